Context: an optimization exercise on an open-source flow, tuned for a short achievable clock period and few clock cycles per item. The choices shown serve that exercise and are no tape-out recipe. RTL that was checked went through simulation tests only; none was proved equivalent to the original. Runs are listed by start time; runs that overlapped did not see each other's results, and the first one shown may already differ from the original design. Some runs may be left out. An edit can pass the tests and still lose a function that they never use. No functional check of the RTL was part of runs 2 to 4, 7 and 8. Power is estimated from default activity; no workload was simulated.

`design/flow/design.v`:
```
module bitshift_option_deriver (
    input  wire [7:0] od_in,
    output wire [7:0] opt0,
    output wire [7:0] opt1,
    output wire [7:0] opt2,
    output wire [7:0] opt3
);
    assign opt0 = od_in | {od_in[6:0], 1'b0};
    assign opt1 = od_in & {od_in[6:0], 1'b0};
    assign opt2 = od_in | {1'b0, od_in[7:1]};
    assign opt3 = od_in & {1'b0, od_in[7:1]};
endmodule
module compression_encoder_fsm (
    input  wire       clk,
    input  wire       rst,
    input  wire       in_valid,
    output wire       in_ready,
    input  wire       in_end,
    input  wire [7:0] in_data,
    output wire       out_valid,
    input  wire       out_ready,
    output wire [7:0] out_data,
    output wire       enc_done,
    output wire       enc_collision
);
    localparam S_IN   = 3'd0;   
    localparam S_OUT  = 3'd1;   
    localparam S_PAD  = 3'd2;   
    localparam S_SENT = 3'd3;   
    localparam S_DONE = 3'd4;
    reg  [2:0] state;
    reg        ret_pad;         
    reg        p0_def, p1_def;
    reg  [7:0] p0, p1;
    reg  [9:0] acc;
    reg  [3:0] accn;
    reg  [7:0] lit0, lit1, lit2, lit3;
    reg  [2:0] litn;
    reg        coll;
    reg  [7:0] obuf0, obuf1, obuf2, obuf3, obuf4;
    reg  [2:0] ocnt;            
    reg  [2:0] oidx;            
    wire [7:0] opt0, opt1, opt2, opt3;
    bitshift_option_deriver u_odr (
        .od_in(p1), .opt0(opt0), .opt1(opt1), .opt2(opt2), .opt3(opt3)
    );
    wire       take_tok = in_valid && in_ready;
    wire       do_pass  = (take_tok && !in_end) || (state == S_PAD && accn != 4'd0);
    wire [7:0] b        = (state == S_PAD) ? 8'h00 : in_data;
    reg  [3:0] field;           
    reg  [2:0] fw;              
    reg        is_lit;
    always @(*) begin
        is_lit = 1'b0;
        fw     = 3'd2;
        field  = 4'b0000;
        if (p1_def && p1 == b) begin
            field = 4'b0011;                        
        end else if (p0_def && p0 == b) begin
            field = 4'b0010;                        
        end else if (p1_def && opt0 == b) begin
            field = 4'b0100; fw = 3'd4;             
        end else if (p1_def && opt1 == b) begin
            field = 4'b0101; fw = 3'd4;             
        end else if (p1_def && opt2 == b) begin
            field = 4'b0110; fw = 3'd4;             
        end else if (p1_def && opt3 == b) begin
            field = 4'b0111; fw = 3'd4;             
        end else begin
            field = 4'b0000; is_lit = 1'b1;         
        end
    end
    wire [9:0] acc_app  = (fw == 3'd4) ? {acc[5:0], field} : {acc[7:0], field[1:0]};
    wire [3:0] accn_app = accn + {1'b0, fw};
    wire       flush    = (accn_app >= 4'd8);
    wire [7:0] ctrl     = (accn_app == 4'd10) ? acc_app[9:2] : acc_app[7:0];
    wire [2:0] litn_app = litn + {2'b00, is_lit};
    wire [7:0] nlit0 = (is_lit && litn == 3'd0) ? b : lit0;
    wire [7:0] nlit1 = (is_lit && litn == 3'd1) ? b : lit1;
    wire [7:0] nlit2 = (is_lit && litn == 3'd2) ? b : lit2;
    wire [7:0] nlit3 = (is_lit && litn == 3'd3) ? b : lit3;
    reg [7:0] obyte;
    always @(*) begin
        case (oidx)
            3'd0:    obyte = obuf0;
            3'd1:    obyte = obuf1;
            3'd2:    obyte = obuf2;
            3'd3:    obyte = obuf3;
            default: obyte = obuf4;
        endcase
    end
    assign in_ready      = !rst && (state == S_IN);
    assign out_valid     = !rst && (state == S_OUT || state == S_SENT);
    assign out_data      = (state == S_SENT) ? 8'h01 : obyte;
    assign enc_done      = (state == S_DONE);
    assign enc_collision = coll;
    wire put = out_valid && out_ready;
    always @(posedge clk) begin
        if (rst) begin
            state   <= S_IN;
            ret_pad <= 1'b0;
            p0_def  <= 1'b0;
            p1_def  <= 1'b0;
            p0      <= 8'h00;
            p1      <= 8'h00;
            acc     <= 10'd0;
            accn    <= 4'd0;
            lit0    <= 8'h00;
            lit1    <= 8'h00;
            lit2    <= 8'h00;
            lit3    <= 8'h00;
            litn    <= 3'd0;
            coll    <= 1'b0;
            obuf0   <= 8'h00;
            obuf1   <= 8'h00;
            obuf2   <= 8'h00;
            obuf3   <= 8'h00;
            obuf4   <= 8'h00;
            ocnt    <= 3'd0;
            oidx    <= 3'd0;
        end else begin
            if (do_pass) begin
                p0_def <= p1_def;
                p0     <= p1;
                p1_def <= 1'b1;
                p1     <= b;
                if (flush) begin
                    acc   <= (accn_app == 4'd10) ? {8'h00, acc_app[1:0]} : 10'd0;
                    accn  <= accn_app - 4'd8;
                    litn  <= 3'd0;
                    obuf0 <= ctrl;
                    obuf1 <= nlit0;
                    obuf2 <= nlit1;
                    obuf3 <= nlit2;
                    obuf4 <= nlit3;
                    ocnt  <= litn_app + 3'd1;
                    oidx  <= 3'd0;
                    if (ctrl == 8'h01)
                        coll <= 1'b1;
                    ret_pad <= (state == S_PAD);
                    state   <= S_OUT;
                end else begin
                    acc  <= acc_app;
                    accn <= accn_app;
                    litn <= litn_app;
                    lit0 <= nlit0;
                    lit1 <= nlit1;
                    lit2 <= nlit2;
                    lit3 <= nlit3;
                end
            end
            case (state)
                S_IN: begin
                    if (take_tok && in_end)
                        state <= (accn == 4'd0) ? S_SENT : S_PAD;
                end
                S_PAD: begin
                    if (accn == 4'd0)
                        state <= S_SENT;
                end
                S_OUT: begin
                    if (put) begin
                        if (oidx + 3'd1 == ocnt)
                            state <= ret_pad ? S_PAD : S_IN;
                        else
                            oidx <= oidx + 3'd1;
                    end
                end
                S_SENT: begin
                    if (put)
                        state <= S_DONE;
                end
                default: ;
            endcase
        end
    end
endmodule
module compression_decoder_fsm (
    input  wire       clk,
    input  wire       rst,
    input  wire       in_valid,
    output wire       in_ready,
    input  wire       in_eof,
    input  wire [7:0] in_data,
    output wire       out_valid,
    input  wire       out_ready,
    output wire [7:0] out_data,
    output wire       dec_done,
    output wire [2:0] dec_status
);
    localparam ST_NONE      = 3'd0;
    localparam ST_SENTINEL  = 3'd1;
    localparam ST_EOF_CTRL  = 3'd2;
    localparam ST_EOF_LIT   = 3'd3;
    localparam ST_EOF_SEL   = 3'd4;
    localparam ST_UNDEF_REF = 3'd5;
    localparam S_RUN  = 2'd0;   
    localparam S_SEL  = 2'd1;   
    localparam S_DONE = 2'd2;
    localparam OP_LIT  = 2'b00;
    localparam OP_MODP = 2'b01;
    localparam OP_REP2 = 2'b10;
    localparam OP_REP1 = 2'b11;
    reg  [1:0] state;
    reg  [2:0] status;
    reg        p0_def, p1_def;
    reg  [7:0] p0, p1;
    reg  [7:0] ctrl;
    reg  [3:0] rem;
    reg        ovalid;
    reg  [7:0] odata;
    wire [7:0] opt0, opt1, opt2, opt3;
    bitshift_option_deriver u_odr (
        .od_in(p1), .opt0(opt0), .opt1(opt1), .opt2(opt2), .opt3(opt3)
    );
    reg [1:0] op, sel_in;
    always @(*) begin
        case (rem)
            4'd8:    begin op = ctrl[7:6]; sel_in = ctrl[5:4]; end
            4'd6:    begin op = ctrl[5:4]; sel_in = ctrl[3:2]; end
            4'd4:    begin op = ctrl[3:2]; sel_in = ctrl[1:0]; end
            default: begin op = ctrl[1:0]; sel_in = 2'b00;     end
        endcase
    end
    wire can_step = (!ovalid || out_ready);
    wire need_tok = (state == S_SEL) ||
                    (state == S_RUN && (rem == 4'd0 || op == OP_LIT));
    assign in_ready   = !rst && can_step && need_tok;
    assign out_valid  = !rst && ovalid;
    assign out_data   = odata;
    assign dec_done   = (state == S_DONE);
    assign dec_status = status;
    wire take = in_valid && in_ready;
    reg [1:0] sel;
    reg [7:0] modp_val;
    always @(*) begin
        sel = (state == S_SEL) ? in_data[7:6] : sel_in;
        case (sel)
            2'd0:    modp_val = opt0;
            2'd1:    modp_val = opt1;
            2'd2:    modp_val = opt2;
            default: modp_val = opt3;
        endcase
    end
    task emit(input [7:0] v);
        begin
            ovalid <= 1'b1;
            odata  <= v;
            p0_def <= p1_def;
            p0     <= p1;
            p1_def <= 1'b1;
            p1     <= v;
        end
    endtask
    task stop(input [2:0] s);
        begin
            status <= s;
            state  <= S_DONE;
        end
    endtask
    always @(posedge clk) begin
        if (rst) begin
            state  <= S_RUN;
            status <= ST_NONE;
            p0_def <= 1'b0;
            p1_def <= 1'b0;
            p0     <= 8'h00;
            p1     <= 8'h00;
            ctrl   <= 8'h00;
            rem    <= 4'd0;
            ovalid <= 1'b0;
            odata  <= 8'h00;
        end else begin
            if (ovalid && out_ready)
                ovalid <= 1'b0;
            if (can_step) begin
                case (state)
                    S_RUN: begin
                        if (rem == 4'd0) begin
                            if (take) begin
                                if (in_eof)
                                    stop(ST_EOF_CTRL);
                                else if (in_data == 8'h01)
                                    stop(ST_SENTINEL);
                                else begin
                                    ctrl <= in_data;
                                    rem  <= 4'd8;
                                end
                            end
                        end else begin
                            case (op)
                                OP_REP1: begin
                                    if (!p1_def) stop(ST_UNDEF_REF);
                                    else begin
                                        emit(p1);
                                        rem <= rem - 4'd2;
                                    end
                                end
                                OP_REP2: begin
                                    if (!p0_def) stop(ST_UNDEF_REF);
                                    else begin
                                        emit(p0);
                                        rem <= rem - 4'd2;
                                    end
                                end
                                OP_LIT: begin
                                    if (take) begin
                                        if (in_eof) stop(ST_EOF_LIT);
                                        else begin
                                            emit(in_data);
                                            rem <= rem - 4'd2;
                                        end
                                    end
                                end
                                default: begin   
                                    if (rem == 4'd2) begin
                                        rem   <= 4'd0;
                                        state <= S_SEL;
                                    end else if (!p1_def) begin
                                        stop(ST_UNDEF_REF);
                                    end else begin
                                        emit(modp_val);
                                        rem <= rem - 4'd4;
                                    end
                                end
                            endcase
                        end
                    end
                    S_SEL: begin
                        if (take) begin
                            if (in_eof)
                                stop(ST_EOF_SEL);
                            else if (in_data == 8'h01)
                                stop(ST_SENTINEL);
                            else begin
                                ctrl  <= in_data;
                                rem   <= 4'd6;
                                state <= S_RUN;
                                if (!p1_def) stop(ST_UNDEF_REF);
                                else emit(modp_val);
                            end
                        end
                    end
                    default: ;
                endcase
            end
        end
    end
endmodule
module bitpack_codec (
    input  wire       clk,
    input  wire       rst,
    input  wire       enc_in_valid,
    output wire       enc_in_ready,
    input  wire       enc_in_end,
    input  wire [7:0] enc_in_data,
    output wire       enc_out_valid,
    input  wire       enc_out_ready,
    output wire [7:0] enc_out_data,
    output wire       enc_done,
    output wire       enc_collision,
    input  wire       dec_in_valid,
    output wire       dec_in_ready,
    input  wire       dec_in_eof,
    input  wire [7:0] dec_in_data,
    output wire       dec_out_valid,
    input  wire       dec_out_ready,
    output wire [7:0] dec_out_data,
    output wire       dec_done,
    output wire [2:0] dec_status
);
    compression_encoder_fsm u_enc (
        .clk(clk), .rst(rst),
        .in_valid(enc_in_valid), .in_ready(enc_in_ready),
        .in_end(enc_in_end), .in_data(enc_in_data),
        .out_valid(enc_out_valid), .out_ready(enc_out_ready),
        .out_data(enc_out_data),
        .enc_done(enc_done), .enc_collision(enc_collision)
    );
    compression_decoder_fsm u_dec (
        .clk(clk), .rst(rst),
        .in_valid(dec_in_valid), .in_ready(dec_in_ready),
        .in_eof(dec_in_eof), .in_data(dec_in_data),
        .out_valid(dec_out_valid), .out_ready(dec_out_ready),
        .out_data(dec_out_data),
        .dec_done(dec_done), .dec_status(dec_status)
    );
endmodule
```
`design/flow/run.sh`:
```
#!/bin/bash
# synth_recipe.tcl (not shown) runs the flow's synth.tcl, then flattens the netlist and writes it again
# the make line also repeats each setting of config.mk as NAME=value (left out here)
make -C /OpenROAD-flow-scripts/flow DESIGN_CONFIG=/design/flow/config.mk WORK_HOME=/design/flow/orfs CLKGATE_MAP_FILE= SYNTH_SCRIPT=/design/flow/synth_recipe.tcl finish
```
`design/flow/config.mk`:
```
export PLATFORM = sky130hd
export DESIGN_NAME = bitpack_codec
export DESIGN_NICKNAME = bitpack_codec
export VERILOG_FILES = /design/flow/design.v
export SDC_FILE = /design/flow/constraint.sdc
export NUM_CORES = 4
export LEC_CHECK = 0
export CAP_MARGIN = 20
export CORE_MARGIN = 2
export CORE_UTILIZATION = 40
export SLEW_MARGIN = 20
```
`design/flow/constraint.sdc`:
```
create_clock -name core_clock -period 6.0 [get_ports {clk}]
set_input_delay 1.2000 -clock core_clock [delete_from_list [all_inputs] [get_ports {clk}]]
set_output_delay 1.2000 -clock core_clock [all_outputs]
set_load 0.01 [all_outputs]
```
==> flow_summary.yaml, run 1 <==
layout:
  stdcell_count: 1527
  multi_input_area_sq_mm: 0.00570
  nNetsFinal: 1231
  antenna_cells: 0
  post-route-util: 0.458
  syn_to_final_growth_pct: 13.2
  post_route_cells_drive_above_1_share: 0.0803
  nFillCells: 2342
  final-seq-area_sq_mm: 0.00316
setup_path:
  cp_top_family: "simple AND/OR/NAND/NOR gates"
  critPathCaptureType: "flop"
  cpMostUsedCell: "or3_1"
  startpoint_type: "input port"
  r2r-start: "u_enc.state[1]"
  cp_max_fo: 8
  cp_slowest_cell: "or4b_1"
  path_buf_inv: 2
  crit_start: "enc_in_data[2]"
  cp.required_ns: 6.35
  path_class: "in -> reg"
  cp.arrival_ns: 5.90
  path_cells: "clkdlybuf4s50_1 -> or3_1 -> a2111oi_0 -> a211oi_1 -> or4b_1 -> and4_4 -> nor2_8 -> inv_4 -> ha_1 -> fa_1 -> xor2_1 -> nand2b_1 -> nand3_1 -> o22ai_1 -> or3_1 -> a21oi_1"
  slowest_delay_ns: 0.62
detailed_routing:
  final_antenna_net_count: 0
  routedWlPerCell_um: 17.9
  wl_um: 27400
  firstDrtPassIters: 7
  drt-vias-per-instance: 5.85
  drt_iter0_markers: 674
  drc_errors: 0
  via_count: 8934
min_path:
  min_from: "u_enc.ret_pad"
  hold_class: "reg -> reg"
clock_tree:
  clk_latency_ns: 0.43
  cts_sinks: 158
  cts_resized: 0
  cts_buffer_depth: 2
  cts-root-buf: "clkbuf_16"
  cts_tree: "done"
  hold_buffers: 0
  path_clk_slew_ns: 0.06
  htree_levels: 4
  cts-buffers-inserted: 17
  post-cts-setup-buffers: 0
timing:
  rsz0062_at_grt: "false"
  setup_viol: 0
  relSlewSlack: 0.337
  fin_crit_sh: 0.924
  clock_skew_ns: 0.0154
  hold_violations: 0
  tightestPinTransition_ns: 0.993
  slew_violations: 0
  max_freq_ghz: 0.180
  min_period_ns: 5.54
  tns_ns: 0
logic_synthesis:
  synth_ff_type: "dfxtp_1"
  syn_inst: 1202
  yosysTopAreaCellShare: 0.336
  yosysSeqAreaShare: 0.336
  synth_cell_type_count: 93
  synth_edf_count: 0
  async_reset_ff_frac: 0
  ys_warn_count: 2
  synth.avg_cell_area_sq_um: 7.83
  ys_ff_latch: 158
  synth_area_sq_mm: 0.00941
  synth.top_cells.by_area: "dfxtp_1, mux2i_1, a21oi_1"
  synth_top_area_cell: "dfxtp_1"
power:
  power_frac_comb: 0.211
  switching_share: 0.324
  powerDensity_mw_per_mm2: 264
  total_leakage_power_uw: 0.00418
  seq_power_share: 0.403
  p_clk_frac: 0.386
  p_int_uw: 1900
  power_uw: 2810
  power_switching_uw: 911
  ir_drop_mv: 0.210
global_routing:
  grtUsageTotal: 0.226
  grt_first_pass_wirelength_um: 44600
  antenna_found_initial: 0
  grt_start_max_net_pins: 57
  grt_pass1_vias: 8289
  overflow: 0
floorplanning:
  placeableCoreArea_sq_mm: 0.0233
  dieArea_sq_mm: 0.0248
  num_io_pins: 50
  initial_core_util: 0.404
  die-width_um: 157
  die_h_um: 157
  num_rows: 56
job:
  cap_violations: 0
placement:
  dpl.cell_count: 1495
  post-dp-hpwl_um: 18500
  numPortBuffers: 49
  routabilityCongestion: 0.865
run_status:
  status: "complete, no violations"
[tightest hold or removal path, cell delays in order (launching register included)]
cell and delay (ns):
dfxtp_1 0.31, nand2_1 0.05, a21oi_1 0.05
[through the flow]
step	setup WS [ns]	area, sq um	hold slack, ns
3_3_place_gp	0.196	10100	0.445
2_1_floorplan	0.922	9410	0.431
4_1_cts	0.497	10700	0.461
3_5_place_dp	0.0638	10100	0.451
6_report	0.458	10700	0.460
5_1_grt	0.136	10700	0.469
[Yosys cell counts, drive strengths merged (8+ instances only)]
library cell,instances
inv,26
a31oi,11
a222oi,8
o211ai,8
ha,11
mux2i,75
clkbuf,74
and3,14
nand3,23
or4,9
a21oi,116
nand2b,11
or3,16
a32oi,11
a221oi,21
buf,30
nor4,8
o22ai,10
nor3,23
xnor2,10
o21ai,82
nor2,148
a22oi,24
a211oi,13
nand2,135
dfxtp,158
[final cells by class]
type                            instances  share of cell area
Clock buffer                           18              0.0412
Clock inverter                         14              0.0137
Inverter                               27             0.00975
Multi-Input combinational cell        913               0.535
Sequential cell                       158               0.297
Tap cell                              319              0.0375
Timing Repair Buffer                   78              0.0662
[cell usage in the layout, fill, tap and decap left out, types with 5 or more instances in the layout]
cell type and n:
inv_6 5, a22oi_1 24, dfxtp_1 158, clkbuf_16 17, a221oi_1 21, nor3_1 21
a31oi_1 11, o21ai_0 77, xor2_1 5, a21o_1 6, clkdlybuf4s50_1 48, or4_1 8
and2_1 5, nand4b_1 5, inv_1 25, o22ai_1 10, nor2b_1 5, and3_1 14
xnor2_1 10, nor4_1 7, o211ai_1 8, o32ai_1 5, a211oi_1 12, o21a_1 7
nand2_1 135, maj3_1 6, nand3_1 22, mux2_2 6, mux2i_1 75, nor2_1 144
ha_1 11, a21oi_1 114, a32oi_1 11, or3_1 16, a211o_1 5, buf_4 30
a222oi_1 8, nand2b_1 11
[cells by family after synthesis]
| logic type | after synthesis | synth area share |
|---|---|---|
| compound gates | 361 | 0.249 |
| xor+xnor | 15 | 0.0140 |
| fa+ha+maj | 18 | 0.0231 |
| buf+inv | 131 | 0.0604 |
| flops | 158 | 0.336 |
| mux | 82 | 0.0882 |
| simple gates | 437 | 0.229 |
[power by group through the flow]
stage	registers (uW)	logic, uW	clock network [uW]
2_1_floorplan	1130	442	0
6_report	1130	592	1090
5_1_grt	1140	651	1150
4_1_cts	1130	588	1100
3_5_place_dp	1150	585	0
3_3_place_gp	1150	583	0
[per-layer routing]
layer / vias up / track usage / wire length (um)
met5: - / 0 / 0
met4: 0 / 0.0848 / 752
met3: 49 / 0.0341 / 1510
met2: 294 / 0.359 / 12500
met1: 4233 / 0.309 / 12600
li1: 4358 / - / -
[final timing paths]
check,cells past startpoint,endpoint,slack [ns]
max reg2reg,15,u_enc.obuf0[5],0.71
min reg2reg,2,u_enc.ret_pad,0.46
max,16,u_enc.obuf0[5],0.46
min,2,u_enc.ret_pad,0.46
Testbench counts, summed over its fixed seeds: cycles 83,434, items 54,748.
==> inputs of run 2 (changes only) <==
==> design/flow/design.v (replaced) <==
module bitshift_option_deriver (
    input  wire [7:0] od_in,
    output wire [7:0] opt0,
    output wire [7:0] opt1,
    output wire [7:0] opt2,
    output wire [7:0] opt3
);
    assign opt0 = od_in | {od_in[6:0], 1'b0};
    assign opt1 = od_in & {od_in[6:0], 1'b0};
    assign opt2 = od_in | {1'b0, od_in[7:1]};
    assign opt3 = od_in & {1'b0, od_in[7:1]};
endmodule
module compression_encoder_fsm (
    input  wire       clk,
    input  wire       rst,
    input  wire       in_valid,
    output wire       in_ready,
    input  wire       in_end,
    input  wire [7:0] in_data,
    output wire       out_valid,
    input  wire       out_ready,
    output wire [7:0] out_data,
    output wire       enc_done,
    output wire       enc_collision
);
    localparam Q = 8;
    reg        nrdy;            
    wire       take = in_valid && !nrdy;
    wire [7:0] a_b  = in_end ? 8'h00 : in_data;
    assign in_ready = !(rst || nrdy);
    reg        h0d, h1d;
    reg  [7:0] h0, h1;
    wire [7:0] opt0, opt1, opt2, opt3;
    bitshift_option_deriver u_odr (
        .od_in(h1), .opt0(opt0), .opt1(opt1), .opt2(opt2), .opt3(opt3)
    );
    reg  [1:0] f_op, f_sel;
    always @(*) begin
        f_sel = 2'd0;
        if (h1d && h1 == a_b)            f_op = 2'b11;
        else if (h0d && h0 == a_b)       f_op = 2'b10;
        else if (h1d && opt0 == a_b)     f_op = 2'b01;
        else if (h1d && opt1 == a_b) begin f_op = 2'b01; f_sel = 2'd1; end
        else if (h1d && opt2 == a_b) begin f_op = 2'b01; f_sel = 2'd2; end
        else if (h1d && opt3 == a_b) begin f_op = 2'b01; f_sel = 2'd3; end
        else                             f_op = 2'b00;
    end
    reg        b_v, b_end;
    reg  [1:0] b_op, b_sel;
    reg  [7:0] b_lit;
    reg  [1:0] k;               
    reg  [7:0] cb;              
    reg  [1:0] litn;            
    reg  [7:0] l0, l1, l2;
    reg        coll;
    reg        ended;
    wire       is_lit = (b_op == 2'b00);
    wire       w4     = (b_op == 2'b01);
    wire [2:0] kk     = {1'b0, k} + 3'd1 + {2'b00, w4};
    reg  [7:0] ctrl_f;
    always @(*) begin
        ctrl_f = cb;
        case (k)
            2'd0: begin ctrl_f[7:6] = b_op; if (w4) ctrl_f[5:4] = b_sel; end
            2'd1: begin ctrl_f[5:4] = b_op; if (w4) ctrl_f[3:2] = b_sel; end
            2'd2: begin ctrl_f[3:2] = b_op; if (w4) ctrl_f[1:0] = b_sel; end
            default: ctrl_f[1:0] = b_op;
        endcase
    end
    reg  [7:0] fillm;
    always @(*) begin
        case (kk)
            3'd1:    fillm = 8'h3F;
            3'd2:    fillm = 8'h0F;
            3'd3:    fillm = 8'h03;
            default: fillm = 8'h00;
        endcase
    end
    wire       x5     = (kk == 3'd5);
    wire [7:0] ctrl1  = b_end ? (ctrl_f | fillm) : ctrl_f;
    wire [7:0] ctrl2  = {b_sel, 6'b111111};
    wire [7:0] nl0 = (is_lit && litn == 2'd0) ? b_lit : l0;
    wire [7:0] nl1 = (is_lit && litn == 2'd1) ? b_lit : l1;
    wire [7:0] nl2 = (is_lit && litn == 2'd2) ? b_lit : l2;
    wire [7:0] nl3 = b_lit;
    wire [2:0] nl  = {1'b0, litn} + {2'b00, is_lit};
    wire       endk0  = b_end && (k == 2'd0);
    wire       flush  = (b_v && kk[2]) || (b_end && !endk0);
    wire       push   = flush || endk0;
    wire [7:0] t1 = x5 ? ctrl2 : 8'h01;    
    reg  [7:0] e0, e1, e2, e3, e4, e5;
    reg  [2:0] en;
    always @(*) begin
        e0 = endk0 ? 8'h01 : ctrl1;
        e1 = nl0; e2 = nl1; e3 = nl2; e4 = nl3; e5 = 8'h01;
        if (b_end) begin
            case (nl)
                3'd0: begin e1 = t1; e2 = 8'h01; end
                3'd1: begin e2 = t1; e3 = 8'h01; end
                3'd2: begin e3 = t1; e4 = 8'h01; end
                3'd3: begin e4 = t1; e5 = 8'h01; end
                default: e5 = 8'h01;
            endcase
        end
        if (endk0)       en = 3'd0;
        else if (b_end)  en = nl + 3'd1 + {2'b00, x5};
        else             en = nl;
    end
    reg  [7:0] q0 [0:Q-1];
    reg  [7:0] q1 [0:Q-1];
    reg  [7:0] q2 [0:Q-1];
    reg  [7:0] q3 [0:Q-1];
    reg  [7:0] q4 [0:Q-1];
    reg  [7:0] q5 [0:Q-1];
    reg  [2:0] qn [0:Q-1];
    reg        ql [0:Q-1];
    reg  [2:0] wp, rp;
    reg  [3:0] qc;
    reg  [7:0] c0, c1, c2, c3, c4, c5;    
    reg  [2:0] cn;                        
    reg        cl;                        
    reg        s0v, s1v, s0l, s1l;
    reg  [7:0] s0d, s1d;
    reg        done;
    wire       mv   = s0v && out_ready;
    wire       ce   = (cn == 3'd0);
    wire       qe   = (qc == 4'd0);
    wire       use_q = ce && !qe;
    wire       use_e = ce && qe;
    wire       avail = !ce || !qe || push;
    wire       rd    = avail && !s1v;
    reg  [7:0] g0, g1, g2, g3, g4, g5;
    reg  [2:0] gn;                        
    reg        gl;
    always @(*) begin
        if (!ce) begin
            g0 = c0; g1 = c1; g2 = c2; g3 = c3; g4 = c4; g5 = c5;
            gn = cn - 3'd1; gl = cl;
        end else if (!qe) begin
            g0 = q0[rp]; g1 = q1[rp]; g2 = q2[rp]; g3 = q3[rp]; g4 = q4[rp]; g5 = q5[rp];
            gn = qn[rp]; gl = ql[rp];
        end else begin
            g0 = e0; g1 = e1; g2 = e2; g3 = e3; g4 = e4; g5 = e5;
            gn = en; gl = b_end;
        end
    end
    wire       glast = gl && (gn == 3'd0);
    wire       qpop  = use_q && avail;           
    wire       qpush = push && !(use_e);         
    wire [3:0] qc_n  = qc - {3'd0, qpop} + {3'd0, qpush};
    assign out_valid     = s0v && !rst;
    assign out_data      = s0d;
    assign enc_done      = done;
    assign enc_collision = coll;
    always @(posedge clk) begin
        b_lit <= a_b;
        b_op  <= f_op;
        b_sel <= f_sel;
        if (take && !in_end) begin
            h0 <= h1;
            h1 <= in_data;
        end
        if (b_v && is_lit) begin
            if (litn == 2'd0) l0 <= b_lit;
            if (litn == 2'd1) l1 <= b_lit;
            if (litn == 2'd2) l2 <= b_lit;
        end
        if (b_v) cb <= kk[2] ? (x5 ? {b_sel, 6'b0} : 8'h00) : ctrl_f;
        if (qpush) begin
            q0[wp] <= e0; q1[wp] <= e1; q2[wp] <= e2;
            q3[wp] <= e3; q4[wp] <= e4; q5[wp] <= e5;
            qn[wp] <= en; ql[wp] <= b_end;
        end
        if (rd) begin
            c0 <= g1; c1 <= g2; c2 <= g3; c3 <= g4; c4 <= g5;
        end else if (ce) begin
            c0 <= g0; c1 <= g1; c2 <= g2; c3 <= g3; c4 <= g4; c5 <= g5;
        end
        cl <= gl;
        if (!s0v || mv) begin
            s0d <= s1v ? s1d : g0;
            s0l <= s1v ? s1l : glast;
        end
        if (rd) begin
            s1d <= g0;
            s1l <= glast;
        end
        if (rst) begin
            nrdy  <= 1'b0;
            h0d   <= 1'b0;
            h1d   <= 1'b0;
            b_v   <= 1'b0;
            b_end <= 1'b0;
            k     <= 2'd0;
            litn  <= 2'd0;
            coll  <= 1'b0;
            ended <= 1'b0;
            wp    <= 3'd0;
            rp    <= 3'd0;
            qc    <= 4'd0;
            cn    <= 3'd0;
            s0v   <= 1'b0;
            s1v   <= 1'b0;
            done  <= 1'b0;
        end else begin
            if (take && !in_end) begin
                h0d <= h1d;
                h1d <= 1'b1;
            end
            b_v   <= take && !in_end;
            b_end <= take && in_end;
            if (take && in_end) ended <= 1'b1;
            nrdy  <= ended || (take && in_end) || (qc_n >= 4'd6);
            if (b_v) begin
                k    <= kk[1:0];
                litn <= kk[2] ? 2'd0 : nl[1:0];
            end
            if (flush && ctrl1 == 8'h01) coll <= 1'b1;
            if (qpush) wp <= wp + 3'd1;
            if (qpop)  rp <= rp + 3'd1;
            qc <= qc_n;
            if (rd)               cn <= gn;
            else if (ce && avail) cn <= gn + 3'd1;
            if (!s0v || mv) begin
                s0v <= s1v || rd;
                s1v <= 1'b0;
            end else if (rd) begin
                s1v <= 1'b1;
            end
            if (mv && s0l) done <= 1'b1;
        end
    end
endmodule
module compression_decoder_fsm (
    input  wire       clk,
    input  wire       rst,
    input  wire       in_valid,
    output wire       in_ready,
    input  wire       in_eof,
    input  wire [7:0] in_data,
    output wire       out_valid,
    input  wire       out_ready,
    output wire [7:0] out_data,
    output wire       dec_done,
    output wire [2:0] dec_status
);
    localparam ST_NONE      = 3'd0;
    localparam ST_SENTINEL  = 3'd1;
    localparam ST_EOF_CTRL  = 3'd2;
    localparam ST_EOF_LIT   = 3'd3;
    localparam ST_EOF_SEL   = 3'd4;
    localparam ST_UNDEF_REF = 3'd5;
    localparam OP_LIT  = 2'b00;
    localparam OP_MODP = 2'b01;
    localparam OP_REP2 = 2'b10;
    localparam OP_REP1 = 2'b11;
    reg        nrdy;
    reg        stopped;
    reg  [2:0] status;
    reg  [2:0] r;           
    reg        udp;         
    reg        sp;          
    reg  [1:0] nout;        
    assign in_ready = !(rst || nrdy);
    wire take = in_valid && !nrdy;
    reg        p_ud, p_sp;
    reg  [1:0] p_nout;
    reg  [2:0] p_nlit;
    reg [15:0] p_f;
    reg  [2:0] p_n;
    always @(*) begin : parse
        reg   [1:0] n;
        reg         skip;
        reg   [1:0] op;
        integer     i;
        n = nout; p_nlit = 3'd0; p_ud = 1'b0; p_sp = 1'b0; skip = sp;
        p_f = 16'd0; p_n = 3'd0;
        if (sp) begin
            if (n == 2'd0) p_ud = 1'b1;
            else begin
                n = 2'd2;
                p_f[15:12] = {OP_MODP, in_data[7:6]};
                p_n = 3'd1;
            end
        end
        for (i = 0; i < 4; i = i + 1) begin
            op = in_data[7-2*i -: 2];
            if (p_ud) ;
            else if (skip) skip = 1'b0;
            else begin
                case (op)
                    OP_LIT: begin
                        p_nlit = p_nlit + 3'd1;
                        n = (n == 2'd0) ? 2'd1 : 2'd2;
                        p_f[15-4*p_n -: 4] = {op, 2'b00}; p_n = p_n + 3'd1;
                    end
                    OP_REP1: begin
                        if (n == 2'd0) p_ud = 1'b1;
                        else begin n = 2'd2; p_f[15-4*p_n -: 4] = {op, 2'b00}; p_n = p_n + 3'd1; end
                    end
                    OP_REP2: begin
                        if (n != 2'd2) p_ud = 1'b1;
                        else begin p_f[15-4*p_n -: 4] = {op, 2'b00}; p_n = p_n + 3'd1; end
                    end
                    default: begin
                        if (i == 3) p_sp = 1'b1;
                        else if (n == 2'd0) p_ud = 1'b1;
                        else begin
                            n = 2'd2; skip = 1'b1;
                            p_f[15-4*p_n -: 4] = {op, in_data[5-2*i -: 2]};
                            p_n = p_n + 3'd1;
                        end
                    end
                endcase
            end
        end
        p_nout = n;
    end
    wire       is_ctl = (r == 3'd0);
    wire       is_snt = (in_data == 8'h01);
    reg        t_v;
    reg [15:0] t_f;
    reg  [2:0] t_n;
    reg  [3:0] fq [0:15];
    reg  [3:0] fwp, frp;
    reg  [4:0] fc;
    reg        fne;         
    reg  [7:0] lq [0:15];
    reg  [3:0] lwp, lrp;
    reg  [4:0] lc;
    reg        lne;         
    reg  [7:0] p0, p1;
    reg        s0v, s1v;
    reg  [7:0] s0d, s1d;
    reg        done;
    wire [7:0] opt0, opt1, opt2, opt3;
    bitshift_option_deriver u_odr (
        .od_in(p1), .opt0(opt0), .opt1(opt1), .opt2(opt2), .opt3(opt3)
    );
    wire [3:0] hf    = fq[frp];
    wire [1:0] h_op  = hf[3:2];
    wire [1:0] h_sel = hf[1:0];
    wire       h_lit = (h_op == OP_LIT);
    wire [7:0] hl    = lq[lrp];
    wire       ex    = fne && (!h_lit || lne) && !s1v;
    reg  [7:0] xb;
    always @(*) begin
        case (h_op)
            OP_LIT:  xb = hl;
            OP_REP2: xb = p0;
            OP_REP1: xb = p1;
            default: case (h_sel)
                2'd0:    xb = opt0;
                2'd1:    xb = opt1;
                2'd2:    xb = opt2;
                default: xb = opt3;
            endcase
        endcase
    end
    wire       mv    = s0v && out_ready;
    wire       lpop  = ex && h_lit;
    wire [4:0] fc_n  = fc - {4'd0, ex} + (t_v ? {2'd0, t_n} : 5'd0);
    assign out_valid  = s0v && !rst;
    assign out_data   = s0d;
    assign dec_done   = done;
    assign dec_status = status;
    reg        stop_n;
    reg  [2:0] st_n;
    always @(*) begin
        stop_n = 1'b0;
        st_n   = ST_NONE;
        if (take) begin
            if (is_ctl) begin
                if (in_eof)        begin stop_n = 1'b1; st_n = sp ? ST_EOF_SEL : ST_EOF_CTRL; end
                else if (is_snt)   begin stop_n = 1'b1; st_n = ST_SENTINEL; end
                else if (p_ud && p_nlit == 3'd0) begin stop_n = 1'b1; st_n = ST_UNDEF_REF; end
            end else begin
                if (in_eof)        begin stop_n = 1'b1; st_n = ST_EOF_LIT; end
                else if (r == 3'd1 && udp) begin stop_n = 1'b1; st_n = ST_UNDEF_REF; end
            end
        end
    end
    wire       tok_ctl = take && is_ctl && !in_eof && !is_snt;
    wire       tok_lit = take && !is_ctl && !in_eof;
    wire [2:0] r_n     = tok_ctl ? p_nlit : (tok_lit ? r - 3'd1 : r);
    wire [4:0] lc_n    = lc - {4'd0, lpop} + {4'd0, tok_lit};
    wire [3:0] fw0 = fwp;
    wire [3:0] fw1 = fwp + 4'd1;
    wire [3:0] fw2 = fwp + 4'd2;
    wire [3:0] fw3 = fwp + 4'd3;
    integer j;
    always @(posedge clk) begin
        t_f <= p_f;
        t_n <= p_n;
        for (j = 0; j < 16; j = j + 1) begin
            if (t_v && t_n > 3'd0 && fw0 == j)       fq[j] <= t_f[15:12];
            else if (t_v && t_n > 3'd1 && fw1 == j)  fq[j] <= t_f[11:8];
            else if (t_v && t_n > 3'd2 && fw2 == j)  fq[j] <= t_f[7:4];
            else if (t_v && t_n > 3'd3 && fw3 == j)  fq[j] <= t_f[3:0];
        end
        if (tok_lit)
            lq[lwp] <= in_data;
        if (ex) begin
            p0 <= p1;
            p1 <= xb;
        end
        if (!s0v || mv)
            s0d <= s1v ? s1d : xb;
        if (ex)
            s1d <= xb;
        if (rst) begin
            nrdy    <= 1'b0;
            stopped <= 1'b0;
            status  <= ST_NONE;
            r       <= 3'd0;
            udp     <= 1'b0;
            sp      <= 1'b0;
            nout    <= 2'd0;
            t_v     <= 1'b0;
            fwp     <= 4'd0;
            frp     <= 4'd0;
            fc      <= 5'd0;
            fne     <= 1'b0;
            lwp     <= 4'd0;
            lrp     <= 4'd0;
            lc      <= 5'd0;
            lne     <= 1'b0;
            s0v     <= 1'b0;
            s1v     <= 1'b0;
            done    <= 1'b0;
        end else begin
            t_v <= tok_ctl;
            if (tok_ctl) begin
                udp  <= p_ud;
                sp   <= p_sp;
                nout <= p_nout;
            end
            r <= r_n;
            if (stop_n) begin
                stopped <= 1'b1;
                status  <= st_n;
            end
            nrdy <= stopped || stop_n || (r_n == 3'd0 && fc_n > 5'd8);
            if (t_v) fwp <= fwp + {1'b0, t_n};
            if (ex)  frp <= frp + 4'd1;
            fc  <= fc_n;
            fne <= (fc_n != 5'd0);
            if (tok_lit) lwp <= lwp + 4'd1;
            if (lpop)    lrp <= lrp + 4'd1;
            lc  <= lc_n;
            lne <= (lc_n != 5'd0);
            if (!s0v || mv) begin
                s0v <= s1v || ex;
                s1v <= 1'b0;
            end else if (ex) begin
                s1v <= 1'b1;
            end
            if (stopped && !t_v && (!fne || (h_lit && !lne)) && !s1v && (!s0v || mv))
                done <= 1'b1;
        end
    end
endmodule
module bitpack_codec (
    input  wire       clk,
    input  wire       rst,
    input  wire       enc_in_valid,
    output wire       enc_in_ready,
    input  wire       enc_in_end,
    input  wire [7:0] enc_in_data,
    output wire       enc_out_valid,
    input  wire       enc_out_ready,
    output wire [7:0] enc_out_data,
    output wire       enc_done,
    output wire       enc_collision,
    input  wire       dec_in_valid,
    output wire       dec_in_ready,
    input  wire       dec_in_eof,
    input  wire [7:0] dec_in_data,
    output wire       dec_out_valid,
    input  wire       dec_out_ready,
    output wire [7:0] dec_out_data,
    output wire       dec_done,
    output wire [2:0] dec_status
);
    compression_encoder_fsm u_enc (
        .clk(clk), .rst(rst),
        .in_valid(enc_in_valid), .in_ready(enc_in_ready),
        .in_end(enc_in_end), .in_data(enc_in_data),
        .out_valid(enc_out_valid), .out_ready(enc_out_ready),
        .out_data(enc_out_data),
        .enc_done(enc_done), .enc_collision(enc_collision)
    );
    compression_decoder_fsm u_dec (
        .clk(clk), .rst(rst),
        .in_valid(dec_in_valid), .in_ready(dec_in_ready),
        .in_eof(dec_in_eof), .in_data(dec_in_data),
        .out_valid(dec_out_valid), .out_ready(dec_out_ready),
        .out_data(dec_out_data),
        .dec_done(dec_done), .dec_status(dec_status)
    );
endmodule
--- a/design/flow/config.mk
+++ b/design/flow/config.mk
@@ -6,6 +6,8 @@
 export NUM_CORES = 4
 export LEC_CHECK = 0
+export ABC_CLOCK_PERIOD_IN_PS = 2500
 export CAP_MARGIN = 20
 export CORE_MARGIN = 2
 export CORE_UTILIZATION = 40
+export SETUP_SLACK_MARGIN = 3.0
 export SLEW_MARGIN = 20
==> run 2 against run 1 <==
Effect of this change:
- total power rose to 6.4 times the previous value
- clock power rose to 4.6 times the previous value
- still clean
- critical endpoint is now u_dec.t_f[10]
- die area rose to 3.9 times the previous value
- routed wire length rose to 3.7 times the previous value
- largest cell class is now sequential cells
- utilization grew 2.5 points
- sequential share of layout area increased by 21 points
==> flow_summary.yaml, run 2 <==
timing:
  tns_ns: 0
  min_period_ns: 4.28
  clock_skew_ns: 0.0294
  rsz0062_at_grt: "true"
  hold_violations: 0
  setup_viol: 0
  setup_slack_ns: 1.72
  max_freq_ghz: 0.234
  relSlewSlack: 0.308
  slew_violations: 0
  tightestPinTransition_ns: 1.03
  fin_crit_sh: 0.713
logic_synthesis:
  synth.top_cells.by_area: "edfxtp_1, mux4_2, dfxtp_1"
  yosysSeqAreaShare: 0.606
  ys_warn_count: 3
  syn_inst: 2912
  synth_top_area_cell: "edfxtp_1"
  yosysTopAreaCellShare: 0.548
  synth_area_sq_mm: 0.0374
  synth_ff_type: "edfxtp_1"
  synth_edf_count: 682
  synth_cell_type_count: 93
  synth.avg_cell_area_sq_um: 12.8
  synthMostInstantiatedCell: "edfxtp_1"
  async_reset_ff_frac: 0
  ys_ff_latch: 792
  synthTopCellsByCount: "edfxtp_1, nand2_1, nor2_1"
run_status:
  status: "complete, no violations"
detailed_routing:
  final_antenna_net_count: 0
  drt_iter0_markers: 2489
  drc_errors: 0
  via_count: 25031
  routedWlPerCell_um: 23.2
  drt-vias-per-instance: 5.69
  firstDrtPassIters: 7
  wl_um: 102000
setup_path:
  reg2reg_depth: 18
  critPathCaptureType: "flop"
  startpoint_type: "input port"
  path_class: "in -> reg"
  cp.arrival_ns: 4.83
  cp_max_fo: 5
  cpMostUsedCell: "ha_4"
  cp_slowest_cell: "or4_4"
  path_cells: "buf_8 -> or3_4 -> clkinv_4 -> nor3_4 -> o41ai_4 -> inv_4 -> ha_4 -> inv_4 -> ha_4 -> nand2_2 -> o21a_4 -> and3_4 -> ha_4 -> or4_4 -> buf_6 -> a211oi_4 -> a21boi_4 -> a21oi_2 -> o22ai_1"
  cp.required_ns: 6.55
  slowest_delay_ns: 0.55
clock_tree:
  cts_sinks: 792
  clk_latency_ns: 0.66
  cts-buffers-inserted: 85
  path_clk_slew_ns: 0.06
  cts_tree: "done"
  cts-root-buf: "clkbuf_16"
  htree_levels: 3
  cts_buffer_depth: 3
layout:
  final_cell_mix: "edfxtp_1, nand2_1, nor2_1, a21oi_1, buf_4"
  syn_to_final_growth_pct: 20.2
  largest_register_ff_count: 128
  regMostFlops: "u_dec.lq"
  nNetsFinal: 3168
  final_cell_area_sq_mm: 0.0449
  layout_commonest_cell: "edfxtp_1"
  post_route_cells_drive_above_1_share: 0.251
  stdcell_count: 4396
power:
  powerDensity_mw_per_mm2: 402
  p_clk_frac: 0.276
  power_frac_comb: 0.329
  ir_drop_mv: 0.277
  total_leakage_power_uw: 0.0148
  switching_share: 0.323
  power_uw: 18000
  seq_power_share: 0.395
  p_int_uw: 12200
  power_switching_uw: 5840
placement:
  numPortBuffers: 49
  place_area_sq_mm: 0.0397
  pre_cts_slack_ns: 0.264
  routabilityCongestion: 0.940
  post-dp-hpwl_um: 62200
  dpl.cell_count: 4089
floorplanning:
  num_rows: 112
  placeableCoreArea_sq_mm: 0.0930
  num_io_pins: 50
  die-width_um: 310
  die_h_um: 310
  dieArea_sq_mm: 0.0960
  initial_core_util: 0.402
global_routing:
  grt_pass1_vias: 24537
  grt_first_pass_wirelength_um: 151000
  antenna_found_initial: 2
  grtUsageTotal: 0.209
  overflow: 0
  grt_start_max_net_pins: 71
job:
  cap_violations: 0
min_path:
  hold_class: "reg -> reg"
  worstHoldPathCells: 1
[run 2: stage by stage]
step / utilization / hold WS, ns
5_1_grt: 0.483 / 0.485
6_report: 0.483 / 0.457
4_1_cts: 0.470 / 0.463
3_5_place_dp: 0.426 / 0.449
3_3_place_gp: 0.426 / 0.432
2_1_floorplan: - / 0.418
[run 2: layer usage]
layer	part of all wire	track usage
met3	0.055	0.0320
met2	0.50	0.357
met5	0.00024	0
met4	0.030	0.0638
met1	0.42	0.273
[run 2: power by group through the flow]
stage / Clock (uW) / Combinational [uW] / Sequential, uW
2_1_floorplan: 0 / 3710 / 7050
3_5_place_dp: 0 / 4860 / 7320
5_1_grt: 5290 / 6450 / 7180
4_1_cts: 5070 / 5350 / 7160
3_3_place_gp: 0 / 4750 / 7290
6_report: 4990 / 5930 / 7130
[run 2: kinds of logic after synthesis]
family,after synthesis,share of synthesized area
simple gates,818,0.104
flops,792,0.606
compound gates,617,0.102
mux,289,0.122
buf+inv,267,0.0283
fa+ha+maj,74,0.0258
xor+xnor,53,0.0124
other cells,2,0.000201
[run 2: final timing paths]
kind,endpoint,slack [ns],startpoint
worst min-delay path,u_enc.ended,0.46,u_enc.ended
worst min register to register,u_enc.ended,0.46,u_enc.ended
worst max-delay path,u_dec.t_f[10],1.72,dec_in_data[6]
worst max register to register,u_dec.t_f[10],1.90,u_dec.sp
[run 2: layout make-up]
| class | count | area [sq um] |
|---|---|---|
| fill | 8114 | 48100 |
| sequential | 792 | 22700 |
| multi-input combinational | 1857 | 15400 |
| clock buffer | 107 | 2250 |
| timing repair buffer | 244 | 2200 |
| tap | 1254 | 1570 |
| clock inverter | 51 | 395 |
| inverter | 90 | 379 |
| antenna | 1 | 2.50 |
[run 2: timing repair]
| action | CTS | global route |
|---|---|---|
| setup endpoints to repair | 904 | 472 |
| resized for setup | 219 | 164 |
| setup buffers | 74 | 70 |
| cloned | 3 | 1 |
| pin swaps | 52 | 76 |
| hold buffers | 0 | 0 |
[run 2: critical path: cells and delay by family]
family                   cells  cell delay (ns)
AO/OA/AOI/OAI                6             1.32
AND/OR/NAND/NOR              5             1.26
adder cells (fa/ha/maj)      3             0.58
buffers and inverters        5             0.44
==> inputs of run 3 (changes only) <==
--- a/design/flow/config.mk
+++ b/design/flow/config.mk
@@ -6,8 +6,8 @@
 export NUM_CORES = 4
 export LEC_CHECK = 0
-export ABC_CLOCK_PERIOD_IN_PS = 2500
+export ABC_CLOCK_PERIOD_IN_PS = 3000
 export CAP_MARGIN = 20
 export CORE_MARGIN = 2
 export CORE_UTILIZATION = 40
-export SETUP_SLACK_MARGIN = 3.0
+export SETUP_SLACK_MARGIN = 1.5
 export SLEW_MARGIN = 20
==> run 3 against run 2 <==
Effect of this change:
- maximum frequency decreased by 4.2%
- still clean on timing, DRC and antenna
- largest power group unchanged
- sequential share of layout area increased by 3.0 points
- total power decreased by 4.5%
- synthesized cell count unchanged
- routed wire length decreased by 3.9%
==> flow_summary.yaml, run 3 <==
detailed_routing:
  firstDrtPassIters: 6
  drc_errors: 0
  final_antenna_net_count: 0
  via_count: 24437
  drt-vias-per-instance: 5.74
  routedWlPerCell_um: 23.1
  drt_iter0_markers: 2083
  wl_um: 98200
placement:
  place_area_sq_mm: 0.0394
  routabilityCongestion: 0.911
  numPortBuffers: 49
  post-dp-hpwl_um: 63100
clock_tree:
  cts-buffers-inserted: 84
  cts_buffer_depth: 3
  path_clk_slew_ns: 0.06
  cts-root-buf: "clkbuf_16"
  cts_sinks: 792
  clk_latency_ns: 0.63
  htree_levels: 3
  cts_tree: "done"
layout:
  nFillCells: 8313
  antenna_cells: 0
  post-route-util: 0.456
  regMostFlops: "u_dec.lq"
  final_cell_area_sq_mm: 0.0424
  final_cell_mix: "edfxtp_1, nand2_1, nor2_1, a21oi_1, o21ai_0"
  layout_commonest_cell: "edfxtp_1"
  final-seq-area_sq_mm: 0.0227
  multi_input_area_sq_mm: 0.0141
  largest_register_ff_count: 128
  nNetsFinal: 3037
  post_route_cells_drive_above_1_share: 0.150
  syn_to_final_growth_pct: 13.5
setup_path:
  slowest_delay_ns: 0.54
  cp_max_fo: 8
  path_buf_inv: 5
  crit_start: "dec_in_data[6]"
  cp.required_ns: 6.54
  crit_end: "u_dec.t_f[10]"
  regToRegEndpoint: "u_dec.t_f[10]"
  critPathCaptureType: "flop"
  cp.depth: 19
  cp_top_family: "compound AO/OA/AOI/OAI gates"
  path_cells: "buf_4 -> or3_4 -> clkinv_4 -> nor3_4 -> o41ai_4 -> inv_4 -> ha_4 -> inv_2 -> ha_4 -> nand2_2 -> o21a_4 -> and3_4 -> ha_4 -> or4_4 -> buf_4 -> a211oi_4 -> a21boi_2 -> a21oi_1 -> o22ai_1"
  startpoint_type: "input port"
  path_class: "in -> reg"
  r2r_slack_ns: 1.69
  cp.arrival_ns: 5.00
  reg2reg_depth: 18
  cp_slowest_cell: "or4_4"
  r2r-start: "u_dec.sp"
  cpMostUsedCell: "ha_4"
timing:
  min_period_ns: 4.47
  finalHoldWorstSlack_ns: 0.445
  max_freq_ghz: 0.224
  setup_viol: 0
  relSlewSlack: 0.251
  tightestPinTransition_ns: 1.11
  fin_crit_sh: 0.744
  tns_ns: 0
  rsz0062_at_grt: "true"
  clock_skew_ns: 0.0301
  hold_violations: 0
  slew_violations: 0
min_path:
  hold_class: "reg -> reg"
  min_from: "u_enc.ended"
logic_synthesis:
  yosysSeqAreaShare: 0.606
  synth_cell_type_count: 93
  synth_top_area_cell: "edfxtp_1"
  ys_warn_count: 3
  async_reset_ff_frac: 0
  ys_ff_latch: 792
  synthTopCellsByCount: "edfxtp_1, nand2_1, nor2_1"
  synth_area_sq_mm: 0.0374
  syn_inst: 2912
  yosysTopAreaCellShare: 0.548
  synthMostInstantiatedCell: "edfxtp_1"
  synth.avg_cell_area_sq_um: 12.8
  synth_edf_count: 682
  synth_ff_type: "edfxtp_1"
  synth.top_cells.by_area: "edfxtp_1, mux4_2, dfxtp_1"
global_routing:
  overflow: 0
  antenna_found_initial: 0
  grt_pass1_vias: 24326
  grtUsageTotal: 0.204
  grt_start_max_net_pins: 55
  grt_first_pass_wirelength_um: 149000
power:
  ir_drop_mv: 0.215
  total_leakage_power_uw: 0.0139
  powerDensity_mw_per_mm2: 406
floorplanning:
  num_rows: 112
  num_io_pins: 50
  die-width_um: 310
  initial_core_util: 0.402
  placeableCoreArea_sq_mm: 0.0930
  die_h_um: 310
  dieArea_sq_mm: 0.0960
run_status:
  status: "complete, no violations"
job:
  cap_violations: 0
[run 3: cell counts after synthesis]
Identical to the previous run, type by type.
[run 3: where the power goes]
part	switching [uW]	leakage, uW	total (uW)	internal (uW)
logic	2780	0.00542	4870	2090
registers	460	0.00715	7210	6750
clock network	2120	0.00133	5150	3030
[run 3: final cells by class]
class | instances | area share
clock buffer | 107 | 0.0528
multi-input combinational | 1855 | 0.332
timing repair buffer | 116 | 0.0239
inverter | 90 | 0.00814
tap | 1254 | 0.0370
clock inverter | 43 | 0.0112
sequential | 792 | 0.535
[run 3: routing by layer]
metal,global-route usage,up-vias,share of wire
li1,-,11095,-
met1,0.271,12337,0.43
met2,0.342,814,0.49
met3,0.0337,191,0.055
met4,0.0635,0,0.029
met5,0,-,0
[run 3: worst min-delay path by stage]
stage                  endpoint  slack (ns)  cells after the start
finish              u_enc.ended        0.44                      1
global route        u_enc.ended        0.48                      1
CTS                 u_enc.ended        0.45                      1
detailed placement  u_enc.ended        0.43                      1
global placement    u_enc.ended        0.43                      1
floorplan           u_enc.ended        0.42                      1
[run 3: timing repair]
action,4_1_cts,5_1_grt
gates resized for setup,33,28
hold buffers,0,0
pin swaps,6,10
endpoints found under the setup margin,18,14
setup buffers,4,13
[run 3: through the flow]
step                      std cells  setup WS (ns)  power, uW
after floorplan                2914          0.376      10600
after global placement         4090          0.483      11900
after detailed placement       4090          0.391      12100
after CTS                      4244           1.53      17300
after global routing           4257           1.44      18100
final                          4257           1.53      17200
[run 3: cell families (layout without fill, tap and decap cells)]
family                   after synthesis  in the layout  share of synthesized area
multiplexers                         289            289                      0.122
other                                  2              4                   0.000201
AO/OA/AOI/OAI                        617            617                      0.102
XOR/XNOR                              53             53                     0.0124
AND/OR/NAND/NOR                      818            818                      0.104
adder cells (fa/ha/maj)               74             74                     0.0258
buffers and inverters                267            356                     0.0283
flip-flops                           792            792                      0.606
==> inputs of run 4 (changes only) <==
==> design/flow/design.v (replaced) <==
module bitshift_option_deriver (
    input  wire [7:0] od_in,
    output wire [7:0] opt0,
    output wire [7:0] opt1,
    output wire [7:0] opt2,
    output wire [7:0] opt3
);
    assign opt0 = od_in | {od_in[6:0], 1'b0};
    assign opt1 = od_in & {od_in[6:0], 1'b0};
    assign opt2 = od_in | {1'b0, od_in[7:1]};
    assign opt3 = od_in & {1'b0, od_in[7:1]};
endmodule
module compression_encoder_fsm (
    input  wire       clk,
    input  wire       rst,
    input  wire       in_valid,
    output wire       in_ready,
    input  wire       in_end,
    input  wire [7:0] in_data,
    output wire       out_valid,
    input  wire       out_ready,
    output wire [7:0] out_data,
    output wire       enc_done,
    output wire       enc_collision
);
    localparam Q = 8;
    reg        nrdy;            
    wire       take = in_valid && !nrdy;
    wire [7:0] a_b  = in_end ? 8'h00 : in_data;
    assign in_ready = !(rst || nrdy);
    reg        h0d, h1d;
    reg  [7:0] h0, h1;
    wire [7:0] opt0, opt1, opt2, opt3;
    bitshift_option_deriver u_odr (
        .od_in(h1), .opt0(opt0), .opt1(opt1), .opt2(opt2), .opt3(opt3)
    );
    wire       m_r1 = h1d && h1 == a_b;
    wire       m_r2 = h0d && h0 == a_b;
    wire       m_o0 = h1d && opt0 == a_b;
    wire       m_o1 = h1d && opt1 == a_b;
    wire       m_o2 = h1d && opt2 == a_b;
    wire       m_o3 = h1d && opt3 == a_b;
    wire       f_lit = !(m_r1 || m_r2 || m_o0 || m_o1 || m_o2 || m_o3);
    wire       f_mod = !m_r1 && !m_r2 && (m_o0 || m_o1 || m_o2 || m_o3);
    wire [1:0] f_op  = m_r1 ? 2'b11 : m_r2 ? 2'b10 : f_lit ? 2'b00 : 2'b01;
    wire [1:0] f_sel = m_o0 ? 2'd0 : m_o1 ? 2'd1 : m_o2 ? 2'd2 : 2'd3;
    reg        b_v, b_end;
    reg        b_fl, b_fm;      
    reg  [1:0] b_op, b_sel;
    reg  [7:0] b_lit;
    reg  [3:0] kh;              
    reg  [7:0] cb;              
    reg  [2:0] lt;              
    reg  [7:0] l0, l1, l2;
    reg        coll;
    reg        ended;
    reg  [7:0] ctrl_f;
    always @(*) begin
        ctrl_f = cb;
        if (kh[0]) begin ctrl_f[7:6] = b_op; if (b_fm) ctrl_f[5:4] = b_sel; end
        if (kh[1]) begin ctrl_f[5:4] = b_op; if (b_fm) ctrl_f[3:2] = b_sel; end
        if (kh[2]) begin ctrl_f[3:2] = b_op; if (b_fm) ctrl_f[1:0] = b_sel; end
        if (kh[3]) ctrl_f[1:0] = b_op;
    end
    wire       kk1 = kh[0] && !b_fm;
    wire       kk2 = (kh[1] && !b_fm) || (kh[0] && b_fm);
    wire       kk3 = (kh[2] && !b_fm) || (kh[1] && b_fm);
    wire       x5  = kh[3] && b_fm;
    wire       kfull = kh[3] || (kh[2] && b_fm);           
    wire [7:0] fillm = kk1 ? 8'h3F : kk2 ? 8'h0F : kk3 ? 8'h03 : 8'h00;
    wire [7:0] ctrl1 = b_end ? (ctrl_f | fillm) : ctrl_f;
    wire [7:0] ctrl2 = {b_sel, 6'b111111};
    wire [3:0] nlt = b_fl ? {lt, 1'b1} : {1'b0, lt};
    wire [7:0] nl0 = (b_fl && !lt[0])          ? b_lit : l0;
    wire [7:0] nl1 = (b_fl && lt[0] && !lt[1]) ? b_lit : l1;
    wire [7:0] nl2 = (b_fl && lt[1] && !lt[2]) ? b_lit : l2;
    wire [7:0] nl3 = b_lit;
    wire       endk0 = b_end && kh[0];
    wire       flush = (b_v && kfull) || (b_end && !kh[0]);
    wire       push  = (b_v && kfull) || b_end;
    wire [7:0] t1 = x5 ? ctrl2 : 8'h01;    
    wire [4:0] m5 = {nlt, 1'b1};           
    reg  [7:0] e0, e1, e2, e3, e4, e5;
    reg  [5:0] em;
    always @(*) begin
        e0 = endk0 ? 8'h01 : ctrl1;
        e1 = nlt[0] ? nl0 : t1;
        e2 = nlt[1] ? nl1 : (nlt[0] ? t1 : 8'h01);
        e3 = nlt[2] ? nl2 : (nlt[1] ? t1 : 8'h01);
        e4 = nlt[3] ? nl3 : (nlt[2] ? t1 : 8'h01);
        e5 = nlt[3] ? t1 : 8'h01;
        if (endk0)       em = 6'b000001;
        else if (!b_end) em = {1'b0, m5};
        else if (x5)     em = {m5[3:0], 2'b11};
        else             em = {m5, 1'b1};
    end
    reg  [7:0] q0 [0:Q-1];
    reg  [7:0] q1 [0:Q-1];
    reg  [7:0] q2 [0:Q-1];
    reg  [7:0] q3 [0:Q-1];
    reg  [7:0] q4 [0:Q-1];
    reg  [7:0] q5 [0:Q-1];
    reg  [5:0] qm [0:Q-1];
    reg        ql [0:Q-1];
    reg  [2:0] wp, rp;
    reg  [3:0] qc;
    reg  [7:0] c0, c1, c2, c3, c4, c5;    
    reg  [5:0] cm;                        
    reg        cl;                        
    reg        s0v, s1v, s0l, s1l;
    reg  [7:0] s0d, s1d;
    reg        done;
    wire       mv   = s0v && out_ready;
    wire       ce   = !cm[0];
    wire       qe   = (qc == 4'd0);
    wire       avail = !ce || !qe || push;
    wire       rd    = avail && !s1v;
    reg  [7:0] g0, g1, g2, g3, g4, g5;
    reg  [5:0] gm;
    reg        gl;
    always @(*) begin
        if (!ce) begin
            g0 = c0; g1 = c1; g2 = c2; g3 = c3; g4 = c4; g5 = c5;
            gm = cm; gl = cl;
        end else if (!qe) begin
            g0 = q0[rp]; g1 = q1[rp]; g2 = q2[rp]; g3 = q3[rp]; g4 = q4[rp]; g5 = q5[rp];
            gm = qm[rp]; gl = ql[rp];
        end else begin
            g0 = e0; g1 = e1; g2 = e2; g3 = e3; g4 = e4; g5 = e5;
            gm = em; gl = b_end;
        end
    end
    wire       glast = gl && !gm[1];
    wire       qpop  = ce && !qe;            
    wire       qpush = push && !(ce && qe);  
    assign out_valid     = s0v && !rst;
    assign out_data      = s0d;
    assign enc_done      = done;
    assign enc_collision = coll;
    always @(posedge clk) begin
        b_lit <= a_b;
        b_op  <= f_op;
        b_sel <= f_sel;
        b_fl  <= f_lit;
        b_fm  <= f_mod;
        if (take && !in_end) begin
            h0 <= h1;
            h1 <= in_data;
        end
        if (b_v && b_fl) begin
            if (!lt[0])          l0 <= b_lit;
            if (lt[0] && !lt[1]) l1 <= b_lit;
            if (lt[1] && !lt[2]) l2 <= b_lit;
        end
        if (b_v) cb <= kfull ? (x5 ? {b_sel, 6'b0} : 8'h00) : ctrl_f;
        if (qpush) begin
            q0[wp] <= e0; q1[wp] <= e1; q2[wp] <= e2;
            q3[wp] <= e3; q4[wp] <= e4; q5[wp] <= e5;
            qm[wp] <= em; ql[wp] <= b_end;
        end
        if (rd) begin
            c0 <= g1; c1 <= g2; c2 <= g3; c3 <= g4; c4 <= g5;
        end else if (ce) begin
            c0 <= g0; c1 <= g1; c2 <= g2; c3 <= g3; c4 <= g4; c5 <= g5;
        end
        cl <= gl;
        if (!s0v || mv) begin
            s0d <= s1v ? s1d : g0;
            s0l <= s1v ? s1l : glast;
        end
        if (rd) begin
            s1d <= g0;
            s1l <= glast;
        end
        if (rst) begin
            nrdy  <= 1'b0;
            h0d   <= 1'b0;
            h1d   <= 1'b0;
            b_v   <= 1'b0;
            b_end <= 1'b0;
            kh    <= 4'b0001;
            lt    <= 3'b000;
            coll  <= 1'b0;
            ended <= 1'b0;
            wp    <= 3'd0;
            rp    <= 3'd0;
            qc    <= 4'd0;
            cm    <= 6'd0;
            s0v   <= 1'b0;
            s1v   <= 1'b0;
            done  <= 1'b0;
        end else begin
            if (take && !in_end) begin
                h0d <= h1d;
                h1d <= 1'b1;
            end
            b_v   <= take && !in_end;
            b_end <= take && in_end;
            if (take && in_end) ended <= 1'b1;
            nrdy  <= ended || (take && in_end) || (qc > 4'd4);
            if (b_v) begin
                kh <= b_fm ? {kh[1:0], kh[3:2]} : {kh[2:0], kh[3]};
                lt <= kfull ? 3'b000 : nlt[2:0];
            end
            if (flush && ctrl1 == 8'h01) coll <= 1'b1;
            if (qpush) wp <= wp + 3'd1;
            if (qpop)  rp <= rp + 3'd1;
            qc <= qc + {3'd0, qpush} - {3'd0, qpop};
            if (rd)               cm <= {1'b0, gm[5:1]};
            else if (ce && avail) cm <= gm;
            if (!s0v || mv) begin
                s0v <= s1v || rd;
                s1v <= 1'b0;
            end else if (rd) begin
                s1v <= 1'b1;
            end
            if (mv && s0l) done <= 1'b1;
        end
    end
endmodule
module compression_decoder_fsm (
    input  wire       clk,
    input  wire       rst,
    input  wire       in_valid,
    output wire       in_ready,
    input  wire       in_eof,
    input  wire [7:0] in_data,
    output wire       out_valid,
    input  wire       out_ready,
    output wire [7:0] out_data,
    output wire       dec_done,
    output wire [2:0] dec_status
);
    localparam ST_NONE      = 3'd0;
    localparam ST_SENTINEL  = 3'd1;
    localparam ST_EOF_CTRL  = 3'd2;
    localparam ST_EOF_LIT   = 3'd3;
    localparam ST_EOF_SEL   = 3'd4;
    localparam ST_UNDEF_REF = 3'd5;
    localparam OP_LIT  = 2'b00;
    localparam OP_MODP = 2'b01;
    localparam OP_REP2 = 2'b10;
    localparam OP_REP1 = 2'b11;
    reg        nrdy;
    reg        stopped;
    reg  [2:0] status;
    reg  [2:0] r;           
    reg        udp;         
    reg        sp;          
    reg        first;       
    assign in_ready = !(rst || nrdy);
    wire take = in_valid && !nrdy;
    wire [1:0] s0 = in_data[7:6], s1 = in_data[5:4], s2 = in_data[3:2], s3 = in_data[1:0];
    wire       o0 = !sp;
    wire       o1 = !(o0 && s0 == OP_MODP);
    wire       o2 = !(o1 && s1 == OP_MODP);
    wire       o3 = !(o2 && s2 == OP_MODP);
    wire       g0 = o0 && s0 == OP_LIT;
    wire       g1 = o1 && s1 == OP_LIT;
    wire       g2 = o2 && s2 == OP_LIT;
    wire       g3 = o3 && s3 == OP_LIT;
    wire [2:0] p_nall = {2'b00, g0} + {2'b00, g1} + {2'b00, g2} + {2'b00, g3};
    wire       p_sp   = o3 && s3 == OP_MODP;
    wire       ud0    = first && s0 != OP_LIT;                   
    wire       ud1    = first && s0 == OP_LIT && s1 == OP_REP2;  
    wire [2:0] p_nlit = ud1 ? 3'd1 : p_nall;
    wire       q0 = o0, q1 = o1, q2 = o2, q3 = o3 && s3 != OP_MODP;
    wire [2:0] p_nf = {2'b00, sp} + {2'b00, q0} + {2'b00, q1} + {2'b00, q2} + {2'b00, q3};
    wire [2:0] p_n  = ud0 ? 3'd0 : ud1 ? 3'd1 : p_nf;
    wire       is_ctl = (r == 3'd0);
    wire       is_snt = (in_data == 8'h01);
    reg        t_v, t_sp;
    reg  [7:0] t_c;
    reg [15:0] t_f;
    reg  [2:0] t_n;
    reg  [2:0] t_nx;
    always @(*) begin : fields
        reg         skip;
        reg   [1:0] op;
        integer     i;
        t_f = 16'd0; t_nx = 3'd0; skip = t_sp;
        if (t_sp) begin
            t_f[15:12] = {OP_MODP, t_c[7:6]};
            t_nx = 3'd1;
        end
        for (i = 0; i < 4; i = i + 1) begin
            op = t_c[7-2*i -: 2];
            if (skip) skip = 1'b0;
            else if (op == OP_MODP) begin
                if (i != 3) begin
                    t_f[15-4*t_nx -: 4] = {op, t_c[5-2*i -: 2]};
                    t_nx = t_nx + 3'd1;
                    skip = 1'b1;
                end
            end else begin
                t_f[15-4*t_nx -: 4] = {op, 2'b00};
                t_nx = t_nx + 3'd1;
            end
        end
    end
    reg  [3:0] fq [0:31];
    reg  [4:0] fwp, frp;
    reg  [5:0] fc;
    reg        fne;         
    reg  [7:0] lq [0:31];
    reg  [4:0] lwp, lrp;
    reg  [5:0] lc;
    reg        lne;         
    reg  [7:0] p0, p1;
    reg        s0v, s1v;
    reg  [7:0] s0d, s1d;
    reg        done;
    wire [7:0] opt0, opt1, opt2, opt3;
    bitshift_option_deriver u_odr (
        .od_in(p1), .opt0(opt0), .opt1(opt1), .opt2(opt2), .opt3(opt3)
    );
    wire [3:0] hf    = fq[frp];
    wire [1:0] h_op  = hf[3:2];
    wire [1:0] h_sel = hf[1:0];
    wire       h_lit = (h_op == OP_LIT);
    wire [7:0] hl    = lq[lrp];
    wire       ex    = fne && (!h_lit || lne) && !s1v;
    reg  [7:0] xb;
    always @(*) begin
        case (h_op)
            OP_LIT:  xb = hl;
            OP_REP2: xb = p0;
            OP_REP1: xb = p1;
            default: case (h_sel)
                2'd0:    xb = opt0;
                2'd1:    xb = opt1;
                2'd2:    xb = opt2;
                default: xb = opt3;
            endcase
        endcase
    end
    wire       mv    = s0v && out_ready;
    wire       lpop  = ex && h_lit;
    wire [5:0] fc_n  = fc - {5'd0, ex} + (t_v ? {3'd0, t_n} : 6'd0);
    assign out_valid  = s0v && !rst;
    assign out_data   = s0d;
    assign dec_done   = done;
    assign dec_status = status;
    reg        stop_n;
    reg  [2:0] st_n;
    always @(*) begin
        stop_n = 1'b0;
        st_n   = ST_NONE;
        if (take) begin
            if (is_ctl) begin
                if (in_eof)        begin stop_n = 1'b1; st_n = sp ? ST_EOF_SEL : ST_EOF_CTRL; end
                else if (is_snt)   begin stop_n = 1'b1; st_n = ST_SENTINEL; end
                else if (ud0)      begin stop_n = 1'b1; st_n = ST_UNDEF_REF; end
            end else begin
                if (in_eof)        begin stop_n = 1'b1; st_n = ST_EOF_LIT; end
                else if (r == 3'd1 && udp) begin stop_n = 1'b1; st_n = ST_UNDEF_REF; end
            end
        end
    end
    wire       tok_ctl = take && is_ctl && !in_eof && !is_snt;
    wire       tok_lit = take && !is_ctl && !in_eof;
    wire [2:0] r_n     = tok_ctl ? p_nlit : (tok_lit ? r - 3'd1 : r);
    wire [5:0] lc_n    = lc - {5'd0, lpop} + {5'd0, tok_lit};
    wire [4:0] fw0 = fwp;
    wire [4:0] fw1 = fwp + 5'd1;
    wire [4:0] fw2 = fwp + 5'd2;
    wire [4:0] fw3 = fwp + 5'd3;
    integer j;
    always @(posedge clk) begin
        t_c     <= in_data;
        t_sp    <= sp;
        t_n     <= p_n;
        for (j = 0; j < 32; j = j + 1) begin
            if (t_v && t_n > 3'd0 && fw0 == j)       fq[j] <= t_f[15:12];
            else if (t_v && t_n > 3'd1 && fw1 == j)  fq[j] <= t_f[11:8];
            else if (t_v && t_n > 3'd2 && fw2 == j)  fq[j] <= t_f[7:4];
            else if (t_v && t_n > 3'd3 && fw3 == j)  fq[j] <= t_f[3:0];
        end
        lq[lwp] <= in_data;
        if (ex) begin
            p0 <= p1;
            p1 <= xb;
        end
        if (!s0v || mv)
            s0d <= s1v ? s1d : xb;
        if (ex)
            s1d <= xb;
        if (rst) begin
            nrdy    <= 1'b0;
            stopped <= 1'b0;
            status  <= ST_NONE;
            r       <= 3'd0;
            udp     <= 1'b0;
            sp      <= 1'b0;
            first   <= 1'b1;
            t_v     <= 1'b0;
            fwp     <= 5'd0;
            frp     <= 5'd0;
            fc      <= 6'd0;
            fne     <= 1'b0;
            lwp     <= 5'd0;
            lrp     <= 5'd0;
            lc      <= 6'd0;
            lne     <= 1'b0;
            s0v     <= 1'b0;
            s1v     <= 1'b0;
            done    <= 1'b0;
        end else begin
            t_v <= tok_ctl;
            if (tok_ctl) begin
                udp   <= ud1;
                sp    <= p_sp;
                first <= 1'b0;
            end
            r <= r_n;
            if (stop_n) begin
                stopped <= 1'b1;
                status  <= st_n;
            end
            nrdy <= stopped || stop_n || (r_n == 3'd0 && fc > 6'd16);
            if (t_v) fwp <= fwp + {2'b00, t_n};
            if (ex)  frp <= frp + 5'd1;
            fc  <= fc_n;
            fne <= (fc > 6'd1) || (fc == 6'd1 && !ex) || (t_v && t_n != 3'd0);
            if (tok_lit) lwp <= lwp + 5'd1;
            if (lpop)    lrp <= lrp + 5'd1;
            lc  <= lc_n;
            lne <= (lc > 6'd1) || (lc == 6'd1 && !lpop) || tok_lit;
            if (!s0v || mv) begin
                s0v <= s1v || ex;
                s1v <= 1'b0;
            end else if (ex) begin
                s1v <= 1'b1;
            end
            if (stopped && !t_v && (!fne || (h_lit && !lne)) && !s1v && (!s0v || mv))
                done <= 1'b1;
        end
    end
endmodule
module bitpack_codec (
    input  wire       clk,
    input  wire       rst,
    input  wire       enc_in_valid,
    output wire       enc_in_ready,
    input  wire       enc_in_end,
    input  wire [7:0] enc_in_data,
    output wire       enc_out_valid,
    input  wire       enc_out_ready,
    output wire [7:0] enc_out_data,
    output wire       enc_done,
    output wire       enc_collision,
    input  wire       dec_in_valid,
    output wire       dec_in_ready,
    input  wire       dec_in_eof,
    input  wire [7:0] dec_in_data,
    output wire       dec_out_valid,
    input  wire       dec_out_ready,
    output wire [7:0] dec_out_data,
    output wire       dec_done,
    output wire [2:0] dec_status
);
    compression_encoder_fsm u_enc (
        .clk(clk), .rst(rst),
        .in_valid(enc_in_valid), .in_ready(enc_in_ready),
        .in_end(enc_in_end), .in_data(enc_in_data),
        .out_valid(enc_out_valid), .out_ready(enc_out_ready),
        .out_data(enc_out_data),
        .enc_done(enc_done), .enc_collision(enc_collision)
    );
    compression_decoder_fsm u_dec (
        .clk(clk), .rst(rst),
        .in_valid(dec_in_valid), .in_ready(dec_in_ready),
        .in_eof(dec_in_eof), .in_data(dec_in_data),
        .out_valid(dec_out_valid), .out_ready(dec_out_ready),
        .out_data(dec_out_data),
        .dec_done(dec_done), .dec_status(dec_status)
    );
endmodule
--- a/design/flow/config.mk
+++ b/design/flow/config.mk
@@ -6,8 +6,8 @@
 export NUM_CORES = 4
 export LEC_CHECK = 0
-export ABC_CLOCK_PERIOD_IN_PS = 3000
+export ABC_CLOCK_PERIOD_IN_PS = 2000
 export CAP_MARGIN = 20
 export CORE_MARGIN = 2
 export CORE_UTILIZATION = 40
-export SETUP_SLACK_MARGIN = 1.5
+export SETUP_SLACK_MARGIN = 3.2
 export SLEW_MARGIN = 20
==> run 4 against run 3 <==
Effect of this change:
- largest power group unchanged
- first-iteration DRC count rose by 110%
- combinational power rose by 36%
- hold slack improved by 0.0050 ns
- still clean
==> flow_summary.yaml, run 4 <==
layout:
  largestRegisters: "u_dec.lq: 256 flops, u_dec.fq: 128 flops"
  largest_register_ff_count: 256
  stdcell_count: 5143
  post-route-util: 0.477
  layout_commonest_cell: "edfxtp_1"
  nFillCells: 9978
  final-seq-area_sq_mm: 0.0299
  final_cell_mix: "edfxtp_1, nor2_1, nand2_1, mux4_2, mux2i_1"
  syn_to_final_growth_pct: 17.9
  nNetsFinal: 3611
  post_route_cells_drive_above_1_share: 0.222
  multi_input_area_sq_mm: 0.0174
  regMostFlops: "u_dec.lq"
clock_tree:
  cts-buffers-inserted: 104
  hold_buffers: 0
  cts_tree: "done"
  path_clk_slew_ns: 0.06
  htree_levels: 3
  clk_latency_ns: 0.71
  cts_sinks: 1031
  cts_buffer_depth: 3
  cts-root-buf: "clkbuf_16"
logic_synthesis:
  synth_area_sq_mm: 0.0471
  synth_edf_count: 914
  ys_ff_latch: 1031
  synth.top_cells.by_area: "edfxtp_1, mux4_2, dfxtp_1"
  synth_ff_type: "edfxtp_1"
  yosysTopAreaCellShare: 0.583
  synthTopCellsByCount: "edfxtp_1, nor2_1, nand2_1"
  syn_inst: 3410
  ys_warn_count: 3
  yosysSeqAreaShare: 0.632
  synth.avg_cell_area_sq_um: 13.8
  async_reset_ff_frac: 0
  synthMostInstantiatedCell: "edfxtp_1"
  synth_cell_type_count: 86
  synth_top_area_cell: "edfxtp_1"
setup_path:
  startpoint_type: "flop"
  path_class: "reg -> reg"
  critPathCaptureType: "flop"
  cp_max_fo: 4
  r2r_slack_ns: 2.25
  path_cells: "ha_4 -> inv_4 -> nor2_4 -> ha_4 -> a22oi_2 -> nand4_1 -> or4_4 -> o31ai_4 -> buf_6 -> and2_4 -> nand2_4 -> clkinv_4 -> ha_4 -> inv_2 -> ha_4 -> fa_2 -> a21oi_2 -> nor2_1 -> nor2_1 -> xor2_1 -> nor2_1"
  cpMostUsedCell: "ha_4"
  r2r-start: "u_dec.frp[0]"
  cp.arrival_ns: 4.30
  cp.required_ns: 6.55
  cp_slowest_cell: "or4_4"
  slowest_delay_ns: 0.58
  crit_start: "u_dec.frp[0]"
detailed_routing:
  routedWlPerCell_um: 26.7
  drt-vias-per-instance: 6.07
  drc_errors: 0
  drt_iter0_markers: 4427
  wl_um: 138000
  via_count: 31215
  final_antenna_net_count: 0
  firstDrtPassIters: 9
power:
  power_uw: 22400
  seq_power_share: 0.404
  power_switching_uw: 6850
  p_int_uw: 15500
  total_leakage_power_uw: 0.0183
  ir_drop_mv: 0.296
  powerDensity_mw_per_mm2: 403
  p_clk_frac: 0.301
  power_frac_comb: 0.295
  switching_share: 0.306
timing:
  rsz0062_at_grt: "true"
  setup_viol: 0
  clock_skew_ns: 0.0666
  fin_crit_sh: 0.625
  relSlewSlack: 0.195
  setup_slack_ns: 2.25
  tightestPinTransition_ns: 1.21
  min_period_ns: 3.75
  tns_ns: 0
  hold_violations: 0
  max_freq_ghz: 0.267
  slew_violations: 0
job:
  cap_violations: 0
floorplanning:
  initial_core_util: 0.404
  num_rows: 125
  die_h_um: 347
  num_io_pins: 50
  die-width_um: 347
  placeableCoreArea_sq_mm: 0.117
  dieArea_sq_mm: 0.121
min_path:
  hold_class: "reg -> reg"
  min_from: "u_enc.ended"
placement:
  routabilityCongestion: 0.976
  pre_cts_slack_ns: 1.33
  numPortBuffers: 49
  dpl.cell_count: 4836
  post-dp-hpwl_um: 85000
global_routing:
  grt_first_pass_wirelength_um: 201000
  antenna_found_initial: 5
  grt_start_max_net_pins: 59
  overflow: 0
  grtUsageTotal: 0.222
  grt_pass1_vias: 29886
run_status:
  status: "complete, no violations"
run 4: cell types whose count changed after synthesis, sizes merged, moves of 25 or more:
| cell | delta |
|---|---|
| edfxtp | +232 |
| nor2 | +97 |
| a21oi | -80 |
| o221ai | +55 |
| mux4 | +51 |
| nand2 | +46 |
| clkbuf | +37 |
| mux2i | +34 |
| a22oi | +30 |
| o211ai | +25 |
run 4: power by group through the flow:
stage | combinational, uW | sequential [uW] | clock [uW]
after floorplan | 3970 | 8920 | 0
after detailed placement | 5210 | 9260 | 0
final | 6600 | 9030 | 6730
after CTS | 6360 | 9010 | 6830
after global placement | 5170 | 9260 | 0
after global routing | 7080 | 9080 | 7100
run 4: what timing repair did:
| item | CTS | global route |
|---|---|---|
| pin swaps | 48 | 18 |
| resized for setup | 219 | 118 |
| setup buffers | 79 | 15 |
| gates cloned | 9 | 6 |
| endpoints found under the setup margin | 889 | 466 |
| hold endpoints to repair | 0 | 0 |
run 4: final timing paths:
| check | endpoint | depth (start not counted) |
|---|---|---|
| min | u_enc.ended | 1 |
| min reg2reg | u_enc.ended | 1 |
| max reg2reg | u_dec.lc[4] | 21 |
| max | u_dec.lc[4] | 21 |
run 4: per-stage QoR:
stage,hold slack (ns),instance area (sq um)
3_3_place_gp,0.431,49500
2_1_floorplan,0.387,47600
6_report,0.450,55500
3_5_place_dp,0.439,49500
4_1_cts,0.453,54900
5_1_grt,0.479,55500
run 4: final cells by class:
class,instances,share of cell area
Inverter,89,0.00633
Clock buffer,133,0.0495
Tap cell,1524,0.0343
Antenna cell,2,0.0000901
Timing Repair inverter,1,0.000135
Sequential cell,1031,0.537
Timing Repair Buffer,217,0.0434
Multi-Input combinational cell,2084,0.314
Clock inverter,62,0.0147
run 4: kinds of logic (layout without fill, tap and decap cells):
group,Yosys count,after routing,share of synthesized area
AOI/OAI and AO/OA,639,640,0.0921
xor gates and xnor gates,60,60,0.0112
adders and majority gates,65,65,0.0178
buffers and inverters,300,502,0.0256
DFF,1031,1031,0.632
muxes,391,391,0.132
other,0,2,0
and+or+nand+nor,924,928,0.0886
run 4: layer usage:
layer	vias to the layer above	share of wire	GRT usage	wire length (um)
met3	267	0.093	0.0397	12800
met1	15840	0.44	0.331	60200
met2	1618	0.44	0.332	60300
met4	2	0.031	0.0639	4200
met5	-	0.000051	0	7
li1	13488	-	-	-
run 4: worst max-delay path, delay by kind of cell (launching register included):
| family | cells | cell delay (ns) |
|---|---|---|
| adder cells (fa/ha/maj) | 5 | 1.01 |
| flip-flops | 1 | 0.36 |
| XOR/XNOR | 1 | 0.16 |
| buffers and inverters | 4 | 0.31 |
| AND/OR/NAND/NOR | 8 | 1.18 |
| AO/OA/AOI/OAI | 3 | 0.56 |
==> inputs of run 5 (changes only) <==
--- a/design/flow/design.v
+++ b/design/flow/design.v
@@ -299,12 +299,13 @@
         end
     end
-    reg  [3:0] fq [0:31];
-    reg  [4:0] fwp, frp;
-    reg  [5:0] fc;
+    localparam DT = 8;
+    localparam DF = DT + 12;
+    reg  [3:0] fq [0:DF-1];
+    reg  [4:0] fc;
     reg        fne;         
-    reg  [7:0] lq [0:31];
-    reg  [4:0] lwp, lrp;
-    reg  [5:0] lc;
+    reg  [7:0] lq [0:DF-1];
+    reg  [4:0] lc;
     reg        lne;         
+    reg  [3:0] t_m;         
     reg  [7:0] p0, p1;
     reg        s0v, s1v;
@@ -315,9 +316,9 @@
         .od_in(p1), .opt0(opt0), .opt1(opt1), .opt2(opt2), .opt3(opt3)
     );
-    wire [3:0] hf    = fq[frp];
+    wire [3:0] hf    = fq[0];
     wire [1:0] h_op  = hf[3:2];
     wire [1:0] h_sel = hf[1:0];
     wire       h_lit = (h_op == OP_LIT);
-    wire [7:0] hl    = lq[lrp];
+    wire [7:0] hl    = lq[0];
     wire       ex    = fne && (!h_lit || lne) && !s1v;
     reg  [7:0] xb;
@@ -337,5 +338,7 @@
     wire       mv    = s0v && out_ready;
     wire       lpop  = ex && h_lit;
-    wire [5:0] fc_n  = fc - {5'd0, ex} + (t_v ? {3'd0, t_n} : 6'd0);
+    wire [4:0] fsum  = fc + {2'b00, t_n & {3{t_v}}};
+    wire [4:0] fc_n  = ex ? fsum - 5'd1 : fsum;
+    wire       fne_n = ex ? (fsum > 5'd1) : (fsum != 5'd0);
     assign out_valid  = s0v && !rst;
     assign out_data   = s0d;
@@ -361,9 +364,22 @@
     wire       tok_lit = take && !is_ctl && !in_eof;
     wire [2:0] r_n     = tok_ctl ? p_nlit : (tok_lit ? r - 3'd1 : r);
-    wire [5:0] lc_n    = lc - {5'd0, lpop} + {5'd0, tok_lit};
-    wire [4:0] fw0 = fwp;
-    wire [4:0] fw1 = fwp + 5'd1;
-    wire [4:0] fw2 = fwp + 5'd2;
-    wire [4:0] fw3 = fwp + 5'd3;
+    wire [4:0] lc_p    = lpop ? lc - 5'd1 : lc;
+    wire [4:0] lc_n    = tok_lit ? lc_p + 5'd1 : lc_p;
+    wire       lne_n   = tok_lit || (lpop ? (lc > 5'd1) : (lc != 5'd0));
+    reg  [3:0] fq_d [0:DF-1];
+    always @(*) begin : fqd
+        integer jj, ii;
+        reg hit;
+        for (jj = 0; jj < DF; jj = jj + 1) begin
+            fq_d[jj] = (ex && jj < DF - 1) ? fq[jj+1] : fq[jj];
+            hit = 1'b0;
+            for (ii = 0; ii < 4; ii = ii + 1) begin
+                if (!hit && t_m[ii] && (ex ? (fc == jj + 1 - ii) : (fc == jj - ii))) begin
+                    fq_d[jj] = t_f[15-4*ii -: 4];
+                    hit = 1'b1;
+                end
+            end
+        end
+    end
     integer j;
     always @(posedge clk) begin
@@ -371,11 +387,12 @@
         t_sp    <= sp;
         t_n     <= p_n;
-        for (j = 0; j < 32; j = j + 1) begin
-            if (t_v && t_n > 3'd0 && fw0 == j)       fq[j] <= t_f[15:12];
-            else if (t_v && t_n > 3'd1 && fw1 == j)  fq[j] <= t_f[11:8];
-            else if (t_v && t_n > 3'd2 && fw2 == j)  fq[j] <= t_f[7:4];
-            else if (t_v && t_n > 3'd3 && fw3 == j)  fq[j] <= t_f[3:0];
+        t_m     <= {p_n > 3'd3, p_n > 3'd2, p_n > 3'd1, p_n > 3'd0} & {4{tok_ctl}};
+        for (j = 0; j < DF; j = j + 1) begin
+            fq[j] <= fq_d[j];
+            if (lpop ? (lc == j + 1) : (lc == j))
+                lq[j] <= in_data;
+            else if (lpop && j < DF - 1)
+                lq[j] <= lq[j+1];
         end
-        lq[lwp] <= in_data;
         if (ex) begin
             p0 <= p1;
@@ -395,11 +412,7 @@
             first   <= 1'b1;
             t_v     <= 1'b0;
-            fwp     <= 5'd0;
-            frp     <= 5'd0;
-            fc      <= 6'd0;
+            fc      <= 5'd0;
             fne     <= 1'b0;
-            lwp     <= 5'd0;
-            lrp     <= 5'd0;
-            lc      <= 6'd0;
+            lc      <= 5'd0;
             lne     <= 1'b0;
             s0v     <= 1'b0;
@@ -418,13 +431,9 @@
                 status  <= st_n;
             end
-            nrdy <= stopped || stop_n || (r_n == 3'd0 && fc > 6'd16);
-            if (t_v) fwp <= fwp + {2'b00, t_n};
-            if (ex)  frp <= frp + 5'd1;
+            nrdy <= stopped || stop_n || (r_n == 3'd0 && fc > DT);
             fc  <= fc_n;
-            fne <= (fc > 6'd1) || (fc == 6'd1 && !ex) || (t_v && t_n != 3'd0);
-            if (tok_lit) lwp <= lwp + 5'd1;
-            if (lpop)    lrp <= lrp + 5'd1;
+            fne <= fne_n;
             lc  <= lc_n;
-            lne <= (lc > 6'd1) || (lc == 6'd1 && !lpop) || tok_lit;
+            lne <= lne_n;
             if (!s0v || mv) begin
                 s0v <= s1v || ex;
==> run 5 against run 4 <==
Effect of this change:
- setup slack gained 0.77 ns
- sequential power shrank 12%
- area after synthesis shrank 15%
- register-to-register slack gained 0.98 ns
- sequential share of layout area grew 0.57 points
- highest routed layer unchanged
- critical path type is now in -> out
- hold slack gained 0.0078 ns
==> flow_summary.yaml, run 5 <==
clock_tree:
  cts_tree: "done"
  path_clk_slew_ns: 0.06
  cts_buffer_depth: 3
  hold_buffers: 0
  cts-buffers-inserted: 94
  htree_levels: 3
  cts-root-buf: "clkbuf_16"
  clk_latency_ns: 0.68
  cts_sinks: 864
logic_synthesis:
  synthMostInstantiatedCell: "edfxtp_1"
  yosysSeqAreaShare: 0.628
  synth_ff_type: "edfxtp_1"
  synth.top_cells.by_area: "edfxtp_1, mux4_2, mux2_2"
  synth_area_sq_mm: 0.0398
  synth_edf_count: 770
  synth.avg_cell_area_sq_um: 13.9
  ys_ff_latch: 864
  synthTopCellsByCount: "edfxtp_1, nand2_1, mux2_2"
  syn_inst: 2871
  synth_top_area_cell: "edfxtp_1"
  ys_warn_count: 5
  async_reset_ff_frac: 0
  yosysTopAreaCellShare: 0.581
  synth_cell_type_count: 92
detailed_routing:
  final_antenna_net_count: 0
  via_count: 25913
  routedWlPerCell_um: 24.3
  wl_um: 105000
  drt_iter0_markers: 3050
  drc_errors: 0
  firstDrtPassIters: 7
  drt-vias-per-instance: 6.03
timing:
  max_freq_ghz: 0.336
  hold_violations: 0
  relSlewSlack: 0.178
  setup_viol: 0
  tightestPinTransition_ns: 1.22
  slew_violations: 0
  clock_skew_ns: 0.0353
  setup_slack_ns: 3.03
  min_period_ns: 2.97
  rsz0062_at_grt: "true"
  tns_ns: 0
  fin_crit_sh: 0.496
global_routing:
  grt_first_pass_wirelength_um: 158000
  grt_pass1_vias: 25894
  antenna_found_initial: 4
  overflow: 0
  grt_start_max_net_pins: 60
  grtUsageTotal: 0.200
power:
  total_leakage_power_uw: 0.0155
  switching_share: 0.310
  power_switching_uw: 5740
  p_int_uw: 12800
  p_clk_frac: 0.310
  seq_power_share: 0.430
  power_frac_comb: 0.260
  powerDensity_mw_per_mm2: 402
  ir_drop_mv: 0.222
layout:
  nNetsFinal: 2984
  syn_to_final_growth_pct: 15.8
  layout_commonest_cell: "edfxtp_1"
  regMostFlops: "u_dec.lq"
  largest_register_ff_count: 160
  antenna_cells: 0
  stdcell_count: 4297
  nFillCells: 8494
  largestRegisters: "u_dec.lq: 160 flops, u_dec.fq: 80 flops"
  final-seq-area_sq_mm: 0.0250
  multi_input_area_sq_mm: 0.0144
  final_cell_mix: "edfxtp_1, mux2_2, nand2_1, nor2_1, mux4_2"
  post_route_cells_drive_above_1_share: 0.243
floorplanning:
  die_h_um: 319
  die-width_um: 319
  num_rows: 115
  dieArea_sq_mm: 0.102
  initial_core_util: 0.404
  num_io_pins: 50
  placeableCoreArea_sq_mm: 0.0986
placement:
  post-dp-hpwl_um: 62900
  dpl.cell_count: 4054
  numPortBuffers: 49
  pre_cts_slack_ns: 1.49
  routabilityCongestion: 0.925
setup_path:
  startpoint_type: "input port"
  path_cells: "buf_16 -> buf_12 -> nor2b_4 -> buf_6"
  cp.arrival_ns: 1.77
  cp_max_fo: 6
  cp.required_ns: 4.80
  cp_top_family: "buffers and inverters"
  critPathCaptureType: "output port"
  slowest_delay_ns: 0.17
  path_buf_inv: 3
  cp_slowest_cell: "nor2b_4"
  path_class: "in -> out"
job:
  cap_violations: 0
run_status:
  status: "complete, no violations"
min_path:
  hold_class: "reg -> reg"
run 5: changes by cell type after synthesis, sizes merged, moves of 74 or more:
cell	change
nand2	-98
nor2	-145
mux2i	-104
edfxtp	-144
mux2	+152
mux4	-82
o21ai	-74
run 5: cell type report:
class / instances / area share
sequential: 864 / 0.543
multi-input combinational: 1755 / 0.313
clock buffer: 121 / 0.0550
timing repair buffer: 169 / 0.0372
tap: 1287 / 0.0349
clock inverter: 56 / 0.0125
inverter: 45 / 0.00375
run 5: cell families (layout without fill, tap and decap cells):
family | count (synthesis) | in the layout | synth area share
xor+xnor | 40 | 40 | 0.00880
mux | 357 | 357 | 0.128
buf+inv | 253 | 391 | 0.0257
flops | 864 | 864 | 0.628
compound gates | 581 | 581 | 0.103
fa+ha+maj | 31 | 31 | 0.0103
simple gates | 745 | 746 | 0.0958
run 5: worst reg2reg max path: stages, from the launching register on:
cell and delay, ns:
dfxtp_1 0.85, nor2b_1 0.62, o21ai_0 0.24, o21ai_0 0.24
a22oi_1 0.25, nand3_1 0.25
run 5: metrics by stage:
step                      utilization  power (uW)  hold slack (ns)  cell area [sq um]
after floorplan                     -       11100            0.418              40100
after global placement          0.423       12400            0.429              41700
after detailed placement        0.423       12500            0.435              41700
after CTS                       0.462       18500            0.454              45600
after global routing            0.468       19300            0.479              46100
final                           0.468       18500            0.457              46100
run 5: repair_timing:
| action | in CTS | in global routing |
|---|---|---|
| pin swaps | 13 | 11 |
| cloned | 4 | 1 |
| gates resized for setup | 141 | 72 |
| setup buffers | 38 | 22 |
| endpoints found under the setup margin | 819 | 245 |
run 5: final timing paths:
| check | start | depth (start not counted) | slack [ns] | to |
|---|---|---|---|---|
| worst max-delay path | rst | 4 | 3.03 | enc_out_valid |
| worst min-delay path | u_enc.ended | 1 | 0.46 | u_enc.ended |
| worst max register to register | u_dec.t_m[2] | 5 | 3.23 | u_dec.fq[12][3] |
| worst min register to register | u_enc.ended | 1 | 0.46 | u_enc.ended |
run 5: power groups by stage:
stage	Combinational [uW]	Sequential, uW	Clock (uW)
after floorplan	3290	7810	0
after detailed placement	4320	8180	0
final	4810	7970	5750
after CTS	4660	7960	5870
after global routing	5180	8050	6100
after global placement	4220	8160	0
run 5: metal layers:
metal | routed length, um | global-route usage | up-vias
met5 | 8 | 0 | -
met4 | 3290 | 0.0729 | 2
met3 | 7520 | 0.0286 | 251
met2 | 48800 | 0.319 | 1192
met1 | 44900 | 0.280 | 13050
li1 | - | - | 11418
Testbench counts for the RTL of run 5, summed over its fixed seeds: cycles 55,811, items 54,748.
==> inputs of run 6 (changes only) <==
--- a/design/flow/config.mk
+++ b/design/flow/config.mk
@@ -6,8 +6,8 @@
 export NUM_CORES = 4
 export LEC_CHECK = 0
-export ABC_CLOCK_PERIOD_IN_PS = 2000
 export CAP_MARGIN = 20
 export CORE_MARGIN = 2
 export CORE_UTILIZATION = 40
-export SETUP_SLACK_MARGIN = 3.2
+export SETUP_SLACK_MARGIN = 3.4
 export SLEW_MARGIN = 20
+export TNS_END_PERCENT = 100
==> run 6 against run 5 <==
Effect of this change:
- still clean on timing, DRC and antenna
- final cell count grew 1.3%
- combinational power increased by 5.6%
- clock power shrank 2%
- sequential power increased by 0.6%
- area after synthesis did not move
- register-to-register slack improved by 0.14 ns
- final area rose by 2.5%
- sequential share of layout area fell by 1.3 points
- total power up 1.0%
- global-route usage rose by 0.24 points
- die area did not move
- maximum frequency grew 1.1%
- critical path type unchanged
- largest cell class unchanged
- largest power group unchanged
==> flow_summary.yaml, run 6 <==
floorplanning:
  initial_core_util: 0.404
  dieArea_sq_mm: 0.102
  die-width_um: 319
  die_h_um: 319
  placeableCoreArea_sq_mm: 0.0986
  num_rows: 115
  num_io_pins: 50
global_routing:
  grt_first_pass_wirelength_um: 160000
  overflow: 0
  grt_start_max_net_pins: 50
  antenna_found_initial: 1
  grtUsageTotal: 0.203
  grt_pass1_vias: 26062
timing:
  fin_crit_sh: 0.490
  tns_ns: 0
  relSlewSlack: 0.212
  tightestPinTransition_ns: 1.17
  slew_violations: 0
  hold_violations: 0
  clock_skew_ns: 0.0214
  setup_viol: 0
  setup_slack_ns: 3.06
  max_freq_ghz: 0.340
  min_period_ns: 2.94
  rsz0062_at_grt: "true"
  finalHoldWorstSlack_ns: 0.451
placement:
  routabilityCongestion: 0.908
  post-dp-hpwl_um: 61500
  pre_cts_slack_ns: 1.60
  numPortBuffers: 49
  place_area_sq_mm: 0.0417
logic_synthesis:
  syn_inst: 2871
  synth_cell_type_count: 92
  synth_ff_type: "edfxtp_1"
  yosysTopAreaCellShare: 0.581
  muxShareOfSynthArea: 0.128
  synthTopCellsByCount: "edfxtp_1, nand2_1, mux2_2"
  synth_xor_area_frac: 0.00880
  synth_edf_count: 770
  synth_comb_area_leader: "multiplexers"
  synthMostInstantiatedCell: "edfxtp_1"
  synthAdderAreaFrac: 0.0103
  ys_warn_count: 5
  synth_top_area_cell: "edfxtp_1"
  synth.avg_cell_area_sq_um: 13.9
  yosysSeqAreaShare: 0.628
  synth-compound-area-share: 0.103
  async_reset_ff_frac: 0
  synth.top_cells.by_area: "edfxtp_1, mux4_2, mux2_2"
  synth_area_sq_mm: 0.0398
  synth-simple-area-share: 0.0958
  ys_ff_latch: 864
power:
  switching_share: 0.309
  powerDensity_mw_per_mm2: 396
  total_leakage_power_uw: 0.0159
  power_frac_comb: 0.272
  power_switching_uw: 5790
  ir_drop_mv: 0.260
  seq_power_share: 0.429
  p_int_uw: 12900
  p_clk_frac: 0.300
layout:
  regMostFlops: "u_dec.lq"
  largestRegisters: "u_dec.lq: 160 flops, u_dec.fq: 80 flops"
  antenna_cells: 0
  nFillCells: 8274
  layout_commonest_cell: "edfxtp_1"
  largest_register_ff_count: 160
  syn_to_final_growth_pct: 18.7
  post_route_cells_drive_above_1_share: 0.278
  nNetsFinal: 3040
  final_cell_mix: "edfxtp_1, mux2_2, nand2_1, nor2_1, buf_4"
  final_cell_area_sq_mm: 0.0472
setup_path:
  cp.depth: 4
  critPathCaptureType: "output port"
  path_class: "in -> out"
  cp.required_ns: 4.80
  cp_top_family: "buffers and inverters"
  cp_slowest_cell: "nor2b_4"
  reg2reg_depth: 8
  startpoint_type: "input port"
  cp.arrival_ns: 1.74
  path_buf_inv: 3
  cp_max_fo: 6
  slowest_delay_ns: 0.14
  path_cells: "buf_16 -> buf_12 -> nor2b_4 -> buf_6"
clock_tree:
  cts_buffer_depth: 3
  path_clk_slew_ns: 0.06
  cts_tree: "done"
  cts-buffers-inserted: 92
  cts_sinks: 864
  clk_latency_ns: 0.68
  cts-root-buf: "clkbuf_16"
  htree_levels: 3
  hold_buffers: 0
detailed_routing:
  wl_um: 107000
  drt-vias-per-instance: 6.04
  via_count: 26293
  routedWlPerCell_um: 24.6
  drc_errors: 0
  drt_iter0_markers: 3094
  final_antenna_net_count: 0
  firstDrtPassIters: 10
min_path:
  worstHoldPathCells: 1
  hold_class: "reg -> reg"
run_status:
  status: "complete, no violations"
job:
  cap_violations: 0
## run 6: cell count changes in the layout (fill, tap and decap cells not counted), moves of 7 or more
cell	previous run	this run
buf_4	94	110
clkdlybuf4s50_1	18	6
dfxtp_4	4	11
buf_8	2	9
clkbuf_2	0	8
nor4_2	2	9
nor2_1	166	159
buf_12	13	30
buf_6	9	21
nand3_1	47	37
nand3_2	2	12
nor4_1	12	5
## run 6: kinds of logic after synthesis
| kind of cell | after synthesis |
|---|---|
| AO/OA/AOI/OAI | 581 |
| XOR/XNOR | 40 |
| adder cells (fa/ha/maj) | 31 |
| buffers and inverters | 253 |
| flip-flops | 864 |
| multiplexers | 357 |
| AND/OR/NAND/NOR | 745 |
## run 6: area by class of cell
type | instances | area (sq um) | area share
timing repair buffer | 224 | 2510 | 0.0532
sequential | 864 | 25100 | 0.531
tap | 1287 | 1610 | 0.0341
multi-input combinational | 1758 | 14900 | 0.315
clock buffer | 124 | 2540 | 0.0537
inverter | 45 | 176 | 0.00374
clock inverter | 50 | 462 | 0.00978
## run 6: what timing repair did
action,CTS,global route
pin swaps,27,36
setup buffers,74,36
gates cloned,10,6
endpoints found under the hold margin,0,0
resized for setup,246,135
endpoints found under the setup margin,1057,488
## run 6: layer usage
metal,global-route usage,vias up,share of wire
met5,0,-,0.000084
met3,0.0333,237,0.074
met1,0.276,13305,0.42
met2,0.332,1190,0.48
li1,-,11559,-
met4,0.0622,2,0.026
## run 6: path summary, 6_finish.rpt
check / start / to / slack [ns]
setup / recovery: rst / enc_out_valid / 3.06
hold / removal: u_enc.ended / u_enc.ended / 0.45
setup reg to reg: u_dec.fq[0][3] / u_dec.lq[11][2] / 3.37
hold reg to reg: u_enc.ended / u_enc.ended / 0.45
## run 6: power groups by stage
stage / clock (uW) / combinational, uW / sequential, uW
after floorplan: 0 / 3310 / 7810
after global placement: 0 / 4120 / 8210
after detailed placement: 0 / 4190 / 8230
after CTS: 5710 / 4780 / 8010
after global routing: 5940 / 5470 / 8090
final: 5610 / 5080 / 8020
## run 6: through the flow
step | power (uW) | instances | utilization
floorplan | 11100 | 2871 | -
global placement | 12300 | 4049 | 0.423
detailed placement | 12400 | 4051 | 0.423
CTS | 18500 | 4309 | 0.470
global route | 19500 | 4352 | 0.479
finish | 18700 | 4352 | 0.479
==> inputs of run 7 (changes only) <==
--- a/design/flow/design.v
+++ b/design/flow/design.v
@@ -28,4 +28,6 @@
     wire       take = in_valid && !nrdy;
     wire [7:0] a_b  = in_end ? 8'h00 : in_data;
+    reg        rst_q;
+    reg        s0n;             
     assign in_ready = !(rst || nrdy);
     reg        h0d, h1d;
@@ -134,5 +136,5 @@
     wire       qpop  = ce && !qe;            
     wire       qpush = push && !(ce && qe);  
-    assign out_valid     = s0v && !rst;
+    assign out_valid     = !(rst || s0n);
     assign out_data      = s0d;
     assign enc_done      = done;
@@ -173,5 +175,6 @@
             s1l <= glast;
         end
-        if (rst) begin
+        rst_q <= rst;
+        if (rst_q) begin
             nrdy  <= 1'b0;
             h0d   <= 1'b0;
@@ -188,4 +191,5 @@
             cm    <= 6'd0;
             s0v   <= 1'b0;
+            s0n   <= 1'b1;
             s1v   <= 1'b0;
             done  <= 1'b0;
@@ -211,4 +215,5 @@
             if (!s0v || mv) begin
                 s0v <= s1v || rd;
+                s0n <= !(s1v || rd);
                 s1v <= 1'b0;
             end else if (rd) begin
@@ -217,4 +222,10 @@
             if (mv && s0l) done <= 1'b1;
         end
+        if (rst) begin
+            nrdy <= 1'b1;
+            s0v  <= 1'b0;
+            s0n  <= 1'b1;
+            done <= 1'b0;
+        end
     end
 endmodule
@@ -249,4 +260,6 @@
     reg        sp;          
     reg        first;       
+    reg        rst_q;
+    reg        s0n;             
     assign in_ready = !(rst || nrdy);
     wire take = in_valid && !nrdy;
@@ -341,5 +354,5 @@
     wire [4:0] fc_n  = ex ? fsum - 5'd1 : fsum;
     wire       fne_n = ex ? (fsum > 5'd1) : (fsum != 5'd0);
-    assign out_valid  = s0v && !rst;
+    assign out_valid  = !(rst || s0n);
     assign out_data   = s0d;
     assign dec_done   = done;
@@ -403,5 +416,6 @@
         if (ex)
             s1d <= xb;
-        if (rst) begin
+        rst_q <= rst;
+        if (rst_q) begin
             nrdy    <= 1'b0;
             stopped <= 1'b0;
@@ -417,4 +431,5 @@
             lne     <= 1'b0;
             s0v     <= 1'b0;
+            s0n     <= 1'b1;
             s1v     <= 1'b0;
             done    <= 1'b0;
@@ -438,4 +453,5 @@
             if (!s0v || mv) begin
                 s0v <= s1v || ex;
+                s0n <= !(s1v || ex);
                 s1v <= 1'b0;
             end else if (ex) begin
@@ -445,4 +461,10 @@
                 done <= 1'b1;
         end
+        if (rst) begin
+            nrdy <= 1'b1;
+            s0v  <= 1'b0;
+            s0n  <= 1'b1;
+            done <= 1'b0;
+        end
     end
 endmodule
--- a/design/flow/config.mk
+++ b/design/flow/config.mk
@@ -6,8 +6,8 @@
 export NUM_CORES = 4
 export LEC_CHECK = 0
+export ABC_CLOCK_PERIOD_IN_PS = 2000
 export CAP_MARGIN = 20
 export CORE_MARGIN = 2
 export CORE_UTILIZATION = 40
-export SETUP_SLACK_MARGIN = 3.4
+export SETUP_SLACK_MARGIN = 3.2
 export SLEW_MARGIN = 20
-export TNS_END_PERCENT = 100
==> run 7 against run 6 <==
Effect of this change:
- still clean on timing, DRC and antenna
- final area decreased by 2.8%
- via count down 0.98%
- flip-flop and latch count up 3
- sequential share of layout area up 1.6 points
- critical endpoint is now u_dec.nrdy
- largest cell class unchanged
- largest power group unchanged
==> flow_summary.yaml, run 7 <==
run_status:
  status: "complete, no violations"
logic_synthesis:
  synth.avg_cell_area_sq_um: 13.7
  muxShareOfSynthArea: 0.130
  synthMostInstantiatedCell: "edfxtp_1"
  synth_xor_area_frac: 0.00764
  ys_warn_count: 5
  synth_area_sq_mm: 0.0401
  synth_cell_type_count: 97
  synth-simple-area-share: 0.0936
  async_reset_ff_frac: 0
  yosysSeqAreaShare: 0.625
  synth.top_cells.by_area: "edfxtp_1, mux2_2, mux4_2"
  ys_ff_latch: 867
  syn_inst: 2927
  synthTopCellsByCount: "edfxtp_1, nand2_1, mux2_2"
  synthAdderAreaFrac: 0.0102
  synth_ff_type: "edfxtp_1"
  synth_comb_area_leader: "multiplexers"
  synth_top_area_cell: "edfxtp_1"
  synth_edf_count: 770
  synth-compound-area-share: 0.108
  yosysTopAreaCellShare: 0.576
timing:
  hold_violations: 0
  tns_ns: 0
  rsz0062_at_grt: "true"
  tightestPinTransition_ns: 1.07
  fin_crit_sh: 0.484
  clock_skew_ns: 0.0234
  slew_violations: 0
  relSlewSlack: 0.285
  min_period_ns: 2.91
  setup_viol: 0
  max_freq_ghz: 0.344
setup_path:
  cp_slowest_cell: "or4_1"
  critPathCaptureType: "flop"
  r2r-start: "u_dec.s1v"
  reg2reg_depth: 9
  regToRegEndpoint: "u_dec.fq[15][1]"
  cp.arrival_ns: 3.51
  slowest_delay_ns: 0.51
  path_cells: "buf_8 -> buf_12 -> nor3b_4 -> buf_6 -> nor3b_4 -> nor2_2 -> a211oi_2 -> fa_2 -> or4_1 -> o21ai_1 -> a311o_1"
  cp_max_fo: 3
  cpMostUsedCell: "nor3b_4"
  cp.required_ns: 6.61
  r2r_slack_ns: 3.23
  path_class: "in -> reg"
  startpoint_type: "input port"
power:
  ir_drop_mv: 0.269
  seq_power_share: 0.437
  p_clk_frac: 0.305
  power_switching_uw: 5350
  powerDensity_mw_per_mm2: 387
  switching_share: 0.301
  power_frac_comb: 0.257
  total_leakage_power_uw: 0.0151
  p_int_uw: 12400
floorplanning:
  die-width_um: 321
  num_io_pins: 50
  die_h_um: 321
  dieArea_sq_mm: 0.103
  initial_core_util: 0.402
  placeableCoreArea_sq_mm: 0.0997
  num_rows: 116
clock_tree:
  cts-buffers-inserted: 90
  htree_levels: 3
  cts_buffer_depth: 3
  hold_buffers: 0
  cts_sinks: 867
  cts_tree: "done"
  clk_latency_ns: 0.66
  path_clk_slew_ns: 0.07
  cts-root-buf: "clkbuf_16"
detailed_routing:
  drt-vias-per-instance: 5.99
  routedWlPerCell_um: 23.5
  drt_iter0_markers: 3074
  final_antenna_net_count: 0
  firstDrtPassIters: 9
  via_count: 26035
  wl_um: 102000
  drc_errors: 0
global_routing:
  grt_pass1_vias: 26218
  grt_start_max_net_pins: 65
  grt_first_pass_wirelength_um: 157000
  antenna_found_initial: 2
  grtUsageTotal: 0.196
  overflow: 0
min_path:
  worstHoldPathCells: 2
  holdPathEnd: "u_enc.cm[4]"
  min_from: "u_enc.cm[4]"
  hold_class: "reg -> reg"
layout:
  nFillCells: 8597
  largestRegisters: "u_dec.lq: 160 flops, u_dec.fq: 80 flops"
  largest_register_ff_count: 160
  post_route_cells_drive_above_1_share: 0.227
  syn_to_final_growth_pct: 14.4
  final_cell_area_sq_mm: 0.0459
  antenna_cells: 0
  layout_commonest_cell: "edfxtp_1"
  nNetsFinal: 3028
  regMostFlops: "u_dec.lq"
  final_cell_mix: "edfxtp_1, nand2_1, mux2_2, nor2_1, mux4_2"
job:
  cap_violations: 0
placement:
  place_area_sq_mm: 0.0420
  routabilityCongestion: 0.913
  numPortBuffers: 49
  post-dp-hpwl_um: 61700
[run 7: through the flow]
step / util / instances / power [uW] / worst slack [ns] / hold slack [ns]
after floorplan: - / 2927 / 10800 / 2.81 / 0.406
after global placement: 0.421 / 4117 / 12000 / 1.70 / 0.431
after detailed placement: 0.421 / 4118 / 12100 / 1.61 / 0.436
after CTS: 0.457 / 4322 / 17800 / 3.07 / 0.444
after global routing: 0.460 / 4345 / 18600 / 3.06 / 0.467
final: 0.460 / 4345 / 17800 / 3.09 / 0.445
[run 7: how the worst max path moves through the flow]
| stage | startpoint | to | slack, ns | cells past startpoint |
|---|---|---|---|---|
| after floorplan | u_enc.kh[2] | u_enc.q0[0][0] | 2.81 | 6 |
| after global placement | dec_in_data[5] | u_dec.nrdy | 1.70 | 9 |
| after detailed placement | dec_in_data[4] | u_dec.nrdy | 1.61 | 8 |
| after CTS | rst | enc_in_ready | 3.07 | 3 |
| after global routing | dec_in_data[6] | u_dec.nrdy | 3.06 | 11 |
| final | dec_in_data[6] | u_dec.nrdy | 3.09 | 11 |
[run 7: per-layer routing]
layer,wire length (um),track usage,up-vias
met5,13,0,-
met4,2240,0.0597,2
met3,7670,0.0344,188
met2,47500,0.310,1070
met1,44700,0.276,13205
li1,-,-,11570
[run 7: cell type report]
type	count	area, sq um	area share
Multi-Input combinational cell	1798	14500	0.316
Inverter	54	208	0.00453
Clock inverter	53	459	0.0100
Timing Repair Buffer	162	1590	0.0347
Tap cell	1298	1620	0.0354
Clock buffer	113	2400	0.0523
Sequential cell	867	25100	0.547
[run 7: power by group through the flow]
stage               clock, uW  sequential, uW  combinational [uW]
finish                   5430            7770                4580
global route             5790            7830                4930
CTS                      5540            7770                4460
detailed placement          0            7970                4110
global placement            0            7950                4030
floorplan                   0            7680                3120
[run 7: logic make-up after synthesis]
kind of cell / Yosys count
fa+ha+maj: 31
mux: 374
compound gates: 612
simple gates: 745
flops: 867
buf+inv: 263
xor+xnor: 35
[run 7: worst max-delay path, delay by kind of cell]
family,cells,cell delay (ns)
AO/OA/AOI/OAI,3,0.49
buffers and inverters,3,0.35
adder cells (fa/ha/maj),1,0.48
AND/OR/NAND/NOR,4,0.97
[run 7: repair_timing]
action | 4_1_cts | 5_1_grt
resized for setup | 131 | 52
gates cloned | 3 | 1
pin swaps | 18 | 12
setup buffers | 35 | 22
setup endpoints to repair | 948 | 344
==> inputs of run 8 (changes only) <==
--- a/design/flow/design.v
+++ b/design/flow/design.v
@@ -256,5 +256,5 @@
     reg        stopped;
     reg  [2:0] status;
-    reg  [2:0] r;           
+    reg  [3:0] lm;          
     reg        udp;         
     reg        sp;          
@@ -273,18 +273,23 @@
     wire       g2 = o2 && s2 == OP_LIT;
     wire       g3 = o3 && s3 == OP_LIT;
-    wire [2:0] p_nall = {2'b00, g0} + {2'b00, g1} + {2'b00, g2} + {2'b00, g3};
     wire       p_sp   = o3 && s3 == OP_MODP;
     wire       ud0    = first && s0 != OP_LIT;                   
     wire       ud1    = first && s0 == OP_LIT && s1 == OP_REP2;  
-    wire [2:0] p_nlit = ud1 ? 3'd1 : p_nall;
+    wire [3:0] p_lm   = ud1 ? 4'b1000 : {g0, g1, g2, g3};
     wire       q0 = o0, q1 = o1, q2 = o2, q3 = o3 && s3 != OP_MODP;
-    wire [2:0] p_nf = {2'b00, sp} + {2'b00, q0} + {2'b00, q1} + {2'b00, q2} + {2'b00, q3};
-    wire [2:0] p_n  = ud0 ? 3'd0 : ud1 ? 3'd1 : p_nf;
-    wire       is_ctl = (r == 3'd0);
+    wire       a1 = sp || q0 || q1, a2 = (sp && q0) || (sp && q1) || (q0 && q1), a3 = sp && q0 && q1;
+    wire       b1 = q2 || q3, b2 = q2 && q3;
+    wire [3:0] p_nf = {(a3 && b1) || (a2 && b2),
+                       a3 || (a2 && b1) || (a1 && b2),
+                       a2 || (a1 && b1) || b2,
+                       a1 || b1};
+    wire [3:0] p_m  = ud0 ? 4'b0000 : ud1 ? 4'b0001 : p_nf;
+    wire       is_ctl = (lm == 4'd0);
+    wire [3:0] lm_dec = lm & (lm - 4'd1);    
     wire       is_snt = (in_data == 8'h01);
     reg        t_v, t_sp;
     reg  [7:0] t_c;
     reg [15:0] t_f;
-    reg  [2:0] t_n;
+    wire [2:0] t_n = {t_m[3], t_m[1] && !t_m[3], (t_m[0] && !t_m[1]) || (t_m[2] && !t_m[3])};
     reg  [2:0] t_nx;
     always @(*) begin : fields
@@ -370,5 +375,5 @@
             end else begin
                 if (in_eof)        begin stop_n = 1'b1; st_n = ST_EOF_LIT; end
-                else if (r == 3'd1 && udp) begin stop_n = 1'b1; st_n = ST_UNDEF_REF; end
+                else if (udp)      begin stop_n = 1'b1; st_n = ST_UNDEF_REF; end
             end
         end
@@ -376,5 +381,6 @@
     wire       tok_ctl = take && is_ctl && !in_eof && !is_snt;
     wire       tok_lit = take && !is_ctl && !in_eof;
-    wire [2:0] r_n     = tok_ctl ? p_nlit : (tok_lit ? r - 3'd1 : r);
+    wire [3:0] lm_n    = tok_ctl ? p_lm : (tok_lit ? lm_dec : lm);
+    wire       ctl_n   = tok_ctl ? !(g0 || g1 || g2 || g3) : (tok_lit ? (lm_dec == 4'd0) : is_ctl);
     wire [4:0] lc_p    = lpop ? lc - 5'd1 : lc;
     wire [4:0] lc_n    = tok_lit ? lc_p + 5'd1 : lc_p;
@@ -399,6 +405,5 @@
         t_c     <= in_data;
         t_sp    <= sp;
-        t_n     <= p_n;
-        t_m     <= {p_n > 3'd3, p_n > 3'd2, p_n > 3'd1, p_n > 3'd0} & {4{tok_ctl}};
+        t_m     <= p_m & {4{tok_ctl}};
         for (j = 0; j < DF; j = j + 1) begin
             fq[j] <= fq_d[j];
@@ -421,5 +426,5 @@
             stopped <= 1'b0;
             status  <= ST_NONE;
-            r       <= 3'd0;
+            lm      <= 4'd0;
             udp     <= 1'b0;
             sp      <= 1'b0;
@@ -441,10 +446,10 @@
                 first <= 1'b0;
             end
-            r <= r_n;
+            lm <= lm_n;
             if (stop_n) begin
                 stopped <= 1'b1;
                 status  <= st_n;
             end
-            nrdy <= stopped || stop_n || (r_n == 3'd0 && fc > DT);
+            nrdy <= stopped || stop_n || (ctl_n && fc > DT);
             fc  <= fc_n;
             fne <= fne_n;
--- a/design/flow/config.mk
+++ b/design/flow/config.mk
@@ -6,8 +6,8 @@
 export NUM_CORES = 4
 export LEC_CHECK = 0
-export ABC_CLOCK_PERIOD_IN_PS = 2000
 export CAP_MARGIN = 20
 export CORE_MARGIN = 2
 export CORE_UTILIZATION = 40
-export SETUP_SLACK_MARGIN = 3.2
+export SETUP_SLACK_MARGIN = 3.4
 export SLEW_MARGIN = 20
+export TNS_END_PERCENT = 100
==> run 8 against run 7 <==
Effect of this change:
- synthesized cell count shrank 1.7%
- sequential power is 1% higher
- total power is 7.3% higher
- clock power increased by 8.3%
- die area down 0.24%
- flip-flop and latch count shrank 2
- via count up 2.5%
- critical endpoint is now enc_out_valid
- largest cell class unchanged
==> flow_summary.yaml, run 8 <==
run_status:
  status: "complete, no violations"
setup_path:
  crit_start: "rst"
  startpoint_type: "input port"
  cp.required_ns: 4.80
  path_class: "in -> out"
  critPathCaptureType: "output port"
  reg2reg_depth: 5
  r2r-start: "u_dec.t_sp"
  regToRegEndpoint: "u_dec.fq[12][3]"
  r2r_slack_ns: 3.28
  cp.arrival_ns: 1.55
  cp_max_fo: 5
detailed_routing:
  final_antenna_net_count: 0
  wl_um: 113000
  drc_errors: 0
  firstDrtPassIters: 7
  via_count: 26687
  routedWlPerCell_um: 25.9
  drt_iter0_markers: 3111
  drt-vias-per-instance: 6.12
logic_synthesis:
  syn_inst: 2876
  synthMostInstantiatedCell: "edfxtp_1"
  yosysTopAreaCellShare: 0.578
  synth_area_sq_mm: 0.0400
  synth_edf_count: 770
  async_reset_ff_frac: 0
  ys_warn_count: 5
  synth_ff_type: "edfxtp_1"
  ys_ff_latch: 865
  synth.avg_cell_area_sq_um: 13.9
  synth_top_area_cell: "edfxtp_1"
  synthTopCellsByCount: "edfxtp_1, nand2_1, mux2_2"
  synth_cell_type_count: 96
  yosysSeqAreaShare: 0.625
  synth.top_cells.by_area: "edfxtp_1, mux2_2, mux4_2"
power:
  power_frac_comb: 0.280
  switching_share: 0.309
  p_clk_frac: 0.308
  power_switching_uw: 5900
  total_leakage_power_uw: 0.0159
  seq_power_share: 0.412
  ir_drop_mv: 0.219
  p_int_uw: 13200
  powerDensity_mw_per_mm2: 401
timing:
  slew_violations: 0
  hold_violations: 0
  fin_crit_sh: 0.458
  clock_skew_ns: 0.0441
  max_freq_ghz: 0.364
  tightestPinTransition_ns: 1.07
  min_period_ns: 2.75
  tns_ns: 0
  rsz0062_at_grt: "true"
  setup_viol: 0
  relSlewSlack: 0.267
clock_tree:
  cts_tree: "done"
  cts_buffer_depth: 3
  cts-buffers-inserted: 93
  cts_sinks: 865
  clk_latency_ns: 0.70
  path_clk_slew_ns: 0.06
  htree_levels: 3
  hold_buffers: 0
  cts-root-buf: "clkbuf_16"
layout:
  layout_commonest_cell: "edfxtp_1"
  largest_register_ff_count: 160
  final_cell_mix: "edfxtp_1, nand2_1, mux2_2, nor2_1"
  final_cell_area_sq_mm: 0.0475
  nNetsFinal: 3032
  nFillCells: 8411
  post_route_cells_drive_above_1_share: 0.273
  syn_to_final_growth_pct: 18.7
  largestRegisters: "u_dec.lq: 160 flops, u_dec.fq: 80 flops"
  regMostFlops: "u_dec.lq"
global_routing:
  grt_pass1_vias: 26397
  grt_start_max_net_pins: 50
  grtUsageTotal: 0.212
  overflow: 0
  grt_first_pass_wirelength_um: 165000
  antenna_found_initial: 1
placement:
  post-dp-hpwl_um: 64200
  routabilityCongestion: 0.912
  numPortBuffers: 49
  place_area_sq_mm: 0.0420
min_path:
  hold_class: "reg -> reg"
  holdPathEnd: "u_enc.cm[4]"
  min_from: "u_enc.cm[4]"
  worstHoldPathCells: 2
floorplanning:
  die_h_um: 320
  die-width_um: 320
  initial_core_util: 0.401
  num_rows: 116
  placeableCoreArea_sq_mm: 0.0997
  dieArea_sq_mm: 0.103
  num_io_pins: 50
job:
  cap_violations: 0
## run 8: changes by cell type after synthesis, sizes merged, moves of 10 or more
cell / delta
a31oi: -20
a21oi: -18
nand2: +12
nor3: -12
a22oi: -11
buf: -11
o21a: +11
o32ai: +11
a211oi: -10
mux2i: +10
o211ai: -10
o22ai: +10
## run 8: final cells by class
cell class | count | area [sq um] | share of cell area
diodes | 2 | 5.00 | 0.000105
clock buffers | 122 | 2560 | 0.0538
clock inverters | 47 | 581 | 0.0122
inverters | 47 | 193 | 0.00405
multi-input cells | 1770 | 15000 | 0.315
flip-flops and latches | 865 | 25100 | 0.527
well taps | 1298 | 1620 | 0.0342
repair buffers | 208 | 2490 | 0.0525
repair inverters | 1 | 7.51 | 0.000158
## run 8: metal layers
metal / wire length, um / vias to the layer above / part of all wire / track usage
li1: - / 11568 / - / -
met4: 2990 / 0 / 0.026 / 0.0679
met1: 47000 / 13581 / 0.42 / 0.292
met5: 0 / - / 0 / 0
met2: 53100 / 1302 / 0.47 / 0.341
met3: 9980 / 236 / 0.088 / 0.0413
## run 8: how the worst max path moves through the flow
stage | endpoint | slack (ns)
after floorplan | u_enc.q0[1][0] | 2.85
after global placement | dec_out_valid | 1.97
after detailed placement | u_enc.b_fl | 1.92
after CTS | enc_out_valid | 3.23
after global routing | enc_out_valid | 3.24
final | enc_out_valid | 3.25
## run 8: logic make-up after synthesis
kind of cell | count (synthesis) | synth area share
xor+xnor | 41 | 0.00897
mux | 396 | 0.137
buf+inv | 244 | 0.0246
compound gates | 576 | 0.103
flops | 865 | 0.625
simple gates | 728 | 0.0933
fa+ha+maj | 26 | 0.00825
## run 8: per-stage QoR
step | total power [uW] | util | instances | hold WS [ns] | setup slack (ns)
6_report | 19100 | 0.477 | 4360 | 0.447 | 3.25
5_1_grt | 19800 | 0.477 | 4358 | 0.460 | 3.24
4_1_cts | 18700 | 0.466 | 4304 | 0.451 | 3.23
3_5_place_dp | 12300 | 0.421 | 4080 | 0.441 | 1.92
3_3_place_gp | 12200 | 0.421 | 4079 | 0.427 | 1.97
2_1_floorplan | 10900 | - | 2876 | 0.390 | 2.85
## run 8: power by group through the flow
stage | registers, uW | clock network [uW] | logic [uW]
6_report | 7850 | 5880 | 5340
5_1_grt | 7910 | 6210 | 5640
4_1_cts | 7830 | 5980 | 4880
3_5_place_dp | 8030 | 0 | 4280
3_3_place_gp | 8010 | 0 | 4190
2_1_floorplan | 7690 | 0 | 3200
## run 8: worst max-delay path: stages
cell    delay [ns]
buf_12        0.13
nor2_4        0.10
buf_6         0.11
## run 8: timing repair
action	in CTS	in global routing
setup buffers	46	47
pin swaps	24	29
gates cloned	9	7
setup endpoints to repair	1120	448
gates resized for setup	257	129
==> inputs of run 9 (changes only) <==
--- a/design/flow/design.v
+++ b/design/flow/design.v
@@ -176,5 +176,5 @@
         end
         rst_q <= rst;
-        if (rst_q) begin
+        if (rst) begin
             nrdy  <= 1'b0;
             h0d   <= 1'b0;
@@ -182,8 +182,19 @@
             b_v   <= 1'b0;
             b_end <= 1'b0;
+            ended <= 1'b0;
+        end else begin
+            if (take && !in_end) begin
+                h0d <= h1d;
+                h1d <= 1'b1;
+            end
+            b_v   <= take && !in_end;
+            b_end <= take && in_end;
+            if (take && in_end) ended <= 1'b1;
+            nrdy  <= ended || (take && in_end) || (qc > 4'd4 && !rst_q);
+        end
+        if (rst_q) begin
             kh    <= 4'b0001;
             lt    <= 3'b000;
             coll  <= 1'b0;
-            ended <= 1'b0;
             wp    <= 3'd0;
             rp    <= 3'd0;
@@ -195,12 +206,4 @@
             done  <= 1'b0;
         end else begin
-            if (take && !in_end) begin
-                h0d <= h1d;
-                h1d <= 1'b1;
-            end
-            b_v   <= take && !in_end;
-            b_end <= take && in_end;
-            if (take && in_end) ended <= 1'b1;
-            nrdy  <= ended || (take && in_end) || (qc > 4'd4);
             if (b_v) begin
                 kh <= b_fm ? {kh[1:0], kh[3:2]} : {kh[2:0], kh[3]};
@@ -223,5 +226,4 @@
         end
         if (rst) begin
-            nrdy <= 1'b1;
             s0v  <= 1'b0;
             s0n  <= 1'b1;
@@ -422,5 +424,5 @@
             s1d <= xb;
         rst_q <= rst;
-        if (rst_q) begin
+        if (rst) begin
             nrdy    <= 1'b0;
             stopped <= 1'b0;
@@ -431,12 +433,4 @@
             first   <= 1'b1;
             t_v     <= 1'b0;
-            fc      <= 5'd0;
-            fne     <= 1'b0;
-            lc      <= 5'd0;
-            lne     <= 1'b0;
-            s0v     <= 1'b0;
-            s0n     <= 1'b1;
-            s1v     <= 1'b0;
-            done    <= 1'b0;
         end else begin
             t_v <= tok_ctl;
@@ -451,5 +445,16 @@
                 status  <= st_n;
             end
-            nrdy <= stopped || stop_n || (ctl_n && fc > DT);
+            nrdy <= stopped || stop_n || (ctl_n && fc > DT && !rst_q);
+        end
+        if (rst_q) begin
+            fc      <= 5'd0;
+            fne     <= 1'b0;
+            lc      <= 5'd0;
+            lne     <= 1'b0;
+            s0v     <= 1'b0;
+            s0n     <= 1'b1;
+            s1v     <= 1'b0;
+            done    <= 1'b0;
+        end else begin
             fc  <= fc_n;
             fne <= fne_n;
@@ -467,5 +472,4 @@
         end
         if (rst) begin
-            nrdy <= 1'b1;
             s0v  <= 1'b0;
             s0n  <= 1'b1;
==> run 9 against run 8 <==
Effect of this change:
- still clean on timing, DRC and antenna
- synthesized cell count shrank 0.28%
- area after synthesis down 0.35%
- clock-buffer cell count fell by 6
- hold slack improved by 0.012 ns
- via count down 1.5%
- maximum frequency up 1.0%
- final area is 1.9% lower
- flip-flop and latch count stayed put
- critical path type unchanged
- critical endpoint is now enc_in_ready
- largest cell class unchanged
==> flow_summary.yaml, run 9 <==
run_status:
  status: "complete, no violations"
detailed_routing:
  routedWlPerCell_um: 25.6
  drt-vias-per-instance: 6.11
  via_count: 26299
  drt_iter0_markers: 3428
  final_antenna_net_count: 0
  drc_errors: 0
  wl_um: 110000
  firstDrtPassIters: 8
floorplanning:
  die-width_um: 320
  initial_core_util: 0.405
  placeableCoreArea_sq_mm: 0.0986
  num_rows: 115
  die_h_um: 320
  num_io_pins: 50
  dieArea_sq_mm: 0.102
clock_tree:
  clk_latency_ns: 0.67
  cts_buffer_depth: 3
  cts-buffers-inserted: 91
  cts_tree: "done"
  htree_levels: 3
  cts_sinks: 865
  cts-root-buf: "clkbuf_16"
  path_clk_slew_ns: 0.06
  hold_buffers: 0
layout:
  nNetsFinal: 2989
  stdcell_count: 4307
  post_route_cells_drive_above_1_share: 0.268
  largest_register_ff_count: 160
  layout_commonest_cell: "edfxtp_1"
  largestRegisters: "u_dec.lq: 160 flops, u_dec.fq: 80 flops"
  regMostFlops: "u_dec.lq"
  final_cell_mix: "edfxtp_1, mux2_2, nor2_1, nand2_1, mux4_2"
  final-seq-area_sq_mm: 0.0251
  multi_input_area_sq_mm: 0.0148
  syn_to_final_growth_pct: 16.9
  nFillCells: 8512
timing:
  setup_slack_ns: 3.28
  relSlewSlack: 0.304
  clock_skew_ns: 0.0338
  fin_crit_sh: 0.454
  tightestPinTransition_ns: 1.04
  hold_violations: 0
  rsz0062_at_grt: "true"
  setup_viol: 0
  min_period_ns: 2.72
  tns_ns: 0
  slew_violations: 0
  max_freq_ghz: 0.367
power:
  switching_share: 0.316
  powerDensity_mw_per_mm2: 403
  total_leakage_power_uw: 0.0152
  seq_power_share: 0.420
  power_uw: 18800
  power_switching_uw: 5940
  power_frac_comb: 0.281
  ir_drop_mv: 0.223
  p_clk_frac: 0.299
  p_int_uw: 12900
placement:
  post-dp-hpwl_um: 65100
  numPortBuffers: 49
  routabilityCongestion: 0.961
  pre_cts_slack_ns: 1.97
  dpl.cell_count: 4048
setup_path:
  reg2reg_depth: 7
  path_class: "in -> out"
  critPathCaptureType: "output port"
  cp_max_fo: 7
  cp_slowest_cell: "buf_12"
  cp.arrival_ns: 1.52
  startpoint_type: "input port"
  r2r_slack_ns: 3.38
  path_cells: "buf_12 -> nor2_4 -> buf_6"
  r2r-start: "u_dec.s1v"
  cp_top_family: "buffers and inverters"
  cp.required_ns: 4.80
  slowest_delay_ns: 0.12
  path_buf_inv: 2
  crit_start: "rst"
  regToRegEndpoint: "u_dec.fq[4][2]"
min_path:
  holdPathEnd: "u_dec.t_sp"
  min_from: "u_dec.sp"
  worstHoldPathCells: 0
  hold_class: "reg -> reg"
global_routing:
  grt_use_met3: 0.0393
  grtUsageMet2: 0.341
  grt_pass1_vias: 26214
  grt_start_max_net_pins: 61
  grtUsageTotal: 0.211
  antenna_found_initial: 5
  grt_first_pass_wirelength_um: 165000
  met1_usage: 0.286
  overflow: 0
  top_usage_layer: "met2"
job:
  cap_violations: 0
logic_synthesis:
  synthMostInstantiatedCell: "edfxtp_1"
  ys_ff_latch: 865
  yosysSeqAreaShare: 0.627
  synth_edf_count: 770
  synth_top_area_cell: "edfxtp_1"
  synth.avg_cell_area_sq_um: 13.9
  synth_ff_type: "edfxtp_1"
  async_reset_ff_frac: 0
  synth.top_cells.by_area: "edfxtp_1, mux2_2, mux4_2"
  yosysTopAreaCellShare: 0.580
  ys_warn_count: 5
  synthTopCellsByCount: "edfxtp_1, mux2_2, nor2_1"
  syn_inst: 2868
  synth_cell_type_count: 91
  synth_area_sq_mm: 0.0399
[run 9: cell type report]
class                           instances  area share
Antenna cell                            1   0.0000537
Clock buffer                          116      0.0540
Clock inverter                         53      0.0105
Inverter                               57     0.00521
Multi-Input combinational cell       1751       0.317
Sequential cell                       865       0.538
Tap cell                             1287      0.0345
Timing Repair Buffer                  177      0.0409
[run 9: repair_timing]
action / CTS / global route
endpoints found under the hold margin: 0 / 0
resized for setup: 257 / 84
pin swaps: 35 / 16
endpoints found under the setup margin: 1015 / 307
gates cloned: 11 / 0
setup buffers: 60 / 18
[run 9: cell families (layout without fill, tap and decap cells)]
| family | count (synthesis) | count (layout) | synth area share |
|---|---|---|---|
| AO/OA/AOI/OAI | 599 | 599 | 0.107 |
| XOR/XNOR | 35 | 35 | 0.00769 |
| adder cells (fa/ha/maj) | 26 | 26 | 0.00828 |
| buffers and inverters | 258 | 403 | 0.0259 |
| flip-flops | 865 | 865 | 0.627 |
| multiplexers | 383 | 383 | 0.134 |
| other | 0 | 1 | 0 |
| AND/OR/NAND/NOR | 702 | 708 | 0.0897 |
[run 9: stage by stage]
stage               utilization  hold WS (ns)  area, sq um
finish                    0.473         0.459        46600
CTS                       0.469         0.438        46200
global route              0.473         0.460        46600
detailed placement        0.423         0.434        41700
global placement          0.423         0.429        41700
floorplan                     -         0.377        40200
[run 9: per-layer routing]
| metal | wire length (um) | up-vias |
|---|---|---|
| met5 | 12 | - |
| met4 | 3750 | 2 |
| met3 | 7970 | 266 |
| met2 | 51700 | 1195 |
| met1 | 46800 | 13330 |
| li1 | - | 11506 |
[run 9: worst max path at each step]
stage                           endpoint  slack [ns]  cells after the start
after CTS                   enc_in_ready        3.23                      3
after global placement        u_dec.nrdy        2.10                      7
after detailed placement      u_dec.nrdy        1.97                      7
after global routing        enc_in_ready        3.26                      3
after floorplan           u_enc.q0[0][0]        2.70                      7
final                       enc_in_ready        3.28                      3
[run 9: power by group through the flow]
stage	clock [uW]	combinational [uW]	sequential, uW
floorplan	0	3320	7780
detailed placement	0	4470	8100
global route	5970	5620	7940
global placement	0	4380	8090
CTS	5730	5130	7880
finish	5630	5280	7890
Testbench counts for the RTL of run 9, summed over its fixed seeds: cycles 55,811, items 54,748.
==> inputs of run 10 (changes only) <==
--- a/design/flow/config.mk
+++ b/design/flow/config.mk
@@ -9,5 +9,5 @@
 export CORE_MARGIN = 2
 export CORE_UTILIZATION = 40
-export SETUP_SLACK_MARGIN = 3.4
+export SETUP_SLACK_MARGIN = 3.6
 export SLEW_MARGIN = 20
 export TNS_END_PERCENT = 100
==> run 10 against run 9 <==
Effect of this change:
- die area unchanged
- total power increased by 9.5%
- combinational power increased by 32%
- flip-flop and latch count unchanged
- final cell count increased by 4.3%
- final area increased by 8.6%
- clock skew decreased by 0.0053 ns
- global-route usage increased by 0.71 points
==> flow_summary.yaml, run 10 <==
clock_tree:
  cts_buffer_depth: 3
  path_clk_slew_ns: 0.06
  cts-root-buf: "clkbuf_16"
  htree_levels: 3
  cts_tree: "done"
  cts_sinks: 865
  clk_latency_ns: 0.67
  cts-buffers-inserted: 91
setup_path:
  critPathCaptureType: "output port"
  cp_slowest_cell: "buf_16"
  r2r-start: "u_dec.fq[0][3]"
  path_class: "in -> out"
  slowest_delay_ns: 0.12
  cp.required_ns: 4.80
  r2r_slack_ns: 3.35
  path_cells: "buf_16 -> nor2_4 -> buf_6"
  cp_top_family: "buffers and inverters"
  cp_max_fo: 7
  startpoint_type: "input port"
  path_buf_inv: 2
  cp.arrival_ns: 1.53
  crit_start: "rst"
logic_synthesis:
  synth.top_cells.by_area: "edfxtp_1, mux2_2, mux4_2"
  async_reset_ff_frac: 0
  yosysSeqAreaShare: 0.627
  synth_cell_type_count: 91
  synth_ff_type: "edfxtp_1"
  ys_warn_count: 5
  syn_inst: 2868
  synth_edf_count: 770
  synth_top_area_cell: "edfxtp_1"
  synthTopCellsByCount: "edfxtp_1, mux2_2, nor2_1"
  synth.avg_cell_area_sq_um: 13.9
  yosysTopAreaCellShare: 0.580
  synthMostInstantiatedCell: "edfxtp_1"
  synth_area_sq_mm: 0.0399
  ys_ff_latch: 865
power:
  total_leakage_power_uw: 0.0169
  ir_drop_mv: 0.307
  powerDensity_mw_per_mm2: 407
timing:
  finalHoldWorstSlack_ns: 0.453
  hold_violations: 0
  setup_viol: 0
  min_period_ns: 2.73
  fin_crit_sh: 0.456
  tightestPinTransition_ns: 1.05
  tns_ns: 0
  max_freq_ghz: 0.366
  clock_skew_ns: 0.0285
  relSlewSlack: 0.299
  rsz0062_at_grt: "true"
  slew_violations: 0
job:
  cap_violations: 0
min_path:
  min_from: "u_dec.sp"
  hold_class: "reg -> reg"
detailed_routing:
  via_count: 27868
  firstDrtPassIters: 9
  final_antenna_net_count: 0
  drc_errors: 0
  wl_um: 119000
  drt-vias-per-instance: 6.20
  routedWlPerCell_um: 26.5
  drt_iter0_markers: 3372
layout:
  final_cell_mix: "edfxtp_1, buf_4, nor2_1, mux2_2, nand2_1"
  largest_register_ff_count: 160
  stdcell_count: 4492
  regMostFlops: "u_dec.lq"
  syn_to_final_growth_pct: 26.9
  final_cell_area_sq_mm: 0.0506
  layout_commonest_cell: "edfxtp_1"
  nNetsFinal: 3175
  nFillCells: 8036
  final-seq-area_sq_mm: 0.0251
  post_route_cells_drive_above_1_share: 0.387
  largestRegisters: "u_dec.lq: 160 flops, u_dec.fq: 80 flops"
  multi_input_area_sq_mm: 0.0167
global_routing:
  top_usage_layer: "met2"
  grt_use_met3: 0.0392
  overflow: 0
  antenna_found_initial: 4
  grtUsageMet2: 0.347
  grtUsageTotal: 0.218
  grt_start_max_net_pins: 59
  grt_pass1_vias: 27043
  grt_first_pass_wirelength_um: 170000
  met1_usage: 0.298
placement:
  place_area_sq_mm: 0.0417
  post-dp-hpwl_um: 66000
  numPortBuffers: 49
  dpl.cell_count: 4055
  routabilityCongestion: 0.924
floorplanning:
  num_rows: 115
  die_h_um: 320
  die-width_um: 320
  num_io_pins: 50
  placeableCoreArea_sq_mm: 0.0986
  initial_core_util: 0.405
  dieArea_sq_mm: 0.102
run_status:
  status: "complete, no violations"
==> run 10: where the power goes <==
group / internal (uW) / leakage (uW) / switching [uW]
clock: 3310 / 0.00144 / 2400
sequential: 7470 / 0.00791 / 437
combinational: 3130 / 0.00757 / 3850
==> run 10: cell type report <==
class | instances | area share
diodes | 1 | 0.0000494
clock buffers | 115 | 0.0486
clock inverters | 53 | 0.0107
inverters | 57 | 0.00489
multi-input cells | 1753 | 0.330
flip-flops and latches | 865 | 0.496
well taps | 1287 | 0.0318
repair buffers | 361 | 0.0782
==> run 10: worst reg2reg max path: cells and delay by family (launching register included) <==
family                 cells  cell delay, ns
AND/OR/NAND/NOR            2            0.62
AO/OA/AOI/OAI              4            0.88
buffers and inverters      3            0.41
flip-flops                 1            0.44
==> run 10: logic make-up (layout without fill, tap and decap cells) <==
family / count (synthesis) / in the layout / share of synthesized area
AO/OA/AOI/OAI: 599 / 600 / 0.107
XOR/XNOR: 35 / 35 / 0.00769
adder cells (fa/ha/maj): 26 / 26 / 0.00828
multiplexers: 383 / 383 / 0.134
AND/OR/NAND/NOR: 702 / 709 / 0.0897
buffers and inverters: 258 / 586 / 0.0259
other: 0 / 1 / 0
flip-flops: 865 / 865 / 0.627
==> run 10: timing repair <==
action                     4_1_cts  5_1_grt
hold buffers                     0        0
setup endpoints to repair     1158      512
gates cloned                    14       13
pin swaps                       72      171
resized for setup              516      399
setup buffers                  124      117
==> run 10: stage by stage <==
stage | setup WS (ns) | util | power, uW
floorplan | 2.70 | - | 11100
global placement | 1.87 | 0.423 | 12500
detailed placement | 1.83 | 0.424 | 12600
CTS | 3.27 | 0.483 | 19500
global route | 3.26 | 0.514 | 21300
finish | 3.27 | 0.514 | 20600
==> run 10: metal layers <==
layer | share of wire | up-vias
met1 | 0.41 | 14044
met3 | 0.083 | 406
li1 | - | 11918
met2 | 0.46 | 1494
met4 | 0.041 | 6
met5 | 0.00034 | -
==> run 10: worst paths after layout <==
check,endpoint,cells past startpoint
min,u_dec.t_sp,0
max,enc_in_ready,3
min reg2reg,u_dec.t_sp,0
max reg2reg,u_dec.fq[3][3],9
==> inputs of run 11 (changes only) <==
--- a/design/flow/design.v
+++ b/design/flow/design.v
@@ -336,10 +336,13 @@
         .od_in(p1), .opt0(opt0), .opt1(opt1), .opt2(opt2), .opt3(opt3)
     );
-    wire [3:0] hf    = fq[0];
+    reg  [3:0] t_h;         
+    wire [3:0] hf    = fne ? fq[0] : t_h;
+    wire       hv    = fne || (t_v && t_m[0]);
     wire [1:0] h_op  = hf[3:2];
     wire [1:0] h_sel = hf[1:0];
     wire       h_lit = (h_op == OP_LIT);
     wire [7:0] hl    = lq[0];
-    wire       ex    = fne && (!h_lit || lne) && !s1v;
+    wire       ex    = hv && (!h_lit || lne) && !s1v;
+    wire       fpq   = hv && h_lit && !lne && !s1v;
     reg  [7:0] xb;
     always @(*) begin
@@ -359,6 +362,6 @@
     wire       lpop  = ex && h_lit;
     wire [4:0] fsum  = fc + {2'b00, t_n & {3{t_v}}};
-    wire [4:0] fc_n  = ex ? fsum - 5'd1 : fsum;
-    wire       fne_n = ex ? (fsum > 5'd1) : (fsum != 5'd0);
+    wire [4:0] fc_n  = exf ? fsum - 5'd1 : fsum;
+    wire       fne_n = exf ? (fsum > 5'd1) : (fsum != 5'd0);
     assign out_valid  = !(rst || s0n);
     assign out_data   = s0d;
@@ -385,7 +388,10 @@
     wire [3:0] lm_n    = tok_ctl ? p_lm : (tok_lit ? lm_dec : lm);
     wire       ctl_n   = tok_ctl ? !(g0 || g1 || g2 || g3) : (tok_lit ? (lm_dec == 4'd0) : is_ctl);
+    wire       fp      = fpq && tok_lit && (!s0v || mv);
+    wire       exf     = ex || fp;
+    wire       lpush   = tok_lit && !fp;
     wire [4:0] lc_p    = lpop ? lc - 5'd1 : lc;
-    wire [4:0] lc_n    = tok_lit ? lc_p + 5'd1 : lc_p;
-    wire       lne_n   = tok_lit || (lpop ? (lc > 5'd1) : (lc != 5'd0));
+    wire [4:0] lc_n    = lpush ? lc_p + 5'd1 : lc_p;
+    wire       lne_n   = lpush || (lpop ? (lc > 5'd1) : (lc != 5'd0));
     reg  [3:0] fq_d [0:DF-1];
     always @(*) begin : fqd
@@ -393,8 +399,8 @@
         reg hit;
         for (jj = 0; jj < DF; jj = jj + 1) begin
-            fq_d[jj] = (ex && jj < DF - 1) ? fq[jj+1] : fq[jj];
+            fq_d[jj] = (exf && jj < DF - 1) ? fq[jj+1] : fq[jj];
             hit = 1'b0;
             for (ii = 0; ii < 4; ii = ii + 1) begin
-                if (!hit && t_m[ii] && (ex ? (fc == jj + 1 - ii) : (fc == jj - ii))) begin
+                if (!hit && t_m[ii] && (exf ? (fc == jj + 1 - ii) : (fc == jj - ii))) begin
                     fq_d[jj] = t_f[15-4*ii -: 4];
                     hit = 1'b1;
@@ -408,4 +414,5 @@
         t_sp    <= sp;
         t_m     <= p_m & {4{tok_ctl}};
+        t_h     <= sp ? {OP_MODP, s0} : {s0, (s0 == OP_MODP) ? s1 : 2'b00};
         for (j = 0; j < DF; j = j + 1) begin
             fq[j] <= fq_d[j];
@@ -415,10 +422,10 @@
                 lq[j] <= lq[j+1];
         end
-        if (ex) begin
+        if (exf) begin
             p0 <= p1;
-            p1 <= xb;
+            p1 <= fp ? in_data : xb;
         end
         if (!s0v || mv)
-            s0d <= s1v ? s1d : xb;
+            s0d <= s1v ? s1d : (fp ? in_data : xb);
         if (ex)
             s1d <= xb;
@@ -462,6 +469,6 @@
             lne <= lne_n;
             if (!s0v || mv) begin
-                s0v <= s1v || ex;
-                s0n <= !(s1v || ex);
+                s0v <= s1v || exf;
+                s0n <= !(s1v || exf);
                 s1v <= 1'b0;
             end else if (ex) begin
--- a/design/flow/config.mk
+++ b/design/flow/config.mk
@@ -9,5 +9,5 @@
 export CORE_MARGIN = 2
 export CORE_UTILIZATION = 40
-export SETUP_SLACK_MARGIN = 3.6
+export SETUP_SLACK_MARGIN = 3.4
 export SLEW_MARGIN = 20
 export TNS_END_PERCENT = 100
==> run 11 against run 10 <==
Effect of this change:
- utilization shrank 0.42 points
- critical path type is now in -> reg
- hold slack gained 0.0019 ns
- largest cell class unchanged
- clock power shrank 1%
- global-route usage shrank 0.20 points
- maximum frequency shrank 9.1%
- still clean
==> flow_summary.yaml, run 11 <==
layout:
  layout_commonest_cell: "edfxtp_1"
  largest_register_ff_count: 160
  nNetsFinal: 3187
  syn_to_final_growth_pct: 25.9
  final_cell_mix: "edfxtp_1, nor2_1, buf_4, nand2_1, mux2_2"
  post_route_cells_drive_above_1_share: 0.355
  regMostFlops: "u_dec.lq"
  stdcell_count: 4508
  largestRegisters: "u_dec.lq: 160 flops, u_dec.fq: 80 flops"
setup_path:
  startpoint_type: "input port"
  path_class: "in -> reg"
  cp_max_fo: 6
  r2r_slack_ns: 3.04
  critPathCaptureType: "flop"
  cp.arrival_ns: 3.40
  cp.required_ns: 6.39
timing:
  setup_slack_ns: 2.99
  tightestPinTransition_ns: 1.28
  hold_violations: 0
  min_period_ns: 3.01
  finalHoldWorstSlack_ns: 0.455
  max_freq_ghz: 0.332
  tns_ns: 0
  clock_skew_ns: 0.0260
  fin_crit_sh: 0.501
  slew_violations: 0
  relSlewSlack: 0.145
  setup_viol: 0
  rsz0062_at_grt: "true"
clock_tree:
  cts-root-buf: "clkbuf_16"
  clk_latency_ns: 0.68
  cts-buffers-inserted: 94
  cts_tree: "done"
  htree_levels: 3
  cts_sinks: 877
  cts_buffer_depth: 3
  path_clk_slew_ns: 0.06
power:
  power_uw: 21000
  powerDensity_mw_per_mm2: 417
  ir_drop_mv: 0.271
  total_leakage_power_uw: 0.0172
run_status:
  status: "complete, no violations"
floorplanning:
  num_rows: 115
  die-width_um: 320
  placeableCoreArea_sq_mm: 0.0987
  die_h_um: 320
  dieArea_sq_mm: 0.102
  initial_core_util: 0.404
  num_io_pins: 50
placement:
  post-dp-hpwl_um: 63700
  routabilityCongestion: 0.889
  dpl.cell_count: 4083
  pre_cts_slack_ns: 1.17
  numPortBuffers: 49
logic_synthesis:
  synthTopCellsByCount: "edfxtp_1, nor2_1, mux2_2"
  synth_ff_type: "edfxtp_1"
  yosysSeqAreaShare: 0.635
  synth-simple-area-share: 0.0906
  synth-compound-area-share: 0.100
  async_reset_ff_frac: 0
  synth.top_cells.by_area: "edfxtp_1, mux2_2, mux4_2"
  ys_warn_count: 5
  muxShareOfSynthArea: 0.134
  synth_area_sq_mm: 0.0399
  synth_comb_area_leader: "multiplexers"
  syn_inst: 2894
  synth_xor_area_frac: 0.00921
  synth.avg_cell_area_sq_um: 13.8
  synth_edf_count: 778
  synthAdderAreaFrac: 0.00752
  ys_ff_latch: 877
  yosysTopAreaCellShare: 0.585
  synth_top_area_cell: "edfxtp_1"
  synth_cell_type_count: 90
  synthMostInstantiatedCell: "edfxtp_1"
detailed_routing:
  wl_um: 116000
  firstDrtPassIters: 7
  dr.max_layer_used: "met5"
  via_count: 27546
  drc_errors: 0
  final_antenna_net_count: 0
  routedWlPerCell_um: 25.8
  wl_met1_um: 46900
  drt_iter0_markers: 3271
  route.met3.wl_um: 8960
  drt-vias-per-instance: 6.11
  met2_length_um: 56100
global_routing:
  antenna_found_initial: 5
  grt_start_max_net_pins: 61
  grtUsageTotal: 0.216
  grt_pass1_vias: 27559
  grt_first_pass_wirelength_um: 169000
  overflow: 0
job:
  cap_violations: 0
min_path:
  hold_class: "reg -> reg"
-- run 11: cell types whose count changed in the layout (fill, tap and decap cells not counted), moves of 17 or more --
| cell | before | now |
|---|---|---|
| nor2_1 | 175 | 196 |
| buf_4 | 176 | 159 |
| mux2_2 | 169 | 130 |
| buf_2 | 31 | 5 |
| nand2_1 | 136 | 155 |
| dlygate4sd2_1 | 1 | 22 |
| a21oi_1 | 64 | 108 |
| o21ai_2 | 12 | 30 |
| o221ai_1 | 35 | 9 |
| mux2_4 | 47 | 77 |
| o22ai_1 | 69 | 39 |
-- run 11: final cells by class --
cell class	instances	area, sq um
clock buffer	126	2630
clock inverter	48	364
timing repair inverter	1	8.76
tap	1287	1610
inverter	41	180
timing repair buffer	335	3680
fill	8115	48400
antenna	2	5.00
multi-input combinational	1791	16400
sequential	877	25400
-- run 11: cells by family after synthesis --
logic type      after synthesis
flops                       877
simple gates                732
compound gates              600
mux                         385
buf+inv                     235
xor+xnor                     42
fa+ha+maj                    23
-- run 11: routing by layer --
metal / vias to the layer above / global-route usage
met5: - / 0
met4: 4 / 0.0921
li1: 11891 / -
met3: 353 / 0.0393
met2: 1380 / 0.351
met1: 13918 / 0.284
-- run 11: where the power goes --
part	total [uW]	switching (uW)	leakage [uW]	internal [uW]
Clock	5630	2380	0.00147	3250
Sequential	8420	534	0.00826	7890
Combinational	6920	3870	0.00747	3050
Total	21000	6780	0.0172	14200
-- run 11: worst paths after layout --
path | start | depth (start not counted) | end
max | dec_in_valid | 11 | u_dec.fq[16][3]
min | u_enc.ended | 1 | u_enc.ended
max reg2reg | u_dec.fq[0][2] | 13 | u_dec.fq[16][2]
min reg2reg | u_enc.ended | 1 | u_enc.ended
-- run 11: repair_timing --
item | CTS | global route
pin swaps | 152 | 114
cloned | 17 | 7
setup buffers | 150 | 74
resized for setup | 513 | 293
hold buffers | 0 | 0
setup endpoints to repair | 1288 | 507
-- run 11: per-stage QoR --
stage                      util  area (sq um)
final                     0.509         50300
after global routing      0.509         50300
after CTS                 0.490         48400
after detailed placement  0.425         42000
after global placement    0.425         42000
after floorplan               -         40300
-- run 11: worst max-delay path, stage by stage --
cell	delay [ns]
buf_2	0.09
or3b_4	0.42
nor2_4	0.21
a211oi_4	0.09
buf_4	0.16
buf_12	0.14
nor2_4	0.17
buf_8	0.18
a32oi_4	0.14
a222oi_1	0.44
o22ai_1	0.14
Testbench counts for the RTL of run 11, summed over its fixed seeds: cycles 55,685, items 54,748.
==> inputs of run 12 (changes only) <==
--- a/design/flow/design.v
+++ b/design/flow/design.v
@@ -116,5 +116,39 @@
     wire       ce   = !cm[0];
     wire       qe   = (qc == 4'd0);
-    wire       avail = !ce || !qe || push;
+    wire       z_r1 = h1d && h1 == 8'h00;
+    wire       z_r2 = h0d && h0 == 8'h00;
+    wire       z_o0 = h1d && opt0 == 8'h00;
+    wire       z_o1 = h1d && opt1 == 8'h00;
+    wire       z_o2 = h1d && opt2 == 8'h00;
+    wire       z_o3 = h1d && opt3 == 8'h00;
+    wire       z_fm = !z_r1 && !z_r2 && (z_o0 || z_o1 || z_o2 || z_o3);
+    wire [1:0] z_op = z_r1 ? 2'b11 : z_r2 ? 2'b10 : z_fm ? 2'b01 : 2'b00;
+    wire [1:0] z_sel = z_o0 ? 2'd0 : z_o1 ? 2'd1 : z_o2 ? 2'd2 : 2'd3;
+    wire [3:0] kh2  = !b_v ? kh : b_fm ? {kh[1:0], kh[3:2]} : {kh[2:0], kh[3]};
+    wire [7:0] cb2  = b_v ? ctrl_f : cb;
+    reg  [7:0] ctrl_z;
+    always @(*) begin
+        ctrl_z = cb2;
+        if (kh2[0]) begin ctrl_z[7:6] = z_op; if (z_fm) ctrl_z[5:4] = z_sel; end
+        if (kh2[1]) begin ctrl_z[5:4] = z_op; if (z_fm) ctrl_z[3:2] = z_sel; end
+        if (kh2[2]) begin ctrl_z[3:2] = z_op; if (z_fm) ctrl_z[1:0] = z_sel; end
+        if (kh2[3]) ctrl_z[1:0] = z_op;
+    end
+    wire       kz1  = kh2[0] && !z_fm;
+    wire       kz2  = (kh2[1] && !z_fm) || (kh2[0] && z_fm);
+    wire       kz3  = (kh2[2] && !z_fm) || (kh2[1] && z_fm);
+    wire [7:0] fillz = kz1 ? 8'h3F : kz2 ? 8'h0F : kz3 ? 8'h03 : 8'h00;
+    wire [7:0] fz   = kh2[0] ? 8'h01 : (ctrl_z | fillz);
+    wire       fzl  = kh2[0];
+    reg        fe;
+    wire       fast = take && in_end && !rst_q && ce && qe && !(b_v && kfull) &&
+                      !s1v && (!s0v || mv);
+    wire [7:0] es0 = fe ? e1 : e0;
+    wire [7:0] es1 = fe ? e2 : e1;
+    wire [7:0] es2 = fe ? e3 : e2;
+    wire [7:0] es3 = fe ? e4 : e3;
+    wire [7:0] es4 = fe ? e5 : e4;
+    wire [5:0] esm = fe ? {1'b0, em[5:1]} : em;
+    wire       avail = !ce || !qe || (push && esm[0]);
     wire       rd    = avail && !s1v;
     reg  [7:0] g0, g1, g2, g3, g4, g5;
@@ -129,6 +163,6 @@
             gm = qm[rp]; gl = ql[rp];
         end else begin
-            g0 = e0; g1 = e1; g2 = e2; g3 = e3; g4 = e4; g5 = e5;
-            gm = em; gl = b_end;
+            g0 = es0; g1 = es1; g2 = es2; g3 = es3; g4 = es4; g5 = e5;
+            gm = esm; gl = b_end;
         end
     end
@@ -168,6 +202,6 @@
         cl <= gl;
         if (!s0v || mv) begin
-            s0d <= s1v ? s1d : g0;
-            s0l <= s1v ? s1l : glast;
+            s0d <= s1v ? s1d : fast ? fz : g0;
+            s0l <= s1v ? s1l : fast ? fzl : glast;
         end
         if (rd) begin
@@ -183,5 +217,7 @@
             b_end <= 1'b0;
             ended <= 1'b0;
+            fe    <= 1'b0;
         end else begin
+            fe    <= fast;
             if (take && !in_end) begin
                 h0d <= h1d;
@@ -217,6 +253,6 @@
             else if (ce && avail) cm <= gm;
             if (!s0v || mv) begin
-                s0v <= s1v || rd;
-                s0n <= !(s1v || rd);
+                s0v <= s1v || rd || fast;
+                s0n <= !(s1v || rd || fast);
                 s1v <= 1'b0;
             end else if (rd) begin
==> run 12 against run 11 <==
Effect of this change:
- total power grew 2.5%
- via count grew 4.9%
- global-route usage increased by 1.0 points
- flip-flop and latch count rose by 1
- first-iteration DRC count is 5.2% higher
- register-to-register slack gained 0.02 ns
- clock skew up 0.011 ns
- clock power is 1% higher
- maximum frequency down 0.50%
- critical path type unchanged
- highest routed layer unchanged
==> flow_summary.yaml, run 12 <==
timing:
  finalHoldWorstSlack_ns: 0.465
  setup_viol: 0
  min_period_ns: 3.02
  clock_skew_ns: 0.0374
  max_freq_ghz: 0.331
  rsz0062_at_grt: "true"
  fin_crit_sh: 0.504
  tns_ns: 0
  hold_violations: 0
  slew_violations: 0
  setup_slack_ns: 2.98
  relSlewSlack: 0.234
  tightestPinTransition_ns: 1.14
detailed_routing:
  drt-vias-per-instance: 6.07
  via_count: 28885
  final_antenna_net_count: 0
  firstDrtPassIters: 7
  drt_iter0_markers: 3440
  drc_errors: 0
  routedWlPerCell_um: 26.4
  wl_um: 125000
floorplanning:
  initial_core_util: 0.403
  dieArea_sq_mm: 0.105
  placeableCoreArea_sq_mm: 0.102
  die_h_um: 324
  num_io_pins: 50
  num_rows: 117
  die-width_um: 324
setup_path:
  r2r-start: "u_dec.fc[4]"
  crit_end: "u_dec.fq[7][3]"
  crit_start: "dec_in_eof"
  r2r_slack_ns: 3.06
  reg2reg_depth: 6
  cp_slowest_cell: "or3b_4"
  path_class: "in -> reg"
  cp.arrival_ns: 3.39
  cp_top_family: "simple AND/OR/NAND/NOR gates"
  path_buf_inv: 3
  cp_max_fo: 6
  cp.required_ns: 6.37
  cp.depth: 10
  slowest_delay_ns: 0.44
  critPathCaptureType: "flop"
  startpoint_type: "input port"
  path_cells: "buf_8 -> or3b_4 -> nor2_4 -> buf_12 -> a2111o_2 -> buf_4 -> nand2_4 -> and3_1 -> a2111oi_2 -> o22ai_1"
  regToRegEndpoint: "u_dec.fq[6][2]"
clock_tree:
  htree_levels: 3
  cts_buffer_depth: 3
  cts-buffers-inserted: 89
  cts_sinks: 878
  cts-root-buf: "clkbuf_16"
  hold_buffers: 0
  path_clk_slew_ns: 0.06
  cts_tree: "done"
  clk_latency_ns: 0.67
global_routing:
  grtUsageTotal: 0.226
  grt_start_max_net_pins: 59
  antenna_found_initial: 5
  grt_first_pass_wirelength_um: 180000
  grt_pass1_vias: 28633
  overflow: 0
logic_synthesis:
  yosysTopAreaCellShare: 0.570
  ys_warn_count: 5
  async_reset_ff_frac: 0
  synth_cell_type_count: 100
  ys_ff_latch: 878
  synth.top_cells.by_area: "edfxtp_1, mux4_2, mux2_2"
  synth_area_sq_mm: 0.0410
  synthMostInstantiatedCell: "edfxtp_1"
  synth_edf_count: 778
  yosysSeqAreaShare: 0.619
  synth_ff_type: "edfxtp_1"
  synthTopCellsByCount: "edfxtp_1, nor2_1, nand2_1"
  syn_inst: 3023
  synth_top_area_cell: "edfxtp_1"
  synth.avg_cell_area_sq_um: 13.6
layout:
  layout_commonest_cell: "edfxtp_1"
  post-route-util: 0.514
  largestRegisters: "u_dec.lq: 160 flops, u_dec.fq: 80 flops"
  syn_to_final_growth_pct: 27.7
  final_cell_mix: "edfxtp_1, nor2_1, buf_4, nand2_1, mux2_4"
  regMostFlops: "u_dec.lq"
  nNetsFinal: 3356
  post_route_cells_drive_above_1_share: 0.354
  largest_register_ff_count: 160
placement:
  pre_cts_slack_ns: 0.882
  numPortBuffers: 49
  routabilityCongestion: 0.946
  post-dp-hpwl_um: 71000
power:
  total_leakage_power_uw: 0.0180
  ir_drop_mv: 0.250
  powerDensity_mw_per_mm2: 411
  power_uw: 21500
min_path:
  hold_class: "reg -> reg"
job:
  cap_violations: 0
run_status:
  status: "complete, no violations"
-- run 12: cell count changes in the layout (fill, tap and decap cells not counted), sizes merged, moves of 21 or more --
cell    change
mux2i      +30
inv        +22
nor2       +21
buf        +53
a31oi      -24
a221oi     +45
-- run 12: timing repair --
item | CTS | global route
resized for setup | 449 | 409
endpoints found under the setup margin | 1141 | 676
pin swaps | 106 | 149
gates cloned | 13 | 8
setup buffers | 165 | 94
-- run 12: worst min-delay path by stage --
| stage | startpoint | to | slack (ns) | depth (start not counted) |
|---|---|---|---|---|
| 5_1_grt | u_enc.ended | u_enc.ended | 0.48 | 2 |
| 3_5_place_dp | u_enc.s0n | u_enc.s0n | 0.45 | 2 |
| 3_3_place_gp | u_enc.ended | u_enc.ended | 0.44 | 2 |
| 2_1_floorplan | u_dec.sp | u_dec.t_sp | 0.42 | 0 |
| 4_1_cts | u_enc.ended | u_enc.ended | 0.47 | 2 |
| 6_report | u_enc.ended | u_enc.ended | 0.46 | 2 |
-- run 12: kinds of logic (layout without fill, tap and decap cells) --
group | after synthesis | in the layout | synth area share
adders and majority gates | 23 | 23 | 0.00733
muxes | 404 | 404 | 0.135
DFF | 878 | 878 | 0.619
and+or+nand+nor | 782 | 791 | 0.0949
other | 0 | 1 | 0
xor gates and xnor gates | 44 | 44 | 0.00941
AOI/OAI and AO/OA | 624 | 625 | 0.107
buffers and inverters | 268 | 621 | 0.0268
-- run 12: layout make-up --
cell class / count / area (sq um)
fill: 8312 / 49400
sequential: 878 / 25400
multi-input combinational: 1887 / 17500
timing repair buffer: 390 / 4390
clock buffer: 129 / 2620
tap: 1368 / 1710
clock inverter: 38 / 397
inverter: 64 / 269
antenna: 1 / 2.50
-- run 12: metal layers --
layer | GRT usage | up-vias | share of wire
li1 | - | 12400 | -
met1 | 0.314 | 14618 | 0.41
met2 | 0.350 | 1534 | 0.46
met3 | 0.0448 | 327 | 0.094
met4 | 0.0868 | 6 | 0.035
met5 | 0 | - | 0.00035
-- run 12: through the flow --
step | area (sq um) | instances
floorplan | 41300 | 3023
global placement | 43100 | 4304
detailed placement | 43200 | 4306
CTS | 49600 | 4651
global route | 52300 | 4754
finish | 52300 | 4755
-- run 12: power by group --
| part | internal [uW] | leakage (uW) | total, uW | switching, uW |
|---|---|---|---|---|
| Combinational | 3250 | 0.00833 | 7350 | 4100 |
| Clock | 3310 | 0.00146 | 5710 | 2400 |
| Sequential | 7900 | 0.00819 | 8440 | 538 |
| Total | 14500 | 0.0180 | 21500 | 7040 |
-- run 12: worst reg2reg max path, stage by stage (launching register included) --
cell and delay, ns:
dfxtp_1 0.42, nor2_1 0.39, and2_1 0.38, nand2_1 0.45
o32a_1 0.53, a2111oi_4 0.36, o22ai_1 0.15
Testbench counts for the RTL of run 12, summed over its fixed seeds: cycles 55,642, items 54,748.
==> inputs of run 13 (changes only) <==
--- a/design/flow/design.v
+++ b/design/flow/design.v
@@ -372,13 +372,10 @@
         .od_in(p1), .opt0(opt0), .opt1(opt1), .opt2(opt2), .opt3(opt3)
     );
-    reg  [3:0] t_h;         
-    wire [3:0] hf    = fne ? fq[0] : t_h;
-    wire       hv    = fne || (t_v && t_m[0]);
+    wire [3:0] hf    = fq[0];
     wire [1:0] h_op  = hf[3:2];
     wire [1:0] h_sel = hf[1:0];
     wire       h_lit = (h_op == OP_LIT);
     wire [7:0] hl    = lq[0];
-    wire       ex    = hv && (!h_lit || lne) && !s1v;
-    wire       fpq   = hv && h_lit && !lne && !s1v;
+    wire       ex    = fne && (!h_lit || lne) && !s1v;
     reg  [7:0] xb;
     always @(*) begin
@@ -398,6 +395,6 @@
     wire       lpop  = ex && h_lit;
     wire [4:0] fsum  = fc + {2'b00, t_n & {3{t_v}}};
-    wire [4:0] fc_n  = exf ? fsum - 5'd1 : fsum;
-    wire       fne_n = exf ? (fsum > 5'd1) : (fsum != 5'd0);
+    wire [4:0] fc_n  = ex ? fsum - 5'd1 : fsum;
+    wire       fne_n = ex ? (fsum > 5'd1) : (fsum != 5'd0);
     assign out_valid  = !(rst || s0n);
     assign out_data   = s0d;
@@ -424,10 +421,7 @@
     wire [3:0] lm_n    = tok_ctl ? p_lm : (tok_lit ? lm_dec : lm);
     wire       ctl_n   = tok_ctl ? !(g0 || g1 || g2 || g3) : (tok_lit ? (lm_dec == 4'd0) : is_ctl);
-    wire       fp      = fpq && tok_lit && (!s0v || mv);
-    wire       exf     = ex || fp;
-    wire       lpush   = tok_lit && !fp;
     wire [4:0] lc_p    = lpop ? lc - 5'd1 : lc;
-    wire [4:0] lc_n    = lpush ? lc_p + 5'd1 : lc_p;
-    wire       lne_n   = lpush || (lpop ? (lc > 5'd1) : (lc != 5'd0));
+    wire [4:0] lc_n    = tok_lit ? lc_p + 5'd1 : lc_p;
+    wire       lne_n   = tok_lit || (lpop ? (lc > 5'd1) : (lc != 5'd0));
     reg  [3:0] fq_d [0:DF-1];
     always @(*) begin : fqd
@@ -435,8 +429,8 @@
         reg hit;
         for (jj = 0; jj < DF; jj = jj + 1) begin
-            fq_d[jj] = (exf && jj < DF - 1) ? fq[jj+1] : fq[jj];
+            fq_d[jj] = (ex && jj < DF - 1) ? fq[jj+1] : fq[jj];
             hit = 1'b0;
             for (ii = 0; ii < 4; ii = ii + 1) begin
-                if (!hit && t_m[ii] && (exf ? (fc == jj + 1 - ii) : (fc == jj - ii))) begin
+                if (!hit && t_m[ii] && (ex ? (fc == jj + 1 - ii) : (fc == jj - ii))) begin
                     fq_d[jj] = t_f[15-4*ii -: 4];
                     hit = 1'b1;
@@ -450,5 +444,4 @@
         t_sp    <= sp;
         t_m     <= p_m & {4{tok_ctl}};
-        t_h     <= sp ? {OP_MODP, s0} : {s0, (s0 == OP_MODP) ? s1 : 2'b00};
         for (j = 0; j < DF; j = j + 1) begin
             fq[j] <= fq_d[j];
@@ -458,10 +451,10 @@
                 lq[j] <= lq[j+1];
         end
-        if (exf) begin
+        if (ex) begin
             p0 <= p1;
-            p1 <= fp ? in_data : xb;
+            p1 <= xb;
         end
         if (!s0v || mv)
-            s0d <= s1v ? s1d : (fp ? in_data : xb);
+            s0d <= s1v ? s1d : xb;
         if (ex)
             s1d <= xb;
@@ -505,6 +498,6 @@
             lne <= lne_n;
             if (!s0v || mv) begin
-                s0v <= s1v || exf;
-                s0n <= !(s1v || exf);
+                s0v <= s1v || ex;
+                s0n <= !(s1v || ex);
                 s1v <= 1'b0;
             end else if (ex) begin
==> run 13 against run 12 <==
Effect of this change:
- utilization down 4.0 points
- critical path depth down 7
- global-route usage down 1.4 points
- maximum frequency up 7.4%
- register-to-register slack better by 0.29 ns
- final area down 7.8%
- flip-flop and latch count down 12
- via count down 3.0%
- synthesized cell count up 1.9%
- critical path type is now in -> out
- largest cell class unchanged
- highest routed layer unchanged
==> flow_summary.yaml, run 13 <==
logic_synthesis:
  syn_inst: 3079
  synth_top_area_cell: "edfxtp_1"
  ys_warn_count: 5
  synthMostInstantiatedCell: "edfxtp_1"
  yosysTopAreaCellShare: 0.564
  yosysSeqAreaShare: 0.611
  synth.top_cells.by_area: "edfxtp_1, mux4_2, mux2_2"
  ys_ff_latch: 866
  synthTopCellsByCount: "edfxtp_1, nand2_1, nor2_1"
  async_reset_ff_frac: 0
  synth.avg_cell_area_sq_um: 13.3
  synth_ff_type: "edfxtp_1"
  synth_edf_count: 770
  synth_area_sq_mm: 0.0410
  synth_cell_type_count: 108
detailed_routing:
  wl_met1_um: 49700
  wl_um: 115000
  drt_iter0_markers: 3402
  dr.max_layer_used: "met5"
  via_count: 28022
  firstDrtPassIters: 9
  route.met3.wl_um: 10500
  drt-vias-per-instance: 6.07
  met2_length_um: 51400
  routedWlPerCell_um: 25.0
  drc_errors: 0
  final_antenna_net_count: 0
timing:
  finalHoldWorstSlack_ns: 0.450
  relSlewSlack: 0.312
  hold_violations: 0
  tns_ns: 0
  max_freq_ghz: 0.355
  min_period_ns: 2.81
  fin_crit_sh: 0.469
  tightestPinTransition_ns: 1.03
  slew_violations: 0
  rsz0062_at_grt: "true"
  clock_skew_ns: 0.0249
  setup_viol: 0
setup_path:
  path_buf_inv: 2
  cp.arrival_ns: 1.61
  slowest_delay_ns: 0.15
  cp_max_fo: 5
  cp.required_ns: 4.80
  cp_top_family: "buffers and inverters"
  startpoint_type: "input port"
  critPathCaptureType: "output port"
  cp_slowest_cell: "nor2_4"
  path_cells: "buf_16 -> nor2_4 -> buf_6"
  path_class: "in -> out"
placement:
  place_area_sq_mm: 0.0429
  numPortBuffers: 49
  routabilityCongestion: 0.964
  dpl.cell_count: 4340
  post-dp-hpwl_um: 68300
job:
  cap_violations: 0
layout:
  largestRegisters: "u_dec.lq: 160 flops, u_dec.fq: 80 flops"
  post_route_cells_drive_above_1_share: 0.275
  stdcell_count: 4616
  multi_input_area_sq_mm: 0.0159
  regMostFlops: "u_dec.lq"
  layout_commonest_cell: "edfxtp_1"
  syn_to_final_growth_pct: 17.6
  nFillCells: 8929
  largest_register_ff_count: 160
  final-seq-area_sq_mm: 0.0251
  final_cell_area_sq_mm: 0.0482
  final_cell_mix: "edfxtp_1, nand2_1, mux2_2, nor2_1, buf_4"
  nNetsFinal: 3221
  post-route-util: 0.474
power:
  total_leakage_power_uw: 0.0161
  powerDensity_mw_per_mm2: 402
  ir_drop_mv: 0.252
clock_tree:
  path_clk_slew_ns: 0.06
  cts_tree: "done"
  htree_levels: 3
  clk_latency_ns: 0.68
  cts_buffer_depth: 3
  hold_buffers: 0
  cts-root-buf: "clkbuf_16"
  cts-buffers-inserted: 90
  cts_sinks: 866
floorplanning:
  num_rows: 117
  die-width_um: 324
  die_h_um: 324
  dieArea_sq_mm: 0.105
  placeableCoreArea_sq_mm: 0.102
  initial_core_util: 0.403
  num_io_pins: 50
min_path:
  hold_class: "reg -> reg"
global_routing:
  grt_pass1_vias: 26878
  grt_start_max_net_pins: 63
  overflow: 0
  grt_first_pass_wirelength_um: 169000
  grtUsageTotal: 0.212
  antenna_found_initial: 3
run_status:
  status: "complete, no violations"
[run 13: changes by cell type in the layout (fill, tap and decap cells not counted), sizes merged, moves of 19 or more]
| cell | before | now |
|---|---|---|
| a21oi | 131 | 96 |
| nor2 | 259 | 202 |
| and2 | 37 | 18 |
| mux2i | 112 | 54 |
| o221ai | 7 | 33 |
| a31oi | 21 | 48 |
| a221oi | 75 | 39 |
| nor2b | 36 | 63 |
| nand2 | 206 | 285 |
| buf | 342 | 160 |
[run 13: path summary, 6_finish.rpt]
kind                            slack [ns]  cells past startpoint         from               to
worst max-delay path                  3.19                      3          rst     enc_in_ready
worst min-delay path                  0.45                      0     u_dec.sp       u_dec.t_sp
worst max register to register        3.35                      7  u_dec.fc[4]  u_dec.fq[16][3]
worst min register to register        0.45                      0     u_dec.sp       u_dec.t_sp
[run 13: cell type report]
class / count / share of cell area
clock inverter: 56 / 0.0125
clock buffer: 108 / 0.0502
timing repair inverter: 1 / 0.000130
multi-input combinational: 1936 / 0.330
timing repair buffer: 211 / 0.0449
antenna: 1 / 0.0000519
inverter: 69 / 0.00641
tap: 1368 / 0.0355
sequential: 866 / 0.520
[run 13: where the power goes]
part | leakage [uW] | internal (uW) | switching [uW]
Sequential | 0.00789 | 7470 | 473
Combinational | 0.00674 | 2380 | 3330
Clock | 0.00150 | 3290 | 2420
[run 13: cell families after synthesis]
kind of cell / after synthesis / share of synthesized area
buffers and inverters: 280 / 0.0289
DFF: 866 / 0.611
AOI/OAI and AO/OA: 645 / 0.113
and+or+nand+nor: 874 / 0.108
adders and majority gates: 26 / 0.00805
muxes: 349 / 0.122
xor gates and xnor gates: 39 / 0.00833
[run 13: routing by layer]
layer	global-route usage	vias up
li1	-	12249
met2	0.321	1392
met3	0.0423	286
met4	0.0724	4
met1	0.304	14091
met5	0	-
[run 13: stage by stage]
stage	setup WS, ns	total power [uW]
final	3.19	19400
after global placement	1.73	12700
after floorplan	2.88	11300
after global routing	3.21	20100
after CTS	3.16	18900
after detailed placement	1.74	12700
[run 13: repair_timing]
item | in CTS | in global routing
resized for setup | 230 | 153
setup endpoints to repair | 911 | 522
pin swaps | 14 | 33
gates cloned | 4 | 10
setup buffers | 55 | 41
Testbench counts for the RTL of run 13, summed over its fixed seeds: cycles 55,768, items 54,748.

==> separate check: timing with driven ports <==
The flow's constraints put no driver on any port. The routed layouts listed below were extracted and timed again, unchanged, in two steps.
Step 1 (the two cells are an assumption about what drives the block):
set clk [get_ports {clk}]
set_driving_cell -lib_cell sky130_fd_sc_hd__clkbuf_16 $clk
set_driving_cell -lib_cell sky130_fd_sc_hd__buf_2 [delete_from_list [all_inputs] $clk]
Step 2 times the ports against the registers' clock, not the clock port: input delays grow and output delays shrink by t, the midpoint of the rising clock arrivals with the driver on.
a / b / c = ideal / step 1 / step 2; a / b = the first two.
run	shift t [ns]	setup WS [ns]	worst setup path at the end
run 1	0.474	0.458 / 0.484 / 0.010	input to register
run 2	0.708	1.723 / 1.719 / 1.010	input to register
run 3	0.685	1.534 / 1.572 / 0.887	input to register
run 4	0.737	2.253 / 2.253 / 2.253	register to register
run 5	0.726	3.026 / 2.903 / 2.507	input to register
run 6	0.744	3.058 / 2.995 / 2.521	input to register
run 7	0.710	3.094 / 3.116 / 2.406	input to register
run 8	0.745	3.251 / 3.205 / 2.797	input to register
run 9	0.726	3.278 / 3.231 / 2.691	input to register
run 10	0.726	3.266 / 3.175 / 2.924	input to register
run 11	0.724	2.992 / 3.020 / 2.296	input to register
run 12	0.718	2.977 / 3.005 / 2.286	input to register
run 13	0.721	3.186 / 3.077 / 2.787	input to register
After both steps setup and hold are still met in every run listed. For run 2, which loses most, drivers alone change the setup slack by -0.004 ns; drivers and shift together by -0.713 ns.
